Background: an optimization exercise with open tools, aiming at small area. Do not read the settings as production practice. Where RTL was checked, it was by simulation tests only, not by an equivalence proof against the original. The runs stand in the order in which they began. Some may have run side by side, so a run need not build on the results above it, and the first need not be the original design. The series may have gaps, and a smaller design here may also do less where the tests do not look. Function not checked in runs 1 and 5: the RTL went through the layout flow alone. No activity file was given, so power comes from the tool's default toggle rates. The clock port is modelled as an ideal driver; clocking choices that lean on that would not hold on a real chip.

File: design.v
module reflow_link (
    input  wire        clk,
    input  wire        rst,
    input  wire        rx_valid,
    input  wire [7:0]  rx_data,
    output wire        rx_ready,
    input  wire        cmd_valid,
    input  wire [3:0]  cmd_op,
    input  wire [63:0] cmd_arg,
    output wire        cmd_ready,
    output reg         resp_valid,
    output reg  [1:0]  resp_err,
    output reg  [32:0] resp_data,
    output reg  [6:0]  resp_count,
    output wire        tx_valid,
    output wire [7:0]  tx_data,
    output reg         telem_valid,
    output wire [7:0]  telem_mode,
    output wire [7:0]  telem_runmode,
    output wire [7:0]  telem_stage,
    output wire        telem_fan,
    output wire        telem_lamp,
    output wire [31:0] telem_temp1,
    output wire [31:0] telem_temp2,
    output wire [2:0]  telem_err
);
    localparam integer C = 64;            
    localparam [7:0] MARK1 = 8'hFA;
    localparam [7:0] MARK2 = 8'hAF;
    localparam [1:0] RS_SEEK1 = 2'd0;
    localparam [1:0] RS_SEEK2 = 2'd1;
    localparam [1:0] RS_ACC   = 2'd2;
    localparam [3:0] OP_SENDMODE   = 4'd1;
    localparam [3:0] OP_SENDPROF   = 4'd2;
    localparam [3:0] OP_WCLEAR     = 4'd3;
    localparam [3:0] OP_WSNAP      = 4'd4;
    localparam [3:0] OP_SCUR       = 4'd5;
    localparam [3:0] OP_CONNECT    = 4'd6;
    localparam [3:0] OP_DISCONNECT = 4'd7;
    localparam [1:0] ERR_OK       = 2'd0;
    localparam [1:0] ERR_NOTCONN  = 2'd2;
    localparam [1:0] ERR_RESERVED = 2'd3;
    reg        link;
    reg [1:0]  rs;
    reg [3:0]  cnt;
    reg [7:0]  acc [0:12];
    reg        s_valid;
    reg [7:0]  s_mode, s_runmode, s_stage;
    reg        s_fan, s_lamp;
    reg [6:0]  wcnt;
    reg [32:0] win [0:C-1];
    reg [87:0] tx_shift;
    reg [3:0]  tx_left;
    wire tx_busy  = (tx_left != 4'd0);
    assign cmd_ready = !tx_busy;
    wire cmd_fire = cmd_valid && cmd_ready;
    assign rx_ready  = !cmd_fire;
    wire rx_fire  = rx_valid && rx_ready;
    wire new_conn = cmd_fire && (cmd_op == OP_CONNECT || cmd_op == OP_DISCONNECT);
    wire rx_live = rx_fire && link;
    wire commit  = rx_live && (rs == RS_ACC) && (cnt == 4'd12);
    wire [31:0] frame_temp1 = {acc[8], acc[7], acc[6], acc[5]};
    wire [31:0] frame_temp2 = {rx_data, acc[11], acc[10], acc[9]};
    wire [32:0] sample      = {1'b0, frame_temp1} + {1'b0, frame_temp2};
    assign telem_mode    = acc[0];
    assign telem_runmode = acc[1];
    assign telem_stage   = acc[2];
    assign telem_fan     = (acc[3] != 8'd0);
    assign telem_lamp    = (acc[4] != 8'd0);
    assign telem_temp1   = {acc[8], acc[7], acc[6], acc[5]};
    assign telem_temp2   = {acc[12], acc[11], acc[10], acc[9]};
    assign telem_err     = {acc[2] > 8'd5, acc[1] > 8'd2, acc[0] > 8'd3};
    always @(posedge clk) begin
        if (rst)
            link <= 1'b0;
        else if (cmd_fire && cmd_op == OP_CONNECT)
            link <= 1'b1;
        else if (cmd_fire && cmd_op == OP_DISCONNECT)
            link <= 1'b0;
    end
    always @(posedge clk) begin
        if (rst || new_conn) begin
            rs  <= RS_SEEK1;
            cnt <= 4'd0;
        end else if (rx_live) begin
            case (rs)
                RS_SEEK1: begin
                    if (rx_data == MARK1)
                        rs <= RS_SEEK2;
                end
                RS_SEEK2: begin
                    if (rx_data == MARK2)
                        rs <= RS_ACC;
                    else if (rx_data != MARK1)
                        rs <= RS_SEEK1;
                end
                default: begin
                    if (cnt == 4'd12) begin
                        rs  <= RS_SEEK1;
                        cnt <= 4'd0;
                    end else begin
                        cnt <= cnt + 4'd1;
                    end
                end
            endcase
        end
    end
    always @(posedge clk) begin
        if (rx_live && rs == RS_ACC)
            acc[cnt] <= rx_data;
    end
    always @(posedge clk) begin
        if (rst)
            telem_valid <= 1'b0;
        else
            telem_valid <= commit;
    end
    always @(posedge clk) begin
        if (rst || new_conn) begin
            s_valid <= 1'b0;
        end else if (commit) begin
            s_valid <= 1'b1;
        end
    end
    always @(posedge clk) begin
        if (commit) begin
            s_mode    <= acc[0];
            s_runmode <= acc[1];
            s_stage   <= acc[2];
            s_fan     <= (acc[3] != 8'd0);
            s_lamp    <= (acc[4] != 8'd0);
        end
    end
    wire wclear = cmd_fire && cmd_op == OP_WCLEAR;
    always @(posedge clk) begin
        if (rst || new_conn || wclear)
            wcnt <= 7'd0;
        else if (commit && wcnt != C)
            wcnt <= wcnt + 7'd1;
    end
    integer i;
    always @(posedge clk) begin
        if (commit) begin
            if (wcnt == C) begin
                for (i = 0; i < C - 1; i = i + 1)
                    win[i] <= win[i + 1];
                win[C - 1] <= sample;
            end else begin
                win[wcnt[5:0]] <= sample;
            end
        end
    end
    wire [7:0] snap_index = cmd_arg[7:0];
    always @(posedge clk) begin
        if (rst) begin
            resp_valid <= 1'b0;
            resp_err   <= ERR_OK;
            resp_data  <= 33'd0;
            resp_count <= 7'd0;
        end else begin
            resp_valid <= cmd_fire;
            if (cmd_fire) begin
                resp_err   <= ERR_OK;
                resp_data  <= 33'd0;
                resp_count <= 7'd0;
                case (cmd_op)
                    OP_SENDMODE, OP_SENDPROF: begin
                        if (!link)
                            resp_err <= ERR_NOTCONN;
                    end
                    OP_WCLEAR, OP_CONNECT, OP_DISCONNECT: begin
                    end
                    OP_WSNAP: begin
                        resp_count <= wcnt;
                        if ({1'b0, snap_index} < {2'b00, wcnt})
                            resp_data <= win[snap_index[5:0]];
                    end
                    OP_SCUR: begin
                        if (s_valid)
                            resp_data <= {6'd0, 1'b1, s_lamp, s_fan,
                                          s_stage, s_runmode, s_mode};
                    end
                    default: begin
                        resp_err <= ERR_RESERVED;
                    end
                endcase
            end
        end
    end
    assign tx_valid = tx_busy;
    assign tx_data  = tx_shift[87:80];
    always @(posedge clk) begin
        if (rst) begin
            tx_left  <= 4'd0;
            tx_shift <= 88'd0;
        end else if (cmd_fire && link && cmd_op == OP_SENDMODE) begin
            tx_left  <= 4'd5;
            tx_shift <= {MARK1, MARK2, 8'h01, cmd_arg[7:0], cmd_arg[15:8], 48'd0};
        end else if (cmd_fire && link && cmd_op == OP_SENDPROF) begin
            tx_left  <= 4'd11;
            tx_shift <= {MARK1, MARK2, 8'h02,
                         cmd_arg[7:0],   cmd_arg[15:8],  cmd_arg[23:16], cmd_arg[31:24],
                         cmd_arg[39:32], cmd_arg[47:40], cmd_arg[55:48], cmd_arg[63:56]};
        end else if (tx_busy) begin
            tx_left  <= tx_left - 4'd1;
            tx_shift <= {tx_shift[79:0], 8'd0};
        end
    end
endmodule
File: run.sh
#!/bin/bash
# synth_recipe.tcl (not shown) runs the flow's synth.tcl, then flattens the netlist and writes it again
# the make line also repeats each setting of config.mk as NAME=value (left out here)
make -C /OpenROAD-flow-scripts/flow DESIGN_CONFIG=/design/flow/config.mk WORK_HOME=/design/flow/orfs CLKGATE_MAP_FILE= SYNTH_SCRIPT=/design/flow/synth_recipe.tcl finish
File: config.mk
export PLATFORM = sky130hd
export DESIGN_NAME = reflow_link
export DESIGN_NICKNAME = reflow_link
export VERILOG_FILES = /design/flow/design.v
export SDC_FILE = /design/flow/constraint.sdc
export NUM_CORES = 4
export LEC_CHECK = 0
export CAP_MARGIN = 20
export CORE_MARGIN = 2
export CORE_UTILIZATION = 40
export PLACE_DENSITY = 0.6
export SLEW_MARGIN = 20
File: constraint.sdc
create_clock -name core_clock -period 10.0 [get_ports {clk}]
set_input_delay 2.0000 -clock core_clock [delete_from_list [all_inputs] [get_ports {clk}]]
set_output_delay 2.0000 -clock core_clock [all_outputs]
set_load 0.01 [all_outputs]
==> results of run 1 <==
==> sequential cells by signal (all words and copies together), names as in the netlist <==
name,flops
tx_left,4
win,2112
tx_shift,88
resp_data,33
acc,104
resp_count,7
s_mode,8
s_fan,1
telem_valid,1
resp_valid,1
s_valid,1
s_lamp,1
s_runmode,8
link,1
rs,2
s_stage,8
resp_err,2
cnt,4
wcnt,7
==> cell usage after synthesis, drive strengths merged (45+ instances only) <==
library cell  instances  area, µm²
o31ai                77        887
edfxtp             2242      67300
ha                   45        563
mux4                395       8900
a31oi               111        709
mux2i               321       3210
nand3               245       1240
nor3                113        587
a22oi                78        586
o21ai              2026      10100
inv                  62        233
o211ai              124        931
a221oi              149       1310
clkbuf              781       2940
nand2              2618       9830
buf                 197       1190
dfxtp               151       3020
a21oi               181        913
nor2                265        995
a311oi               47        412
==> area by class of cell <==
class,instances,area share (%)
sequential,2393,52.8
multi-input combinational,7111,33.6
clock buffer,344,5.51
tap,3919,3.68
timing repair buffer,479,3.27
clock inverter,134,0.900
inverter,66,0.191
antenna,15,0.0282
==> worst paths after layout <==
| kind | depth (start not counted) | to | slack, ns | start |
|---|---|---|---|---|
| max | 9 | win[55][31] | 3.75 | cmd_valid |
| min | 2 | tx_shift[61] | 0.46 | tx_shift[61] |
| min reg2reg | 2 | tx_shift[61] | 0.46 | tx_shift[61] |
| max reg2reg | 10 | win[55][31] | 4.64 | tx_left[0] |
==> layout by cell type (no fill, tap or decap), drive strengths merged, types with 151 or more instances in the layout <==
| cell | Yosys | layout |
|---|---|---|
| edfxtp | 2242 | 2242 |
| clkbuf | 781 | 344 |
| a21oi | 181 | 181 |
| nand3 | 245 | 245 |
| o21ai | 2026 | 2026 |
| mux2i | 321 | 321 |
| dfxtp | 151 | 151 |
| clkdlybuf4s50 | 0 | 220 |
| mux4 | 395 | 395 |
| nor2 | 265 | 265 |
| buf | 197 | 259 |
| nand2 | 2618 | 2618 |
==> where the power goes <==
part | leakage (nW) | total (W) | switching (W) | internal [W]
logic | 23.3 | 0.00142 | 0.00102 | 0.000400
clock network | 4.19 | 0.00988 | 0.00425 | 0.00563
registers | 19.7 | 0.0108 | 0.0000226 | 0.0108
==> per-layer routing <==
layer	vias to the layer above	global-route usage, %
li1	38733	-
met1	45220	35.2
met2	4910	43.9
met3	1135	6.68
met4	20	15.4
met5	-	0.142
==> kinds of logic after synthesis <==
logic type / after synthesis / synth area share (%)
AOI/OAI and AO/OA: 2930 / 14.4
xor gates and xnor gates: 29 / 0.221
adders and majority gates: 47 / 0.501
buffers and inverters: 1044 / 3.69
DFF: 2393 / 59.4
muxes: 727 / 10.3
and+or+nand+nor: 3378 / 11.4
==> through the flow <==
| step | power [W] | utilization (%) | hold slack (ns) | std cells |
|---|---|---|---|---|
| 6_report | 0.0221 | 45.2 | 0.458 | 14461 |
| 5_1_grt | 0.0226 | 45.2 | 0.483 | 14447 |
| 4_1_cts | 0.0222 | 45.2 | 0.458 | 14442 |
| 3_5_place_dp | 0.0124 | 42.3 | 0.446 | 13964 |
| 3_3_place_gp | 0.0124 | 42.3 | 0.441 | 13960 |
| 2_1_floorplan | 0.0118 | - | 0.432 | 10548 |
==> critical path: stages <==
cell and delay (ns):
clkdlybuf4s50_1 0.43, and3_1 0.33, inv_2 0.34, nand3_4 0.22
nor3_4 0.80, nor3b_4 1.08, nand2_2 0.92, a221oi_1 0.56
o211ai_1 0.16
==> reports/results.tsv, run 1 <==
stage	metric	value	unit
synth	Post-Syn Area	118000	µm²
final_layout	fin area	133000	µm²
sta	RSZ-0062 raised after global routing	no	
global_routing	GRT Util Overall	27.8	%
worst_setup_path	Worst Setup Start Kind	primary input	
power_and_ir_drop	P_leak	47.2	nW
power_and_ir_drop	Worst VDD drop	0.162	mV
synth	ys flop type	edfxtp_1	
routing	Highest Signal Layer	met5	
sta	Max Slew Vio Count	0	
routing	Iteration-0 DRC Markers	12200	
placement	dpl ws	3.06	ns
routing	wire per inst	29.6	µm
routing	Post-route DRC	0	
final_layout	fillers	27042	
sta	Final Cycle Share	62.5	%
sta	Max-slew headroom	7.96	%
clock_tree	number of gates resized after CTS	0	
routing	average vias per placed instance	6.22	
placement	gpl congestion	1.03	
routing	Met2 Wirelength	197000	µm
sta	Final setup viols	0	
clock_tree	CTS root buf	clkbuf_16	
synth	Synth warnings	1	
placement	placed cell areas	124000	µm²
min_path	worst hold path type	reg -> reg	
final_layout	multi-input logic area	44700	µm²
synth	distinct cell type count after synthesis	81	
final_layout	P&R area growth vs syn	12.4	%
synth	ys async rst share	0	%
sta	Worst Tran Pin Value	1.38	ns
floorplanning	Starting Density	40.2	%
sta	min setup slack post-route	3.75	ns
global_routing	largest net degree at the start of global routing	93	
clock_tree	clk sinks	2393	
clock_tree	Clock transition at path regs	0.06	ns
clock_tree	hold buffer count at cts	0	
routing	met3 wire length	42100	µm
clock_tree	Num CTS Buffers	272	
final_layout	share of layout cells above drive strength 1	12.4	%
floorplanning	# rows	199	
power_and_ir_drop	power per standard cell area	166	nW/µm²
worst_setup_path	crit path DAT	6.84	ns
clock_tree	CTS tree	done	
synth	Seq/Total Area, Yosys	59.4	%
job	maxcap violations	0	
worst_setup_path	WS Path Type	in -> reg	
clock_tree	later-pin clock latency in the skew report	0.90	ns
final_layout	register area	70300	µm²
global_routing	GR Overflow Total	0	
synth	instance count of the mapped netlist	10548	
clock_tree	postcts setup bufs	0	
placement	IO buf count	227	
clock_tree	H-tree level count	5	
floorplanning	die width	548	µm
global_routing	antenna violations before repair	31	
worst_setup_path	CP Capture Type	flip-flop	
routing	Met1 Wirelength	162000	µm
routing	vias post-DR	90018	
floorplanning	Die Area	300000	µm²
worst_setup_path	CP required	10.59	ns
clock_tree	clk buf depth	4	
synth	post-synth net total	10674	
sta	fin crit period	6.25	ns
sta	Clock Skew	0.0779	ns
final_layout	nets	10449	
synth	post-synthesis register bit count	2393	
synth	syn_area_per_cell	11.2	µm²
synth	number of synthesized flops with an enable pin	2242	
global_routing	number of global-route vias before repair	86291	
sta	endpoints failing hold	0	
routing	DRT Pass-1 Iters	8	
routing	Post-Route WL	428000	µm
outcome	status	complete, no violations	
worst_setup_path	crit-path max FO	64	
floorplanning	core area	294000	µm²
routing	Final ANT Viol Nets	0	
placement	dpl hpwl	275000	µm
floorplanning	die height	548	µm
floorplanning	io pins	228	
sta	final setup TNS	0	ns
sta	maximum clock frequency	160	MHz
global_routing	first-pass GRT wire length	615000	µm
==> run 2, diff against run 1 <==
==> design.v (replaced) <==
module reflow_link (
    input  wire        clk,
    input  wire        rst,
    input  wire        rx_valid,
    input  wire [7:0]  rx_data,
    output wire        rx_ready,
    input  wire        cmd_valid,
    input  wire [3:0]  cmd_op,
    input  wire [63:0] cmd_arg,
    output wire        cmd_ready,
    output wire        resp_valid,
    output wire [1:0]  resp_err,
    output wire [32:0] resp_data,
    output wire [6:0]  resp_count,
    output wire        tx_valid,
    output wire [7:0]  tx_data,
    output reg         telem_valid,
    output wire [7:0]  telem_mode,
    output wire [7:0]  telem_runmode,
    output wire [7:0]  telem_stage,
    output wire        telem_fan,
    output wire        telem_lamp,
    output wire [31:0] telem_temp1,
    output wire [31:0] telem_temp2,
    output wire [2:0]  telem_err
);
    localparam [3:0] OP_SENDMODE   = 4'd1;
    localparam [3:0] OP_SENDPROF   = 4'd2;
    localparam [3:0] OP_WCLEAR     = 4'd3;
    localparam [3:0] OP_WSNAP      = 4'd4;
    localparam [3:0] OP_SCUR       = 4'd5;
    localparam [3:0] OP_CONNECT    = 4'd6;
    localparam [3:0] OP_DISCONNECT = 4'd7;
    localparam [3:0] ST_SEEK1 = 4'd0;
    localparam [3:0] ST_SEEK2 = 4'd1;
    localparam [3:0] ST_LAST  = 4'd14;
    reg         link;
    reg  [3:0]  st;
    reg  [7:0]  f_mode, f_runmode, f_stage;
    reg         f_fan, f_lamp;
    reg  [31:0] f_t1;
    reg  [23:0] f_t2;
    reg         s_valid;
    reg  [7:0]  s_mode, s_runmode, s_stage;
    reg         s_fan, s_lamp;
    reg  [6:0]  wcnt;
    reg  [5:0]  hp;
    reg  [64*33-1:0] ring;
    reg         wpend;
    reg         pend;
    reg  [1:0]  r_err;
    reg         r_cnt, r_sess, r_wait;
    reg  [5:0]  idx;
    reg  [3:0]  tx_st;
    reg         tx_prof;
    reg  [63:0] tx_arg;
    wire tx_idle = (tx_st == 4'd0);
    assign cmd_ready = !pend && !wpend && tx_idle;
    wire cmd_fire = cmd_valid && cmd_ready;
    assign rx_ready  = !pend && !wpend && !cmd_fire;
    wire rx_fire  = rx_valid && rx_ready;
    wire op_conn = (cmd_op == OP_CONNECT) || (cmd_op == OP_DISCONNECT);
    wire op_send = (cmd_op == OP_SENDMODE) || (cmd_op == OP_SENDPROF);
    wire new_conn = cmd_fire && op_conn;
    wire wclear   = cmd_fire && (op_conn || cmd_op == OP_WCLEAR);
    wire rx_live = rx_fire && link;
    wire commit  = rx_live && (st == ST_LAST);
    always @(posedge clk) begin
        if (rst)
            link <= 1'b0;
        else if (new_conn)
            link <= (cmd_op == OP_CONNECT);
    end
    always @(posedge clk) begin
        if (rst || new_conn)
            st <= ST_SEEK1;
        else if (rx_live) begin
            case (st)
                ST_SEEK1: st <= (rx_data == 8'hFA) ? ST_SEEK2 : ST_SEEK1;
                ST_SEEK2: st <= (rx_data == 8'hAF) ? 4'd2 :
                                (rx_data == 8'hFA) ? ST_SEEK2 : ST_SEEK1;
                ST_LAST:  st <= ST_SEEK1;
                default:  st <= st + 4'd1;
            endcase
        end
    end
    always @(posedge clk) begin
        if (rx_live) begin
            case (st)
                4'd2, ST_LAST: f_mode <= rx_data;
                4'd3:  f_runmode     <= rx_data;
                4'd4:  f_stage       <= rx_data;
                4'd5:  f_fan         <= (rx_data != 8'd0);
                4'd6:  f_lamp        <= (rx_data != 8'd0);
                4'd7:  f_t1[7:0]     <= rx_data;
                4'd8:  f_t1[15:8]    <= rx_data;
                4'd9:  f_t1[23:16]   <= rx_data;
                4'd10: f_t1[31:24]   <= rx_data;
                4'd11: f_t2[7:0]     <= rx_data;
                4'd12: f_t2[15:8]    <= rx_data;
                4'd13: f_t2[23:16]   <= rx_data;
                default: ;
            endcase
        end
    end
    always @(posedge clk) begin
        if (rst || new_conn)
            s_valid <= 1'b0;
        else if (commit)
            s_valid <= 1'b1;
    end
    always @(posedge clk) begin
        if (commit) begin
            s_mode    <= f_mode;
            s_runmode <= f_runmode;
            s_stage   <= f_stage;
            s_fan     <= f_fan;
            s_lamp    <= f_lamp;
        end
    end
    always @(posedge clk) begin
        if (rst)
            telem_valid <= 1'b0;
        else
            telem_valid <= commit;
    end
    assign telem_mode    = s_mode;
    assign telem_runmode = s_runmode;
    assign telem_stage   = s_stage;
    assign telem_fan     = s_fan;
    assign telem_lamp    = s_lamp;
    assign telem_temp1   = f_t1;
    assign telem_temp2   = {f_mode, f_t2};
    assign telem_err     = {s_stage > 8'd5, s_runmode > 8'd2, s_mode > 8'd3};
    wire [32:0] sample = {1'b0, f_t1} + {1'b0, f_mode, f_t2};
    wire [5:0]  hsum   = hp + (wpend ? wcnt[5:0] : idx);
    wire        at0    = (hsum == 6'd0);
    wire        wr_hit = wpend && at0;
    wire        full   = wcnt[6];
    always @(posedge clk)
        ring <= {wr_hit ? sample : ring[32:0], ring[64*33-1:33]};
    always @(posedge clk)
        hp <= (wr_hit && full) ? 6'd0 : hp - 6'd1;
    always @(posedge clk) begin
        if (rst || wclear)
            wcnt <= 7'd0;
        else if (wr_hit && !full)
            wcnt <= wcnt + 7'd1;
    end
    always @(posedge clk) begin
        if (rst)
            wpend <= 1'b0;
        else if (commit)
            wpend <= 1'b1;
        else if (wr_hit)
            wpend <= 1'b0;
    end
    wire snap_in = ({1'b0, cmd_arg[7:0]} < {2'b00, wcnt});
    always @(posedge clk) begin
        if (cmd_fire) begin
            idx    <= cmd_arg[5:0];
            r_err  <= (op_send && !link) ? 2'd2 :
                      (cmd_op == 4'd0 || cmd_op[3]) ? 2'd3 : 2'd0;
            r_cnt  <= (cmd_op == OP_WSNAP);
            r_sess <= (cmd_op == OP_SCUR);
            r_wait <= (cmd_op == OP_WSNAP) && snap_in;
        end
    end
    assign resp_valid = pend && (!r_wait || at0);
    always @(posedge clk) begin
        if (rst)
            pend <= 1'b0;
        else if (cmd_fire)
            pend <= 1'b1;
        else if (resp_valid)
            pend <= 1'b0;
    end
    wire [26:0] sess_word = {1'b1, s_lamp, s_fan, s_stage, s_runmode, s_mode};
    assign resp_err   = r_err;
    assign resp_count = r_cnt ? wcnt : 7'd0;
    assign resp_data  = (r_wait ? ring[32:0] : 33'd0) |
                        {6'd0, (r_sess && s_valid) ? sess_word : 27'd0};
    always @(posedge clk) begin
        if (rst)
            tx_st <= 4'd0;
        else if (cmd_fire && link && op_send)
            tx_st <= 4'd1;
        else if (!tx_idle)
            tx_st <= (tx_st == (tx_prof ? 4'd11 : 4'd5)) ? 4'd0 : tx_st + 4'd1;
    end
    always @(posedge clk) begin
        if (cmd_fire)
            tx_prof <= cmd_op[1];
    end
    always @(posedge clk) begin
        if (cmd_fire)
            tx_arg <= {cmd_arg[39:32], cmd_arg[31:24], cmd_arg[23:16], cmd_arg[15:8],
                       cmd_arg[7:0],   cmd_arg[63:56], cmd_arg[55:48], cmd_arg[47:40]};
        else
            tx_arg <= {tx_arg[7:0], tx_arg[63:8]};
    end
    assign tx_valid = !tx_idle;
    assign tx_data  = (tx_st == 4'd1) ? 8'hFA :
                      (tx_st == 4'd2) ? 8'hAF :
                      (tx_st == 4'd3) ? {6'd0, tx_prof, !tx_prof} :
                      tx_arg[7:0];
endmodule
==> run 2 against run 1 <==
Routed wire length decreased by 80%. Worst hold slack got worse by 0.17 ns. Setup slack got worse by 0.27 ns. Fmax decreased by 4.1%. Sequential power decreased by 12%. Combinational power decreased by 78%. Area after synthesis decreased by 56%.
==> reports/results.tsv, run 2 <==
stage	metric	value	unit	change
outcome	status	complete, no violations		
synth	post-synth net total	3273		-69%
clock_tree	clk sinks	2322		-3.0%
worst_setup_path	CP required	8.00	ns	-2.59 ns
power_and_ir_drop	P_leak	25.2	nW	-47%
worst_setup_path	Reg2Reg Depth	11		+1
synth	syn_area_per_cell	16.7	µm²	+49%
synth	Post-Syn Area	52400	µm²	-56%
power_and_ir_drop	Worst VDD drop	0.157	mV	-2.9%
synth	share of the synthesized area in the top cell type	84.1	%	+27 points
routing	average vias per placed instance	4.11		-34%
clock_tree	postcts setup bufs	0		unchanged
global_routing	number of global-route vias before repair	21725		-75%
floorplanning	Starting Density	40.4	%	+0.13 points
sta	Worst Tran Pin Value	0.861	ns	-0.517 ns
sta	Max-slew headroom	42.5	%	+35 points
clock_tree	Clock transition at path regs	0.07	ns	about the same
routing	Post-Route WL	84300	µm	-80%
sta	Clock Skew	0.0464	ns	-0.0316 ns
final_layout	nets	3670		-65%
clock_tree	CTS root buf	clkbuf_16		
placement	# placed instances	5078		-64%
job	maxcap violations	0		unchanged
power_and_ir_drop	Gate power share	1.8	%	-4.6 points
clock_tree	H-tree level count	4		-1
routing	Final ANT Viol Nets	0		unchanged
placement	IO buf count	227		unchanged
worst_setup_path	crit-path max FO	12		-81%
global_routing	first-pass GRT wire length	128000	µm	-79%
clock_tree	CTS tree	done		
final_layout	filler-free cell count of the finished design	5448		-62%
synth	synth cell count leaders	2202 x dfxtp_1, 269 x nand2_1, 120 x edfxtp_1, 55 x nor2_1		
global_routing	largest net degree at the start of global routing	79		-15%
sta	maximum clock frequency	153	MHz	-4.1%
synth	Synth warnings	1		unchanged
sta	endpoints failing hold	0		unchanged
final_layout	P&R area growth vs syn	21.3	%	
floorplanning	# rows	132		-34%
final_layout	Largest register FFs	2112		unchanged
placement	placed cell areas	56800	µm²	-54%
sta	hold slack	0.291	ns	-0.166 ns
power_and_ir_drop	switching power	0.00347	W	-34%
routing	vias post-DR	22372		-75%
min_path	hold depth	0		-2
floorplanning	die height	366	µm	-33%
worst_setup_path	WS Path Type	reg -> out		
sta	Final setup viols	0		unchanged
final_layout	fin area	63600	µm²	-52%
sta	min setup slack post-route	3.48	ns	-0.268 ns
floorplanning	Die Area	134000	µm²	-55%
global_routing	antenna violations before repair	12		-61%
synth	Area contributors post-synth	dfxtp_1 84%, edfxtp_1 6.9%, nand2_1 1.9%		
power_and_ir_drop	clock network fraction of total power	43.8	%	-0.8 points
power_and_ir_drop	Net Sw Frac	19.9	%	-4.0 points
final_layout	share of layout cells above drive strength 1	9.45	%	-2.9 points
synth	Synth area leader	dfxtp_1		
routing	DRT Pass-1 Iters	5		-3
final_layout	commonest non-fill, non-tap cell in the layout	dfxtp_1		
synth	Seq/Total Area, Yosys	91.0	%	+32 points
sta	Final Cycle Share	65.2	%	+2.7 points
power_and_ir_drop	Int Power	0.0139	W	-17%
final_layout	Regs by FF count	ring: 2112 flops, tx_arg: 64 flops, f_t1: 32 flops		
floorplanning	die width	366	µm	-33%
floorplanning	core area	130000	µm²	-56%
placement	dpl hpwl	55100	µm	-80%
clock_tree	hold buffer count at cts	0		unchanged
synth	instance count of the mapped netlist	3138		-70%
power_and_ir_drop	power per standard cell area	274	nW/µm²	+64%
power_and_ir_drop	sequential group share of total power	54.4	%	+5.4 points
synth	cell with the most instances after synthesis	dfxtp_1		
synth	post-synthesis register bit count	2322		-3.0%
placement	gpl congestion	0.794		-23%
worst_setup_path	Worst R2R Setup Slack	5.78	ns	+1.14 ns
final_layout	most frequent cells in the layout	2202 x dfxtp_1, 268 x nand2_1, 227 x clkdlybuf4s50_1		
routing	Post-route DRC	0		unchanged
global_routing	GR Overflow Total	0		unchanged
sta	fin crit period	6.52	ns	+0.268 ns
worst_setup_path	CP Capture Type	output port		
floorplanning	io pins	228		unchanged
routing	wire per inst	15.5	µm	-48%
sta	RSZ-0062 raised after global routing	no		
clock_tree	Num CTS Buffers	197		-28%
routing	Iteration-0 DRC Markers	1418		-88%
synth	ys async rst share	0	%	unchanged
synth	number of synthesized flops with an enable pin	120		-95%
min_path	worst hold path type	reg -> reg		
clock_tree	clk buf depth	3		-1
clock_tree	number of gates resized after CTS	0		unchanged
synth	distinct cell type count after synthesis	66		-19%
worst_setup_path	crit path DAT	4.52	ns	-2.32 ns
sta	final setup TNS	0	ns	unchanged
final_layout	register name with the most flops	ring		
worst_setup_path	Worst Setup Start Kind	flip-flop		
sta	Max Slew Vio Count	0		unchanged
global_routing	GRT Util Overall	12.6	%	-15 points
placement	dpl ws	4.02	ns	+0.953 ns
clock_tree	later-pin clock latency in the skew report	0.80	ns	-0.10 ns
synth	ys flop type	dfxtp_1		
==> run 2: path summary, 6_finish.rpt <==
kind             start         end
max reg2reg      wpend  ring[2106]
min reg2reg  ring[278]   ring[245]
max              wpend  resp_valid
min          ring[278]   ring[245]
==> run 2: layout make-up <==
type	count	area, µm²
timing repair buffer	239	2380
clock inverter	77	985
antenna	3	7.51
multi-input combinational	751	4480
tap	1742	2180
inverter	24	90.1
sequential	2322	47700
clock buffer	290	5750
fill	10935	66300
==> run 2: critical path: stages (launching register included) <==
cell,delay (ns)
dfxtp_1,0.69
mux2_2,0.41
ha_1,0.20
fa_1,0.41
a211oi_1,0.26
xor2_1,0.17
nand3_1,0.14
a2111oi_4,0.42
nand2_1,0.17
a21boi_0,0.24
clkdlybuf4s50_1,0.61
==> run 2: logic make-up (layout without fill, tap and decap cells) <==
kind of cell             count (synthesis)  count (layout)  share of synthesized area, %
flip-flops                            2322            2322                          91.0
AND/OR/NAND/NOR                        443             443                          3.71
AO/OA/AOI/OAI                          199             199                          2.53
buffers and inverters                   65             630                         0.475
adder cells (fa/ha/maj)                 56              56                          1.36
XOR/XNOR                                43              43                         0.719
multiplexers                            10              10                         0.203
other                                    0               3                             0
==> run 2: power groups by stage <==
stage / Sequential, W / Combinational, W / Clock, W
floorplan: 0.00965 / 0.000177 / 0
global placement: 0.00966 / 0.000316 / 0
detailed placement: 0.00966 / 0.000319 / 0
CTS: 0.00946 / 0.000321 / 0.00782
global route: 0.00946 / 0.000350 / 0.00822
finish: 0.00946 / 0.000316 / 0.00762
==> run 2: stage by stage <==
stage | util (%) | total power (W)
after global placement | 43.7 | 0.00998
after floorplan | - | 0.00982
after global routing | 49.0 | 0.0180
after CTS | 49.0 | 0.0176
final | 49.0 | 0.0174
after detailed placement | 43.8 | 0.00998
==> run 2: routing by layer <==
metal	track usage, %	vias up	share of wire [%]
li1	-	10971	-
met1	18.8	10605	51
met2	16.3	659	38
met4	4.42	0	2.1
met5	0	-	0
met3	4.83	137	9.3
==> run 3, diff against run 2 <==
--- a/config.mk
+++ b/config.mk
@@ -7,6 +7,9 @@
 export LEC_CHECK = 0
 export CAP_MARGIN = 20
 export CORE_MARGIN = 2
-export CORE_UTILIZATION = 40
-export PLACE_DENSITY = 0.6
+export CORE_UTILIZATION = 60
+export CTS_BUF_LIST = sky130_fd_sc_hd__clkbuf_8
+export CTS_CLUSTER_DIAMETER = 40
+export CTS_CLUSTER_SIZE = 20
+export PLACE_DENSITY = 0.75
 export SLEW_MARGIN = 20
==> run 3 against run 2 <==
Sequential share of layout area up 4.9 points. Power decreased by 15%. Routed wire length fell by 2.3%. Design area fell by 6.2%. Setup slack improved by 0.024 ns. Largest power group unchanged. Global-route usage increased by 6.0 points. Highest routed layer is now met5. Critical path depth unchanged. Register-to-register slack improved by 0.14 ns. Worst hold slack got worse by 0.024 ns. Count of clock-buffer cells in the layout fell by 109. Synthesized cell count unchanged.
==> reports/results.tsv, run 3 <==
stage	metric	value	unit	change
synth	synth cell count leaders	2202 x dfxtp_1, 269 x nand2_1, 120 x edfxtp_1, 55 x nor2_1		
floorplanning	Die Area	89700	µm²	-33%
synth	number of synthesized flops with an enable pin	120		unchanged
clock_tree	CTS tree	done		
synth	syn_area_per_cell	16.7	µm²	unchanged
routing	Met1 Wirelength	40200	µm	-6.2%
worst_setup_path	Worst R2R Setup Slack	5.92	ns	+0.14 ns
final_layout	register name with the most flops	ring		
synth	instance count of the mapped netlist	3138		unchanged
routing	wire per inst	17.2	µm	+11%
sta	final setup TNS	0	ns	unchanged
power_and_ir_drop	power per standard cell area	247	nW/µm²	-9.6%
final_layout	nets	3637		-0.90%
sta	Final Cycle Share	65.0	%	-0.24 points
synth	Area contributors post-synth	dfxtp_1 84%, edfxtp_1 6.9%, nand2_1 1.9%		
power_and_ir_drop	sequential group share of total power	64.1	%	+9.7 points
placement	dpl hpwl	52200	µm	-5.3%
final_layout	register area	47700	µm²	unchanged
clock_tree	clk sinks	2322		unchanged
clock_tree	H-tree level count	4		unchanged
placement	IO buf count	227		unchanged
sta	Worst Tran Pin Value	1.10	ns	+0.243 ns
synth	ys flop type	dfxtp_1		
power_and_ir_drop	P_leak	23.8	nW	-5.9%
routing	DRT Pass-1 Iters	5		unchanged
clock_tree	postcts setup bufs	0		unchanged
synth	Post-Syn Area	52400	µm²	unchanged
job	maxcap violations	0		unchanged
routing	Post-Route WL	82400	µm	-2.3%
worst_setup_path	WS Path Type	reg -> out		
sta	Clock Skew	0.0708	ns	+0.0244 ns
power_and_ir_drop	Worst VDD drop	0.189	mV	+21%
sta	Max Slew Vio Count	0		unchanged
synth	share of the synthesized area in the top cell type	84.1	%	unchanged
worst_setup_path	crit path DAT	4.50	ns	-0.02 ns
global_routing	largest net degree at the start of global routing	69		-13%
synth	cell with the most instances after synthesis	dfxtp_1		
routing	met3 wire length	6050	µm	-23%
sta	RSZ-0062 raised after global routing	no		
floorplanning	io pins	228		unchanged
min_path	worst hold path type	reg -> reg		
floorplanning	Starting Density	60.5	%	+20 points
clock_tree	later-pin clock latency in the skew report	0.86	ns	+0.06 ns
synth	ys async rst share	0	%	unchanged
floorplanning	# rows	108		-18%
synth	distinct cell type count after synthesis	66		unchanged
sta	endpoints failing hold	0		unchanged
floorplanning	core area	86600	µm²	-33%
synth	post-synthesis register bit count	2322		unchanged
routing	Final ANT Viol Nets	0		unchanged
routing	Highest Signal Layer	met5		
clock_tree	clk buf depth	3		unchanged
routing	Met2 Wirelength	34100	µm	+7.2%
final_layout	fillers	5555		-49%
final_layout	share of layout cells above drive strength 1	8.31	%	-1.1 points
power_and_ir_drop	Gate power share	2.1	%	+0.3 points
floorplanning	die width	300	µm	-18%
outcome	status	complete, no violations		
worst_setup_path	Worst Setup Start Kind	flip-flop		
routing	Post-route DRC	0		unchanged
worst_setup_path	crit-path max FO	12		unchanged
global_routing	antenna violations before repair	8		-4
clock_tree	Num CTS Buffers	168		-15%
synth	Seq/Total Area, Yosys	91.0	%	unchanged
final_layout	Largest register FFs	2112		unchanged
clock_tree	CTS root buf	clkbuf_8		
placement	gpl congestion	0.837		+5.4%
power_and_ir_drop	Final Total Pwr	0.0148	W	-15%
sta	Max-slew headroom	25.7	%	-17 points
synth	Synth area leader	dfxtp_1		
final_layout	P&R area growth vs syn	13.8	%	
sta	fin crit period	6.50	ns	-0.0236 ns
global_routing	number of global-route vias before repair	21774		+0.23%
global_routing	first-pass GRT wire length	124000	µm	-2.6%
routing	Iteration-0 DRC Markers	1534		+8.2%
final_layout	commonest non-fill, non-tap cell in the layout	dfxtp_1		
synth	post-synth net total	3273		unchanged
worst_setup_path	CP Capture Type	output port		
clock_tree	number of gates resized after CTS	0		unchanged
global_routing	GR Overflow Total	0		unchanged
power_and_ir_drop	clock network fraction of total power	33.8	%	-10 points
clock_tree	hold buffer count at cts	0		unchanged
sta	Final setup viols	0		unchanged
final_layout	Regs by FF count	ring: 2112 flops, tx_arg: 64 flops, f_t1: 32 flops		
final_layout	multi-input logic area	4480	µm²	unchanged
worst_setup_path	CP required	8.00	ns	about the same
power_and_ir_drop	switching power	0.00321	W	-7.5%
final_layout	most frequent cells in the layout	2202 x dfxtp_1, 268 x nand2_1, 227 x clkdlybuf4s50_1		
sta	maximum clock frequency	154	MHz	+0.36%
routing	average vias per placed instance	4.59		+12%
floorplanning	die height	300	µm	-18%
global_routing	GRT Util Overall	18.5	%	+6.0 points
synth	Synth warnings	1		unchanged
routing	vias post-DR	21920		-2.0%
power_and_ir_drop	Int Power	0.0115	W	-17%
clock_tree	Clock transition at path regs	0.10	ns	+0.03 ns
power_and_ir_drop	Net Sw Frac	21.7	%	+1.8 points
==> run 3: cell types whose count changed in the layout (fill, tap and decap cells not counted), moves of 7 or more <==
cell	previous run	this run
clkbuf_1	48	0
clkbuf_16	199	0
clkbuf_8	43	181
clkinv_16	7	0
clkinv_2	38	11
clkinvlp_4	4	15
inv_1	22	37
inv_12	0	9
inv_6	4	22
inv_8	1	10
==> run 3: kinds of logic after synthesis <==
family / after synthesis / synth area share (%)
simple gates: 443 / 3.71
mux: 10 / 0.203
buf+inv: 65 / 0.475
fa+ha+maj: 56 / 1.36
xor+xnor: 43 / 0.719
flops: 2322 / 91.0
compound gates: 199 / 2.53
==> run 3: critical path, stage by stage (launching register included) <==
cell and delay (ns):
dfxtp_1 0.63, mux2_2 0.40, ha_1 0.21, fa_1 0.40, a211oi_1 0.27, xor2_1 0.18
nand3_1 0.13, a2111oi_4 0.40, nand2_1 0.14, a21boi_0 0.33, clkdlybuf4s50_1 0.60
==> run 3: path summary, 6_finish.rpt <==
| kind | start | endpoint | cells past startpoint |
|---|---|---|---|
| worst max-delay path | wpend | resp_valid | 10 |
| worst min-delay path | ring[2111] | ring[2078] | 0 |
| worst max register to register | wpend | ring[2108] | 11 |
| worst min register to register | ring[2111] | ring[2078] | 0 |
==> run 3: power by group through the flow <==
stage	Sequential [W]	Combinational, W	Clock (W)
2_1_floorplan	0.00965	0.000177	0
3_3_place_gp	0.00966	0.000306	0
3_5_place_dp	0.00966	0.000311	0
4_1_cts	0.00945	0.000313	0.00512
5_1_grt	0.00946	0.000342	0.00548
6_report	0.00945	0.000310	0.00499
==> run 3: metrics by stage <==
stage	area, µm²	hold WS [ns]	instances	util (%)	setup slack, ns
floorplan	52400	0.310	3138	-	5.04
global placement	56000	0.310	4487	64.7	3.68
finish	59600	0.268	4777	68.8	3.50
detailed placement	56000	0.312	4487	64.7	3.70
global route	59600	0.269	4776	68.8	3.24
CTS	59600	0.261	4775	68.8	3.42
==> run 3: layout make-up <==
type | instances | area share, %
inverters | 24 | 0.151
clock buffers | 181 | 4.18
well taps | 1155 | 2.42
diodes | 2 | 0.00839
flip-flops and latches | 2322 | 80.0
clock inverters | 107 | 1.86
repair buffers | 235 | 3.91
multi-input cells | 751 | 7.51
==> run 3: routing by layer <==
metal / up-vias / global-route usage (%)
li1: 10840 / -
met1: 10345 / 27.1
met2: 572 / 26.2
met3: 153 / 5.83
met4: 10 / 6.35
met5: - / 0
==> run 4, diff against run 3 <==
--- a/config.mk
+++ b/config.mk
@@ -8,8 +8,8 @@
 export CAP_MARGIN = 20
 export CORE_MARGIN = 2
 export CORE_UTILIZATION = 60
-export CTS_BUF_LIST = sky130_fd_sc_hd__clkbuf_8
-export CTS_CLUSTER_DIAMETER = 40
-export CTS_CLUSTER_SIZE = 20
+export CTS_BUF_LIST = sky130_fd_sc_hd__clkbuf_16
+export CTS_CLUSTER_DIAMETER = 50
+export CTS_CLUSTER_SIZE = 40
 export PLACE_DENSITY = 0.75
 export SLEW_MARGIN = 20
==> run 4 against run 3 <==
Design area up 2.3%. Critical path depth unchanged. Combinational power about the same. Non-clock buffer count unchanged. Global-route usage up 1.1 points. Clock skew decreased by 0.028 ns. Critical endpoint unchanged. Largest power group unchanged. Highest routed layer unchanged.
==> reports/results.tsv, run 4 <==
stage	metric	value	unit	change
outcome	status	complete, no violations		
synth	syn_area_per_cell	16.7	µm²	unchanged
routing	Iteration-0 DRC Markers	1587		+3.5%
synth	post-synth net total	3273		unchanged
worst_setup_path	crit path DAT	4.42	ns	-0.08 ns
global_routing	first-pass GRT wire length	131000	µm	+5.7%
power_and_ir_drop	Worst VDD drop	0.211	mV	+11%
sta	min setup slack post-route	3.58	ns	+0.0734 ns
global_routing	number of global-route vias before repair	22260		+2.2%
routing	average vias per placed instance	4.66		+1.5%
floorplanning	Starting Density	60.5	%	unchanged
routing	Post-route DRC	0		unchanged
placement	gpl congestion	0.837		unchanged
synth	Post-Syn Area	52400	µm²	unchanged
clock_tree	CTS tree	done		
floorplanning	die width	300	µm	unchanged
global_routing	M2 GR Usage	28.8	%	+2.6 points
clock_tree	postcts setup bufs	0		unchanged
global_routing	GRT Util Overall	19.7	%	+1.1 points
clock_tree	H-tree level count	4		unchanged
routing	wire per inst	18.4	µm	+6.4%
sta	final setup TNS	0	ns	unchanged
sta	endpoints failing hold	0		unchanged
synth	post-synthesis register bit count	2322		unchanged
clock_tree	Clock transition at path regs	0.10	ns	about the same
global_routing	GR Overflow Total	0		unchanged
placement	placed cell areas	56000	µm²	unchanged
sta	RSZ-0062 raised after global routing	no		
clock_tree	Num CTS Buffers	132		-21%
final_layout	most frequent cells in the layout	2202 x dfxtp_1, 268 x nand2_1, 227 x clkdlybuf4s50_1		
global_routing	largest net degree at the start of global routing	69		unchanged
synth	distinct cell type count after synthesis	66		unchanged
final_layout	Largest register FFs	2112		unchanged
floorplanning	core area	86600	µm²	unchanged
worst_setup_path	timing startpoint of the critical path	wpend		
floorplanning	# rows	108		unchanged
global_routing	Global Route met1 Usage	28.1	%	+1.0 points
synth	ys async rst share	0	%	unchanged
sta	Max Slew Vio Count	0		unchanged
final_layout	P&R area growth vs syn	16.4	%	
synth	Seq/Total Area, Yosys	91.0	%	unchanged
power_and_ir_drop	P_leak	24.3	nW	+2.3%
worst_setup_path	Worst Setup Start Kind	flip-flop		
final_layout	Regs by FF count	ring: 2112 flops, tx_arg: 64 flops, f_t1: 32 flops		
floorplanning	io pins	228		unchanged
clock_tree	later-pin clock latency in the skew report	0.76	ns	-0.10 ns
final_layout	register name with the most flops	ring		
synth	share of the synthesized area in the top cell type	84.1	%	unchanged
floorplanning	Die Area	89700	µm²	unchanged
clock_tree	clk buf depth	3		unchanged
sta	Clock Skew	0.0432	ns	-0.0276 ns
sta	Max-slew headroom	30.4	%	+4.6 points
routing	vias post-DR	22053		+0.61%
job	maxcap violations	0		unchanged
worst_setup_path	WS Path Type	reg -> out		
synth	Synth warnings	1		unchanged
sta	Final setup viols	0		unchanged
sta	Final Cycle Share	64.2	%	-0.73 points
worst_setup_path	Critical Path, Cell by Cell	mux2_2 > ha_1 > fa_1 > a211oi_1 > xor2_1 > nand3_1 > a2111oi_4 > nand2_1 > a21boi_0 > clkdlybuf4s50_1		
synth	number of synthesized flops with an enable pin	120		unchanged
min_path	Hold Startpoint	ring[1912]		
global_routing	grt peak-use layer	met2		
global_routing	antenna violations before repair	10		+2
routing	Final ANT Viol Nets	0		unchanged
power_and_ir_drop	power per standard cell area	263	nW/µm²	+6.3%
sta	fin crit period	6.42	ns	-0.0734 ns
clock_tree	CTS root buf	clkbuf_16		
sta	maximum clock frequency	156	MHz	+1.1%
worst_setup_path	max incr delay on CP	0.63	ns	about the same
worst_setup_path	worst r2r src	wpend		
synth	Synth area leader	dfxtp_1		
clock_tree	number of gates resized after CTS	0		unchanged
final_layout	nets	3601		-0.99%
synth	instance count of the mapped netlist	3138		unchanged
worst_setup_path	CP Capture Type	output port		
routing	Post-Route WL	86900	µm	+5.5%
clock_tree	clk sinks	2322		unchanged
worst_setup_path	crit-path max FO	12		unchanged
floorplanning	die height	300	µm	unchanged
global_routing	met3 usage	5.97	%	+0.14 points
synth	ys flop type	dfxtp_1		
sta	hold slack	0.295	ns	+0.0270 ns
final_layout	fin util	70.4	%	+1.6 points
synth	synth cell count leaders	2202 x dfxtp_1, 269 x nand2_1, 120 x edfxtp_1, 55 x nor2_1		
synth	Area contributors post-synth	dfxtp_1 84%, edfxtp_1 6.9%, nand2_1 1.9%		
placement	dpl ws	3.70	ns	unchanged
placement	IO buf count	227		unchanged
final_layout	share of layout cells above drive strength 1	7.24	%	-1.1 points
min_path	worst hold path type	reg -> reg		
final_layout	commonest non-fill, non-tap cell in the layout	dfxtp_1		
worst_setup_path	CP required	8.00	ns	about the same
placement	dpl hpwl	52200	µm	unchanged
routing	DRT Pass-1 Iters	5		unchanged
clock_tree	hold buffer count at cts	0		unchanged
synth	cell with the most instances after synthesis	dfxtp_1		
final_layout	fin area	61000	µm²	+2.3%
worst_setup_path	Critical-path top delay cell	dfxtp_1		
sta	Worst Tran Pin Value	1.03	ns	-0.0687 ns
[run 4: kinds of logic after synthesis]
kind of cell    synth area share (%)
buf+inv                        0.475
xor+xnor                       0.719
fa+ha+maj                       1.36
compound gates                  2.53
mux                            0.203
simple gates                    3.71
flops                           91.0
[run 4: stage by stage]
stage               std cells  total power (W)
floorplan                3138          0.00982
global placement         4487          0.00997
detailed placement       4487          0.00998
CTS                      4732           0.0162
global route             4732           0.0165
finish                   4735           0.0160
[run 4: critical path, delay by kind of cell (launching register included)]
kind	cells	cell delay, ns
AOI/OAI and AO/OA	3	1.01
xor gates and xnor gates	1	0.18
adders and majority gates	2	0.61
buffers and inverters	1	0.61
and+or+nand+nor	2	0.27
muxes	1	0.40
DFF	1	0.63
[run 4: area by class of cell]
| type | instances | area [µm²] |
|---|---|---|
| Antenna cell | 3 | 7.51 |
| Tap cell | 1155 | 1450 |
| Multi-Input combinational cell | 751 | 4480 |
| Timing Repair Buffer | 235 | 2330 |
| Clock inverter | 108 | 1550 |
| Fill cell | 5285 | 25600 |
| Inverter | 24 | 90.1 |
| Clock buffer | 137 | 3430 |
| Sequential cell | 2322 | 47700 |
[run 4: power by group]
part	switching [W]	internal, W	total, W
Combinational	0.000180	0.000132	0.000313
Sequential	0.0000398	0.00941	0.00945
Clock	0.00334	0.00294	0.00628
Total	0.00356	0.0125	0.0160
[run 4: per-layer routing]
| layer | up-vias | share of wire [%] |
|---|---|---|
| met4 | 10 | 2.4 |
| met5 | - | 0.070 |
| li1 | 10808 | - |
| met3 | 146 | 7.7 |
| met2 | 617 | 43 |
| met1 | 10472 | 47 |
[run 4: worst paths after layout]
| check | endpoint | slack, ns | depth (start not counted) |
|---|---|---|---|
| worst max-delay path | resp_valid | 3.58 | 10 |
| worst min-delay path | ring[1879] | 0.29 | 0 |
| worst max register to register | ring[2108] | 5.82 | 11 |
| worst min register to register | ring[1879] | 0.29 | 0 |
==> run 5, diff against run 4 <==
--- a/design.v
+++ b/design.v
@@ -132,7 +132,19 @@
     assign telem_temp1   = f_t1;
     assign telem_temp2   = {f_mode, f_t2};
     assign telem_err     = {s_stage > 8'd5, s_runmode > 8'd2, s_mode > 8'd3};
-    wire [32:0] sample = {1'b0, f_t1} + {1'b0, f_mode, f_t2};
+    wire [31:0] add_a = f_t1;
+    wire [31:0] add_b = {f_mode, f_t2};
+    wire [32:0] add_c;
+    wire [31:0] add_s;
+    assign add_c[0] = 1'b0;
+    genvar gi;
+    generate
+        for (gi = 0; gi < 32; gi = gi + 1) begin : g_add
+            assign add_s[gi]   = add_a[gi] ^ add_b[gi] ^ add_c[gi];
+            assign add_c[gi+1] = (add_a[gi] & add_b[gi]) | (add_c[gi] & (add_a[gi] ^ add_b[gi]));
+        end
+    endgenerate
+    wire [32:0] sample = {add_c[32], add_s};
     wire [5:0]  hsum   = hp + (wpend ? wcnt[5:0] : idx);
     wire        at0    = (hsum == 6'd0);
     wire        wr_hit = wpend && at0;
==> flow/run.sh (new file) <==
#!/bin/bash
# Standard ORFS layout (standard.sh) with two changes:
#  - ports are buffered with sky130_fd_sc_hd__buf_1 instead of the resizer's default choice;
#  - clock tree synthesis runs without dummy loads.
# All tool output goes to make.log in the work folder (ORFS keeps per-step logs under orfs/logs).
set -euo pipefail
export BUFFER_PORTS_ARGS="-buffer_cell sky130_fd_sc_hd__buf_1"
export CTS_ARGS="-sink_clustering_enable -repair_clock_nets -dont_use_dummy_load -buf_list sky130_fd_sc_hd__clkbuf_8 -sink_clustering_size 20 -sink_clustering_max_diameter 40"
bash standard.sh > make.log 2>&1
==> standard.sh (new file) <==
#!/bin/bash
# synth_recipe.tcl (not shown) runs the flow's synth.tcl, then flattens the netlist and writes it again
# the make line also repeats each setting of config.mk as NAME=value (left out here)
make -C /OpenROAD-flow-scripts/flow DESIGN_CONFIG=/design/flow/config.mk WORK_HOME=/design/flow/orfs CLKGATE_MAP_FILE= SYNTH_SCRIPT=/design/flow/synth_recipe.tcl "${@:-finish}"
--- a/config.mk
+++ b/config.mk
@@ -8,8 +8,8 @@
 export CAP_MARGIN = 20
 export CORE_MARGIN = 2
 export CORE_UTILIZATION = 60
-export CTS_BUF_LIST = sky130_fd_sc_hd__clkbuf_16
-export CTS_CLUSTER_DIAMETER = 50
-export CTS_CLUSTER_SIZE = 40
+export CTS_BUF_LIST = sky130_fd_sc_hd__clkbuf_8
+export CTS_CLUSTER_DIAMETER = 40
+export CTS_CLUSTER_SIZE = 20
 export PLACE_DENSITY = 0.75
 export SLEW_MARGIN = 20
removed: run.sh
==> run 5 against run 4 <==
Now fails the layout checks on setup timing. Count of clock-buffer cells in the layout increased by 33. Final cell count down 6.1%. Fmax fell by 46%. Routed wire length fell by 10%. Critical endpoint is now ring[2110].
==> reports/results.tsv, run 5 <==
stage	metric	value	unit	change
synth	ys flop type	dfxtp_1		
sta	final setup TNS	-8.59	ns	-8.59 ns
final_layout	filler-free cell count of the finished design	4444		-6.1%
clock_tree	clk sinks	2322		unchanged
power_and_ir_drop	Int Power	0.0111	W	-11%
routing	vias post-DR	20184		-8.5%
synth	Synth area leader	dfxtp_1		
clock_tree	H-tree level count	4		unchanged
worst_setup_path	Critical-path top delay cell	fa_2		
clock_tree	postcts setup bufs	0		unchanged
synth	syn_area_per_cell	17.8	µm²	+6.4%
power_and_ir_drop	Net Sw Frac	20.2	%	-2.0 points
synth	Area contributors post-synth	dfxtp_1 86%, edfxtp_1 7.0%, nand2_1 1.5%		
synth	cell with the most instances after synthesis	dfxtp_1		
final_layout	register name with the most flops	ring		
global_routing	GRT Util Overall	18.1	%	-1.6 points
synth	ys async rst share	0	%	unchanged
power_and_ir_drop	Worst VDD drop	0.142	mV	-32%
global_routing	largest net degree at the start of global routing	80		+16%
worst_setup_path	CP Capture Type	flip-flop		
clock_tree	clk buf depth	3		unchanged
routing	Iteration-0 DRC Markers	1253		-21%
worst_setup_path	crit path DAT	12.63	ns	+8.21 ns
power_and_ir_drop	clock network fraction of total power	29.2	%	-10 points
global_routing	first-pass GRT wire length	122000	µm	-7.0%
clock_tree	CTS root buf	clkbuf_8		
synth	post-synth net total	3034		-7.3%
power_and_ir_drop	switching power	0.00279	W	-21%
final_layout	Largest register FFs	2112		unchanged
placement	dpl hpwl	47900	µm	-8.2%
sta	RSZ-0062 raised after global routing	yes		
routing	Final ANT Viol Nets	0		unchanged
routing	DRT Pass-1 Iters	5		unchanged
final_layout	commonest non-fill, non-tap cell in the layout	dfxtp_1		
synth	number of synthesized flops with an enable pin	120		unchanged
synth	Synth warnings	1		unchanged
floorplanning	die height	297	µm	-0.84%
power_and_ir_drop	Gate power share	2.4	%	+0.5 points
power_and_ir_drop	power per standard cell area	246	nW/µm²	-6.6%
worst_setup_path	Worst Setup Start Kind	flip-flop		
synth	Seq/Total Area, Yosys	92.6	%	+1.6 points
placement	placed cell areas	54000	µm²	-3.6%
floorplanning	Starting Density	60.5	%	about the same
outcome	status	failed layout checks		
synth	instance count of the mapped netlist	2900		-7.6%
synth	distinct cell type count after synthesis	60		-9.1%
final_layout	P&R area growth vs syn	9.39	%	
worst_setup_path	WS Path Type	reg -> reg		
sta	maximum clock frequency	84.3	MHz	-46%
global_routing	GR Overflow Total	0		unchanged
final_layout	fin area	56400	µm²	-7.6%
sta	min setup slack post-route	-1.86	ns	-5.43 ns
sta	Worst Tran Pin Value	0.961	ns	-0.0742 ns
sta	Clock Skew	0.115	ns	+0.0717 ns
global_routing	number of global-route vias before repair	21371		-4.0%
sta	Max Slew Vio Count	0		unchanged
outcome	Layout Check Failures	setup timing		
sta	fin crit period	11.86	ns	+5.43 ns
sta	endpoints failing hold	0		unchanged
final_layout	most frequent cells in the layout	2202 x dfxtp_1, 227 x buf_1, 211 x nand2_1		
worst_setup_path	CP delay by family, top	adder cells		
synth	share of the synthesized area in the top cell type	85.6	%	+1.4 points
placement	IO buf count	227		unchanged
sta	Max-slew headroom	35.9	%	+5.6 points
final_layout	share of layout cells above drive strength 1	8.55	%	+1.3 points
worst_setup_path	max incr delay on CP	0.43	ns	-0.20 ns
worst_setup_path	crit-path max FO	2		-10
floorplanning	core area	85100	µm²	-1.7%
clock_tree	Num CTS Buffers	170		+29%
min_path	worst hold path type	reg -> reg		
clock_tree	hold buffer count at cts	0		unchanged
routing	Post-route DRC	0		unchanged
worst_setup_path	Worst Path Buf+Inv	3		+2
job	maxcap violations	0		unchanged
floorplanning	# rows	107		-0.93%
worst_setup_path	Top cell by count, worst path	fa_2		
sta	Final setup viols	8		+8
worst_setup_path	CP required	10.77	ns	+2.77 ns
synth	post-synthesis register bit count	2322		unchanged
power_and_ir_drop	sequential group share of total power	68.4	%	+9.5 points
placement	gpl congestion	0.849		+1.3%
routing	average vias per placed instance	4.54		-2.5%
placement	# placed instances	4272		-4.8%
sta	Final Cycle Share	119	%	+54 points
routing	Post-Route WL	78100	µm	-10%
clock_tree	Clock transition at path regs	0.11	ns	about the same
final_layout	Regs by FF count	ring: 2112 flops, tx_arg: 64 flops, f_t1: 32 flops		
synth	Post-Syn Area	51500	µm²	-1.7%
floorplanning	io pins	228		unchanged
clock_tree	later-pin clock latency in the skew report	0.82	ns	+0.06 ns
floorplanning	die width	297	µm	-0.84%
global_routing	antenna violations before repair	4		-6
floorplanning	Die Area	88200	µm²	-1.7%
power_and_ir_drop	P_leak	22.3	nW	-8.2%
clock_tree	CTS tree	done		
final_layout	nets	3434		-4.6%
routing	wire per inst	17.6	µm	-4.2%
synth	synth cell count leaders	2202 x dfxtp_1, 211 x nand2_1, 120 x edfxtp_1, 34 x nor2_1, 32 x fa_1		
## run 5: area by class of cell
cell class                      instances  area, µm²
Multi-Input combinational cell        518       3690
Timing Repair Buffer                  258       1080
Antenna cell                            2       5.00
Inverter                               30        113
Fill cell                            5659      28800
Tap cell                             1144       1430
Sequential cell                      2322      47700
Clock buffer                          170       2340
## run 5: per-layer routing
layer	global-route usage (%)	vias up	share of wire, %
li1	-	9861	-
met1	26.0	9606	48
met2	26.3	566	42
met3	4.92	151	6.7
met4	7.07	0	2.8
met5	0	-	0
## run 5: cells by family (layout without fill, tap and decap cells)
logic type               after synthesis  in the layout  share of synthesized area, %
flip-flops                          2322           2322                          92.6
other                                  0              2                             0
AO/OA/AOI/OAI                         95             95                          1.40
AND/OR/NAND/NOR                      321            321                          2.71
XOR/XNOR                              12             12                         0.204
adder cells (fa/ha/maj)               54             54                          1.78
multiplexers                          36             36                         0.870
buffers and inverters                 60            458                         0.478
## run 5: path summary, 6_finish.rpt
path                end  slack, ns  cells after the start  startpoint
max          ring[2110]      -1.86                     36     f_t1[0]
min             ring[6]       0.24                      0    ring[39]
max reg2reg  ring[2110]      -1.86                     36     f_t1[0]
min reg2reg     ring[6]       0.24                      0    ring[39]
## run 5: through the flow
step | utilization [%] | setup WS (ns) | total power [W] | hold WS [ns]
after floorplan | - | -1.35 | 0.00988 | 0.310
after global placement | 63.4 | -1.95 | 0.0100 | 0.310
after detailed placement | 63.4 | -1.97 | 0.0100 | 0.312
after CTS | 66.2 | -1.87 | 0.0140 | 0.248
after global routing | 66.2 | -2.08 | 0.0144 | 0.245
final | 66.2 | -1.86 | 0.0138 | 0.244
## run 5: repair_timing
action | 4_1_cts | 5_1_grt
resized for setup | 6 | 0
pin swaps | 1 | 0
endpoints found under the setup margin | 8 | 8
gates cloned | 0 | 0
## run 5: power groups by stage
stage	registers [W]	logic, W	clock network (W)
2_1_floorplan	0.00966	0.000224	0
3_3_place_gp	0.00968	0.000329	0
3_5_place_dp	0.00968	0.000338	0
4_1_cts	0.00947	0.000341	0.00417
5_1_grt	0.00948	0.000377	0.00451
6_report	0.00947	0.000336	0.00404
==> run 6, diff against run 5 <==
--- a/design.v
+++ b/design.v
@@ -44,7 +44,7 @@
     reg  [7:0]  s_mode, s_runmode, s_stage;
     reg         s_fan, s_lamp;
     reg  [6:0]  wcnt;
-    reg  [5:0]  hp;
+    reg  [5:0]  q;
     reg  [64*33-1:0] ring;
     reg         wpend;
     reg         pend;
@@ -136,23 +136,26 @@
     wire [31:0] add_b = {f_mode, f_t2};
     wire [32:0] add_c;
     wire [31:0] add_s;
-    assign add_c[0] = 1'b0;
+    reg         c16;
+    always @(posedge clk)
+        c16 <= add_c[16];
     genvar gi;
     generate
         for (gi = 0; gi < 32; gi = gi + 1) begin : g_add
-            assign add_s[gi]   = add_a[gi] ^ add_b[gi] ^ add_c[gi];
-            assign add_c[gi+1] = (add_a[gi] & add_b[gi]) | (add_c[gi] & (add_a[gi] ^ add_b[gi]));
+            wire cin = (gi == 16) ? c16 : add_c[gi];
+            assign add_s[gi]   = add_a[gi] ^ add_b[gi] ^ cin;
+            assign add_c[gi+1] = (add_a[gi] & add_b[gi]) | (cin & (add_a[gi] ^ add_b[gi]));
         end
     endgenerate
+    assign add_c[0] = 1'b0;
     wire [32:0] sample = {add_c[32], add_s};
-    wire [5:0]  hsum   = hp + (wpend ? wcnt[5:0] : idx);
-    wire        at0    = (hsum == 6'd0);
+    wire        at0    = (q == (wpend ? wcnt[5:0] : idx));
     wire        wr_hit = wpend && at0;
     wire        full   = wcnt[6];
     always @(posedge clk)
         ring <= {wr_hit ? sample : ring[32:0], ring[64*33-1:33]};
     always @(posedge clk)
-        hp <= (wr_hit && full) ? 6'd0 : hp - 6'd1;
+        q <= (wr_hit && full) ? 6'd0 : q + 6'd1;
     always @(posedge clk) begin
         if (rst || wclear)
             wcnt <= 7'd0;
==> run 6 against run 5 <==
Now clean on timing, DRC and antenna. Die area is 0.50% lower. Sequential cell count increased by 1. First-iteration DRC count fell by 9.8%. Clock skew shrank 0.018 ns. Critical path type unchanged. Highest routed layer unchanged.
==> reports/results.tsv, run 6 <==
stage	metric	value	unit	change
outcome	status	complete, no violations		
synth	Area contributors post-synth	dfxtp_1 86%, edfxtp_1 7.0%, nand2_1 1.6%		
synth	Synth warnings	1		unchanged
final_layout	P&R area growth vs syn	8.75	%	
synth	number of synthesized flops with an enable pin	120		unchanged
routing	vias post-DR	19945		-1.2%
final_layout	fillers	5664		+0.088%
final_layout	Largest register FFs	2112		unchanged
sta	Final setup viols	0		-8
sta	Clock Skew	0.0974	ns	-0.0175 ns
clock_tree	Num CTS Buffers	161		-5.3%
final_layout	multi-input logic area	3310	µm²	-10%
sta	Final Cycle Share	71.2	%	-47 points
global_routing	number of global-route vias before repair	20477		-4.2%
sta	RSZ-0062 raised after global routing	no		
synth	syn_area_per_cell	17.7	µm²	-0.13%
sta	fin crit period	7.12	ns	-4.74 ns
synth	ys async rst share	0	%	unchanged
clock_tree	clk buf depth	3		unchanged
synth	Post-Syn Area	51300	µm²	-0.51%
synth	Synth area leader	dfxtp_1		
sta	maximum clock frequency	141	MHz	+67%
clock_tree	later-pin clock latency in the skew report	0.84	ns	+0.02 ns
clock_tree	Clock transition at path regs	0.10	ns	about the same
worst_setup_path	crit-path max FO	2		unchanged
final_layout	nets	3389		-1.3%
sta	min setup slack post-route	2.88	ns	+4.74 ns
final_layout	fin util	65.7	%	-0.51 points
routing	Post-Route WL	74600	µm	-4.4%
clock_tree	postcts setup bufs	0		unchanged
global_routing	GRT Util Overall	17.3	%	-0.72 points
sta	final setup TNS	0	ns	+8.59 ns
worst_setup_path	Worst Path Buf+Inv	3		unchanged
clock_tree	number of gates resized after CTS	0		-6
synth	ys flop type	dfxtp_1		
synth	share of the synthesized area in the top cell type	86.0	%	+0.48 points
floorplanning	die width	296	µm	-0.25%
sta	endpoints failing hold	0		unchanged
routing	DRT Pass-1 Iters	5		unchanged
global_routing	first-pass GRT wire length	115000	µm	-5.6%
worst_setup_path	CP required	10.67	ns	-0.10 ns
worst_setup_path	Critical Path, Cell by Cell	fa_1 > fa_1 > fa_1 > fa_1 > fa_1 > fa_1 > fa_1 > fa_1 > fa_1 > fa_1 > fa_1 > fa_1 > fa_1 > inv_1 > fa_1 > inv_1 > fa_1 > inv_1 > fa_1 > o21ai_0		
worst_setup_path	Critical-path top delay cell	fa_1		
routing	Final ANT Viol Nets	0		unchanged
sta	Max Slew Vio Count	0		unchanged
worst_setup_path	CP Capture Type	flip-flop		
clock_tree	hold buffer count at cts	0		unchanged
routing	wire per inst	16.9	µm	-3.6%
final_layout	fin area	55700	µm²	-1.1%
final_layout	share of layout cells above drive strength 1	6.41	%	-2.1 points
final_layout	Regs by FF count	ring: 2112 flops, tx_arg: 64 flops, f_t1: 32 flops		
clock_tree	clk sinks	2323		+0.043%
placement	gpl congestion	0.871		+2.7%
floorplanning	core area	84900	µm²	-0.31%
floorplanning	# rows	107		unchanged
worst_setup_path	CP delay by family, top	adder cells		
synth	synth cell count leaders	2203 x dfxtp_1, 216 x nand2_1, 120 x edfxtp_1, 36 x nor2_1		
routing	Iteration-0 DRC Markers	1130		-9.8%
synth	instance count of the mapped netlist	2889		-0.38%
final_layout	register name with the most flops	ring		
worst_setup_path	Top cell by count, worst path	fa_1		
final_layout	most frequent cells in the layout	2203 x dfxtp_1, 227 x buf_1, 216 x nand2_1		
clock_tree	H-tree level count	4		unchanged
synth	post-synth net total	3017		-0.56%
placement	placed cell areas	53500	µm²	-0.89%
floorplanning	io pins	228		unchanged
power_and_ir_drop	Worst VDD drop	0.152	mV	+7.1%
worst_setup_path	WS Path Type	reg -> reg		
floorplanning	Die Area	87800	µm²	-0.50%
routing	Post-route DRC	0		unchanged
placement	dpl ws	2.89	ns	+4.86 ns
synth	cell with the most instances after synthesis	dfxtp_1		
placement	IO buf count	227		unchanged
global_routing	largest net degree at the start of global routing	83		+3.8%
power_and_ir_drop	P_leak	22.0	nW	-1.5%
worst_setup_path	max incr delay on CP	0.50	ns	+0.07 ns
synth	Seq/Total Area, Yosys	93.1	%	+0.51 points
job	maxcap violations	0		unchanged
global_routing	antenna violations before repair	6		+2
synth	post-synthesis register bit count	2323		+0.043%
sta	Worst Tran Pin Value	1.07	ns	+0.109 ns
clock_tree	CTS tree	done		
final_layout	register area	47700	µm²	about the same
floorplanning	die height	296	µm	-0.25%
worst_setup_path	crit path DAT	7.79	ns	-4.84 ns
floorplanning	Starting Density	60.4	%	-0.12 points
min_path	worst hold path type	reg -> reg		
routing	average vias per placed instance	4.53		-0.29%
worst_setup_path	Worst Setup Start Kind	flip-flop		
final_layout	commonest non-fill, non-tap cell in the layout	dfxtp_1		
placement	dpl hpwl	46200	µm	-3.6%
sta	Max-slew headroom	28.4	%	-7.5 points
power_and_ir_drop	power per standard cell area	245	nW/µm²	-0.21%
global_routing	GR Overflow Total	0		unchanged
clock_tree	CTS root buf	clkbuf_8		
synth	distinct cell type count after synthesis	46		-23%
run 6: cell types whose count changed in the layout (fill, tap and decap cells not counted), sizes merged, moves of 4 or more:
cell	change
buf	-17
and3	-14
clkbuf	-9
mux2	-6
ha	-5
nand2	+5
mux2i	+4
nand3	+4
run 6: layout make-up:
class	instances	area share [%]
sequential	2323	85.6
multi-input combinational	502	5.93
clock buffer	161	3.98
tap	1144	2.57
timing repair buffer	241	1.72
inverter	32	0.215
antenna	1	0.00449
run 6: logic make-up after synthesis:
logic type / synth area share [%]
AND/OR/NAND/NOR: 2.64
buffers and inverters: 0.481
multiplexers: 0.732
XOR/XNOR: 0.256
adder cells (fa/ha/maj): 1.63
flip-flops: 93.1
AO/OA/AOI/OAI: 1.18
run 6: path summary, 6_finish.rpt:
kind	from	endpoint	slack, ns	cells after the start
hold / removal	ring[589]	ring[556]	0.23	0
setup reg to reg	f_t2[16]	ring[2110]	2.88	20
hold reg to reg	ring[589]	ring[556]	0.23	0
setup / recovery	f_t2[16]	ring[2110]	2.88	20
run 6: worst reg2reg max path, cell delays in order, from the launching register on:
cell and delay (ns):
edfxtp_1 0.43, fa_1 0.43, fa_1 0.40, fa_1 0.40, fa_1 0.39, fa_1 0.40, fa_1 0.41, fa_1 0.39
fa_1 0.50, fa_1 0.42, fa_1 0.40, fa_1 0.40, fa_1 0.39, fa_1 0.37, inv_1 0.07, fa_1 0.16
inv_1 0.05, fa_1 0.36, inv_1 0.08, fa_1 0.40, o21ai_0 0.17
run 6: metal layers:
layer / wire length (µm) / share of wire, % / GRT usage [%]
met5: 0 / 0 / 0
met4: 1810 / 2.4 / 5.80
met3: 5710 / 7.7 / 5.10
met2: 30600 / 41 / 24.8
met1: 36500 / 49 / 25.5
run 6: per-stage QoR:
| stage | hold WS (ns) | power [W] | cells |
|---|---|---|---|
| floorplan | 0.310 | 0.00983 | 2889 |
| global placement | 0.311 | 0.00993 | 4242 |
| detailed placement | 0.312 | 0.00994 | 4242 |
| CTS | 0.228 | 0.0138 | 4403 |
| global route | 0.228 | 0.0142 | 4404 |
| finish | 0.231 | 0.0137 | 4404 |
run 6: power breakdown:
group / internal, W / switching (W)
Clock: 0.00145 / 0.00249
Sequential: 0.00942 / 0.0000458
Combinational: 0.0000922 / 0.000171
Total: 0.0110 / 0.00271
==> run 7, diff against run 6 <==
==> flow/run.sh (replaced) <==
#!/bin/bash
# Standard ORFS layout (standard.sh) with two changes:
#  - ports are buffered with sky130_fd_sc_hd__buf_1 instead of the resizer's default choice;
#  - clock tree synthesis runs without dummy loads.
# All tool output goes to make.log in the work folder (ORFS keeps per-step logs under orfs/logs).
set -euo pipefail
export BUFFER_PORTS_ARGS="-buffer_cell sky130_fd_sc_hd__buf_1"
export CTS_ARGS="-sink_clustering_enable -repair_clock_nets -dont_use_dummy_load -buf_list sky130_fd_sc_hd__clkbuf_4 -sink_clustering_size 10 -sink_clustering_max_diameter 30"
bash standard.sh > make.log 2>&1
==> run 7 against run 6 <==
Still clean on timing, DRC and antenna. Clock skew fell by 0.0045 ns. Final cell count rose by 3.4%. First-iteration DRC count fell by 0.97%. Synthesized cell count did not move. Largest power group unchanged.
==> reports/results.tsv, run 7 <==
stage	metric	value	unit	change
synth	Seq/Total Area, Yosys	93.1	%	unchanged
global_routing	M2 GR Usage	24.7	%	about the same
synth	instance count of the mapped netlist	2889		unchanged
sta	Worst Tran Pin Value	1.07	ns	-0.000248 ns
global_routing	GRT Util Overall	17.5	%	+0.14 points
routing	average vias per placed instance	4.57		+0.88%
final_layout	nets	3536		+4.3%
final_layout	commonest non-fill, non-tap cell in the layout	dfxtp_1		
floorplanning	die height	296	µm	unchanged
worst_setup_path	Reg2Reg Depth	20		unchanged
synth	synth cell count leaders	2203 x dfxtp_1, 216 x nand2_1, 120 x edfxtp_1, 36 x nor2_1		
power_and_ir_drop	power per standard cell area	246	nW/µm²	+0.13%
final_layout	register area	47700	µm²	unchanged
synth	share of the synthesized area in the top cell type	86.0	%	unchanged
clock_tree	CTS root buf	clkbuf_4		
clock_tree	later-pin clock latency in the skew report	1.12	ns	+0.28 ns
final_layout	filler-free cell count of the finished design	4552		+3.4%
global_routing	antenna violations before repair	8		+2
outcome	status	complete, no violations		
global_routing	grt peak-use layer	met1		
synth	Synth area leader	dfxtp_1		
synth	distinct cell type count after synthesis	46		unchanged
routing	Post-route DRC	0		unchanged
sta	Clock Skew	0.0928	ns	-0.00454 ns
routing	Iteration-0 DRC Markers	1119		-0.97%
synth	Post-Syn Area	51300	µm²	unchanged
floorplanning	io pins	228		unchanged
placement	# placed instances	4242		unchanged
worst_setup_path	CP Capture Type	flip-flop		
final_layout	register name with the most flops	ring		
clock_tree	postcts setup bufs	0		unchanged
worst_setup_path	timing startpoint of the critical path	f_t1[16]		
power_and_ir_drop	Worst VDD drop	0.122	mV	-20%
floorplanning	core area	84900	µm²	unchanged
final_layout	P&R area growth vs syn	8.94	%	
synth	Synth warnings	1		unchanged
clock_tree	hold buffer count at cts	0		unchanged
min_path	hold depth	0		unchanged
sta	endpoints failing hold	0		unchanged
job	maxcap violations	0		unchanged
final_layout	share of layout cells above drive strength 1	10.5	%	+4.0 points
floorplanning	die width	296	µm	unchanged
final_layout	most frequent cells in the layout	2203 x dfxtp_1, 308 x clkbuf_4, 227 x buf_1		
global_routing	Global Route met1 Usage	25.2	%	-0.24 points
worst_setup_path	Worst R2R Setup Slack	2.90	ns	+0.02 ns
global_routing	first-pass GRT wire length	117000	µm	+1.6%
placement	gpl congestion	0.871		unchanged
sta	Final setup viols	0		unchanged
synth	ys async rst share	0	%	unchanged
sta	RSZ-0062 raised after global routing	no		
floorplanning	Starting Density	60.4	%	unchanged
min_path	worst hold path type	reg -> reg		
sta	final setup TNS	0	ns	unchanged
sta	Max Slew Vio Count	0		unchanged
clock_tree	CTS tree	done		
sta	Final Cycle Share	71.0	%	-0.20 points
clock_tree	clk buf depth	4		+1
synth	syn_area_per_cell	17.7	µm²	unchanged
synth	number of synthesized flops with an enable pin	120		unchanged
final_layout	Largest register FFs	2112		unchanged
clock_tree	H-tree level count	5		+1
sta	maximum clock frequency	141	MHz	+0.28%
placement	IO buf count	227		unchanged
worst_setup_path	worst r2r src	f_t1[16]		
routing	vias post-DR	20796		+4.3%
floorplanning	# rows	107		unchanged
worst_setup_path	Worst Setup Start Kind	flip-flop		
routing	DRT Pass-1 Iters	5		unchanged
synth	post-synthesis register bit count	2323		unchanged
sta	Max-slew headroom	28.4	%	about the same
placement	placed cell areas	53500	µm²	unchanged
worst_setup_path	crit-path max FO	2		unchanged
final_layout	fillers	5751		+1.5%
final_layout	multi-input logic area	3310	µm²	unchanged
synth	ys flop type	dfxtp_1		
routing	Post-Route WL	74800	µm	+0.14%
worst_setup_path	Crit Reg-Reg Endpoint	ring[2110]		
clock_tree	number of gates resized after CTS	0		unchanged
power_and_ir_drop	P_leak	22.2	nW	+1.2%
routing	wire per inst	16.4	µm	-3.1%
global_routing	number of global-route vias before repair	21649		+5.7%
synth	Area contributors post-synth	dfxtp_1 86%, edfxtp_1 7.0%, nand2_1 1.6%		
clock_tree	Clock transition at path regs	0.10	ns	about the same
floorplanning	Die Area	87800	µm²	unchanged
global_routing	met3 usage	5.34	%	+0.24 points
worst_setup_path	Worst Setup EP	ring[2110]		
sta	hold slack	0.240	ns	+0.00915 ns
global_routing	largest net degree at the start of global routing	83		unchanged
clock_tree	Num CTS Buffers	308		+91%
routing	Final ANT Viol Nets	0		unchanged
placement	dpl hpwl	46200	µm	unchanged
final_layout	Regs by FF count	ring: 2112 flops, tx_arg: 64 flops, f_t1: 32 flops		
final_layout	fin util	65.8	%	+0.12 points
worst_setup_path	WS Path Type	reg -> reg		
global_routing	GR Overflow Total	0		unchanged
synth	cell with the most instances after synthesis	dfxtp_1		
sta	fin crit period	7.10	ns	-0.0200 ns
worst_setup_path	CP required	10.95	ns	+0.28 ns
worst_setup_path	crit path DAT	8.05	ns	+0.26 ns
synth	post-synth net total	3017		unchanged
final_layout	fin area	55800	µm²	+0.18%
clock_tree	clk sinks	2323		unchanged
## run 7: cell counts after synthesis
No cell type changed its count.
## run 7: cell type report
class                           instances  area share (%)
Antenna cell                            2         0.00896
Clock buffer                          308            4.14
Inverter                               32           0.215
Multi-Input combinational cell        502            5.92
Sequential cell                      2323            85.4
Tap cell                             1144            2.56
Timing Repair Buffer                  241            1.71
## run 7: power by group
part | switching (W) | internal, W | total, W
sequential | 0.0000457 | 0.00942 | 0.00946
combinational | 0.000171 | 0.0000921 | 0.000263
clock | 0.00256 | 0.00142 | 0.00398
## run 7: cell families (layout without fill, tap and decap cells)
group           count (synthesis)  in the layout  synth area share (%)
other cells                     0              2                     0
flops                        2323           2323                  93.1
buf+inv                        64            581                 0.481
mux                            34             34                 0.732
simple gates                  318            318                  2.64
fa+ha+maj                      48             48                  1.63
xor+xnor                       15             15                 0.256
compound gates                 87             87                  1.18
## run 7: how the worst min path moves through the flow
stage                     startpoint    endpoint  slack [ns]
after global routing       ring[589]   ring[556]        0.25
final                     ring[1845]  ring[1812]        0.24
after CTS                 ring[2024]  ring[1991]        0.24
after floorplan             ring[33]     ring[0]        0.31
after detailed placement  ring[1091]  ring[1058]        0.31
after global placement      ring[74]    ring[41]        0.31
## run 7: layer usage
layer	routed length, µm	part of all wire (%)
met5	0	0
met4	1500	2.0
met3	5220	7.0
met2	31400	42
met1	36700	49
## run 7: stage by stage
step | setup WS (ns) | power [W]
floorplan | 3.32 | 0.00983
global placement | 3.00 | 0.00993
detailed placement | 2.89 | 0.00994
CTS | 2.87 | 0.0139
global route | 2.68 | 0.0143
finish | 2.90 | 0.0137
## run 7: critical path: stages (launching register included)
cell and delay, ns:
edfxtp_1 0.43, fa_1 0.46, fa_1 0.40, fa_1 0.39, fa_1 0.39, fa_1 0.40
fa_1 0.41, fa_1 0.39, fa_1 0.49, fa_1 0.42, fa_1 0.39, fa_1 0.40
fa_1 0.39, fa_1 0.37, inv_1 0.07, fa_1 0.16, inv_1 0.05, fa_1 0.36
inv_1 0.08, fa_1 0.40, o21ai_0 0.18
==> run 8, diff against run 7 <==
==> flow/run.sh (replaced) <==
#!/bin/bash
# Standard ORFS layout (standard.sh) with two changes:
#  - ports are buffered with sky130_fd_sc_hd__buf_1 instead of the resizer's default choice;
#  - clock tree synthesis runs without dummy loads.
# All tool output goes to make.log in the work folder (ORFS keeps per-step logs under orfs/logs).
set -euo pipefail
export BUFFER_PORTS_ARGS="-buffer_cell sky130_fd_sc_hd__buf_1"
export CTS_ARGS="-sink_clustering_enable -repair_clock_nets -dont_use_dummy_load -buf_list sky130_fd_sc_hd__clkbuf_8 -sink_clustering_size 24 -sink_clustering_max_diameter 30"
bash standard.sh > make.log 2>&1
==> run 8 against run 7 <==
Clock skew grew 0.035 ns. Sequential share of layout area is 1.4 points lower. Global-route usage grew 0.34 points. Clock power up 19%. Worst hold slack got worse by 0.00081 ns. Final cell count decreased by 1.6%. Combinational power about the same. Critical path type unchanged. Design area is 1.6% higher. Largest cell class unchanged. First-iteration DRC count is 2.1% higher. Area after synthesis stayed put.
==> reports/results.tsv, run 8 <==
stage	metric	value	unit	change
final_layout	most frequent cells in the layout	2203 x dfxtp_1, 234 x clkbuf_8, 227 x buf_1		
worst_setup_path	CP required	10.79	ns	-0.16 ns
synth	number of synthesized flops with an enable pin	120		unchanged
global_routing	antenna violations before repair	5		-3
sta	final setup TNS	0	ns	unchanged
final_layout	Regs by FF count	ring: 2112 flops, tx_arg: 64 flops, f_t1: 32 flops		
clock_tree	H-tree level count	4		-1
sta	Final Cycle Share	69.9	%	-1.0 points
global_routing	number of global-route vias before repair	21339		-1.4%
floorplanning	Die Area	87800	µm²	unchanged
worst_setup_path	max incr delay on CP	0.49	ns	about the same
power_and_ir_drop	Final Total Pwr	0.0144	W	+5.4%
synth	Synth warnings	1		unchanged
outcome	status	complete, no violations		
final_layout	register name with the most flops	ring		
synth	post-synthesis register bit count	2323		unchanged
routing	Post-route DRC	0		unchanged
placement	IO buf count	227		unchanged
worst_setup_path	Critical Path, Cell by Cell	fa_1 > fa_1 > fa_1 > fa_1 > fa_1 > fa_1 > fa_1 > fa_1 > fa_1 > fa_1 > fa_1 > fa_1 > fa_1 > inv_1 > fa_1 > inv_1 > fa_1 > inv_1 > fa_1 > o21ai_0		
clock_tree	number of gates resized after CTS	0		unchanged
worst_setup_path	CP Capture Type	flip-flop		
floorplanning	core area	84900	µm²	unchanged
power_and_ir_drop	Int Power	0.0116	W	+5.9%
synth	post-synth net total	3017		unchanged
synth	cell with the most instances after synthesis	dfxtp_1		
floorplanning	die height	296	µm	unchanged
final_layout	fillers	5526		-3.9%
global_routing	first-pass GRT wire length	119000	µm	+1.2%
routing	Met1 Wirelength	36800	µm	+0.31%
floorplanning	die width	296	µm	unchanged
final_layout	commonest non-fill, non-tap cell in the layout	dfxtp_1		
worst_setup_path	Worst Setup Start Kind	flip-flop		
sta	maximum clock frequency	143	MHz	+1.5%
sta	Max Slew Vio Count	0		unchanged
worst_setup_path	Worst Path Buf+Inv	3		unchanged
power_and_ir_drop	Worst VDD drop	0.155	mV	+28%
routing	Post-Route WL	76600	µm	+2.4%
routing	average vias per placed instance	4.54		-0.57%
synth	syn_area_per_cell	17.7	µm²	unchanged
power_and_ir_drop	sequential group share of total power	65.5	%	-3.5 points
synth	Post-Syn Area	51300	µm²	unchanged
worst_setup_path	crit-path max FO	2		unchanged
global_routing	GRT Util Overall	17.8	%	+0.34 points
sta	Final setup viols	0		unchanged
worst_setup_path	WS Path Type	reg -> reg		
sta	Clock Skew	0.128	ns	+0.0352 ns
routing	Iteration-0 DRC Markers	1143		+2.1%
power_and_ir_drop	P_leak	22.5	nW	+1.2%
sta	RSZ-0062 raised after global routing	no		
routing	vias post-DR	20336		-2.2%
sta	fin crit period	6.99	ns	-0.102 ns
power_and_ir_drop	Gate power share	1.8	%	about the same
synth	synth cell count leaders	2203 x dfxtp_1, 216 x nand2_1, 120 x edfxtp_1, 36 x nor2_1		
final_layout	nets	3462		-2.1%
floorplanning	Starting Density	60.4	%	unchanged
placement	gpl congestion	0.871		unchanged
synth	distinct cell type count after synthesis	46		unchanged
clock_tree	Clock transition at path regs	0.08	ns	-0.02 ns
clock_tree	Num CTS Buffers	234		-24%
job	maxcap violations	0		unchanged
routing	Highest Signal Layer	met4		
routing	DRT Pass-1 Iters	5		unchanged
synth	Seq/Total Area, Yosys	93.1	%	unchanged
min_path	worst hold path type	reg -> reg		
global_routing	GR Overflow Total	0		unchanged
sta	Worst Tran Pin Value	1.05	ns	-0.0170 ns
synth	Synth area leader	dfxtp_1		
clock_tree	clk sinks	2323		unchanged
routing	met3 wire length	5800	µm	+11%
routing	wire per inst	17.1	µm	+4.2%
clock_tree	CTS root buf	clkbuf_8		
synth	instance count of the mapped netlist	2889		unchanged
final_layout	Largest register FFs	2112		unchanged
final_layout	share of layout cells above drive strength 1	8.46	%	-2.0 points
sta	Max-slew headroom	29.6	%	+1.1 points
power_and_ir_drop	switching power	0.00287	W	+3.5%
clock_tree	CTS tree	done		
global_routing	largest net degree at the start of global routing	83		unchanged
clock_tree	hold buffer count at cts	0		unchanged
floorplanning	io pins	228		unchanged
synth	ys async rst share	0	%	unchanged
synth	Area contributors post-synth	dfxtp_1 86%, edfxtp_1 7.0%, nand2_1 1.6%		
worst_setup_path	Critical-path top delay cell	fa_1		
worst_setup_path	Top cell by count, worst path	fa_1		
routing	Final ANT Viol Nets	0		unchanged
routing	Met2 Wirelength	32200	µm	+2.7%
power_and_ir_drop	power per standard cell area	255	nW/µm²	+3.7%
sta	endpoints failing hold	0		unchanged
power_and_ir_drop	Net Sw Frac	19.9	%	-0.36 points
worst_setup_path	crit path DAT	7.78	ns	-0.27 ns
synth	ys flop type	dfxtp_1		
placement	dpl hpwl	46200	µm	unchanged
clock_tree	clk buf depth	3		-1
clock_tree	postcts setup bufs	0		unchanged
floorplanning	# rows	107		unchanged
synth	share of the synthesized area in the top cell type	86.0	%	unchanged
clock_tree	later-pin clock latency in the skew report	0.86	ns	-0.26 ns
worst_setup_path	CP delay by family, top	adder cells		
power_and_ir_drop	clock network fraction of total power	32.6	%	+3.5 points
final_layout	P&R area growth vs syn	10.7	%	
## run 8: area by class of cell
| cell class | instances | area, µm² | area share, % |
|---|---|---|---|
| antenna | 1 | 2.50 | 0.00441 |
| clock buffer | 234 | 3220 | 5.68 |
| inverter | 32 | 120 | 0.212 |
| multi-input combinational | 502 | 3310 | 5.83 |
| sequential | 2323 | 47700 | 84.1 |
| tap | 1144 | 1430 | 2.52 |
| timing repair buffer | 241 | 957 | 1.69 |
## run 8: routing by layer
layer / GRT usage, % / vias up
met3: 5.18 / 138
li1: - / 9894
met5: 0 / -
met2: 25.7 / 611
met1: 25.6 / 9693
met4: 7.01 / 0
## run 8: kinds of logic (layout without fill, tap and decap cells)
logic type / count (synthesis) / in the layout / share of synthesized area [%]
AO/OA/AOI/OAI: 87 / 87 / 1.18
multiplexers: 34 / 34 / 0.732
other: 0 / 1 / 0
buffers and inverters: 64 / 507 / 0.481
adder cells (fa/ha/maj): 48 / 48 / 1.63
flip-flops: 2323 / 2323 / 93.1
XOR/XNOR: 15 / 15 / 0.256
AND/OR/NAND/NOR: 318 / 318 / 2.64
## run 8: stage by stage
| stage | utilization [%] | setup slack [ns] | cell area (µm²) | std cells | hold slack, ns |
|---|---|---|---|---|---|
| finish | 66.9 | 3.01 | 56700 | 4477 | 0.240 |
| floorplan | - | 3.32 | 51300 | 2889 | 0.310 |
| CTS | 66.9 | 2.96 | 56700 | 4476 | 0.240 |
| global route | 66.9 | 2.79 | 56700 | 4477 | 0.236 |
| detailed placement | 63.1 | 2.89 | 53500 | 4242 | 0.312 |
| global placement | 63.1 | 3.00 | 53500 | 4242 | 0.311 |
## run 8: power groups by stage
stage / Sequential (W) / Clock, W / Combinational, W
2_1_floorplan: 0.00966 / 0 / 0.000173
3_3_place_gp: 0.00968 / 0 / 0.000257
3_5_place_dp: 0.00968 / 0 / 0.000265
4_1_cts: 0.00947 / 0.00485 / 0.000267
5_1_grt: 0.00947 / 0.00519 / 0.000296
6_report: 0.00947 / 0.00472 / 0.000264
## run 8: path summary, 6_finish.rpt
| check | start | end | slack, ns | cells after the start |
|---|---|---|---|---|
| min reg2reg | ring[1354] | ring[1321] | 0.24 | 0 |
| min | ring[1354] | ring[1321] | 0.24 | 0 |
| max reg2reg | f_t1[16] | ring[2110] | 3.01 | 20 |
| max | f_t1[16] | ring[2110] | 3.01 | 20 |
==> run 9, diff against run 8 <==
==> flow/run.sh (replaced) <==
#!/bin/bash
# Standard ORFS layout (standard.sh) with two changes:
#  - ports are buffered with sky130_fd_sc_hd__buf_1 instead of the resizer's default choice;
#  - clock tree synthesis runs without dummy loads.
# All tool output goes to make.log in the work folder (ORFS keeps per-step logs under orfs/logs).
set -euo pipefail
export BUFFER_PORTS_ARGS="-buffer_cell sky130_fd_sc_hd__buf_1"
export CTS_ARGS="-sink_clustering_enable -repair_clock_nets -dont_use_dummy_load -buf_list sky130_fd_sc_hd__clkbuf_4 -sink_clustering_size 12 -sink_clustering_max_diameter 25"
bash standard.sh > make.log 2>&1
==> run 9 against run 8 <==
Area after synthesis unchanged. Register-to-register slack lost 0.13 ns. Clock skew is 0.013 ns lower. Count of clock-buffer cells in the layout increased by 126. Sequential cell count did not move. Synthesized cell count unchanged. Sequential power about the same. Largest cell class unchanged. First-iteration DRC count is 1.5% higher. Clock power down 9.7%. Non-clock buffer count is the same. Critical endpoint unchanged. Utilization is 0.60 points lower. Still clean on timing, DRC and antenna. Via count is 3.3% higher.
==> reports/results.tsv, run 9 <==
stage	metric	value	unit	change
sta	RSZ-0062 raised after global routing	no		
routing	Final ANT Viol Nets	0		unchanged
final_layout	register name with the most flops	ring		
sta	Max-slew headroom	26.1	%	-3.5 points
worst_setup_path	crit path DAT	8.11	ns	+0.33 ns
worst_setup_path	CP required	10.98	ns	+0.19 ns
global_routing	number of global-route vias before repair	22233		+4.2%
synth	cell with the most instances after synthesis	dfxtp_1		
floorplanning	# rows	107		unchanged
synth	ys flop type	dfxtp_1		
global_routing	GR Overflow Total	0		unchanged
sta	final setup TNS	0	ns	unchanged
synth	synth cell count leaders	2203 x dfxtp_1, 216 x nand2_1, 120 x edfxtp_1, 36 x nor2_1		
synth	post-synthesis register bit count	2323		unchanged
sta	Max Slew Vio Count	0		unchanged
global_routing	antenna violations before repair	7		+2
clock_tree	CTS tree	done		
routing	wire per inst	16.4	µm	-4.3%
final_layout	Largest register FFs	2112		unchanged
synth	Adder-Cell Fraction of Synth Area	1.63	%	unchanged
routing	Iteration-0 DRC Markers	1160		+1.5%
final_layout	nets	3588		+3.6%
global_routing	largest net degree at the start of global routing	83		unchanged
clock_tree	H-tree level count	5		+1
final_layout	Regs by FF count	ring: 2112 flops, tx_arg: 64 flops, f_t1: 32 flops		
global_routing	GRT Util Overall	17.7	%	-0.11 points
placement	gpl congestion	0.871		unchanged
synth	instance count of the mapped netlist	2889		unchanged
synth	post-synth net total	3017		unchanged
floorplanning	io pins	228		unchanged
synth	Compound-Gate Fraction of Synth Area	1.18	%	unchanged
synth	share of the synthesized area in the top cell type	86.0	%	unchanged
job	maxcap violations	0		unchanged
synth	Area contributors post-synth	dfxtp_1 86%, edfxtp_1 7.0%, nand2_1 1.6%		
clock_tree	Clock transition at path regs	0.08	ns	about the same
floorplanning	die height	296	µm	unchanged
synth	largest family of logic cells by synthesized area	simple AND/OR/NAND/NOR gates		
clock_tree	clk buf depth	4		+1
sta	endpoints failing hold	0		unchanged
sta	maximum clock frequency	140	MHz	-1.9%
synth	distinct cell type count after synthesis	46		unchanged
clock_tree	postcts setup bufs	0		unchanged
global_routing	first-pass GRT wire length	118000	µm	about the same
worst_setup_path	Worst R2R Setup Slack	2.87	ns	-0.13 ns
floorplanning	Starting Density	60.4	%	unchanged
synth	ys async rst share	0	%	unchanged
routing	Post-Route WL	75400	µm	-1.5%
synth	Seq/Total Area, Yosys	93.1	%	unchanged
routing	average vias per placed instance	4.56		+0.40%
placement	IO buf count	227		unchanged
routing	DRT Pass-1 Iters	5		unchanged
clock_tree	number of gates resized after CTS	0		unchanged
floorplanning	die width	296	µm	unchanged
sta	Final Cycle Share	71.3	%	+1.3 points
worst_setup_path	Worst Setup Start Kind	flip-flop		
final_layout	P&R area growth vs syn	9.72	%	
final_layout	share of layout cells above drive strength 1	11.8	%	+3.3 points
sta	Clock Skew	0.115	ns	-0.0129 ns
sta	fin crit period	7.13	ns	+0.134 ns
placement	dpl hpwl	46200	µm	unchanged
outcome	status	complete, no violations		
synth	post-synthesis xor/xnor area fraction	0.256	%	unchanged
power_and_ir_drop	P_leak	22.5	nW	-0.12%
clock_tree	later-pin clock latency in the skew report	1.12	ns	+0.26 ns
power_and_ir_drop	Worst VDD drop	0.128	mV	-18%
synth	post-synthesis mux area share	0.732	%	unchanged
worst_setup_path	crit-path max FO	2		unchanged
worst_setup_path	WS Path Type	reg -> reg		
clock_tree	Num CTS Buffers	360		+54%
routing	Post-route DRC	0		unchanged
sta	Worst Tran Pin Value	1.11	ns	+0.0559 ns
final_layout	commonest non-fill, non-tap cell in the layout	dfxtp_1		
final_layout	fillers	5704		+3.2%
clock_tree	CTS root buf	clkbuf_4		
sta	Final setup viols	0		unchanged
worst_setup_path	CP Capture Type	flip-flop		
synth	Post-Syn Area	51300	µm²	unchanged
synth	Synth area leader	dfxtp_1		
min_path	worst hold path type	reg -> reg		
clock_tree	hold buffer count at cts	0		unchanged
floorplanning	core area	84900	µm²	unchanged
synth	number of synthesized flops with an enable pin	120		unchanged
power_and_ir_drop	Final Total Pwr	0.0140	W	-3.2%
clock_tree	clk sinks	2323		unchanged
power_and_ir_drop	power per standard cell area	249	nW/µm²	-2.3%
synth	Simple-Gate Fraction of Synth Area	2.64	%	unchanged
final_layout	most frequent cells in the layout	2203 x dfxtp_1, 360 x clkbuf_4, 227 x buf_1		
synth	Synth warnings	1		unchanged
routing	vias post-DR	21010		+3.3%
floorplanning	Die Area	87800	µm²	unchanged
synth	syn_area_per_cell	17.7	µm²	unchanged
==> run 9: power by group <==
group          internal, W  switching [W]  total (W)
clock              0.00165        0.00261    0.00426
combinational    0.0000922       0.000170   0.000262
sequential         0.00942      0.0000453    0.00947
==> run 9: area by class of cell <==
type                            count  area (µm²)  share of cell area [%]
Sequential cell                  2323       47700                    84.8
Multi-Input combinational cell    502        3310                    5.88
Clock buffer                      360        2700                    4.81
Tap cell                         1144        1430                    2.55
Timing Repair Buffer              241         957                    1.70
Inverter                           32         120                   0.214
Antenna cell                        5        12.5                  0.0222
==> run 9: cell families after synthesis <==
kind of cell | Yosys count
AO/OA/AOI/OAI | 87
XOR/XNOR | 15
adder cells (fa/ha/maj) | 48
buffers and inverters | 64
flip-flops | 2323
multiplexers | 34
AND/OR/NAND/NOR | 318
==> run 9: path summary, 6_finish.rpt <==
| check | end | cells after the start | start |
|---|---|---|---|
| worst max-delay path | ring[2110] | 20 | f_t1[16] |
| worst min-delay path | ring[1251] | 0 | ring[1284] |
| worst max register to register | ring[2110] | 20 | f_t1[16] |
| worst min register to register | ring[1251] | 0 | ring[1284] |
==> run 9: stage by stage <==
step	setup slack, ns	cell area, µm²	util (%)	hold WS [ns]	instances
2_1_floorplan	3.32	51300	-	0.310	2889
3_3_place_gp	3.00	53500	63.1	0.311	4242
3_5_place_dp	2.89	53500	63.1	0.312	4242
4_1_cts	2.86	56200	66.2	0.211	4602
5_1_grt	2.66	56200	66.3	0.206	4607
6_report	2.87	56200	66.3	0.237	4607
==> run 9: critical path, stage by stage (launching register included) <==
cell      delay (ns)
edfxtp_1        0.43
fa_1            0.46
fa_1            0.40
fa_1            0.39
fa_1            0.39
fa_1            0.40
fa_1            0.41
fa_1            0.39
fa_1            0.51
fa_1            0.42
fa_1            0.39
fa_1            0.40
fa_1            0.39
fa_1            0.37
inv_1           0.07
fa_1            0.16
inv_1           0.05
fa_1            0.36
inv_1           0.08
fa_1            0.40
o21ai_0         0.17
==> run 9: routing by layer <==
layer,part of all wire (%),wire length (µm),vias to the layer above,global-route usage [%]
li1,-,-,10261,-
met1,48,36200,9919,25.1
met4,2.4,1780,0,7.80
met2,42,31600,661,24.9
met3,7.8,5920,169,5.82
met5,0,0,-,0
==> run 10, diff against run 9 <==
--- a/design.v
+++ b/design.v
@@ -47,12 +47,15 @@
     reg  [5:0]  q;
     reg  [64*33-1:0] ring;
     reg         wpend;
+    reg         adding;
+    reg  [1:0]  acnt;
+    reg         acar;
     reg         pend;
-    reg  [1:0]  r_err;
-    reg         r_cnt, r_sess, r_wait;
+    reg  [2:0]  r_k;
     reg  [5:0]  idx;
     reg  [3:0]  tx_st;
     reg         tx_prof;
+    reg         tx_mute;
     reg  [63:0] tx_arg;
     wire tx_idle = (tx_st == 4'd0);
     assign cmd_ready = !pend && !wpend && tx_idle;
@@ -84,23 +87,56 @@
             endcase
         end
     end
+    wire [8:0] add_c;
+    wire [8:0] add_o;
+    assign add_c[0] = acar && (acnt != 2'd0);
+    genvar gi;
+    generate
+        for (gi = 0; gi < 8; gi = gi + 1) begin : g_add
+            assign add_o[gi]   = f_t1[gi] ^ f_t2[gi] ^ add_c[gi];
+            assign add_c[gi+1] = (f_t1[gi] & f_t2[gi]) | (add_c[gi] & (f_t1[gi] ^ f_t2[gi]));
+        end
+    endgenerate
+    assign add_o[8] = add_c[8];
     always @(posedge clk) begin
         if (rx_live) begin
             case (st)
                 4'd2, ST_LAST: f_mode <= rx_data;
-                4'd3:  f_runmode     <= rx_data;
-                4'd4:  f_stage       <= rx_data;
-                4'd5:  f_fan         <= (rx_data != 8'd0);
-                4'd6:  f_lamp        <= (rx_data != 8'd0);
-                4'd7:  f_t1[7:0]     <= rx_data;
-                4'd8:  f_t1[15:8]    <= rx_data;
-                4'd9:  f_t1[23:16]   <= rx_data;
-                4'd10: f_t1[31:24]   <= rx_data;
-                4'd11: f_t2[7:0]     <= rx_data;
-                4'd12: f_t2[15:8]    <= rx_data;
-                4'd13: f_t2[23:16]   <= rx_data;
+                4'd3:  f_runmode <= rx_data;
+                4'd4:  f_stage   <= rx_data;
+                4'd5:  f_fan     <= (rx_data != 8'd0);
+                4'd6:  f_lamp    <= (rx_data != 8'd0);
                 default: ;
             endcase
+        end
+    end
+    always @(posedge clk) begin
+        if (adding)
+            f_t1 <= {add_o[7:0], f_t1[31:8]};
+        else if (rx_live && (st >= 4'd7) && (st <= 4'd10))
+            f_t1 <= {rx_data, f_t1[31:8]};
+    end
+    always @(posedge clk) begin
+        if (adding)
+            f_t2 <= {f_mode, f_t2[23:8]};
+        else if (rx_live && (st >= 4'd11) && (st <= 4'd13))
+            f_t2 <= {rx_data, f_t2[23:8]};
+    end
+    always @(posedge clk) begin
+        if (adding)
+            acar <= add_o[8];
+    end
+    always @(posedge clk) begin
+        if (rst) begin
+            adding <= 1'b0;
+            acnt   <= 2'd0;
+        end else if (commit) begin
+            adding <= 1'b1;
+            acnt   <= 2'd0;
+        end else if (adding) begin
+            acnt <= acnt + 2'd1;
+            if (acnt == 2'd3)
+                adding <= 1'b0;
         end
     end
     always @(posedge clk) begin
@@ -132,25 +168,9 @@
     assign telem_temp1   = f_t1;
     assign telem_temp2   = {f_mode, f_t2};
     assign telem_err     = {s_stage > 8'd5, s_runmode > 8'd2, s_mode > 8'd3};
-    wire [31:0] add_a = f_t1;
-    wire [31:0] add_b = {f_mode, f_t2};
-    wire [32:0] add_c;
-    wire [31:0] add_s;
-    reg         c16;
-    always @(posedge clk)
-        c16 <= add_c[16];
-    genvar gi;
-    generate
-        for (gi = 0; gi < 32; gi = gi + 1) begin : g_add
-            wire cin = (gi == 16) ? c16 : add_c[gi];
-            assign add_s[gi]   = add_a[gi] ^ add_b[gi] ^ cin;
-            assign add_c[gi+1] = (add_a[gi] & add_b[gi]) | (cin & (add_a[gi] ^ add_b[gi]));
-        end
-    endgenerate
-    assign add_c[0] = 1'b0;
-    wire [32:0] sample = {add_c[32], add_s};
+    wire [32:0] sample = {acar, f_t1};
     wire        at0    = (q == (wpend ? wcnt[5:0] : idx));
-    wire        wr_hit = wpend && at0;
+    wire        wr_hit = wpend && !adding && at0;
     wire        full   = wcnt[6];
     always @(posedge clk)
         ring <= {wr_hit ? sample : ring[32:0], ring[64*33-1:33]};
@@ -170,17 +190,19 @@
         else if (wr_hit)
             wpend <= 1'b0;
     end
-    wire snap_in = ({1'b0, cmd_arg[7:0]} < {2'b00, wcnt});
+    wire snap_in  = ({1'b0, cmd_arg[7:0]} < {2'b00, wcnt});
+    wire op_snap  = (cmd_op == OP_WSNAP);
+    wire op_resv  = (cmd_op == 4'd0) || cmd_op[3];
     always @(posedge clk) begin
         if (cmd_fire) begin
-            idx    <= cmd_arg[5:0];
-            r_err  <= (op_send && !link) ? 2'd2 :
-                      (cmd_op == 4'd0 || cmd_op[3]) ? 2'd3 : 2'd0;
-            r_cnt  <= (cmd_op == OP_WSNAP);
-            r_sess <= (cmd_op == OP_SCUR);
-            r_wait <= (cmd_op == OP_WSNAP) && snap_in;
-        end
-    end
+            idx <= cmd_arg[5:0];
+            r_k <= {op_snap,
+                    (op_snap && snap_in) || (cmd_op == OP_SCUR) || op_resv,
+                    (op_send && !link) || op_resv};
+        end
+    end
+    wire r_wait = r_k[2] && r_k[1];
+    wire r_sess = (r_k == 3'b010);
     assign resp_valid = pend && (!r_wait || at0);
     always @(posedge clk) begin
         if (rst)
@@ -191,30 +213,32 @@
             pend <= 1'b0;
     end
     wire [26:0] sess_word = {1'b1, s_lamp, s_fan, s_stage, s_runmode, s_mode};
-    assign resp_err   = r_err;
-    assign resp_count = r_cnt ? wcnt : 7'd0;
+    assign resp_err   = {r_k[0], r_k[0] && r_k[1]};
+    assign resp_count = r_k[2] ? wcnt : 7'd0;
     assign resp_data  = (r_wait ? ring[32:0] : 33'd0) |
                         {6'd0, (r_sess && s_valid) ? sess_word : 27'd0};
-    always @(posedge clk) begin
-        if (rst)
-            tx_st <= 4'd0;
-        else if (cmd_fire && link && op_send)
-            tx_st <= 4'd1;
-        else if (!tx_idle)
+    wire tx_ld   = cmd_fire && link && op_send;
+    wire tx_ldp  = tx_ld && cmd_op[1];
+    wire tx_wrap = (tx_st != 4'd0) && (tx_st <= 4'd3);
+    always @(posedge clk) begin
+        if (rst) begin
+            tx_st   <= 4'd4;
+            tx_prof <= 1'b1;
+            tx_mute <= 1'b1;
+        end else if (tx_ld) begin
+            tx_st   <= 4'd1;
+            tx_prof <= cmd_op[1];
+            tx_mute <= 1'b0;
+        end else if (!tx_idle)
             tx_st <= (tx_st == (tx_prof ? 4'd11 : 4'd5)) ? 4'd0 : tx_st + 4'd1;
     end
-    always @(posedge clk) begin
-        if (cmd_fire)
-            tx_prof <= cmd_op[1];
-    end
-    always @(posedge clk) begin
-        if (cmd_fire)
-            tx_arg <= {cmd_arg[39:32], cmd_arg[31:24], cmd_arg[23:16], cmd_arg[15:8],
-                       cmd_arg[7:0],   cmd_arg[63:56], cmd_arg[55:48], cmd_arg[47:40]};
-        else
-            tx_arg <= {tx_arg[7:0], tx_arg[63:8]};
-    end
-    assign tx_valid = !tx_idle;
+    always @(posedge clk)
+        tx_arg <= {(tx_wrap ? tx_arg[7:0] : 8'd0), tx_arg[63:8]} |
+                  {{8{tx_ldp}} & cmd_arg[39:32], {8{tx_ldp}} & cmd_arg[31:24],
+                   {8{tx_ldp}} & cmd_arg[23:16], {8{tx_ld}}  & cmd_arg[15:8],
+                   {8{tx_ld}}  & cmd_arg[7:0],   {8{tx_ldp}} & cmd_arg[63:56],
+                   {8{tx_ldp}} & cmd_arg[55:48], {8{tx_ldp}} & cmd_arg[47:40]};
+    assign tx_valid = !tx_idle && !tx_mute;
     assign tx_data  = (tx_st == 4'd1) ? 8'hFA :
                       (tx_st == 4'd2) ? 8'hAF :
                       (tx_st == 4'd3) ? {6'd0, tx_prof, !tx_prof} :
==> flow/run.sh (replaced) <==
#!/bin/bash
# Standard ORFS layout (standard.sh) with two changes:
#  - ports are buffered with sky130_fd_sc_hd__buf_1 instead of the resizer's default choice;
#  - clock tree synthesis runs without dummy loads.
# All tool output goes to make.log in the work folder (ORFS keeps per-step logs under orfs/logs).
set -euo pipefail
export BUFFER_PORTS_ARGS="-buffer_cell sky130_fd_sc_hd__buf_1"
export CTS_ARGS="-sink_clustering_enable -repair_clock_nets -dont_use_dummy_load -buf_list sky130_fd_sc_hd__clkbuf_8 -sink_clustering_size 20 -sink_clustering_max_diameter 40"
bash standard.sh > make.log 2>&1
==> run 10 against run 9 <==
Sequential share of layout area grew 1.2 points. Final cell count shrank 6.8%. Design area shrank 1.3%. Non-clock buffer count shrank 9. First-iteration DRC count shrank 5.5%. Critical path type is now reg -> out. Largest power group unchanged. Highest routed layer unchanged.
==> reports/results.tsv, run 10 <==
stage	metric	value	unit	change
worst_setup_path	Worst Path Buf+Inv	1		-2
final_layout	filler-free cell count of the finished design	4295		-6.8%
power_and_ir_drop	P_leak	22.1	nW	-1.7%
synth	Synth warnings	1		unchanged
sta	endpoints failing hold	0		unchanged
final_layout	register name with the most flops	ring		
clock_tree	Clock transition at path regs	0.11	ns	+0.03 ns
min_path	worst hold path type	reg -> reg		
global_routing	number of global-route vias before repair	20214		-9.1%
final_layout	Largest register FFs	2112		unchanged
synth	distinct cell type count after synthesis	60		+30%
sta	hold slack	0.248	ns	+0.0115 ns
sta	Final Cycle Share	52.6	%	-19 points
clock_tree	CTS tree	done		
floorplanning	die height	296	µm	-0.23%
worst_setup_path	max incr delay on CP	0.78	ns	+0.27 ns
routing	Final ANT Viol Nets	0		unchanged
global_routing	GR Overflow Total	0		unchanged
placement	dpl hpwl	49300	µm	+6.8%
final_layout	most frequent cells in the layout	2207 x dfxtp_1, 227 x buf_1, 162 x clkbuf_8		
floorplanning	Die Area	87400	µm²	-0.47%
power_and_ir_drop	Worst VDD drop	0.115	mV	-9.6%
job	maxcap violations	0		unchanged
sta	final setup TNS	0	ns	unchanged
clock_tree	H-tree level count	4		-1
final_layout	P&R area growth vs syn	8.79	%	
routing	average vias per placed instance	4.57		+0.24%
placement	gpl congestion	0.862		-1.1%
clock_tree	postcts setup bufs	0		unchanged
clock_tree	clk buf depth	3		-1
clock_tree	clk sinks	2325		+0.086%
power_and_ir_drop	power per standard cell area	243	nW/µm²	-2.2%
worst_setup_path	CP delay by family, top	flip-flops		
min_path	Hold Startpoint	ring[798]		
synth	post-synthesis register bit count	2325		+0.086%
routing	Iteration-0 DRC Markers	1096		-5.5%
sta	Max Slew Vio Count	0		unchanged
synth	share of the synthesized area in the top cell type	86.6	%	+0.56 points
placement	IO buf count	227		unchanged
floorplanning	die width	296	µm	-0.23%
floorplanning	Starting Density	60.8	%	+0.38 points
final_layout	fin util	66.1	%	-0.15 points
synth	Seq/Total Area, Yosys	93.6	%	+0.48 points
sta	Max-slew headroom	30.2	%	+4.1 points
synth	instance count of the mapped netlist	2791		-3.4%
worst_setup_path	Critical Path, Cell by Cell	mux2i_1 > xor2_1 > nand4_2 > o21ai_0 > and2_1 > buf_1		
final_layout	nets	3266		-9.0%
outcome	status	complete, no violations		
floorplanning	# rows	106		-0.93%
sta	Clock Skew	0.112	ns	-0.00314 ns
placement	placed cell areas	53200	µm²	-0.52%
worst_setup_path	timing startpoint of the critical path	wpend		
synth	syn_area_per_cell	18.3	µm²	+3.0%
routing	DRT Pass-1 Iters	5		unchanged
worst_setup_path	crit-path max FO	17		+15
worst_setup_path	worst r2r src	acnt[0]		
final_layout	fin area	55500	µm²	-1.3%
min_path	Hold EP	ring[765]		
worst_setup_path	crit path DAT	3.26	ns	-4.85 ns
sta	RSZ-0062 raised after global routing	no		
min_path	hold depth	0		unchanged
worst_setup_path	WS Path Type	reg -> out		
sta	Worst Tran Pin Value	1.04	ns	-0.0659 ns
sta	maximum clock frequency	190	MHz	+35%
floorplanning	io pins	228		unchanged
final_layout	commonest non-fill, non-tap cell in the layout	dfxtp_1		
synth	cell with the most instances after synthesis	dfxtp_1		
worst_setup_path	Critical-path top delay cell	dfxtp_1		
routing	Post-Route WL	78000	µm	+3.4%
routing	wire per inst	18.2	µm	+11%
clock_tree	later-pin clock latency in the skew report	0.83	ns	-0.29 ns
global_routing	largest net degree at the start of global routing	50		-40%
synth	Post-Syn Area	51000	µm²	-0.47%
worst_setup_path	CP Capture Type	output port		
floorplanning	core area	84000	µm²	-1.1%
synth	Area contributors post-synth	dfxtp_1 87%, edfxtp_1 6.9%, a21o_1 0.94%		
worst_setup_path	Worst Setup Start Kind	flip-flop		
routing	Post-route DRC	0		unchanged
final_layout	Regs by FF count	ring: 2112 flops, tx_arg: 64 flops, f_t1: 32 flops		
clock_tree	number of gates resized after CTS	0		unchanged
synth	synth cell count leaders	2207 x dfxtp_1, 118 x edfxtp_1, 64 x a21o_1, 53 x nand2_1, 36 x a22o_1		
global_routing	antenna violations before repair	13		+6
synth	ys flop type	dfxtp_1		
synth	number of synthesized flops with an enable pin	118		-1.7%
global_routing	GRT Util Overall	18.2	%	+0.45 points
clock_tree	CTS root buf	clkbuf_8		
routing	vias post-DR	19635		-6.5%
synth	ys async rst share	0	%	unchanged
worst_setup_path	Crit Reg-Reg Endpoint	f_t1[31]		
worst_setup_path	Worst R2R Setup Slack	6.00	ns	+3.13 ns
synth	post-synth net total	2898		-3.9%
global_routing	first-pass GRT wire length	118000	µm	about the same
synth	Synth area leader	dfxtp_1		
sta	Final setup viols	0		unchanged
worst_setup_path	Reg2Reg Depth	15		-25%
worst_setup_path	CP required	8.00	ns	-2.98 ns
clock_tree	Num CTS Buffers	162		-55%
final_layout	share of layout cells above drive strength 1	6.81	%	-5.0 points
placement	# placed instances	4129		-2.7%
sta	fin crit period	5.26	ns	-1.87 ns
clock_tree	hold buffer count at cts	0		unchanged
run 10: cells by family after synthesis:
family | share of synthesized area, %
mux | 0.866
xor+xnor | 0.240
fa+ha+maj | 0.800
buf+inv | 0.498
simple gates | 1.63
flops | 93.6
compound gates | 2.41
run 10: how the worst max path moves through the flow:
stage	endpoint	slack, ns	depth (start not counted)
after floorplan	f_t1[0]	4.50	4
after global placement	rx_ready	5.26	4
after detailed placement	rx_ready	5.26	4
after CTS	resp_valid	4.67	6
after global routing	resp_valid	4.54	6
final	resp_valid	4.74	6
run 10: power by group:
part           internal, W  total [W]  switching (W)
sequential         0.00934    0.00937      0.0000295
combinational    0.0000593   0.000163       0.000104
clock              0.00145    0.00396        0.00251
run 10: area by class of cell:
| type | count | area (µm²) |
|---|---|---|
| clock buffers | 162 | 2230 |
| inverters | 30 | 113 |
| fillers | 5468 | 28500 |
| well taps | 1134 | 1420 |
| flip-flops and latches | 2325 | 47700 |
| multi-input cells | 408 | 3100 |
| repair buffers | 232 | 897 |
| diodes | 4 | 10.0 |
run 10: per-stage QoR:
step	total power, W	setup WS, ns
floorplan	0.00968	4.50
global placement	0.00974	5.26
detailed placement	0.00974	5.26
CTS	0.0136	4.67
global route	0.0139	4.54
finish	0.0135	4.74
run 10: layer usage:
layer	up-vias	wire length, µm	global-route usage [%]
met5	-	0	0
met2	611	31500	25.4
met1	9282	37800	26.8
met4	0	2010	6.31
li1	9585	-	-
met3	157	6630	5.77
==> run 11, diff against run 10 <==
==> flow/run.sh (replaced) <==
#!/bin/bash
# Standard ORFS layout (standard.sh) with two changes:
#  - ports are buffered with sky130_fd_sc_hd__buf_1 instead of the resizer's default choice;
#  - clock tree synthesis runs without dummy loads.
# All tool output goes to make.log in the work folder (ORFS keeps per-step logs under orfs/logs).
set -euo pipefail
export BUFFER_PORTS_ARGS="-buffer_cell sky130_fd_sc_hd__buf_1"
export CTS_ARGS="-sink_clustering_enable -repair_clock_nets -dont_use_dummy_load -buf_list sky130_fd_sc_hd__clkbuf_8 -sink_clustering_size 20 -sink_clustering_max_diameter 60"
bash standard.sh > make.log 2>&1
==> run 11 against run 10 <==
Still clean on timing, DRC and antenna. Fmax up 0.66%. Final cell count down 0.58%. Via count about the same. Combinational power about the same. Non-clock buffer count unchanged. Clock power down 6.8%. Area after synthesis unchanged. Count of clock-buffer cells in the layout down 26. Power down 2.0%. Clock skew down 0.029 ns. Die area unchanged. Sequential power about the same. Critical path type unchanged.
==> reports/results.tsv, run 11 <==
stage	metric	value	unit	change
power_and_ir_drop	Net Sw Frac	19.6	%	about the same
power_and_ir_drop	Final Total Pwr	0.0132	W	-2.0%
global_routing	number of global-route vias before repair	19929		-1.4%
clock_tree	clk sinks	2325		unchanged
routing	wire per inst	18.3	µm	+0.62%
placement	dpl hpwl	49300	µm	unchanged
power_and_ir_drop	Gate power share	1.2	%	about the same
synth	syn_area_per_cell	18.3	µm²	unchanged
synth	share of the synthesized area in the top cell type	86.6	%	unchanged
power_and_ir_drop	P_leak	21.9	nW	-0.85%
worst_setup_path	crit-path max FO	17		unchanged
synth	Synth area leader	dfxtp_1		
sta	Final Cycle Share	52.3	%	-0.35 points
routing	Post-Route WL	78000	µm	about the same
final_layout	Regs by FF count	ring: 2112 flops, tx_arg: 64 flops, f_t1: 32 flops		
floorplanning	Die Area	87400	µm²	unchanged
synth	post-synthesis register bit count	2325		unchanged
floorplanning	# rows	106		unchanged
clock_tree	later-pin clock latency in the skew report	0.81	ns	-0.02 ns
final_layout	Largest register FFs	2112		unchanged
sta	Clock Skew	0.0832	ns	-0.0288 ns
routing	average vias per placed instance	4.59		+0.49%
outcome	status	complete, no violations		
sta	RSZ-0062 raised after global routing	no		
worst_setup_path	CP delay by family, top	flip-flops		
global_routing	GR Overflow Total	0		unchanged
final_layout	P&R area growth vs syn	8.09	%	
power_and_ir_drop	Int Power	0.0106	W	-2.0%
global_routing	grt peak-use layer	met1		
worst_setup_path	Worst Path Buf+Inv	1		unchanged
synth	ys async rst share	0	%	unchanged
synth	ys flop type	dfxtp_1		
final_layout	register area	47700	µm²	unchanged
worst_setup_path	Reg2Reg Depth	15		unchanged
synth	distinct cell type count after synthesis	60		unchanged
power_and_ir_drop	power per standard cell area	240	nW/µm²	-1.4%
floorplanning	die height	296	µm	unchanged
worst_setup_path	Critical-path top delay cell	dfxtp_1		
global_routing	M2 GR Usage	25.5	%	+0.12 points
global_routing	Global Route met1 Usage	27.4	%	+0.66 points
clock_tree	Num CTS Buffers	136		-16%
power_and_ir_drop	clock network fraction of total power	27.9	%	-1.5 points
sta	endpoints failing hold	0		unchanged
floorplanning	die width	296	µm	unchanged
final_layout	nets	3240		-0.80%
min_path	hold depth	0		unchanged
clock_tree	clk buf depth	3		unchanged
worst_setup_path	CP required	8.00	ns	about the same
sta	Max Slew Vio Count	0		unchanged
clock_tree	CTS root buf	clkbuf_8		
sta	maximum clock frequency	191	MHz	+0.66%
final_layout	most frequent cells in the layout	2207 x dfxtp_1, 227 x buf_1, 136 x clkbuf_8		
final_layout	commonest non-fill, non-tap cell in the layout	dfxtp_1		
sta	Final setup viols	0		unchanged
synth	instance count of the mapped netlist	2791		unchanged
synth	synth cell count leaders	2207 x dfxtp_1, 118 x edfxtp_1, 64 x a21o_1, 53 x nand2_1, 36 x a22o_1		
placement	gpl congestion	0.862		unchanged
final_layout	register name with the most flops	ring		
global_routing	antenna violations before repair	13		unchanged
worst_setup_path	WS Path Type	reg -> out		
synth	Area contributors post-synth	dfxtp_1 87%, edfxtp_1 6.9%, a21o_1 0.94%		
sta	fin crit period	5.23	ns	-0.0346 ns
routing	DRT Pass-1 Iters	6		+1
synth	post-synth net total	2898		unchanged
floorplanning	Starting Density	60.8	%	unchanged
global_routing	largest net degree at the start of global routing	50		unchanged
routing	vias post-DR	19616		-0.097%
clock_tree	Clock transition at path regs	0.11	ns	about the same
clock_tree	postcts setup bufs	0		unchanged
global_routing	met3 usage	4.98	%	-0.78 points
worst_setup_path	Worst Setup Start Kind	flip-flop		
floorplanning	io pins	228		unchanged
sta	final setup TNS	0	ns	unchanged
sta	Max-slew headroom	32.5	%	+2.3 points
clock_tree	hold buffer count at cts	0		unchanged
job	maxcap violations	0		unchanged
worst_setup_path	Critical Path, Cell by Cell	mux2i_1 > xor2_1 > nand4_2 > o21ai_0 > and2_1 > buf_1		
synth	number of synthesized flops with an enable pin	118		unchanged
floorplanning	core area	84000	µm²	unchanged
global_routing	first-pass GRT wire length	118000	µm	about the same
routing	Final ANT Viol Nets	0		unchanged
clock_tree	CTS tree	done		
clock_tree	H-tree level count	4		unchanged
synth	Seq/Total Area, Yosys	93.6	%	unchanged
routing	Iteration-0 DRC Markers	1280		+17%
worst_setup_path	Levels on crit path	6		unchanged
worst_setup_path	crit path DAT	3.23	ns	-0.03 ns
power_and_ir_drop	Worst VDD drop	0.142	mV	+23%
synth	Synth warnings	1		unchanged
worst_setup_path	max incr delay on CP	0.78	ns	about the same
power_and_ir_drop	switching power	0.00259	W	-1.9%
power_and_ir_drop	sequential group share of total power	70.9	%	+1.5 points
final_layout	fillers	5501		+0.60%
synth	cell with the most instances after synthesis	dfxtp_1		
min_path	worst hold path type	reg -> reg		
clock_tree	number of gates resized after CTS	0		unchanged
sta	Worst Tran Pin Value	1.01	ns	-0.0344 ns
final_layout	share of layout cells above drive strength 1	6.04	%	-0.77 points
routing	Post-route DRC	0		unchanged
global_routing	GRT Util Overall	18.2	%	about the same
synth	Post-Syn Area	51000	µm²	unchanged
worst_setup_path	CP Capture Type	output port		
placement	IO buf count	227		unchanged
final_layout	multi-input logic area	3100	µm²	unchanged
run 11: cell counts after synthesis:
No cell type changed its count.
run 11: final cells by class:
cell class | count | area share, %
Multi-Input combinational cell | 408 | 5.63
Antenna cell | 5 | 0.0227
Inverter | 30 | 0.204
Timing Repair Buffer | 232 | 1.63
Clock buffer | 136 | 3.39
Tap cell | 1134 | 2.57
Sequential cell | 2325 | 86.6
run 11: kinds of logic (layout without fill, tap and decap cells):
group	Yosys count	count (layout)	share of synthesized area, %
other cells	0	5	0
buf+inv	58	398	0.498
compound gates	169	169	2.41
fa+ha+maj	28	28	0.800
mux	40	40	0.866
flops	2325	2325	93.6
xor+xnor	14	14	0.240
simple gates	157	157	1.63
run 11: metal layers:
metal	routed length [µm]	part of all wire [%]
met4	1810	2.3
met3	5950	7.6
met1	38300	49
met5	0	0
met2	31900	41
run 11: metrics by stage:
step	utilization [%]	worst slack [ns]	cell area (µm²)	hold WS, ns	std cells
2_1_floorplan	-	4.50	51000	0.310	2791
5_1_grt	65.7	4.55	55100	0.286	4266
3_5_place_dp	63.4	5.26	53200	0.312	4129
4_1_cts	65.7	4.67	55100	0.283	4265
3_3_place_gp	63.4	5.26	53200	0.310	4128
6_report	65.7	4.77	55100	0.280	4270
run 11: final timing paths:
path	startpoint	to	slack, ns
hold / removal	ring[938]	ring[905]	0.28
setup / recovery	wpend	resp_valid	4.77
setup reg to reg	acnt[0]	f_t1[31]	5.97
hold reg to reg	ring[938]	ring[905]	0.28
run 11: power by group through the flow:
stage          clock network, W  logic [W]  registers, W
2_1_floorplan                 0   0.000105       0.00958
3_3_place_gp                  0   0.000152       0.00958
3_5_place_dp                  0   0.000159       0.00959
4_1_cts                 0.00380   0.000160       0.00937
5_1_grt                 0.00411   0.000179       0.00938
6_report                0.00369   0.000163       0.00937
==> run 12, diff against run 11 <==
==> flow/run.sh (replaced) <==
#!/bin/bash
# Standard ORFS layout (standard.sh) with two changes:
#  - ports are buffered with sky130_fd_sc_hd__buf_1 instead of the resizer's default choice;
#  - clock tree synthesis runs without dummy loads.
# All tool output goes to make.log in the work folder (ORFS keeps per-step logs under orfs/logs).
set -euo pipefail
export BUFFER_PORTS_ARGS="-buffer_cell sky130_fd_sc_hd__buf_1"
export CTS_ARGS="-sink_clustering_enable -repair_clock_nets -dont_use_dummy_load -buf_list sky130_fd_sc_hd__clkbuf_16 -sink_clustering_size 34 -sink_clustering_max_diameter 80"
bash standard.sh > make.log 2>&1
==> run 12 against run 11 <==
The layout now fails its checks (antenna rules). Sequential cell count stayed put. Count of clock-buffer cells in the layout is 57 lower. Routed wire length is 1.4% higher. Area after synthesis stayed put. Clock skew is 0.0041 ns lower. Sequential share of layout area is 0.17 points lower. Largest cell class unchanged.
==> reports/results.tsv, run 12 <==
stage	metric	value	unit	change
min_path	worst hold path type	reg -> reg		
power_and_ir_drop	P_leak	21.9	nW	about the same
min_path	Hold Startpoint	ring[518]		
floorplanning	die height	296	µm	unchanged
sta	maximum clock frequency	197	MHz	+3.0%
power_and_ir_drop	Net Sw Frac	19.2	%	-0.38 points
power_and_ir_drop	switching power	0.00258	W	-0.50%
worst_setup_path	worst r2r src	acnt[0]		
clock_tree	hold buffer count at cts	0		unchanged
final_layout	nets	3183		-1.8%
clock_tree	number of gates resized after CTS	0		unchanged
synth	post-synthesis mux area share	0.866	%	unchanged
floorplanning	core area	84000	µm²	unchanged
worst_setup_path	Reg2Reg Depth	15		unchanged
worst_setup_path	crit path DAT	3.08	ns	-0.15 ns
synth	Area contributors post-synth	dfxtp_1 87%, edfxtp_1 6.9%, a21o_1 0.94%		
final_layout	Regs by FF count	ring: 2112 flops, tx_arg: 64 flops, f_t1: 32 flops		
floorplanning	die width	296	µm	unchanged
sta	Clock Skew	0.0791	ns	-0.00408 ns
routing	DRT Pass-1 Iters	5		-1
worst_setup_path	crit-path max FO	17		unchanged
synth	Adder-Cell Fraction of Synth Area	0.800	%	unchanged
final_layout	register name with the most flops	ring		
sta	fin crit period	5.08	ns	-0.151 ns
floorplanning	io pins	228		unchanged
sta	final setup TNS	0	ns	unchanged
placement	dpl hpwl	49300	µm	unchanged
global_routing	first-pass GRT wire length	119000	µm	+0.88%
routing	wire per inst	18.8	µm	+2.7%
synth	number of synthesized flops with an enable pin	118		unchanged
floorplanning	Starting Density	60.8	%	unchanged
synth	syn_area_per_cell	18.3	µm²	unchanged
synth	distinct cell type count after synthesis	60		unchanged
global_routing	GR Overflow Total	0		unchanged
synth	Synth warnings	1		unchanged
floorplanning	Die Area	87400	µm²	unchanged
clock_tree	H-tree level count	3		-1
worst_setup_path	WS Path Type	reg -> out		
synth	Synth area leader	dfxtp_1		
sta	Final setup viols	0		unchanged
worst_setup_path	Critical-path top delay cell	dfxtp_1		
job	maxcap violations	0		unchanged
sta	endpoints failing hold	0		unchanged
synth	post-synthesis register bit count	2325		unchanged
power_and_ir_drop	clock network fraction of total power	28.9	%	+1.0 points
final_layout	most frequent cells in the layout	2207 x dfxtp_1, 227 x buf_1, 118 x edfxtp_1		
synth	Compound-Gate Fraction of Synth Area	2.41	%	unchanged
synth	post-synthesis xor/xnor area fraction	0.240	%	unchanged
clock_tree	CTS tree	done		
clock_tree	CTS root buf	clkbuf_16		
final_layout	commonest non-fill, non-tap cell in the layout	dfxtp_1		
placement	gpl congestion	0.862		unchanged
global_routing	GRT Util Overall	18.3	%	+0.11 points
routing	Post-route DRC	0		unchanged
clock_tree	Num CTS Buffers	79		-42%
routing	average vias per placed instance	4.61		+0.34%
synth	ys flop type	dfxtp_1		
outcome	Layout Check Failures	antenna rules		
final_layout	filler-free cell count of the finished design	4215		-1.3%
synth	post-synth net total	2898		unchanged
synth	share of the synthesized area in the top cell type	86.6	%	unchanged
global_routing	largest net degree at the start of global routing	50		unchanged
synth	ys async rst share	0	%	unchanged
worst_setup_path	Crit Reg-Reg Endpoint	f_t1[31]		
min_path	hold depth	0		unchanged
worst_setup_path	Critical Path, Cell by Cell	mux2i_1 > xor2_1 > nand4_2 > o21ai_0 > and2_1 > buf_1		
sta	Max Slew Vio Count	0		unchanged
final_layout	Largest register FFs	2112		unchanged
placement	# placed instances	4129		unchanged
synth	synth cell count leaders	2207 x dfxtp_1, 118 x edfxtp_1, 64 x a21o_1, 53 x nand2_1, 36 x a22o_1		
worst_setup_path	max incr delay on CP	0.77	ns	about the same
synth	Post-Syn Area	51000	µm²	unchanged
routing	Final ANT Viol Nets	1		+1
power_and_ir_drop	power per standard cell area	243	nW/µm²	+1.3%
clock_tree	Clock transition at path regs	0.11	ns	about the same
global_routing	antenna violations before repair	10		-3
sta	RSZ-0062 raised after global routing	no		
final_layout	share of layout cells above drive strength 1	4.29	%	-1.7 points
worst_setup_path	Worst Setup Start Kind	flip-flop		
sta	Worst Tran Pin Value	1.01	ns	+0.0000449 ns
worst_setup_path	CP required	8.00	ns	about the same
routing	Post-Route WL	79100	µm	+1.4%
routing	Iteration-0 DRC Markers	1118		-13%
final_layout	P&R area growth vs syn	8.30	%	
power_and_ir_drop	Worst VDD drop	0.169	mV	+19%
clock_tree	later-pin clock latency in the skew report	0.67	ns	-0.14 ns
power_and_ir_drop	Int Power	0.0108	W	+2.0%
clock_tree	clk buf depth	3		unchanged
synth	instance count of the mapped netlist	2791		unchanged
power_and_ir_drop	sequential group share of total power	69.8	%	-1.1 points
placement	IO buf count	227		unchanged
global_routing	number of global-route vias before repair	19696		-1.2%
power_and_ir_drop	Gate power share	1.2	%	about the same
synth	Simple-Gate Fraction of Synth Area	1.63	%	unchanged
min_path	Hold EP	ring[485]		
synth	cell with the most instances after synthesis	dfxtp_1		
routing	vias post-DR	19429		-0.95%
floorplanning	# rows	106		unchanged
worst_setup_path	Worst R2R Setup Slack	5.92	ns	-0.05 ns
sta	Final Cycle Share	50.8	%	-1.5 points
synth	Seq/Total Area, Yosys	93.6	%	unchanged
sta	Max-slew headroom	32.5	%	about the same
worst_setup_path	CP Capture Type	output port		
synth	largest family of logic cells by synthesized area	compound AO/OA/AOI/OAI gates		
outcome	status	failed layout checks		
clock_tree	clk sinks	2325		unchanged
clock_tree	postcts setup bufs	0		unchanged
-- run 12: power by group through the flow --
stage	clock network (W)	registers [W]	logic [W]
detailed placement	0	0.00959	0.000159
global placement	0	0.00958	0.000152
floorplan	0	0.00958	0.000105
CTS	0.00397	0.00937	0.000160
finish	0.00389	0.00938	0.000163
global route	0.00426	0.00938	0.000180
-- run 12: cell type report --
class / count / area (µm²)
Antenna cell: 7 / 17.5
Clock buffer: 79 / 1980
Fill cell: 5517 / 28700
Inverter: 30 / 113
Multi-Input combinational cell: 408 / 3100
Sequential cell: 2325 / 47700
Tap cell: 1134 / 1420
Timing Repair Buffer: 232 / 897
-- run 12: through the flow --
step           util, %  cell area (µm²)  hold WS (ns)  setup slack, ns  total power (W)
2_1_floorplan        -            51000         0.310             4.50          0.00968
5_1_grt           65.8            55200         0.268             4.72           0.0138
3_3_place_gp      63.4            53200         0.310             5.26          0.00974
6_report          65.8            55300         0.267             4.92           0.0134
3_5_place_dp      63.4            53200         0.312             5.26          0.00974
4_1_cts           65.8            55200         0.267             4.87           0.0135
-- run 12: worst max path at each step --
| stage | from | endpoint | slack (ns) | depth (start not counted) |
|---|---|---|---|---|
| 2_1_floorplan | cmd_valid | f_t1[0] | 4.50 | 4 |
| 5_1_grt | wpend | resp_valid | 4.72 | 6 |
| 3_3_place_gp | cmd_valid | rx_ready | 5.26 | 4 |
| 6_report | wpend | resp_valid | 4.92 | 6 |
| 4_1_cts | wpend | resp_valid | 4.87 | 6 |
| 3_5_place_dp | cmd_valid | rx_ready | 5.26 | 4 |
-- run 12: worst max-delay path, delay by kind of cell, from the launching register on --
kind                      cells  cell delay (ns)
DFF                           1             0.77
and+or+nand+nor               2             0.67
AOI/OAI and AO/OA             1             0.35
muxes                         1             0.30
xor gates and xnor gates      1             0.20
buffers and inverters         1             0.18
-- run 12: per-layer routing --
metal / vias to the layer above / wire length [µm] / track usage, %
li1: 9436 / - / -
met5: - / 0 / 0
met1: 9287 / 38100 / 27.1
met2: 575 / 33100 / 26.7
met4: 0 / 2060 / 5.11
met3: 131 / 5870 / 4.87
-- run 12: cells by family (layout without fill, tap and decap cells) --
kind of cell	Yosys count	after routing
compound gates	169	169
xor+xnor	14	14
fa+ha+maj	28	28
buf+inv	58	341
flops	2325	2325
mux	40	40
other cells	0	7
simple gates	157	157
==> run 13, diff against run 12 <==
==> flow/run.sh (replaced) <==
#!/bin/bash
# Standard ORFS layout (standard.sh) with two changes:
#  - ports are buffered with sky130_fd_sc_hd__buf_1 instead of the resizer's default choice;
#  - clock tree synthesis runs without dummy loads.
# All tool output goes to make.log in the work folder (ORFS keeps per-step logs under orfs/logs).
set -euo pipefail
export BUFFER_PORTS_ARGS="-buffer_cell sky130_fd_sc_hd__buf_1"
export CTS_ARGS="-sink_clustering_enable -repair_clock_nets -dont_use_dummy_load -buf_list sky130_fd_sc_hd__clkbuf_8 -sink_clustering_size 20 -sink_clustering_max_diameter 60"
bash standard.sh > make.log 2>&1
--- a/config.mk
+++ b/config.mk
@@ -9,7 +9,7 @@
 export CORE_MARGIN = 2
 export CORE_UTILIZATION = 60
 export CTS_BUF_LIST = sky130_fd_sc_hd__clkbuf_8
-export CTS_CLUSTER_DIAMETER = 40
+export CTS_CLUSTER_DIAMETER = 60
 export CTS_CLUSTER_SIZE = 20
 export PLACE_DENSITY = 0.75
 export SLEW_MARGIN = 20
==> run 13 against run 12 <==
Now clean on timing, DRC and antenna. Register-to-register slack better by 0.05 ns. Final cell count increased by 1.3%. Power fell by 1.5%. Highest routed layer unchanged. Combinational power is essentially flat.
==> reports/results.tsv, run 13 <==
stage	metric	value	unit	change
min_path	Hold Startpoint	ring[938]		
floorplanning	die width	296	µm	unchanged
synth	share of the synthesized area in the top cell type	86.6	%	unchanged
final_layout	register name with the most flops	ring		
synth	ys flop type	dfxtp_1		
worst_setup_path	crit path DAT	3.23	ns	+0.15 ns
final_layout	Largest register FFs	2112		unchanged
min_path	worst hold path type	reg -> reg		
clock_tree	number of gates resized after CTS	0		unchanged
placement	IO buf count	227		unchanged
global_routing	met3 usage	4.98	%	+0.11 points
sta	final setup TNS	0	ns	unchanged
sta	Final setup viols	0		unchanged
job	maxcap violations	0		unchanged
floorplanning	Die Area	87400	µm²	unchanged
global_routing	largest net degree at the start of global routing	50		unchanged
final_layout	share of layout cells above drive strength 1	6.04	%	+1.7 points
synth	post-synthesis register bit count	2325		unchanged
final_layout	most frequent cells in the layout	2207 x dfxtp_1, 227 x buf_1, 136 x clkbuf_8		
synth	post-synth net total	2898		unchanged
global_routing	grt peak-use layer	met1		
synth	Post-Syn Area	51000	µm²	unchanged
worst_setup_path	Worst R2R Setup Slack	5.97	ns	+0.05 ns
worst_setup_path	Reg2Reg Depth	15		unchanged
worst_setup_path	crit-path max FO	17		unchanged
worst_setup_path	CP required	8.00	ns	about the same
clock_tree	clk sinks	2325		unchanged
power_and_ir_drop	Final Total Pwr	0.0132	W	-1.5%
synth	number of synthesized flops with an enable pin	118		unchanged
routing	wire per inst	18.3	µm	-2.6%
floorplanning	Starting Density	60.8	%	unchanged
routing	Post-route DRC	0		unchanged
synth	synth cell count leaders	2207 x dfxtp_1, 118 x edfxtp_1, 64 x a21o_1, 53 x nand2_1, 36 x a22o_1		
routing	Post-Route WL	78000	µm	-1.4%
routing	Final ANT Viol Nets	0		-1
sta	Max Slew Vio Count	0		unchanged
sta	Max-slew headroom	32.5	%	about the same
routing	Iteration-0 DRC Markers	1280		+14%
synth	Synth warnings	1		unchanged
min_path	hold depth	0		unchanged
sta	RSZ-0062 raised after global routing	no		
synth	syn_area_per_cell	18.3	µm²	unchanged
final_layout	P&R area growth vs syn	8.09	%	
power_and_ir_drop	P_leak	21.9	nW	about the same
sta	fin crit period	5.23	ns	+0.151 ns
clock_tree	H-tree level count	4		+1
global_routing	first-pass GRT wire length	118000	µm	-0.87%
sta	Clock Skew	0.0832	ns	+0.00408 ns
worst_setup_path	max incr delay on CP	0.78	ns	about the same
synth	Synth area leader	dfxtp_1		
final_layout	fin util	65.7	%	-0.13 points
worst_setup_path	WS Path Type	reg -> out		
worst_setup_path	Crit Reg-Reg Endpoint	f_t1[31]		
global_routing	antenna violations before repair	13		+3
routing	average vias per placed instance	4.59		-0.34%
power_and_ir_drop	Worst VDD drop	0.142	mV	-16%
sta	Final Cycle Share	52.3	%	+1.5 points
clock_tree	Clock transition at path regs	0.11	ns	about the same
synth	ys async rst share	0	%	unchanged
final_layout	Regs by FF count	ring: 2112 flops, tx_arg: 64 flops, f_t1: 32 flops		
sta	maximum clock frequency	191	MHz	-2.9%
routing	vias post-DR	19616		+0.96%
synth	Seq/Total Area, Yosys	93.6	%	unchanged
clock_tree	CTS tree	done		
global_routing	number of global-route vias before repair	19929		+1.2%
global_routing	GR Overflow Total	0		unchanged
sta	endpoints failing hold	0		unchanged
worst_setup_path	timing startpoint of the critical path	wpend		
floorplanning	core area	84000	µm²	unchanged
clock_tree	hold buffer count at cts	0		unchanged
clock_tree	clk buf depth	3		unchanged
clock_tree	CTS root buf	clkbuf_8		
floorplanning	io pins	228		unchanged
clock_tree	Num CTS Buffers	136		+72%
worst_setup_path	Worst Setup Start Kind	flip-flop		
routing	DRT Pass-1 Iters	6		+1
global_routing	M2 GR Usage	25.5	%	-1.1 points
synth	cell with the most instances after synthesis	dfxtp_1		
final_layout	commonest non-fill, non-tap cell in the layout	dfxtp_1		
placement	dpl hpwl	49300	µm	unchanged
sta	hold slack	0.280	ns	+0.0135 ns
synth	distinct cell type count after synthesis	60		unchanged
placement	gpl congestion	0.862		unchanged
floorplanning	die height	296	µm	unchanged
worst_setup_path	worst r2r src	acnt[0]		
global_routing	GRT Util Overall	18.2	%	-0.11 points
worst_setup_path	Critical Path, Cell by Cell	mux2i_1 > xor2_1 > nand4_2 > o21ai_0 > and2_1 > buf_1		
clock_tree	postcts setup bufs	0		unchanged
outcome	status	complete, no violations		
worst_setup_path	Critical-path top delay cell	dfxtp_1		
sta	Worst Tran Pin Value	1.01	ns	-0.0000449 ns
floorplanning	# rows	106		unchanged
power_and_ir_drop	power per standard cell area	240	nW/µm²	-1.3%
global_routing	Global Route met1 Usage	27.4	%	+0.30 points
synth	instance count of the mapped netlist	2791		unchanged
final_layout	nets	3240		+1.8%
worst_setup_path	CP Capture Type	output port		
clock_tree	later-pin clock latency in the skew report	0.81	ns	+0.14 ns
min_path	Hold EP	ring[905]		
synth	Area contributors post-synth	dfxtp_1 87%, edfxtp_1 6.9%, a21o_1 0.94%		
==> run 13: cell count changes in the layout (fill, tap and decap cells not counted), sizes merged <==
cell	before	now
clkbuf	79	136
diode	7	5
==> run 13: worst max-delay path: cells and delay by family, from the launching register on <==
kind / cells / cell delay, ns
xor+xnor: 1 / 0.20
compound gates: 1 / 0.35
buf+inv: 1 / 0.18
flops: 1 / 0.78
simple gates: 2 / 0.66
mux: 1 / 0.31
==> run 13: worst max-delay path by stage <==
stage            endpoint  slack, ns  cells after the start
6_report       resp_valid       4.77                      6
5_1_grt        resp_valid       4.55                      6
4_1_cts        resp_valid       4.67                      6
3_5_place_dp     rx_ready       5.26                      4
3_3_place_gp     rx_ready       5.26                      4
2_1_floorplan     f_t1[0]       4.50                      4
==> run 13: logic make-up after synthesis <==
| logic type | after synthesis | synth area share, % |
|---|---|---|
| AND/OR/NAND/NOR | 157 | 1.63 |
| multiplexers | 40 | 0.866 |
| buffers and inverters | 58 | 0.498 |
| flip-flops | 2325 | 93.6 |
| XOR/XNOR | 14 | 0.240 |
| adder cells (fa/ha/maj) | 28 | 0.800 |
| AO/OA/AOI/OAI | 169 | 2.41 |
==> run 13: stage by stage <==
step / instances / setup slack [ns] / area (µm²)
floorplan: 2791 / 4.50 / 51000
global placement: 4128 / 5.26 / 53200
detailed placement: 4129 / 5.26 / 53200
CTS: 4265 / 4.67 / 55100
global route: 4266 / 4.55 / 55100
finish: 4270 / 4.77 / 55100
==> run 13: power breakdown <==
group	total (W)	internal (W)	switching (W)
Sequential	0.00937	0.00934	0.0000294
Combinational	0.000163	0.0000593	0.000104
Clock	0.00369	0.00123	0.00246
==> run 13: routing by layer <==
layer / part of all wire, % / wire length [µm]
met2: 41 / 31900
met5: 0 / 0
met1: 49 / 38300
met4: 2.3 / 1810
met3: 7.6 / 5950
==> run 13: area by class of cell <==
| cell class | instances | area, µm² |
|---|---|---|
| flip-flops and latches | 2325 | 47700 |
| fillers | 5501 | 28800 |
| multi-input cells | 408 | 3100 |
| clock buffers | 136 | 1870 |
| well taps | 1134 | 1420 |
| repair buffers | 232 | 897 |
| inverters | 30 | 113 |
| diodes | 5 | 12.5 |
==> run 14, diff against run 13 <==
--- a/design.v
+++ b/design.v
@@ -47,23 +47,25 @@
     reg  [5:0]  q;
     reg  [64*33-1:0] ring;
     reg         wpend;
-    reg         adding;
     reg  [1:0]  acnt;
     reg         acar;
     reg         pend;
     reg  [2:0]  r_k;
-    reg  [5:0]  idx;
     reg  [3:0]  tx_st;
     reg         tx_prof;
-    reg         tx_mute;
     reg  [63:0] tx_arg;
     wire tx_idle = (tx_st == 4'd0);
-    assign cmd_ready = !pend && !wpend && tx_idle;
-    wire cmd_fire = cmd_valid && cmd_ready;
-    assign rx_ready  = !pend && !wpend && !cmd_fire;
-    wire rx_fire  = rx_valid && rx_ready;
     wire op_conn = (cmd_op == OP_CONNECT) || (cmd_op == OP_DISCONNECT);
     wire op_send = (cmd_op == OP_SENDMODE) || (cmd_op == OP_SENDPROF);
+    wire op_snap = (cmd_op == OP_WSNAP);
+    wire op_resv = (cmd_op == 4'd0) || cmd_op[3];
+    wire snap_in = ({1'b0, cmd_arg[7:0]} < {2'b00, wcnt});
+    wire [5:0] q_inc = q + 6'd1;
+    wire snap_at = (q_inc == cmd_arg[5:0]);
+    assign cmd_ready = !wpend && tx_idle && (!op_snap || !snap_in || snap_at);
+    wire cmd_fire = cmd_valid && cmd_ready;
+    assign rx_ready  = !wpend && !cmd_valid;
+    wire rx_fire  = rx_valid && rx_ready;
     wire new_conn = cmd_fire && op_conn;
     wire wclear   = cmd_fire && (op_conn || cmd_op == OP_WCLEAR);
     wire rx_live = rx_fire && link;
@@ -89,6 +91,7 @@
     end
     wire [8:0] add_c;
     wire [8:0] add_o;
+    wire adding = wpend && (acnt != 2'd3);
     assign add_c[0] = acar && (acnt != 2'd0);
     genvar gi;
     generate
@@ -127,17 +130,10 @@
             acar <= add_o[8];
     end
     always @(posedge clk) begin
-        if (rst) begin
-            adding <= 1'b0;
-            acnt   <= 2'd0;
-        end else if (commit) begin
-            adding <= 1'b1;
-            acnt   <= 2'd0;
-        end else if (adding) begin
+        if (commit)
+            acnt <= 2'd0;
+        else if (adding)
             acnt <= acnt + 2'd1;
-            if (acnt == 2'd3)
-                adding <= 1'b0;
-        end
     end
     always @(posedge clk) begin
         if (rst || new_conn)
@@ -168,14 +164,13 @@
     assign telem_temp1   = f_t1;
     assign telem_temp2   = {f_mode, f_t2};
     assign telem_err     = {s_stage > 8'd5, s_runmode > 8'd2, s_mode > 8'd3};
-    wire [32:0] sample = {acar, f_t1};
-    wire        at0    = (q == (wpend ? wcnt[5:0] : idx));
-    wire        wr_hit = wpend && !adding && at0;
+    wire [32:0] sample = {add_o, f_t1[31:8]};
+    wire        wr_hit = wpend && !adding && (q == wcnt[5:0]);
     wire        full   = wcnt[6];
     always @(posedge clk)
         ring <= {wr_hit ? sample : ring[32:0], ring[64*33-1:33]};
     always @(posedge clk)
-        q <= (wr_hit && full) ? 6'd0 : q + 6'd1;
+        q <= (wr_hit && full) ? 6'd0 : q_inc;
     always @(posedge clk) begin
         if (rst || wclear)
             wcnt <= 7'd0;
@@ -190,27 +185,18 @@
         else if (wr_hit)
             wpend <= 1'b0;
     end
-    wire snap_in  = ({1'b0, cmd_arg[7:0]} < {2'b00, wcnt});
-    wire op_snap  = (cmd_op == OP_WSNAP);
-    wire op_resv  = (cmd_op == 4'd0) || cmd_op[3];
-    always @(posedge clk) begin
-        if (cmd_fire) begin
-            idx <= cmd_arg[5:0];
-            r_k <= {op_snap,
-                    (op_snap && snap_in) || (cmd_op == OP_SCUR) || op_resv,
-                    (op_send && !link) || op_resv};
-        end
-    end
+    always @(posedge clk)
+        r_k <= {op_snap,
+                (op_snap && snap_in) || (cmd_op == OP_SCUR) || op_resv,
+                (op_send && !link) || op_resv};
     wire r_wait = r_k[2] && r_k[1];
     wire r_sess = (r_k == 3'b010);
-    assign resp_valid = pend && (!r_wait || at0);
+    assign resp_valid = pend;
     always @(posedge clk) begin
         if (rst)
             pend <= 1'b0;
-        else if (cmd_fire)
-            pend <= 1'b1;
-        else if (resp_valid)
-            pend <= 1'b0;
+        else
+            pend <= cmd_fire;
     end
     wire [26:0] sess_word = {1'b1, s_lamp, s_fan, s_stage, s_runmode, s_mode};
     assign resp_err   = {r_k[0], r_k[0] && r_k[1]};
@@ -222,13 +208,11 @@
     wire tx_wrap = (tx_st != 4'd0) && (tx_st <= 4'd3);
     always @(posedge clk) begin
         if (rst) begin
-            tx_st   <= 4'd4;
-            tx_prof <= 1'b1;
-            tx_mute <= 1'b1;
+            tx_st   <= 4'd9;
+            tx_prof <= 1'b0;
         end else if (tx_ld) begin
             tx_st   <= 4'd1;
             tx_prof <= cmd_op[1];
-            tx_mute <= 1'b0;
         end else if (!tx_idle)
             tx_st <= (tx_st == (tx_prof ? 4'd11 : 4'd5)) ? 4'd0 : tx_st + 4'd1;
     end
@@ -238,7 +222,7 @@
                    {8{tx_ldp}} & cmd_arg[23:16], {8{tx_ld}}  & cmd_arg[15:8],
                    {8{tx_ld}}  & cmd_arg[7:0],   {8{tx_ldp}} & cmd_arg[63:56],
                    {8{tx_ldp}} & cmd_arg[55:48], {8{tx_ldp}} & cmd_arg[47:40]};
-    assign tx_valid = !tx_idle && !tx_mute;
+    assign tx_valid = !tx_idle && (tx_prof || !tx_st[3]);
     assign tx_data  = (tx_st == 4'd1) ? 8'hFA :
                       (tx_st == 4'd2) ? 8'hAF :
                       (tx_st == 4'd3) ? {6'd0, tx_prof, !tx_prof} :
==> run 14 against run 13 <==
Largest power group unchanged. Die area fell by 0.46%. Routed wire length rose by 4.8%. Critical path type is now in -> out. Clock skew fell by 0.0035 ns. Still clean. Critical path depth did not move. Utilization barely moved. Count of clock-buffer cells in the layout rose by 3. Critical endpoint is now cmd_ready. Power fell by 0.52%.
==> reports/results.tsv, run 14 <==
stage	metric	value	unit	change
outcome	status	complete, no violations		
power_and_ir_drop	power per standard cell area	240	nW/µm²	-0.16%
final_layout	Regs by FF count	ring: 2112 flops, tx_arg: 64 flops, f_t1: 32 flops		
sta	Clock Skew	0.0797	ns	-0.00350 ns
clock_tree	clk sinks	2317		-0.34%
routing	Post-route DRC	0		unchanged
synth	instance count of the mapped netlist	2852		+2.2%
floorplanning	die width	295	µm	-0.23%
routing	Final ANT Viol Nets	0		unchanged
routing	Met1 Wirelength	40600	µm	+6.0%
sta	Max-slew headroom	27.1	%	-5.4 points
clock_tree	Clock transition at path regs	0.11	ns	about the same
final_layout	register name with the most flops	ring		
final_layout	fillers	5513		+0.22%
min_path	Hold Startpoint	ring[1409]		
worst_setup_path	worst r2r src	acnt[0]		
job	maxcap violations	0		unchanged
routing	average vias per placed instance	4.56		-0.69%
global_routing	number of global-route vias before repair	20464		+2.7%
sta	endpoints failing hold	0		unchanged
synth	number of synthesized flops with an enable pin	109		-7.6%
worst_setup_path	crit path DAT	3.98	ns	+0.75 ns
sta	fin crit period	5.98	ns	+0.749 ns
sta	min setup slack post-route	4.02	ns	-0.749 ns
routing	met3 wire length	5640	µm	-5.2%
worst_setup_path	WS Path Type	in -> out		
final_layout	P&R area growth vs syn	8.21	%	
floorplanning	Starting Density	60.7	%	-0.094 points
synth	Post-Syn Area	50800	µm²	-0.47%
sta	Max Slew Vio Count	0		unchanged
clock_tree	later-pin clock latency in the skew report	0.82	ns	about the same
floorplanning	die height	295	µm	-0.23%
synth	syn_area_per_cell	17.8	µm²	-2.6%
global_routing	antenna violations before repair	18		+5
clock_tree	CTS root buf	clkbuf_8		
synth	ys flop type	dfxtp_1		
placement	dpl ws	3.84	ns	-1.42 ns
floorplanning	io pins	228		unchanged
synth	synth cell count leaders	2208 x dfxtp_1, 153 x nand2_1, 109 x edfxtp_1, 61 x a21o_1, 34 x a22o_1		
synth	share of the synthesized area in the top cell type	87.1	%	+0.45 points
synth	ys async rst share	0	%	unchanged
min_path	worst hold path type	reg -> reg		
worst_setup_path	Worst Setup Start Kind	primary input		
synth	Seq/Total Area, Yosys	93.5	%	about the same
final_layout	most frequent cells in the layout	2208 x dfxtp_1, 227 x buf_1, 152 x nand2_1		
clock_tree	CTS tree	done		
floorplanning	Die Area	87000	µm²	-0.46%
global_routing	GRT Util Overall	19.2	%	+1.0 points
worst_setup_path	crit-path max FO	7		-10
synth	cell with the most instances after synthesis	dfxtp_1		
power_and_ir_drop	Worst VDD drop	0.141	mV	-1.2%
final_layout	register area	47500	µm²	-0.52%
worst_setup_path	CP Capture Type	output port		
sta	Final Cycle Share	59.8	%	+7.5 points
placement	gpl congestion	0.855		-0.74%
synth	Synth warnings	1		unchanged
synth	Area contributors post-synth	dfxtp_1 87%, edfxtp_1 6.4%, nand2_1 1.1%		
routing	DRT Pass-1 Iters	5		-1
final_layout	Largest register FFs	2112		unchanged
global_routing	largest net degree at the start of global routing	40		-20%
sta	final setup TNS	0	ns	unchanged
sta	maximum clock frequency	167	MHz	-13%
sta	Final setup viols	0		unchanged
final_layout	nets	3301		+1.9%
synth	distinct cell type count after synthesis	54		-10%
global_routing	first-pass GRT wire length	124000	µm	+4.6%
clock_tree	H-tree level count	4		unchanged
clock_tree	postcts setup bufs	0		unchanged
final_layout	fin util	65.7	%	about the same
routing	Highest Signal Layer	met5		
synth	post-synthesis register bit count	2317		-0.34%
placement	dpl hpwl	51700	µm	+4.8%
synth	Synth area leader	dfxtp_1		
clock_tree	hold buffer count at cts	0		unchanged
placement	IO buf count	227		unchanged
floorplanning	# rows	106		unchanged
routing	Met2 Wirelength	33900	µm	+6.1%
worst_setup_path	timing startpoint of the critical path	cmd_op[0]		
floorplanning	core area	83700	µm²	-0.32%
routing	Iteration-0 DRC Markers	1176		-8.1%
power_and_ir_drop	Final Total Pwr	0.0132	W	-0.52%
clock_tree	clk buf depth	3		unchanged
power_and_ir_drop	P_leak	22.0	nW	+0.69%
sta	Worst Tran Pin Value	1.09	ns	+0.0809 ns
sta	RSZ-0062 raised after global routing	no		
clock_tree	Num CTS Buffers	139		+2.2%
final_layout	commonest non-fill, non-tap cell in the layout	dfxtp_1		
final_layout	share of layout cells above drive strength 1	4.98	%	-1.1 points
final_layout	multi-input logic area	3100	µm²	unchanged
routing	vias post-DR	19759		+0.73%
clock_tree	number of gates resized after CTS	0		unchanged
routing	Post-Route WL	81800	µm	+4.8%
worst_setup_path	CP required	8.00	ns	about the same
synth	post-synth net total	2960		+2.1%
routing	wire per inst	18.9	µm	+3.3%
global_routing	GR Overflow Total	0		unchanged
-- run 14: changes by cell type after synthesis, sizes merged, moves of 5 or more --
cell    change
nand2     +100
mux2       -32
clkbuf      -5
buf        +10
mux2i       -6
edfxtp      -9
xnor2       +7
a21oi       -6
nor2       +13
-- run 14: final timing paths --
| check | endpoint | slack (ns) | depth (start not counted) |
|---|---|---|---|
| max | cmd_ready | 4.02 | 6 |
| min | ring[1376] | 0.28 | 0 |
| max reg2reg | f_t1[31] | 5.59 | 15 |
| min reg2reg | ring[1376] | 0.28 | 0 |
-- run 14: stage by stage --
stage / area [µm²] / hold slack [ns] / cells
after floorplan: 50800 / 0.310 / 2852
after global placement: 53000 / 0.311 / 4185
after detailed placement: 53000 / 0.312 / 4185
after CTS: 54900 / 0.271 / 4324
after global routing: 54900 / 0.280 / 4327
final: 54900 / 0.282 / 4331
-- run 14: where the power goes --
part / internal, W / switching (W)
clock: 0.00126 / 0.00248
sequential: 0.00930 / 0.0000211
combinational: 0.0000489 / 0.0000548
total: 0.0106 / 0.00255
-- run 14: layer usage --
layer / vias up / track usage, %
met4: 14 / 5.21
li1: 9638 / -
met2: 531 / 27.4
met1: 9444 / 28.7
met5: - / 0
met3: 132 / 5.60
-- run 14: cell type report --
| type | count | area share [%] |
|---|---|---|
| diodes | 6 | 0.0273 |
| clock buffers | 139 | 3.48 |
| inverters | 27 | 0.184 |
| multi-input cells | 475 | 5.65 |
| flip-flops and latches | 2317 | 86.4 |
| well taps | 1134 | 2.58 |
| repair buffers | 233 | 1.67 |
-- run 14: critical path: stages --
cell,delay [ns]
buf_1,0.21
nor4b_1,0.77
o211ai_1,0.21
a221oi_1,0.50
nor3_1,0.11
buf_1,0.17
-- run 14: kinds of logic (layout without fill, tap and decap cells) --
logic type | Yosys count | after routing | share of synthesized area (%)
DFF | 2317 | 2317 | 93.5
and+or+nand+nor | 267 | 267 | 2.42
AOI/OAI and AO/OA | 150 | 150 | 2.16
buffers and inverters | 60 | 399 | 0.527
adders and majority gates | 29 | 29 | 0.828
xor gates and xnor gates | 27 | 27 | 0.522
muxes | 2 | 2 | 0.0419
other | 0 | 6 | 0
==> run 15, diff against run 14 <==
==> flow/run.sh (replaced) <==
#!/bin/bash
# Standard ORFS layout (standard.sh) with two changes:
#  - ports are buffered with sky130_fd_sc_hd__buf_1 instead of the resizer's default choice;
#  - clock tree synthesis runs without dummy loads.
# All tool output goes to make.log in the work folder (ORFS keeps per-step logs under orfs/logs).
set -euo pipefail
export BUFFER_PORTS_ARGS="-buffer_cell sky130_fd_sc_hd__buf_1"
export CTS_ARGS="-sink_clustering_enable -repair_clock_nets -dont_use_dummy_load -buf_list sky130_fd_sc_hd__clkbuf_8 -sink_clustering_size 20 -sink_clustering_max_diameter 80"
bash standard.sh > make.log 2>&1
==> run 15 against run 14 <==
First-iteration DRC count decreased by 8.0%. Area after synthesis unchanged. Critical path depth unchanged. Design area about the same. Register-to-register slack improved by 0.02 ns.
==> reports/results.tsv, run 15 <==
stage	metric	value	unit	change
final_layout	register area	47500	µm²	unchanged
synth	ys flop type	dfxtp_1		
routing	Highest Signal Layer	met5		
clock_tree	clk buf depth	3		unchanged
synth	post-synthesis register bit count	2317		unchanged
job	maxcap violations	0		unchanged
worst_setup_path	Reg2Reg Depth	15		unchanged
routing	Met2 Wirelength	33200	µm	-2.0%
sta	Max Slew Vio Count	0		unchanged
sta	fin crit period	6.00	ns	+0.0262 ns
final_layout	Largest register FFs	2112		unchanged
global_routing	antenna violations before repair	18		unchanged
worst_setup_path	WS Path Type	in -> out		
final_layout	most frequent cells in the layout	2208 x dfxtp_1, 227 x buf_1, 152 x nand2_1		
clock_tree	CTS root buf	clkbuf_8		
clock_tree	Num CTS Buffers	135		-2.9%
sta	final setup TNS	0	ns	unchanged
sta	Final Cycle Share	60.0	%	+0.26 points
final_layout	multi-input logic area	3100	µm²	unchanged
clock_tree	Clock transition at path regs	0.11	ns	about the same
worst_setup_path	Worst R2R Setup Slack	5.61	ns	+0.02 ns
routing	vias post-DR	19780		+0.11%
routing	Iteration-0 DRC Markers	1082		-8.0%
synth	Synth warnings	1		unchanged
placement	gpl congestion	0.855		unchanged
worst_setup_path	Top cell by count, worst path	buf_1		
floorplanning	die width	295	µm	unchanged
min_path	Hold Startpoint	ring[1409]		
final_layout	fillers	5527		+0.25%
worst_setup_path	CP Capture Type	output port		
synth	ys async rst share	0	%	unchanged
outcome	status	complete, no violations		
clock_tree	H-tree level count	4		unchanged
clock_tree	postcts setup bufs	0		unchanged
global_routing	GRT Util Overall	19.0	%	-0.18 points
synth	cell with the most instances after synthesis	dfxtp_1		
final_layout	Regs by FF count	ring: 2112 flops, tx_arg: 64 flops, f_t1: 32 flops		
floorplanning	core area	83700	µm²	unchanged
floorplanning	die height	295	µm	unchanged
clock_tree	number of gates resized after CTS	0		unchanged
worst_setup_path	crit-path max FO	7		unchanged
routing	wire per inst	18.7	µm	-0.80%
worst_setup_path	max incr delay on CP	0.78	ns	about the same
floorplanning	Starting Density	60.7	%	unchanged
worst_setup_path	Worst Setup Start Kind	primary input		
final_layout	nets	3297		-0.12%
final_layout	commonest non-fill, non-tap cell in the layout	dfxtp_1		
sta	Worst Tran Pin Value	1.08	ns	-0.00485 ns
power_and_ir_drop	power per standard cell area	239	nW/µm²	-0.36%
synth	Seq/Total Area, Yosys	93.5	%	unchanged
clock_tree	later-pin clock latency in the skew report	0.81	ns	about the same
synth	Area contributors post-synth	dfxtp_1 87%, edfxtp_1 6.4%, nand2_1 1.1%		
sta	Clock Skew	0.0869	ns	+0.00725 ns
global_routing	largest net degree at the start of global routing	40		unchanged
global_routing	number of global-route vias before repair	20435		-0.14%
sta	Max-slew headroom	27.5	%	+0.32 points
routing	met3 wire length	5440	µm	-3.5%
worst_setup_path	Critical Path, Cell by Cell	buf_1 > nor4b_1 > o211ai_1 > a221oi_1 > nor3_1 > buf_1		
worst_setup_path	worst r2r src	acnt[0]		
final_layout	P&R area growth vs syn	8.11	%	about the same
final_layout	share of layout cells above drive strength 1	4.86	%	-0.12 points
sta	endpoints failing hold	0		unchanged
floorplanning	io pins	228		unchanged
power_and_ir_drop	P_leak	22.0	nW	-0.13%
worst_setup_path	crit path DAT	4.00	ns	+0.02 ns
final_layout	register name with the most flops	ring		
min_path	worst hold path type	reg -> reg		
synth	Synth area leader	dfxtp_1		
min_path	hold depth	0		unchanged
synth	synth cell count leaders	2208 x dfxtp_1, 153 x nand2_1, 109 x edfxtp_1, 61 x a21o_1, 34 x a22o_1		
clock_tree	clk sinks	2317		unchanged
synth	share of the synthesized area in the top cell type	87.1	%	unchanged
routing	Post-route DRC	0		unchanged
synth	post-synth net total	2960		unchanged
final_layout	fin util	65.6	%	about the same
global_routing	GR Overflow Total	0		unchanged
routing	Final ANT Viol Nets	0		unchanged
synth	Post-Syn Area	50800	µm²	unchanged
routing	DRT Pass-1 Iters	5		unchanged
worst_setup_path	Crit Reg-Reg Endpoint	f_t1[31]		
clock_tree	CTS tree	done		
clock_tree	hold buffer count at cts	0		unchanged
synth	instance count of the mapped netlist	2852		unchanged
global_routing	first-pass GRT wire length	123000	µm	-0.71%
worst_setup_path	CP required	8.00	ns	about the same
synth	number of synthesized flops with an enable pin	109		unchanged
power_and_ir_drop	Worst VDD drop	0.141	mV	+0.24%
sta	RSZ-0062 raised after global routing	no		
synth	syn_area_per_cell	17.8	µm²	unchanged
floorplanning	# rows	106		unchanged
floorplanning	Die Area	87000	µm²	unchanged
sta	maximum clock frequency	167	MHz	-0.44%
sta	Final setup viols	0		unchanged
placement	IO buf count	227		unchanged
worst_setup_path	Critical-path top delay cell	nor4b_1		
min_path	Hold EP	ring[1376]		
synth	distinct cell type count after synthesis	54		unchanged
routing	Met1 Wirelength	40700	µm	+0.24%
routing	Post-Route WL	81100	µm	-0.87%
placement	dpl hpwl	51700	µm	unchanged
routing	average vias per placed instance	4.57		+0.18%
[run 15: cell type report]
| class | count | area share [%] |
|---|---|---|
| flip-flops and latches | 2317 | 86.5 |
| well taps | 1134 | 2.58 |
| clock buffers | 135 | 3.39 |
| inverters | 27 | 0.185 |
| diodes | 7 | 0.0319 |
| repair buffers | 233 | 1.67 |
| multi-input cells | 475 | 5.65 |
[run 15: stage by stage]
stage / power, W / hold WS (ns) / setup WS [ns] / area (µm²) / cells
after floorplan: 0.00960 / 0.310 / 4.79 / 50800 / 2852
after global placement: 0.00963 / 0.311 / 3.87 / 53000 / 4185
after detailed placement: 0.00964 / 0.312 / 3.84 / 53000 / 4185
after CTS: 0.0132 / 0.290 / 3.84 / 54800 / 4320
after global routing: 0.0135 / 0.298 / 3.79 / 54900 / 4323
final: 0.0131 / 0.294 / 4.00 / 54900 / 4328
[run 15: critical path, delay by kind of cell]
| family | cells | cell delay, ns |
|---|---|---|
| AND/OR/NAND/NOR | 2 | 0.89 |
| AO/OA/AOI/OAI | 2 | 0.73 |
| buffers and inverters | 2 | 0.38 |
[run 15: logic make-up after synthesis]
family | share of synthesized area [%]
xor gates and xnor gates | 0.522
AOI/OAI and AO/OA | 2.16
buffers and inverters | 0.527
muxes | 0.0419
adders and majority gates | 0.828
and+or+nand+nor | 2.42
DFF | 93.5
[run 15: worst max-delay path by stage]
stage / from / to / slack [ns]
after floorplan: cmd_valid / f_t1[0] / 4.79
after global placement: cmd_op[0] / cmd_ready / 3.87
after detailed placement: cmd_op[0] / cmd_ready / 3.84
after CTS: cmd_op[0] / cmd_ready / 3.84
after global routing: cmd_op[0] / cmd_ready / 3.79
final: cmd_op[0] / cmd_ready / 4.00
[run 15: routing by layer]
metal / global-route usage [%] / vias to the layer above
li1: - / 9638
met1: 28.6 / 9441
met4: 5.35 / 16
met3: 5.51 / 151
met2: 26.8 / 534
met5: 0 / -
[run 15: report_power, final]
group	switching [W]	internal [W]	total (W)	leakage, nW
Sequential	0.0000212	0.00930	0.00932	18.8
Combinational	0.0000549	0.0000489	0.000104	2.26
Clock	0.00245	0.00123	0.00368	0.971
Total	0.00253	0.0106	0.0131	22.0
==> run 16, diff against run 15 <==
--- a/config.mk
+++ b/config.mk
@@ -9,7 +9,7 @@
 export CORE_MARGIN = 2
 export CORE_UTILIZATION = 60
 export CTS_BUF_LIST = sky130_fd_sc_hd__clkbuf_8
-export CTS_CLUSTER_DIAMETER = 60
+export CTS_CLUSTER_DIAMETER = 80
 export CTS_CLUSTER_SIZE = 20
 export PLACE_DENSITY = 0.75
 export SLEW_MARGIN = 20
==> run 16 against run 15 <==
Clock power barely moved. Design area did not move. Sequential power about the same. Critical endpoint unchanged. Largest cell class unchanged. Largest power group unchanged.
==> reports/results.tsv, run 16 <==
stage	metric	value	unit	change
routing	Final ANT Viol Nets	0		unchanged
power_and_ir_drop	power per standard cell area	239	nW/µm²	unchanged
final_layout	commonest non-fill, non-tap cell in the layout	dfxtp_1		
worst_setup_path	max incr delay on CP	0.78	ns	about the same
routing	DRT Pass-1 Iters	5		unchanged
final_layout	nets	3297		unchanged
global_routing	largest net degree at the start of global routing	40		unchanged
synth	syn_area_per_cell	17.8	µm²	unchanged
sta	RSZ-0062 raised after global routing	no		
min_path	worst hold path type	reg -> reg		
routing	average vias per placed instance	4.57		unchanged
synth	cell with the most instances after synthesis	dfxtp_1		
power_and_ir_drop	Gate power share	0.8	%	about the same
routing	Met2 Wirelength	33200	µm	unchanged
clock_tree	clk buf depth	3		unchanged
final_layout	most frequent cells in the layout	2208 x dfxtp_1, 227 x buf_1, 152 x nand2_1		
clock_tree	number of gates resized after CTS	0		unchanged
clock_tree	clk sinks	2317		unchanged
synth	Synth warnings	1		unchanged
worst_setup_path	WS Path Type	in -> out		
sta	Max Slew Vio Count	0		unchanged
worst_setup_path	Critical-path top delay cell	nor4b_1		
final_layout	register name with the most flops	ring		
synth	number of synthesized flops with an enable pin	109		unchanged
power_and_ir_drop	Worst VDD drop	0.141	mV	unchanged
floorplanning	# rows	106		unchanged
clock_tree	postcts setup bufs	0		unchanged
clock_tree	Num CTS Buffers	135		unchanged
floorplanning	Starting Density	60.7	%	unchanged
power_and_ir_drop	P_leak	22.0	nW	unchanged
power_and_ir_drop	clock network fraction of total power	28.1	%	about the same
synth	Seq/Total Area, Yosys	93.5	%	unchanged
placement	IO buf count	227		unchanged
routing	Met1 Wirelength	40700	µm	unchanged
clock_tree	Clock transition at path regs	0.11	ns	about the same
clock_tree	hold buffer count at cts	0		unchanged
sta	Max-slew headroom	27.5	%	unchanged
routing	wire per inst	18.7	µm	unchanged
worst_setup_path	CP required	8.00	ns	about the same
final_layout	P&R area growth vs syn	8.11	%	unchanged
synth	Post-Syn Area	50800	µm²	unchanged
worst_setup_path	Worst Setup Start Kind	primary input		
global_routing	antenna violations before repair	18		unchanged
sta	Worst Tran Pin Value	1.08	ns	unchanged
sta	fin crit period	6.00	ns	unchanged
floorplanning	die height	295	µm	unchanged
worst_setup_path	crit-path max FO	7		unchanged
routing	Highest Signal Layer	met5		
clock_tree	CTS root buf	clkbuf_8		
synth	distinct cell type count after synthesis	54		unchanged
power_and_ir_drop	Final Total Pwr	0.0131	W	unchanged
final_layout	Largest register FFs	2112		unchanged
global_routing	GR Overflow Total	0		unchanged
synth	ys async rst share	0	%	unchanged
clock_tree	CTS tree	done		
power_and_ir_drop	switching power	0.00253	W	unchanged
synth	post-synth net total	2960		unchanged
synth	post-synthesis register bit count	2317		unchanged
floorplanning	io pins	228		unchanged
power_and_ir_drop	Net Sw Frac	19.3	%	unchanged
synth	Area contributors post-synth	dfxtp_1 87%, edfxtp_1 6.4%, nand2_1 1.1%		
power_and_ir_drop	sequential group share of total power	71.1	%	about the same
final_layout	Regs by FF count	ring: 2112 flops, tx_arg: 64 flops, f_t1: 32 flops		
worst_setup_path	CP Capture Type	output port		
floorplanning	Die Area	87000	µm²	unchanged
global_routing	GRT Util Overall	19.0	%	unchanged
power_and_ir_drop	Int Power	0.0106	W	unchanged
global_routing	number of global-route vias before repair	20435		unchanged
synth	share of the synthesized area in the top cell type	87.1	%	unchanged
job	maxcap violations	0		unchanged
sta	maximum clock frequency	167	MHz	unchanged
floorplanning	die width	295	µm	unchanged
routing	vias post-DR	19780		unchanged
routing	met3 wire length	5440	µm	unchanged
worst_setup_path	crit path DAT	4.00	ns	about the same
outcome	status	complete, no violations		
routing	Post-route DRC	0		unchanged
clock_tree	H-tree level count	4		unchanged
synth	instance count of the mapped netlist	2852		unchanged
placement	gpl congestion	0.855		unchanged
sta	final setup TNS	0	ns	unchanged
placement	dpl hpwl	51700	µm	unchanged
sta	Clock Skew	0.0869	ns	unchanged
final_layout	share of layout cells above drive strength 1	4.86	%	unchanged
worst_setup_path	Top cell by count, worst path	buf_1		
clock_tree	later-pin clock latency in the skew report	0.81	ns	about the same
floorplanning	core area	83700	µm²	unchanged
sta	Final setup viols	0		unchanged
routing	Post-Route WL	81100	µm	unchanged
synth	Synth area leader	dfxtp_1		
synth	synth cell count leaders	2208 x dfxtp_1, 153 x nand2_1, 109 x edfxtp_1, 61 x a21o_1, 34 x a22o_1		
synth	ys flop type	dfxtp_1		
sta	Final Cycle Share	60.0	%	unchanged
global_routing	first-pass GRT wire length	123000	µm	unchanged
routing	Iteration-0 DRC Markers	1082		unchanged
sta	endpoints failing hold	0		unchanged
worst_setup_path	Critical Path, Cell by Cell	buf_1 > nor4b_1 > o211ai_1 > a221oi_1 > nor3_1 > buf_1		
final_layout	fillers	5527		unchanged
==> run 16: cell counts in the layout (fill, tap and decap cells not counted) <==
Identical to the previous run, type by type.
==> run 16: layout make-up <==
| type | instances | area (µm²) | share of cell area, % |
|---|---|---|---|
| antenna | 7 | 17.5 | 0.0319 |
| inverter | 27 | 101 | 0.185 |
| multi-input combinational | 475 | 3100 | 5.65 |
| tap | 1134 | 1420 | 2.58 |
| clock buffer | 135 | 1860 | 3.39 |
| sequential | 2317 | 47500 | 86.5 |
| timing repair buffer | 233 | 917 | 1.67 |
==> run 16: worst paths after layout <==
path / start / end / slack, ns / cells past startpoint
max: cmd_op[0] / cmd_ready / 4.00 / 6
min: ring[1409] / ring[1376] / 0.29 / 0
max reg2reg: acnt[0] / f_t1[31] / 5.61 / 15
min reg2reg: ring[1409] / ring[1376] / 0.29 / 0
==> run 16: cells by family after synthesis <==
| family | Yosys count | share of synthesized area (%) |
|---|---|---|
| AOI/OAI and AO/OA | 150 | 2.16 |
| xor gates and xnor gates | 27 | 0.522 |
| adders and majority gates | 29 | 0.828 |
| buffers and inverters | 60 | 0.527 |
| DFF | 2317 | 93.5 |
| muxes | 2 | 0.0419 |
| and+or+nand+nor | 267 | 2.42 |
==> run 16: power groups by stage <==
stage                     logic (W)  registers (W)  clock network, W
after floorplan           0.0000759        0.00952                 0
after CTS                  0.000104        0.00932           0.00379
after global routing       0.000115        0.00933           0.00410
final                      0.000104        0.00932           0.00368
after detailed placement   0.000104        0.00953                 0
after global placement     0.000101        0.00953                 0
==> run 16: stage by stage <==
stage,cell area [µm²],util (%),hold slack [ns],setup WS [ns],instances
finish,54900,65.6,0.294,4.00,4328
global route,54900,65.6,0.298,3.79,4323
CTS,54800,65.5,0.290,3.84,4320
detailed placement,53000,63.3,0.312,3.84,4185
global placement,53000,63.3,0.311,3.87,4185
floorplan,50800,-,0.310,4.79,2852
==> run 16: critical path, delay by kind of cell <==
kind	cells	cell delay (ns)
simple gates	2	0.89
buf+inv	2	0.38
compound gates	2	0.73
==> run 16: routing by layer <==
layer | global-route usage, % | vias up
li1 | - | 9638
met1 | 28.6 | 9441
met2 | 26.8 | 534
met3 | 5.51 | 151
met4 | 5.35 | 16
met5 | 0 | -
==> run 17, diff against run 16 <==
==> flow/run.sh (replaced) <==
#!/bin/bash
# Standard ORFS layout (standard.sh) with two changes:
#  - ports are buffered with sky130_fd_sc_hd__buf_1 instead of the resizer's default choice;
#  - clock tree synthesis runs without dummy loads.
# All tool output goes to make.log in the work folder (ORFS keeps per-step logs under orfs/logs).
set -euo pipefail
export BUFFER_PORTS_ARGS="-buffer_cell sky130_fd_sc_hd__buf_1"
export CTS_ARGS="-sink_clustering_enable -repair_clock_nets -dont_use_dummy_load -buf_list sky130_fd_sc_hd__clkbuf_8 -sink_clustering_size 20 -sink_clustering_max_diameter 100"
bash standard.sh > make.log 2>&1
--- a/config.mk
+++ b/config.mk
@@ -9,7 +9,7 @@
 export CORE_MARGIN = 2
 export CORE_UTILIZATION = 60
 export CTS_BUF_LIST = sky130_fd_sc_hd__clkbuf_8
-export CTS_CLUSTER_DIAMETER = 80
+export CTS_CLUSTER_DIAMETER = 60
 export CTS_CLUSTER_SIZE = 20
 export PLACE_DENSITY = 0.75
 export SLEW_MARGIN = 20
==> run 17 against run 16 <==
Largest cell class unchanged. Critical path depth unchanged. Clock power about the same. Via count down 0.72%. Power down 0.11%. Register-to-register slack worse by 0.02 ns. Clock skew down 0.0069 ns. Sequential cell count unchanged. Design area about the same. Sequential power about the same. Die area unchanged. Count of clock-buffer cells in the layout down 2. Critical endpoint unchanged. Still clean on timing, DRC and antenna. Routed wire length up 0.35%.
==> reports/results.tsv, run 17 <==
stage	metric	value	unit	change
final_layout	fillers	5556		+0.52%
floorplanning	io pins	228		unchanged
floorplanning	core area	83700	µm²	unchanged
sta	maximum clock frequency	166	MHz	-0.58%
clock_tree	clk buf depth	3		unchanged
final_layout	register name with the most flops	ring		
final_layout	nets	3296		-0.030%
outcome	status	complete, no violations		
global_routing	GR Overflow Total	0		unchanged
clock_tree	CTS root buf	clkbuf_8		
sta	Worst Tran Pin Value	1.10	ns	+0.0130 ns
final_layout	Largest register FFs	2112		unchanged
sta	fin crit period	6.04	ns	+0.0348 ns
synth	post-synthesis register bit count	2317		unchanged
worst_setup_path	crit path DAT	4.04	ns	+0.04 ns
global_routing	antenna violations before repair	20		+2
synth	Synth area leader	dfxtp_1		
worst_setup_path	crit-path max FO	7		unchanged
synth	distinct cell type count after synthesis	54		unchanged
global_routing	first-pass GRT wire length	124000	µm	+0.55%
min_path	worst hold path type	reg -> reg		
routing	average vias per placed instance	4.54		-0.72%
final_layout	commonest non-fill, non-tap cell in the layout	dfxtp_1		
sta	Clock Skew	0.0800	ns	-0.00690 ns
routing	Final ANT Viol Nets	0		unchanged
global_routing	GRT Util Overall	19.2	%	+0.18 points
sta	endpoints failing hold	0		unchanged
floorplanning	Die Area	87000	µm²	unchanged
clock_tree	hold buffer count at cts	0		unchanged
synth	Area contributors post-synth	dfxtp_1 87%, edfxtp_1 6.4%, nand2_1 1.1%		
synth	instance count of the mapped netlist	2852		unchanged
clock_tree	CTS tree	done		
synth	Seq/Total Area, Yosys	93.5	%	unchanged
worst_setup_path	CP Capture Type	output port		
final_layout	share of layout cells above drive strength 1	4.83	%	-0.030 points
routing	DRT Pass-1 Iters	5		unchanged
synth	ys async rst share	0	%	unchanged
sta	RSZ-0062 raised after global routing	no		
synth	share of the synthesized area in the top cell type	87.1	%	unchanged
routing	Iteration-0 DRC Markers	1000		-7.6%
final_layout	register area	47500	µm²	unchanged
clock_tree	H-tree level count	4		unchanged
routing	wire per inst	18.8	µm	+0.35%
final_layout	P&R area growth vs syn	8.10	%	about the same
synth	Synth warnings	1		unchanged
floorplanning	die height	295	µm	unchanged
placement	gpl congestion	0.855		unchanged
clock_tree	later-pin clock latency in the skew report	0.83	ns	+0.02 ns
synth	syn_area_per_cell	17.8	µm²	unchanged
sta	Max-slew headroom	26.6	%	-0.87 points
synth	Post-Syn Area	50800	µm²	unchanged
final_layout	multi-input logic area	3100	µm²	-0.16%
final_layout	Regs by FF count	ring: 2112 flops, tx_arg: 64 flops, f_t1: 32 flops		
global_routing	largest net degree at the start of global routing	40		unchanged
floorplanning	# rows	106		unchanged
clock_tree	Num CTS Buffers	133		-1.5%
sta	final setup TNS	0	ns	unchanged
power_and_ir_drop	Worst VDD drop	0.133	mV	-5.6%
synth	number of synthesized flops with an enable pin	109		unchanged
floorplanning	die width	295	µm	unchanged
clock_tree	number of gates resized after CTS	0		unchanged
placement	dpl hpwl	51700	µm	unchanged
routing	Post-Route WL	81300	µm	+0.35%
clock_tree	postcts setup bufs	0		unchanged
placement	placed cell areas	53000	µm²	unchanged
synth	cell with the most instances after synthesis	dfxtp_1		
routing	vias post-DR	19638		-0.72%
worst_setup_path	CP required	8.00	ns	about the same
clock_tree	Clock transition at path regs	0.11	ns	about the same
worst_setup_path	Worst Setup Start Kind	primary input		
clock_tree	clk sinks	2317		unchanged
power_and_ir_drop	power per standard cell area	238	nW/µm²	-0.10%
floorplanning	Starting Density	60.7	%	unchanged
job	maxcap violations	0		unchanged
global_routing	number of global-route vias before repair	20446		+0.054%
power_and_ir_drop	P_leak	22.0	nW	about the same
synth	synth cell count leaders	2208 x dfxtp_1, 153 x nand2_1, 109 x edfxtp_1, 61 x a21o_1, 34 x a22o_1		
synth	ys flop type	dfxtp_1		
placement	IO buf count	227		unchanged
sta	Max Slew Vio Count	0		unchanged
worst_setup_path	WS Path Type	in -> out		
routing	Post-route DRC	0		unchanged
final_layout	fin area	54900	µm²	about the same
synth	post-synth net total	2960		unchanged
sta	Final Cycle Share	60.4	%	+0.35 points
sta	Final setup viols	0		unchanged
final_layout	most frequent cells in the layout	2208 x dfxtp_1, 227 x buf_1, 152 x nand2_1		
-- run 17: cell counts after synthesis --
Identical to the previous run, type by type.
-- run 17: kinds of logic after synthesis --
kind of cell,Yosys count,synth area share [%]
flip-flops,2317,93.5
buffers and inverters,60,0.527
AND/OR/NAND/NOR,267,2.42
XOR/XNOR,27,0.522
AO/OA/AOI/OAI,150,2.16
adder cells (fa/ha/maj),29,0.828
multiplexers,2,0.0419
-- run 17: final cells by class --
class | instances | share of cell area, %
diodes | 8 | 0.0365
repair buffers | 234 | 1.72
clock buffers | 133 | 3.34
well taps | 1134 | 2.59
flip-flops and latches | 2317 | 86.5
multi-input cells | 475 | 5.64
inverters | 27 | 0.185
-- run 17: critical path, stage by stage --
cell	delay, ns
buf_1	0.20
nor4b_1	0.84
o211ai_1	0.22
a221oi_1	0.50
nor3_1	0.10
buf_1	0.17
-- run 17: report_power, final --
part / switching, W / internal, W
clock network: 0.00246 / 0.00121
logic: 0.0000550 / 0.0000490
registers: 0.0000211 / 0.00930
-- run 17: metal layers --
layer | wire length (µm) | GRT usage, % | vias to the layer above
li1 | - | - | 9625
met1 | 40800 | 28.8 | 9341
met2 | 33500 | 27.3 | 519
met3 | 5310 | 5.32 | 139
met4 | 1640 | 5.65 | 14
met5 | 92 | 0 | -
-- run 17: final timing paths --
| check | start | end | slack (ns) | depth (start not counted) |
|---|---|---|---|---|
| setup / recovery | cmd_op[0] | cmd_ready | 3.96 | 6 |
| hold / removal | ring[1929] | ring[1896] | 0.26 | 0 |
| setup reg to reg | acnt[0] | f_t1[31] | 5.59 | 15 |
| hold reg to reg | ring[1929] | ring[1896] | 0.26 | 0 |
-- run 17: through the flow --
step,power (W),cells,hold slack (ns),util (%),setup slack [ns]
finish,0.0131,4328,0.259,65.6,3.96
global route,0.0135,4322,0.262,65.6,3.79
CTS,0.0132,4318,0.238,65.5,3.84
detailed placement,0.00964,4185,0.312,63.3,3.84
global placement,0.00963,4185,0.311,63.3,3.87
floorplan,0.00960,2852,0.310,-,4.79

-- static timing again, ports no longer ideal --
The results above use ideal ports. As a check the final layouts listed here were re-extracted and re-timed, cells and wires unchanged.
Step 1 sets driving cells, clkbuf_16 on the clock port and buf_2 on the other inputs (assumed; they add their load-dependent delay and slew).
Step 2 also shifts input and output timing later by t, the mid clock arrival at the registers, as if the neighbouring blocks saw the same clock.
a / b / c = ideal / step 1 / step 2; a / b = the first two.
run | shift t [ns] | slack for setup (ns) | hold WS [ns] | slew at the worst register clock pin (ns) | worst data-port slew with drivers (ns)
run 1 | 0.977 | 3.746 / 3.831 / 2.854 | 0.458 / 0.458 / 0.458 | 0.07 / 0.07 | 0.08
run 2 | 0.851 | 3.478 / 3.406 / 4.010 | 0.291 / 0.291 / 0.291 | 0.07 / 0.07 | 0.07
run 3 | 0.890 | 3.502 / 3.440 / 3.662 | 0.268 / 0.268 / 0.268 | 0.12 / 0.12 | 0.09
run 4 | 0.810 | 3.575 / 3.506 / 3.642 | 0.295 / 0.295 / 0.295 | 0.13 / 0.13 | 0.10
run 5 | 0.838 | -1.857 / -1.857 / -1.857 | 0.244 / 0.244 / 0.244 | 0.12 / 0.12 | 0.06
run 6 | 0.853 | 2.884 / 2.884 / 2.884 | 0.231 / 0.231 / 0.231 | 0.12 / 0.12 | 0.07
run 7 | 1.118 | 2.904 / 2.904 / 2.904 | 0.240 / 0.240 / 0.240 | 0.11 / 0.11 | 0.07
run 8 | 0.880 | 3.007 / 3.007 / 3.007 | 0.240 / 0.240 / 0.240 | 0.11 / 0.11 | 0.07
run 9 | 1.140 | 2.873 / 2.873 / 2.873 | 0.237 / 0.237 / 0.237 | 0.12 / 0.12 | 0.07
run 10 | 0.844 | 4.738 / 4.674 / 5.197 | 0.248 / 0.248 / 0.248 | 0.11 / 0.11 | 0.09
run 11 | 0.828 | 4.773 / 4.707 / 5.200 | 0.280 / 0.280 / 0.280 | 0.12 / 0.12 | 0.09
run 12 | 0.686 | 4.924 / 4.859 / 5.197 | 0.267 / 0.267 / 0.267 | 0.12 / 0.12 | 0.09
run 13 | 0.828 | 4.773 / 4.707 / 5.200 | 0.280 / 0.280 / 0.280 | 0.12 / 0.12 | 0.09
run 14 | 0.846 | 4.024 / 3.985 / 3.985 | 0.282 / 0.282 / 0.282 | 0.12 / 0.12 | 0.09
run 15 | 0.829 | 3.998 / 3.973 / 3.973 | 0.294 / 0.294 / 0.294 | 0.12 / 0.12 | 0.09
run 16 | 0.829 | 3.998 / 3.973 / 3.973 | 0.294 / 0.294 / 0.294 | 0.12 / 0.12 | 0.09
run 17 | 0.851 | 3.963 / 3.935 / 3.935 | 0.259 / 0.259 / 0.259 | 0.13 / 0.13 | 0.09
The setup slack of run 1, which loses most, moves by +0.085 ns with the drivers and by -0.892 ns with both steps.
